Background: an optimization exercise with open tools, aiming at small area, a short achievable clock period and few clock cycles. Do not read the settings as production practice.
At most, simulation tests tie the RTL to the original design; equivalence was not proved.
Runs are listed by start time; runs that overlapped did not see each other's results, and the first one shown may already differ from the original design.
Not every run is shown, and edits may drop behaviour that the tests do not exercise.
Function not checked in runs 3 to 5, 8, 9, 12 and 14: the RTL went through the layout flow alone.
Power is estimated from default activity; no workload was simulated. The clock port is modelled as an ideal driver; clocking choices that lean on that would not hold on a real chip.

[flow/run.sh]
#!/bin/bash
# synth_recipe.tcl (not shown) runs the flow's synth.tcl, then flattens the netlist and writes it again
# the make line also repeats each setting of config.mk as NAME=value (left out here)
make -C /OpenROAD-flow-scripts/flow DESIGN_CONFIG=/design/flow/config.mk WORK_HOME=/design/flow/orfs CLKGATE_MAP_FILE= SYNTH_SCRIPT=/design/flow/synth_recipe.tcl finish
[flow/design.v]
module npk_preview (
    input  wire        clk,
    input  wire        rst,
    input  wire        start,
    input  wire [2:0]  start_frames,     
    input  wire [16:0] start_out,        
    output wire        ready,
    input  wire        ld_valid,
    input  wire [7:0]  ld_data,
    output wire        ld_ready,
    output wire        out_valid,
    output wire [7:0]  out_data,
    input  wire        out_ready,
    output wire        done
);
    localparam S_IDLE = 3'd0;
    localparam S_LOAD = 3'd1;
    localparam S_MUL  = 3'd2;
    localparam S_DIV  = 3'd3;
    localparam S_EMIT = 3'd4;
    localparam S_DONE = 3'd5;
    reg [2:0]  state;
    reg [7:0]  img [0:63];       
    reg [6:0]  nbytes;           
    reg [6:0]  lcnt;
    reg [7:0]  src;              
    reg [16:0] outlen;
    reg [16:0] i;                
    reg [24:0] divd;             
    reg [16:0] rem;
    reg [4:0]  div_cnt;
    assign ready    = (state == S_IDLE);
    assign ld_ready = (state == S_LOAD);
    assign done     = (state == S_DONE);
    wire [24:0] prod    = i * src;
    wire [17:0] rem_sh  = {rem, divd[24]};
    wire        rem_ge  = (rem_sh >= {1'b0, outlen});
    wire [17:0] rem_dif = rem_sh - {1'b0, outlen};
    wire [16:0] rem_nx  = rem_ge ? rem_dif[16:0] : rem_sh[16:0];
    wire [24:0] q       = divd;
    wire [7:0]  src_m1  = src - 8'd1;
    wire [7:0]  jidx    = (q > {17'd0, src_m1}) ? src_m1 : q[7:0];
    wire [7:0]  byte_j  = img[jidx[6:1]];
    wire [3:0]  nib     = jidx[0] ? byte_j[3:0] : byte_j[7:4];
    assign out_valid = (state == S_EMIT);
    assign out_data  = (jidx[4:0] == 5'd0) ? 8'h78 : {nib, 4'd0};
    always @(posedge clk) begin
        if (rst) begin
            state <= S_IDLE;
        end else begin
            case (state)
                S_IDLE: begin
                    if (start) begin
                        nbytes <= {start_frames, 4'd0};
                        src    <= {start_frames, 5'd0};
                        outlen <= start_out;
                        lcnt   <= 7'd0;
                        i      <= 17'd0;
                        if (start_frames == 3'd0)
                            state <= S_DONE;
                        else
                            state <= S_LOAD;
                    end
                end
                S_LOAD: begin
                    if (ld_valid) begin
                        img[lcnt[5:0]] <= ld_data;
                        lcnt <= lcnt + 7'd1;
                        if (lcnt == nbytes - 7'd1)
                            state <= (outlen == 17'd0) ? S_DONE : S_MUL;
                    end
                end
                S_MUL: begin
                    divd    <= prod;
                    rem     <= 17'd0;
                    div_cnt <= 5'd0;
                    state   <= S_DIV;
                end
                S_DIV: begin
                    divd    <= {divd[23:0], rem_ge};
                    rem     <= rem_nx;
                    div_cnt <= div_cnt + 5'd1;
                    if (div_cnt == 5'd24)
                        state <= S_EMIT;
                end
                S_EMIT: begin
                    if (out_ready) begin
                        i <= i + 17'd1;
                        state <= (i == outlen - 17'd1) ? S_DONE : S_MUL;
                    end
                end
                S_DONE: begin
                    state <= S_IDLE;
                end
                default: state <= S_IDLE;
            endcase
        end
    end
endmodule
[flow/constraint.sdc]
create_clock -name core_clock -period 10.0 [get_ports {clk}]
set_input_delay 2.0000 -clock core_clock [delete_from_list [all_inputs] [get_ports {clk}]]
set_output_delay 2.0000 -clock core_clock [all_outputs]
set_load 0.01 [all_outputs]
[flow/config.mk]
export PLATFORM = sky130hd
export DESIGN_NAME = npk_preview
export DESIGN_NICKNAME = npk_preview
export VERILOG_FILES = /design/flow/design.v
export SDC_FILE = /design/flow/constraint.sdc
export NUM_CORES = 4
export LEC_CHECK = 0
export CAP_MARGIN = 20
export CORE_MARGIN = 2
export CORE_UTILIZATION = 40
export SLEW_MARGIN = 20
==> impl_metrics.yaml, run 1 <==
run_status:
  outcome: "complete, no violations"
worst_setup_path:
  cp_max_fo: 74
  r2r-end: "divd[21]$_DFFE_PP_"
  critPathMostFrequentCell: "ha_1"
  crit_arrival_ns: 6.92
  slowest_stage: "o41ai_1"
  crit_buf_inv: 3
  r2r_slack_ns: 5.71
  end_kind: "primary output"
  reg2reg_depth: 15
  worstReg2RegStart: "nbytes[6]$_DFFE_PP_"
  cp-start-kind: "register"
  critPathKind: "register to primary output"
  worstPathRequired_ns: 8.00
  crit_chain: "inv_1 > ha_1 > ha_1 > a21oi_1 > o2111ai_2 > nor2_4 > buf_12 > o221ai_1 > o211a_1 > o41ai_1 > o2bb2ai_1 > a311oi_1 > o21a_1 > clkdlybuf4s50_1"
  crit_family: "compound AO/OA/AOI/OAI gates"
  max_stage_delay_ns: 0.98
synth:
  synth_top_area_share: 0.655
  synthFlopType: "edfxtp_1"
  synth.most_common_cell: "edfxtp_1"
  yosys.area.top_type: "edfxtp_1"
  synth_edf_count: 603
  async_flop_share: 0
  synth_area_leaders: "edfxtp_1, nand2_1, mux2i_1, nor2_1, o221ai_1"
  ys_ff_latch: 606
  syn_area_mm2: 0.0276
  ys_seq_area_frac: 0.657
  avgSynthCellArea_um2: 13.2
  synth_warnings: 1
  synth_commonest_cells: "edfxtp_1, nand2_1, nor2_1"
  synth_cells: 2096
  synth.distinct_cells: 87
floorplanning:
  core_region_area_mm2: 0.0685
  ios: 45
  dieArea_mm2: 0.0712
  dieHeight_um: 267
  num_rows: 96
  die_w_um: 267
  start_util: 0.404
sta:
  fin_crit_ns: 8.92
  slew_violations: 0
  hold_violations: 0
  setup_viol: 0
  slew_headroom: 0.197
  tns_ns: 0
  fin_skew_ns: 0.0299
  rsz0062_at_grt: "false"
  min_period_over_period: 0.892
  max_freq_mhz: 112
  hold_ws_ns: 0.581
  worst-slew-pin-transition_ns: 1.20
routing:
  via_per_inst: 5.92
  antenna_left: 0
  num_vias: 18120
  routedWlPerCell_um: 25.0
  drt-initial-drc-count: 2069
  drc_errors: 0
  dr.pass1.iters: 5
  wl_um: 76500
clock_tree:
  post_cts_resized: 0
  clk-insertion-delay-late_ns: 0.62
  htreeDepth: 3
  cts_buffers: 69
  post-cts-setup-buffers: 0
  cts_tree: "built"
  clk_pin_slew_ns: 0.06
  cts.path.max_buffers: 3
  postCtsHoldBufs: 0
  cts-root-buf: "clkbuf_16"
  cts.sinks: 606
global_routing:
  grt_pass1_vias: 17818
  grt_pass1_wl_um: 114000
  track_usage: 0.215
  antenna_found_initial: 0
  grt-ovfl-total: 0
  grt_max_degree: 75
final_layout:
  fin_nets: 2227
  diodes: 0
  drive_above_1_share: 0.0872
  area_growth_pct: 12.7
  instances_no_fill: 3062
  final_area_mm2: 0.0311
pwr:
  ir_drop_v: 0.000111
  swShare: 0.264
  total_power_w: 0.00641
  leakage_nw: 10.4
  p_int_w: 0.00471
  power_density_mw_per_mm2: 206
  clockPowerShare: 0.387
  power_switching_w: 0.00169
  power_frac_comb: 0.144
  seqPwrFrac: 0.470
placed_design:
  detailed_place_hpwl_um: 49600
  placed_area_mm2: 0.0289
  port_buffers: 41
  place_inst: 2940
  routabilityCongestion: 0.927
worst_hold_path:
  whs_path_depth: 2
  hp-class: "register to register"
  whs_endpoint: "divd[10]$_DFFE_PP_"
  hp-start: "divd[9]$_DFFE_PP_"
flow_run:
  maxCapViolCount: 0
cells in the final DEF (no fill, tap or decap), types with 16 or more instances in the layout:
cell type | Yosys | layout
a211oi_1 | 19 | 19
a21oi_1 | 87 | 87
a31oi_1 | 23 | 23
and3_1 | 24 | 24
buf_4 | 7 | 43
clkbuf_16 | 0 | 71
clkdlybuf4s50_1 | 0 | 33
edfxtp_1 | 603 | 603
fa_1 | 17 | 17
ha_1 | 45 | 45
inv_1 | 76 | 76
mux2i_1 | 75 | 74
nand2_1 | 227 | 227
nand3_1 | 101 | 99
nor2_1 | 175 | 175
nor3_1 | 36 | 34
o21ai_0 | 55 | 55
o221ai_1 | 74 | 74
or3_1 | 16 | 16
xnor2_1 | 40 | 40
xor2_1 | 29 | 29
sequential cells by signal (all words and copies together), names as in the netlist:
signal and count:
nbytes 3, lcnt 7, i 17, div_cnt 5, rem 17, img 512, divd 25, outlen 17
state 3
cell type report:
| type | count | area (um2) |
|---|---|---|
| Clock buffer | 86 | 1830 |
| Clock inverter | 33 | 349 |
| Fill cell | 6074 | 37300 |
| Inverter | 78 | 293 |
| Multi-Input combinational cell | 1290 | 8670 |
| Sequential cell | 606 | 18200 |
| Tap cell | 882 | 1100 |
| Timing Repair Buffer | 87 | 733 |
metrics by stage:
| step | utilization | setup WS [ns] |
|---|---|---|
| finish | 0.455 | 1.08 |
| global route | 0.455 | 0.814 |
| CTS | 0.455 | 1.09 |
| detailed placement | 0.423 | 1.78 |
| global placement | 0.423 | 1.84 |
| floorplan | - | 3.81 |
power groups by stage:
| stage | Sequential, W | Clock, W | Combinational (W) |
|---|---|---|---|
| floorplan | 0.00300 | 0 | 0.000668 |
| global placement | 0.00306 | 0 | 0.000893 |
| detailed placement | 0.00306 | 0 | 0.000910 |
| CTS | 0.00301 | 0.00251 | 0.000918 |
| global route | 0.00302 | 0.00261 | 0.00102 |
| finish | 0.00301 | 0.00248 | 0.000920 |
cell families after synthesis:
logic type               share of synthesized area
AO/OA/AOI/OAI                                0.101
AND/OR/NAND/NOR                              0.113
flip-flops                                   0.657
adder cells (fa/ha/maj)                     0.0327
multiplexers                                0.0425
XOR/XNOR                                    0.0219
other                                     0.000136
buffers and inverters                       0.0312
routing by layer:
| layer | up-vias | track usage | share of wire |
|---|---|---|---|
| met2 | 773 | 0.347 | 0.47 |
| li1 | 8079 | - | - |
| met3 | 145 | 0.0411 | 0.077 |
| met1 | 9123 | 0.285 | 0.42 |
| met5 | - | 0 | 0 |
| met4 | 0 | 0.0893 | 0.034 |
how the worst max path moves through the flow:
stage | cells past startpoint | slack [ns] | to | start
after global placement | 14 | 1.84 | out_data[5] | nbytes[5]$_DFFE_PP_
final | 14 | 1.08 | out_data[5] | nbytes[5]$_DFFE_PP_
after detailed placement | 14 | 1.78 | out_data[5] | nbytes[5]$_DFFE_PP_
after floorplan | 2 | 3.81 | div_cnt[0]$_SDFFCE_PN0P_ | rst
after CTS | 14 | 1.09 | out_data[5] | nbytes[5]$_DFFE_PP_
after global routing | 14 | 0.81 | out_data[5] | nbytes[5]$_DFFE_PP_
worst reg2reg max path: stages (launching register included):
cell and delay, ns:
edfxtp_1 0.74, nand2_1 0.17, fa_1 0.55, inv_1 0.04, ha_1 0.20, inv_1 0.07
fa_1 0.21, nor2b_1 0.08, o31a_1 0.29, o211ai_1 0.18, nand2_1 0.10, a41o_1 0.28
o41ai_1 0.58, o21bai_1 0.13, a211oi_1 0.26, o21ai_0 0.11
Testbench counts, summed over its fixed seeds: cycles 1,004,002.
==> run 2, diff against run 1 <==
==> flow/design.v (replaced) <==
module npk_preview (
    input  wire        clk,
    input  wire        rst,
    input  wire        start,
    input  wire [2:0]  start_frames,     
    input  wire [16:0] start_out,        
    output wire        ready,
    input  wire        ld_valid,
    input  wire [7:0]  ld_data,
    output wire        ld_ready,
    output wire        out_valid,
    output wire [7:0]  out_data,
    input  wire        out_ready,
    output wire        done
);
    reg        ready_r;          
    reg        done_r;
    reg        load_r;           
    reg        emit_r;           
    reg        ldr_r;            
    reg        init_r;           
    reg [2:0]  frames;
    reg [16:0] outn;             
    reg [5:0]  lcnt;             
    reg [5:0]  pos;              
    wire take    = ldr_r & ld_valid;
    wire go      = ready_r & start;
    wire lastld  = (lcnt[3:0] == 4'hf) & (lcnt[5:4] == frames[1:0] - 2'd1);
    wire out0    = &outn;        
    reg [7:0]  ring [0:63];
    integer k;
    always @(posedge clk) begin
        ring[0] <= ldr_r ? ld_data : ring[63];
        for (k = 1; k < 64; k = k + 1)
            ring[k] <= ring[k-1];
    end
    reg [7:0] tap;
    always @(*) begin
        tap = ring[{pos[5:2], 2'b11}];
    end
    reg [17:0] e;                
    reg [7:0]  jj;               
    reg [1:0]  ahead;            
    reg        fpar;             
    reg [7:0]  bb0, bb1;       
    wire       eneg   = e[17];
    wire [7:0] src    = {frames, 5'd0};
    wire       jfst   = (jj[4:0] == 5'd0);
    wire       jend   = jfst & (jj[7:5] == frames);
    wire       have   = (ahead != 2'd0);
    reg        ov, sv;
    reg [4:0]  od, sd;
    wire emit   = emit_r & eneg & ~sv & (have | jfst) & ~jend;
    wire settle = emit_r & ~eneg & (~jj[0] | have);
    wire [17:0] x    = e + {10'd0, src};
    wire [17:0] y    = e + {1'b1, outn} + 18'd1 + ((eneg | init_r) ? {10'd0, src} : 18'd0);
    wire        jinc = settle | (emit & ~x[17]);
    wire        bstep = jinc & jj[0];
    wire        fetch = emit_r & (pos[1:0] == 2'b11) & (ahead != 2'd2);
    wire [7:0] cb   = jj[1] ? bb1 : bb0;
    wire [3:0] nib  = jj[0] ? cb[3:0] : cb[7:4];
    wire [4:0] val  = jfst ? 5'b01111 : {nib, 1'b0};
    wire ofree = ~ov | out_ready;
    wire fin   = emit_r & jend & ~sv & ofree;
    always @(posedge clk) begin
        pos  <= (ready_r) ? 6'd63 : (fetch ? pos : pos + 6'd1);
        lcnt <= (ready_r) ? 6'd0 : lcnt + {5'd0, take};
        if (ready_r) begin
            frames <= start_frames;
            outn   <= ~start_out;
        end
        if (ready_r) begin
            e    <= 18'd0;
            jj   <= 8'd0;
            ahead <= 2'd0;
            fpar <= 1'b0;
        end else begin
            if (init_r)
                e <= y;
            else if (settle)
                e <= y;
            else if (emit)
                e <= x[17] ? x : y;
            if (jinc) jj <= jj + 8'd1;
            ahead <= ahead + {1'b0, fetch} - {1'b0, bstep};
            if (fetch) begin
                fpar <= ~fpar;
                if (fpar) bb1 <= tap; else bb0 <= tap;
            end
        end
        if (load_r & take & lastld & ~out0) begin
            ov <= 1'b1;
            od <= 5'b01111;
        end else if (ofree) begin
            if (sv) begin
                ov <= 1'b1;
                od <= sd;
            end else begin
                ov <= emit;
                od <= val;
            end
        end
        if (ofree)
            sv <= 1'b0;
        else if (emit) begin
            sv <= 1'b1;
            sd <= val;
        end
        init_r <= go;
        if (rst) begin
            ready_r <= 1'b1;
            done_r  <= 1'b0;
            load_r  <= 1'b0;
            emit_r  <= 1'b0;
            ldr_r   <= 1'b0;
            ov      <= 1'b0;
            sv      <= 1'b0;
        end else begin
            if (go) begin
                ready_r <= 1'b0;
                done_r  <= (start_frames == 3'd0);
                load_r  <= (start_frames != 3'd0);
                ldr_r   <= (start_frames != 3'd0);
                emit_r  <= 1'b0;
            end else if (load_r) begin
                if (take & lastld) begin
                    load_r  <= 1'b0;
                    ldr_r   <= 1'b0;
                    emit_r  <= ~out0;
                    done_r  <= out0;
                end else begin
                    ldr_r <= ldr_r ? take : (pos + 6'd2 == lcnt);
                end
            end else if (emit_r) begin
                if (fin) begin
                    emit_r  <= 1'b0;
                    done_r  <= 1'b1;
                end
            end else begin
                ready_r <= 1'b1;
                done_r  <= 1'b0;
            end
        end
    end
    assign ready     = ready_r;
    assign done      = done_r;
    assign ld_ready  = ldr_r;
    assign out_valid = ov;
    assign out_data  = {od, 3'b000};
endmodule
==> run 2 against run 1 <==
Still clean. Sequential cell count rose by 1. Wire length fell by 60%. Power fell by 19%. Die area fell by 38%. Combinational power fell by 75%. Non-clock buffer count fell by 39. Fmax rose by 130%. Register-to-register slack improved by 0.62 ns. Critical path depth fell by 12.
==> impl_metrics.yaml, run 2 <==
routing:
  antenna_left: 0
  drt-initial-drc-count: 502
  wl_um: 30800
  dr.pass1.iters: 4
  routedWlPerCell_um: 16.0
  num_vias: 9073
  via_per_inst: 4.72
  drc_errors: 0
clock_tree:
  post-cts-setup-buffers: 0
  cts_buffers: 57
  htreeDepth: 2
  postCtsHoldBufs: 0
  cts-root-buf: "clkbuf_16"
  clk_pin_slew_ns: 0.06
  clk-insertion-delay-late_ns: 0.61
  cts.path.max_buffers: 3
  cts_tree: "built"
  post_cts_resized: 0
  cts.sinks: 607
synth:
  yosys.area.top_type: "dfxtp_1"
  synth_area_leaders: "dfxtp_1, edfxtp_1, ha_1, nor2_1, nand2_1"
  synth.most_common_cell: "dfxtp_1"
  synth_edf_count: 41
  ys_seq_area_frac: 0.740
  synth_commonest_cells: "dfxtp_1, nor2_1, nand2_1"
  ys_ff_latch: 607
  syn_area_mm2: 0.0170
  synth.distinct_cells: 80
  synth_warnings: 2
  synth_top_area_share: 0.668
  async_flop_share: 0
  synth_cells: 1262
  avgSynthCellArea_um2: 13.4
  synthFlopType: "dfxtp_1"
sta:
  fin_crit_ns: 3.82
  rsz0062_at_grt: "false"
  setup_viol: 0
  fin_skew_ns: 0.0319
  min_period_over_period: 0.382
  worst-slew-pin-transition_ns: 0.967
  slew_violations: 0
  max_freq_mhz: 262
  hold_violations: 0
  hold_ws_ns: 0.316
  tns_ns: 0
  slew_headroom: 0.354
global_routing:
  grt_pass1_vias: 8966
  grt_pass1_wl_um: 49100
  grt-ovfl-total: 0
  track_usage: 0.143
  antenna_found_initial: 0
  grt_max_degree: 70
final_layout:
  final_cell_mix: "dfxtp_1, nor2_1, clkbuf_16"
  drive_above_1_share: 0.112
  final_area_mm2: 0.0201
  largest_register_ffs: 512
  diodes: 0
  final_common_cell: "dfxtp_1"
  area_growth_pct: 18.6
  fin_util: 0.480
  fin_nets: 1412
pwr:
  power_density_mw_per_mm2: 259
  ir_drop_v: 0.000141
  total_power_w: 0.00521
  leakage_nw: 8.15
worst_setup_path:
  end_kind: "primary output"
  slowest_stage: "clkdlybuf4s50_1"
  crit_chain: "buf_4 > clkdlybuf4s50_1"
  crit_buf_inv: 2
  worstPathRequired_ns: 8.00
  cp_max_fo: 12
  crit_family: "buffers and inverters"
  crit_arrival_ns: 1.82
  max_stage_delay_ns: 0.60
  cp-start-kind: "register"
  critPathKind: "register to primary output"
floorplanning:
  core_region_area_mm2: 0.0419
  dieArea_mm2: 0.0441
  dieHeight_um: 210
  ios: 45
  die_w_um: 210
  start_util: 0.405
  num_rows: 75
flow_run:
  maxCapViolCount: 0
placed_design:
  port_buffers: 41
  routabilityCongestion: 0.811
  detailed_place_hpwl_um: 19800
  placed_area_mm2: 0.0180
worst_hold_path:
  hp-class: "register to register"
run_status:
  outcome: "complete, no violations"
run 2: kinds of logic (layout without fill, tap and decap cells):
family                   Yosys count  after routing  share of synthesized area
buffers and inverters             84            202                     0.0195
flip-flops                       607            607                      0.740
adder cells (fa/ha/maj)           46             46                     0.0361
AND/OR/NAND/NOR                  254            254                     0.0732
multiplexers                      45             45                     0.0329
XOR/XNOR                          39             39                     0.0201
AO/OA/AOI/OAI                    186            186                     0.0779
other                              1              3                   0.000221
run 2: path summary, 6_finish.rpt:
| check | start | endpoint | slack [ns] | cells after the start |
|---|---|---|---|---|
| hold / removal | ring[22][5]$_DFF_P_ | ring[23][5]$_DFF_P_ | 0.32 | 0 |
| setup / recovery | ldr_r$_SDFFE_PP0P_ | ld_ready | 6.18 | 2 |
| hold reg to reg | ring[22][5]$_DFF_P_ | ring[23][5]$_DFF_P_ | 0.32 | 0 |
| setup reg to reg | e[17]$_SDFFE_PP0P_ | e[14]$_SDFFE_PP0P_ | 6.33 | 11 |
run 2: area by class of cell:
class                      count  area (um2)
tap                          539         674
inverter                      46         173
clock buffer                  74        1670
timing repair buffer          48         463
clock inverter                34         497
multi-input combinational    573        4100
sequential                   607       12600
fill                        3645       21800
run 2: worst register-to-register path: stages, from the launching register on:
cell and delay [ns]:
dfxtp_1 0.50, o21ai_0 0.20, fa_1 0.51, inv_1 0.04
ha_1 0.34, nand3_1 0.09, o211ai_1 0.12, o41ai_1 0.72
nor3_1 0.20, a211o_1 0.36, xnor2_1 0.15, a2111oi_2 0.34
run 2: metal layers:
layer  GRT usage  vias to the layer above  wire [um]
met5           0                        -          0
met4      0.0562                        0        773
met3      0.0292                       51       1390
met2       0.214                      172      13300
met1       0.203                     4353      15300
li1            -                     4497          -
run 2: per-stage QoR:
step / worst slack [ns] / cells
after floorplan: 6.74 / 1264
after global placement: 6.31 / 1813
after detailed placement: 6.27 / 1813
after CTS: 6.13 / 1921
after global routing: 6.13 / 1921
final: 6.18 / 1921
run 2: power breakdown:
part / switching, W / internal, W / total [W] / leakage [nW]
combinational: 0.000137 / 0.0000909 / 0.000228 / 2.06
clock: 0.000931 / 0.00145 / 0.00238 / 1.07
sequential: 0.0000452 / 0.00255 / 0.00260 / 5.02
total: 0.00111 / 0.00409 / 0.00521 / 8.15
Testbench counts for the RTL of run 2, summed over its fixed seeds: cycles 40,390.
==> run 3, diff against run 2 <==
==> flow/design.v (replaced) <==
module npk_preview (
    input  wire        clk,
    input  wire        rst,
    input  wire        start,
    input  wire [2:0]  start_frames,     
    input  wire [16:0] start_out,        
    output wire        ready,
    input  wire        ld_valid,
    input  wire [7:0]  ld_data,
    output wire        ld_ready,
    output wire        out_valid,
    output wire [7:0]  out_data,
    input  wire        out_ready,
    output wire        done
);
    reg        ready_q, idle_n;      
    reg        done_q;
    reg        load_r;               
    reg        emit_r;               
    reg        ldr_q, ldr;           
    reg        init_r;               
    reg [2:0]  frames;
    reg [16:0] outn;                 
    reg [5:0]  lcnt;                 
    reg [5:0]  pos;                  
    wire idle    = ~idle_n;
    wire take    = ldr & ld_valid;
    wire go      = idle & start;
    wire lastld  = (lcnt[3:0] == 4'hf) & (lcnt[5:4] == frames[1:0] - 2'd1);
    wire out0    = &outn;            
    wire ldend   = load_r & take & lastld;
    reg [7:0]  ring [0:63];
    integer k;
    always @(posedge clk) begin
        ring[0] <= ldr ? ld_data : ring[63];
        for (k = 1; k < 64; k = k + 1)
            ring[k] <= ring[k-1];
    end
    wire [7:0] tap = ring[{pos[5:2], 2'b11}];
    reg [17:0] e;                    
    reg [7:0]  jj;                   
    reg [1:0]  ahead;                
    reg        fpar;                 
    reg [7:0]  bb0, bb1;             
    wire       eneg   = e[17];
    wire [7:0] src    = {frames, 5'd0};
    wire       jfst   = (jj[4:0] == 5'd0);
    wire       jend   = jfst & (jj[7:5] == frames);
    wire       have   = (ahead != 2'd0);
    reg        ov_q, ovn;            
    reg [4:0]  od;
    wire oready   = ovn | out_ready;                 
    wire emit_pre = emit_r & eneg & (have | jfst) & ~jend;
    wire emit     = emit_pre & oready;
    wire settle   = emit_r & ~eneg & (~jj[0] | have);
    wire [17:0] x    = e + {10'd0, src};
    wire        xge  = ~x[17];
    wire [17:0] y    = e + {1'b1, outn} + 18'd1 + ((eneg | init_r) ? {10'd0, src} : 18'd0);
    wire [17:0] e_em = xge ? y : x;                  
    wire [17:0] e_st = (settle | init_r) ? y : e;    
    wire        fetch = emit_r & (pos[1:0] == 2'b11) & (ahead != 2'd2);
    wire [7:0] cb   = jj[1] ? bb1 : bb0;
    wire [3:0] nib  = jj[0] ? cb[3:0] : cb[7:4];
    wire [4:0] val  = jfst ? 5'b01111 : {nib, 1'b0};
    wire jinc_st = settle;
    wire jinc_em = emit_pre & xge;
    wire [7:0] jj1 = jj + 8'd1;
    wire [1:0] ah_f = ahead + {1'b0, fetch};
    wire [1:0] ah_fb = ah_f - 2'd1;
    wire fin_pre = emit_r & jend;
    always @(posedge clk) begin
        pos  <= idle ? 6'd63 : (fetch ? pos : pos + 6'd1);
        lcnt <= idle ? 6'd0 : lcnt + {5'd0, take};
        if (idle) begin
            frames <= start_frames;
            outn   <= ~start_out;
        end
        if (idle) begin
            e     <= 18'd0;
            jj    <= 8'd0;
            ahead <= 2'd0;
            fpar  <= 1'b0;
        end else begin
            e <= (emit_pre & oready) ? e_em : e_st;
            if (jinc_st | (jinc_em & oready)) jj <= jj1;
            ahead <= ((jinc_st | (jinc_em & oready)) & jj[0]) ? ah_fb : ah_f;
            if (fetch) begin
                fpar <= ~fpar;
                if (fpar) bb1 <= tap; else bb0 <= tap;
            end
        end
        if (ldend) begin
            od <= 5'b01111;
        end else if (oready) begin
            od <= val;
        end
        init_r <= go;
        if (rst) begin
            ready_q <= 1'b1;
            idle_n  <= 1'b0;
            done_q  <= 1'b0;
            load_r  <= 1'b0;
            emit_r  <= 1'b0;
            ldr_q   <= 1'b0;
            ldr     <= 1'b0;
            ov_q    <= 1'b0;
            ovn     <= 1'b1;
        end else begin
            if (ldend) begin
                ov_q <= ~out0;
                ovn  <= out0;
            end else if (oready) begin
                ov_q <= emit_pre;
                ovn  <= ~emit_pre;
            end
            if (go) begin
                ready_q <= 1'b0;
                idle_n  <= 1'b1;
                done_q  <= (start_frames == 3'd0);
                load_r  <= (start_frames != 3'd0);
                ldr_q   <= (start_frames != 3'd0);
                ldr     <= (start_frames != 3'd0);
                emit_r  <= 1'b0;
            end else if (load_r) begin
                if (take & lastld) begin
                    load_r <= 1'b0;
                    ldr_q  <= 1'b0;
                    ldr    <= 1'b0;
                    emit_r <= ~out0;
                    done_q <= out0;
                end else begin
                    ldr_q <= ldr ? take : (pos + 6'd2 == lcnt);
                    ldr   <= ldr ? take : (pos + 6'd2 == lcnt);
                end
            end else if (emit_r) begin
                if (fin_pre & oready) begin
                    emit_r <= 1'b0;
                    done_q <= 1'b1;
                end
            end else if (idle_n) begin
                ready_q <= 1'b1;
                idle_n  <= 1'b0;
                done_q  <= 1'b0;
            end
        end
    end
    assign ready     = ready_q;
    assign done      = done_q;
    assign ld_ready  = ldr_q;
    assign out_valid = ov_q;
    assign out_data  = {od, 3'b000};
endmodule
==> run 3 against run 2 <==
Still clean on timing, DRC and antenna. Core utilization decreased by 0.42 points. Synthesized area shrank 1.4%. Cell area fell by 2.9%. Cell count fell by 2.0%. Sequential power hardly changed. Critical endpoint unchanged. Largest power group unchanged.
==> impl_metrics.yaml, run 3 <==
worst_setup_path:
  worstPathRequired_ns: 8.00
  crit_chain: "clkdlybuf4s50_1"
  cp_num_cells: 1
  r2r_slack_ns: 6.63
  crit_buf_inv: 1
  end_kind: "primary output"
  worstReg2RegStart: "frames[0]$_DFFE_PN_"
  reg2reg_depth: 11
  critPathKind: "register to primary output"
  cp-start-kind: "register"
  max_stage_delay_ns: 0.94
  cp_max_fo: 12
  crit_arrival_ns: 2.22
  slowest_stage: "dfxtp_1"
  r2r-end: "e[17]$_SDFFE_PN0P_"
  crit_family: "flip-flops"
floorplanning:
  num_rows: 74
  die_w_um: 209
  start_util: 0.407
  core_region_area_mm2: 0.0411
  dieHeight_um: 209
  ios: 45
  dieArea_mm2: 0.0435
sta:
  tns_ns: 0
  min_period_over_period: 0.422
  max_freq_mhz: 237
  slew_violations: 0
  slew_headroom: 0.365
  fin_skew_ns: 0.0134
  hold_violations: 0
  rsz0062_at_grt: "false"
  setup_viol: 0
  hold_ws_ns: 0.319
  worst-slew-pin-transition_ns: 0.951
  fin_crit_ns: 4.22
synth:
  synth_area_leaders: "dfxtp_1, edfxtp_1, ha_1, nand2_1, a21oi_1"
  synth.most_common_cell: "dfxtp_1"
  syn_area_mm2: 0.0167
  synth.distinct_cells: 72
  async_flop_share: 0
  avgSynthCellArea_um2: 13.5
  ys_ff_latch: 603
  ys_seq_area_frac: 0.743
  synth_edf_count: 36
  synth_commonest_cells: "dfxtp_1, nand2_1, nor2_1"
  synth_top_area_share: 0.678
  synthFlopType: "dfxtp_1"
  yosys.area.top_type: "dfxtp_1"
  synth_cells: 1243
  synth_warnings: 2
final_layout:
  area_growth_pct: 16.9
  drive_above_1_share: 0.0984
  fin_nets: 1386
  final_common_cell: "dfxtp_1"
  final_cell_mix: "dfxtp_1, nand2_1, clkbuf_16"
  largest_register_ffs: 512
  diodes: 0
global_routing:
  top_usage_layer: "met2"
  track_usage: 0.143
  grt_util_met3: 0.0350
  antenna_found_initial: 0
  grt_pass1_wl_um: 48800
  grt-ovfl-total: 0
  gr-usage-met1: 0.197
  grt_pass1_vias: 8946
  grt_max_degree: 52
  use_met2: 0.221
clock_tree:
  postCtsHoldBufs: 0
  cts_tree: "built"
  post-cts-setup-buffers: 0
  cts_buffers: 55
  cts.sinks: 603
  cts.path.max_buffers: 3
  cts-root-buf: "clkbuf_16"
  clk-insertion-delay-late_ns: 0.58
  post_cts_resized: 0
  clk_pin_slew_ns: 0.06
  htreeDepth: 2
pwr:
  ir_drop_v: 0.000146
  power_density_mw_per_mm2: 250
  leakage_nw: 7.89
run_status:
  outcome: "complete, no violations"
routing:
  drt-initial-drc-count: 475
  routedWlPerCell_um: 16.1
  via_per_inst: 4.73
  dr.pass1.iters: 5
  drc_errors: 0
  wl_um: 30300
  antenna_left: 0
  num_vias: 8899
worst_hold_path:
  hp-start: "ring[18][3]$_DFF_P_"
  hp-class: "register to register"
  whs_endpoint: "ring[19][3]$_DFF_P_"
  whs_path_depth: 0
placed_design:
  detailed_place_hpwl_um: 19500
  port_buffers: 41
  routabilityCongestion: 0.816
flow_run:
  maxCapViolCount: 0
[run 3: per-layer routing]
layer,routed length (um),up-vias
met5,0,-
met4,584,0
met3,1210,51
met2,13400,142
met1,15100,4297
li1,-,4409
[run 3: cell type report]
type                       count  area (um2)
inverter                      41         154
multi-input combinational    559        3980
timing repair buffer          48         463
sequential                   603       12400
clock buffer                  84        1690
tap                          532         666
clock inverter                16         171
fill                        3649       21500
[run 3: how the worst max path moves through the flow]
stage / startpoint / endpoint / slack (ns)
floorplan: out_ready / e[17]$_SDFFE_PN0P_ / 6.50
detailed placement: out_ready / ahead[1]$_SDFF_PN0_ / 5.24
global placement: out_ready / ahead[1]$_SDFF_PN0_ / 5.26
global route: ldr$_SDFFE_PP0P_ / ld_ready / 5.66
CTS: ldr$_SDFFE_PP0P_ / ld_ready / 5.69
finish: ldr$_SDFFE_PP0P_ / ld_ready / 5.78
[run 3: logic make-up after synthesis]
family | share of synthesized area
AND/OR/NAND/NOR | 0.0736
flip-flops | 0.743
XOR/XNOR | 0.0215
multiplexers | 0.0328
other | 0.000224
AO/OA/AOI/OAI | 0.0729
adder cells (fa/ha/maj) | 0.0359
buffers and inverters | 0.0204
[run 3: power by group]
group          switching, W  total [W]  internal [W]  leakage [nW]
Clock              0.000854    0.00209       0.00124         0.916
Combinational      0.000123   0.000210     0.0000876          1.99
Sequential        0.0000529    0.00260       0.00254          4.98
Total               0.00103    0.00490       0.00387          7.89
[run 3: stage by stage]
stage | total power [W] | setup slack (ns) | area [um2] | cells | util
4_1_cts | 0.00496 | 5.69 | 19600 | 1883 | 0.476
3_5_place_dp | 0.00286 | 5.24 | 17700 | 1783 | 0.430
3_3_place_gp | 0.00285 | 5.26 | 17700 | 1783 | 0.430
5_1_grt | 0.00510 | 5.66 | 19600 | 1883 | 0.476
6_report | 0.00490 | 5.78 | 19600 | 1883 | 0.476
2_1_floorplan | 0.00277 | 6.50 | 16700 | 1245 | -
==> run 4, diff against run 3 <==
--- a/flow/design.v
+++ b/flow/design.v
@@ -36,7 +36,7 @@
         for (k = 1; k < 64; k = k + 1)
             ring[k] <= ring[k-1];
     end
-    wire [7:0] tap = ring[{pos[5:2], 2'b11}];
+    wire [7:0] tap = ring[{pos[5:3], 3'b111}];
     reg [17:0] e;                    
     reg [7:0]  jj;                   
     reg [1:0]  ahead;                
@@ -58,7 +58,7 @@
     wire [17:0] y    = e + {1'b1, outn} + 18'd1 + ((eneg | init_r) ? {10'd0, src} : 18'd0);
     wire [17:0] e_em = xge ? y : x;                  
     wire [17:0] e_st = (settle | init_r) ? y : e;    
-    wire        fetch = emit_r & (pos[1:0] == 2'b11) & (ahead != 2'd2);
+    wire        fetch = emit_r & (pos[2:0] == 3'b111) & (ahead != 2'd2);
     wire [7:0] cb   = jj[1] ? bb1 : bb0;
     wire [3:0] nib  = jj[0] ? cb[3:0] : cb[7:4];
     wire [4:0] val  = jfst ? 5'b01111 : {nib, 1'b0};
==> flow/flow/run.sh (new file) <==
#!/bin/bash
# Layout flow: the standard ORFS flow (standard.sh) with tighter
# timing-repair targets, plain buffers on the ports and a leaner clock tree.
export SETUP_SLACK_MARGIN=7.5
export BUFFER_PORTS_ARGS="-buffer_cell sky130_fd_sc_hd__buf_2"
export CTS_ARGS="-sink_clustering_enable -repair_clock_nets -dont_use_dummy_load -sink_clustering_size 30 -sink_clustering_max_diameter 100 -buf_list {sky130_fd_sc_hd__clkbuf_16}"
bash standard.sh > standard.log 2>&1
==> flow/standard.sh (new file) <==
#!/bin/bash
# synth_recipe.tcl (not shown) runs the flow's synth.tcl, then flattens the netlist and writes it again
# the make line also repeats each setting of config.mk as NAME=value (left out here)
make -C /OpenROAD-flow-scripts/flow DESIGN_CONFIG=/design/flow/config.mk WORK_HOME=/design/flow/orfs CLKGATE_MAP_FILE= SYNTH_SCRIPT=/design/flow/synth_recipe.tcl "${@:-finish}"
removed: flow/run.sh
==> run 4 against run 3 <==
Register-to-register slack gained 0.31 ns. Combinational power shrank 3%. Sequential cell count did not move. Highest routed layer unchanged. Critical endpoint unchanged.
==> impl_metrics.yaml, run 4 <==
clock_tree:
  clk_pin_slew_ns: 0.12
  cts.path.max_buffers: 3
  htreeDepth: 1
  cts_tree: "built"
  clk-insertion-delay-late_ns: 0.57
  cts-root-buf: "clkbuf_16"
  cts.sinks: 603
  cts_buffers: 24
  postCtsHoldBufs: 0
placed_design:
  routabilityCongestion: 0.856
  port_buffers: 41
  detailed_place_hpwl_um: 16500
  placed_area_mm2: 0.0170
sta:
  fin_skew_ns: 0.0506
  min_period_over_period: 0.311
  max_freq_mhz: 321
  hold_violations: 0
  rsz0062_at_grt: "true"
  worst-slew-pin-transition_ns: 0.908
  tns_ns: 0
  slew_violations: 0
  setup_viol: 0
  fin_crit_ns: 3.11
  slew_headroom: 0.392
floorplanning:
  dieArea_mm2: 0.0420
  ios: 45
  die_w_um: 205
  dieHeight_um: 205
  start_util: 0.406
  core_region_area_mm2: 0.0398
  num_rows: 73
synth:
  synth_cells: 1134
  synth.distinct_cells: 67
  synth_commonest_cells: "dfxtp_1, nor2_1, inv_1"
  synth.most_common_cell: "dfxtp_1"
  yosys.area.top_type: "dfxtp_1"
  synth_area_leaders: "dfxtp_1, edfxtp_1, ha_1, mux4_2, xnor2_1"
  syn_area_mm2: 0.0162
  synth_edf_count: 36
  synth_warnings: 2
  avgSynthCellArea_um2: 14.2
  ys_ff_latch: 603
  synth_top_area_share: 0.703
  ys_seq_area_frac: 0.770
  async_flop_share: 0
  synthFlopType: "dfxtp_1"
routing:
  wl_um: 25900
  antenna_left: 0
  via_per_inst: 4.59
  dr.pass1.iters: 8
  drt-initial-drc-count: 479
  routedWlPerCell_um: 15.0
  num_vias: 7937
  drc_errors: 0
worst_hold_path:
  whs_endpoint: "ring[52][6]$_DFF_P_"
  whs_path_depth: 0
  hp-class: "register to register"
  hp-start: "ring[51][6]$_DFF_P_"
global_routing:
  track_usage: 0.124
  grt_pass1_wl_um: 41300
  grt_pass1_vias: 7808
  grt_max_degree: 55
  grt-ovfl-total: 0
  antenna_found_initial: 0
worst_setup_path:
  end_kind: "primary output"
  slowest_stage: "dfxtp_2"
  cp_max_fo: 2
  reg2reg_depth: 9
  critPathKind: "register to primary output"
  max_stage_delay_ns: 0.35
  crit_chain: "buf_12 > buf_6"
  cp-start-kind: "register"
  r2r-end: "e[17]$_SDFFE_PN0P_"
  crit_arrival_ns: 1.11
  worstReg2RegStart: "e[17]$_SDFFE_PN0P_"
  worstPathRequired_ns: 8.00
  r2r_slack_ns: 6.94
run_status:
  outcome: "complete, no violations"
flow_run:
  maxCapViolCount: 0
final_layout:
  drive_above_1_share: 0.169
  final_cell_mix: "dfxtp_1, inv_1, nor2_1"
  largest_register_ffs: 512
  fin_util: 0.460
  final_area_mm2: 0.0183
  area_growth_pct: 13.3
  multiInputGateArea_mm2: 0.00383
  ff_latch_area_mm2: 0.0125
  fin_nets: 1285
  diodes: 0
  nFillCells: 3553
  final_common_cell: "dfxtp_1"
pwr:
  leakage_nw: 7.14
  power_density_mw_per_mm2: 209
  ir_drop_v: 0.000125
  total_power_w: 0.00383
run 4: cell count changes after synthesis, sizes merged, moves of 6 or more:
cell / before / now
a211oi: 7 / 18
a22o: 8 / 2
a21oi: 47 / 38
xor2: 17 / 10
nand2: 74 / 40
a22oi: 14 / 3
o21ai: 38 / 26
mux2i: 20 / 13
nand3: 26 / 19
a31oi: 3 / 10
buf: 18 / 9
run 4: how the worst max path moves through the flow:
| stage | start | end | slack [ns] |
|---|---|---|---|
| 2_1_floorplan | out_ready | e[12]$_SDFFE_PN0P_ | 6.55 |
| 3_3_place_gp | out_ready | e[9]$_SDFFE_PN0P_ | 6.20 |
| 3_5_place_dp | out_ready | e[9]$_SDFFE_PN0P_ | 6.17 |
| 4_1_cts | ldr$_SDFFE_PP0P_ | ld_ready | 6.86 |
| 5_1_grt | ldr$_SDFFE_PP0P_ | ld_ready | 6.86 |
| 6_report | ldr$_SDFFE_PP0P_ | ld_ready | 6.89 |
run 4: area by class of cell:
cell class	count	area share
sequential	603	0.681
multi-input combinational	458	0.210
tap	525	0.0359
clock buffer	24	0.0328
timing repair buffer	74	0.0317
inverter	45	0.00936
run 4: logic make-up (layout without fill, tap and decap cells):
family          Yosys count  count (layout)  synth area share
xor+xnor                 37              37            0.0201
buf+inv                  75             143            0.0187
fa+ha+maj                46              46            0.0380
compound gates          154             154            0.0635
simple gates            179             179            0.0554
mux                      39              39            0.0345
other cells               1               3          0.000232
flops                   603             603             0.770
run 4: what timing repair did:
item,CTS,global route
gates resized for setup,76,35
hold endpoints to repair,0,0
pin swaps,32,20
cloned,1,0
endpoints found under the setup margin,42,41
setup buffers,20,6
run 4: per-layer routing:
layer	share of wire	track usage
met3	0.040	0.0191
met4	0.020	0.0290
met2	0.45	0.198
met5	0	0
met1	0.49	0.176
run 4: power breakdown:
group | internal (W) | switching (W)
clock | 0.000433 | 0.000652
combinational | 0.0000887 | 0.000114
sequential | 0.00250 | 0.0000372
run 4: per-stage QoR:
step	std cells	hold WS [ns]	setup slack [ns]
4_1_cts	1723	0.295	6.86
3_5_place_dp	1678	0.312	6.17
2_1_floorplan	1136	0.310	6.55
3_3_place_gp	1678	0.310	6.20
5_1_grt	1729	0.293	6.86
6_report	1729	0.300	6.89
run 4: worst max-delay path: cells and delay by family, from the launching register on:
kind / cells / cell delay [ns]
flip-flops: 1 / 0.35
buffers and inverters: 2 / 0.23
==> run 5, diff against run 4 <==
==> flow/flow/run.sh (replaced) <==
#!/bin/bash
# Layout flow: the standard ORFS flow (standard.sh) with tighter
# timing-repair targets, plain buffers on the ports and a leaner clock tree.
export SETUP_SLACK_MARGIN=7.5
export BUFFER_PORTS_ARGS="-buffer_cell sky130_fd_sc_hd__buf_2"
export CTS_ARGS="-sink_clustering_enable -repair_clock_nets -dont_use_dummy_load -sink_clustering_size 20 -sink_clustering_max_diameter 60 -buf_list {sky130_fd_sc_hd__clkbuf_8 sky130_fd_sc_hd__clkbuf_16}"
bash standard.sh > standard.log 2>&1
==> run 5 against run 4 <==
Critical endpoint unchanged. Combinational power about the same. Cell count increased by 1.2%. Power increased by 8.6%. Fmax increased by 0.62%. First-iteration DRC count decreased by 8.1%. Clock skew increased by 0.025 ns. Still clean on timing, DRC and antenna. Global-route usage increased by 0.67 points. Die area unchanged. Wire length increased by 2.8%. Cell area increased by 2.4%. Largest power group unchanged.
==> impl_metrics.yaml, run 5 <==
synth:
  synth_edf_count: 36
  synth_warnings: 2
  ys_ff_latch: 603
  synth_area_leaders: "dfxtp_1, edfxtp_1, ha_1, mux4_2, xnor2_1"
  synth.distinct_cells: 67
  synth_commonest_cells: "dfxtp_1, nor2_1, inv_1"
  synth_top_area_share: 0.703
  synthFlopType: "dfxtp_1"
  syn_area_mm2: 0.0162
  synth_cells: 1134
  yosys.area.top_type: "dfxtp_1"
  synth.most_common_cell: "dfxtp_1"
  async_flop_share: 0
  avgSynthCellArea_um2: 14.2
  ys_seq_area_frac: 0.770
global_routing:
  grt_max_degree: 55
  grt_pass1_vias: 8181
  antenna_found_initial: 0
  grt-ovfl-total: 0
  grt_pass1_wl_um: 42700
  track_usage: 0.130
routing:
  drc_errors: 0
  antenna_left: 0
  wl_um: 26600
  dr.pass1.iters: 5
  via_per_inst: 4.62
  routedWlPerCell_um: 15.2
  num_vias: 8077
  drt-initial-drc-count: 440
worst_setup_path:
  crit_arrival_ns: 1.09
  crit_chain: "buf_12 > buf_6"
  worstReg2RegStart: "frames[2]$_DFFE_PN_"
  end_kind: "primary output"
  critPathKind: "register to primary output"
  startpoint: "ldr$_SDFFE_PP0P_"
  slowest_stage: "dfxtp_2"
  r2r_slack_ns: 7.04
  max_stage_delay_ns: 0.33
  worstPathRequired_ns: 8.00
  cp_max_fo: 2
  r2r-end: "e[17]$_SDFFE_PN0P_"
  crit_path_end: "ld_ready"
  cp-start-kind: "register"
  reg2reg_depth: 9
pwr:
  power_switching_w: 0.000861
  seqPwrFrac: 0.611
  total_power_w: 0.00416
  p_int_w: 0.00330
  clockPowerShare: 0.341
  power_density_mw_per_mm2: 222
  swShare: 0.207
  leakage_nw: 7.37
  ir_drop_v: 0.000134
  power_frac_comb: 0.048
worst_hold_path:
  hp-class: "register to register"
final_layout:
  final_cell_mix: "dfxtp_1, inv_1, nor2_1"
  diodes: 0
  largest_register_ffs: 512
  nFillCells: 3526
  final_common_cell: "dfxtp_1"
  ff_latch_area_mm2: 0.0125
  drive_above_1_share: 0.184
  area_growth_pct: 16.0
  multiInputGateArea_mm2: 0.00383
  fin_nets: 1305
placed_design:
  port_buffers: 41
  routabilityCongestion: 0.856
  detailed_place_hpwl_um: 16500
sta:
  slew_headroom: 0.388
  worst-slew-pin-transition_ns: 0.914
  tns_ns: 0
  min_period_over_period: 0.309
  slew_violations: 0
  hold_violations: 0
  fin_skew_ns: 0.0752
  setup_viol: 0
  fin_crit_ns: 3.09
  rsz0062_at_grt: "true"
  max_freq_mhz: 323
floorplanning:
  die_w_um: 205
  ios: 45
  start_util: 0.406
  dieArea_mm2: 0.0420
  num_rows: 73
  core_region_area_mm2: 0.0398
  dieHeight_um: 205
clock_tree:
  cts.sinks: 603
  clk_pin_slew_ns: 0.08
  cts_buffers: 40
  cts_tree: "built"
  cts-root-buf: "clkbuf_16"
  cts.path.max_buffers: 3
  postCtsHoldBufs: 0
  htreeDepth: 2
  clk-insertion-delay-late_ns: 0.57
flow_run:
  maxCapViolCount: 0
run_status:
  outcome: "complete, no violations"
-- run 5: worst min path at each step --
stage / from / endpoint / slack [ns] / depth (start not counted)
after CTS: ring[38][2]$_DFF_P_ / ring[39][2]$_DFF_P_ / 0.28 / 0
after detailed placement: ring[41][7]$_DFF_P_ / ring[42][7]$_DFF_P_ / 0.31 / 0
final: ring[1][2]$_DFF_P_ / ring[2][2]$_DFF_P_ / 0.29 / 0
after global routing: ring[38][2]$_DFF_P_ / ring[39][2]$_DFF_P_ / 0.29 / 0
after floorplan: ring[9][0]$_DFF_P_ / ring[10][0]$_DFF_P_ / 0.31 / 0
after global placement: ring[53][0]$_DFF_P_ / ring[54][0]$_DFF_P_ / 0.31 / 0
-- run 5: final cells by class --
| class | instances | share of cell area |
|---|---|---|
| Clock buffer | 40 | 0.0534 |
| Inverter | 45 | 0.00915 |
| Multi-Input combinational cell | 459 | 0.204 |
| Sequential cell | 603 | 0.665 |
| Tap cell | 525 | 0.0351 |
| Timing Repair Buffer | 77 | 0.0331 |
-- run 5: through the flow --
step,std cells,area [um2],hold WS (ns),worst slack [ns],util
after floorplan,1136,16300,0.310,6.55,-
after global placement,1678,17000,0.310,6.20,0.428
after detailed placement,1678,17000,0.312,6.17,0.428
after CTS,1742,18600,0.283,6.88,0.466
after global routing,1749,18700,0.289,6.87,0.470
final,1749,18700,0.286,6.91,0.470
-- run 5: cells by family after synthesis --
family / share of synthesized area
adders and majority gates: 0.0380
xor gates and xnor gates: 0.0201
other: 0.000232
AOI/OAI and AO/OA: 0.0635
and+or+nand+nor: 0.0554
DFF: 0.770
buffers and inverters: 0.0187
muxes: 0.0345
-- run 5: repair_timing --
item,in CTS,in global routing
endpoints found under the setup margin,41,41
setup buffers,23,7
cloned,1,0
pin swaps,28,21
resized for setup,81,36
-- run 5: power by group through the flow --
stage,Clock [W],Combinational (W),Sequential (W)
finish,0.00142,0.000201,0.00254
CTS,0.00147,0.000191,0.00254
global route,0.00156,0.000222,0.00255
global placement,0,0.000172,0.00260
floorplan,0,0.000132,0.00258
detailed placement,0,0.000173,0.00260
-- run 5: per-layer routing --
layer	GRT usage	wire (um)	up-vias
met1	0.175	12700	3829
met2	0.204	11800	164
met5	0	0	-
met3	0.0320	1360	60
met4	0.0473	702	0
li1	-	-	4024
-- run 5: critical path: cells and delay by family, from the launching register on --
kind	cells	cell delay, ns
buf+inv	2	0.23
flops	1	0.33
==> run 6, diff against run 5 <==
--- a/flow/design.v
+++ b/flow/design.v
@@ -17,18 +17,18 @@
     reg        done_q;
     reg        load_r;               
     reg        emit_r;               
-    reg        ldr_q, ldr;           
-    reg        init_r;               
+    reg        ldr_q, ldr_n;         
     reg [2:0]  frames;
     reg [16:0] outn;                 
     reg [5:0]  lcnt;                 
     reg [5:0]  pos;                  
     wire idle    = ~idle_n;
+    wire ldr     = ~ldr_n;
     wire take    = ldr & ld_valid;
     wire go      = idle & start;
     wire lastld  = (lcnt[3:0] == 4'hf) & (lcnt[5:4] == frames[1:0] - 2'd1);
     wire out0    = &outn;            
-    wire ldend   = load_r & take & lastld;
+    wire ldend   = take & lastld;
     reg [7:0]  ring [0:63];
     integer k;
     always @(posedge clk) begin
@@ -43,7 +43,6 @@
     reg        fpar;                 
     reg [7:0]  bb0, bb1;             
     wire       eneg   = e[17];
-    wire [7:0] src    = {frames, 5'd0};
     wire       jfst   = (jj[4:0] == 5'd0);
     wire       jend   = jfst & (jj[7:5] == frames);
     wire       have   = (ahead != 2'd0);
@@ -51,13 +50,14 @@
     reg [4:0]  od;
     wire oready   = ovn | out_ready;                 
     wire emit_pre = emit_r & eneg & (have | jfst) & ~jend;
-    wire emit     = emit_pre & oready;
     wire settle   = emit_r & ~eneg & (~jj[0] | have);
-    wire [17:0] x    = e + {10'd0, src};
-    wire        xge  = ~x[17];
-    wire [17:0] y    = e + {1'b1, outn} + 18'd1 + ((eneg | init_r) ? {10'd0, src} : 18'd0);
+    wire [12:0] xh   = e[17:5] + {10'd0, frames};
+    wire [17:0] x    = {xh, e[4:0]};
+    wire        xge  = ~xh[12];
+    wire [7:0]  s    = load_r ? {frames, 5'd0} : (eneg ? x[7:0] : e[7:0]);
+    wire [17:0] y    = {10'd0, s} + {1'b1, outn} + 18'd1;
     wire [17:0] e_em = xge ? y : x;                  
-    wire [17:0] e_st = (settle | init_r) ? y : e;    
+    wire [17:0] e_st = (settle | load_r) ? y : e;    
     wire        fetch = emit_r & (pos[2:0] == 3'b111) & (ahead != 2'd2);
     wire [7:0] cb   = jj[1] ? bb1 : bb0;
     wire [3:0] nib  = jj[0] ? cb[3:0] : cb[7:4];
@@ -67,21 +67,28 @@
     wire [7:0] jj1 = jj + 8'd1;
     wire [1:0] ah_f = ahead + {1'b0, fetch};
     wire [1:0] ah_fb = ah_f - 2'd1;
-    wire fin_pre = emit_r & jend;
     always @(posedge clk) begin
-        pos  <= idle ? 6'd63 : (fetch ? pos : pos + 6'd1);
-        lcnt <= idle ? 6'd0 : lcnt + {5'd0, take};
         if (idle) begin
             frames <= start_frames;
             outn   <= ~start_out;
         end
         if (idle) begin
-            e     <= 18'd0;
+            lcnt <= 6'd0;
+            pos  <= 6'd0;
+        end else if (load_r) begin
+            lcnt <= lcnt + {5'd0, take};
+            if (ldend)
+                pos <= lcnt;             
+            else if (!take)
+                pos <= pos + 6'd1;
+        end else if (!fetch) begin
+            pos <= pos + 6'd1;
+        end
+        if (load_r) begin
             jj    <= 8'd0;
             ahead <= 2'd0;
             fpar  <= 1'b0;
         end else begin
-            e <= (emit_pre & oready) ? e_em : e_st;
             if (jinc_st | (jinc_em & oready)) jj <= jj1;
             ahead <= ((jinc_st | (jinc_em & oready)) & jj[0]) ? ah_fb : ah_f;
             if (fetch) begin
@@ -89,12 +96,11 @@
                 if (fpar) bb1 <= tap; else bb0 <= tap;
             end
         end
-        if (ldend) begin
+        e <= (emit_pre & oready) ? e_em : e_st;
+        if (ldend & load_r)
             od <= 5'b01111;
-        end else if (oready) begin
+        else if (oready)
             od <= val;
-        end
-        init_r <= go;
         if (rst) begin
             ready_q <= 1'b1;
             idle_n  <= 1'b0;
@@ -102,11 +108,11 @@
             load_r  <= 1'b0;
             emit_r  <= 1'b0;
             ldr_q   <= 1'b0;
-            ldr     <= 1'b0;
+            ldr_n   <= 1'b1;
             ov_q    <= 1'b0;
             ovn     <= 1'b1;
         end else begin
-            if (ldend) begin
+            if (ldend & load_r) begin
                 ov_q <= ~out0;
                 ovn  <= out0;
             end else if (oready) begin
@@ -119,21 +125,21 @@
                 done_q  <= (start_frames == 3'd0);
                 load_r  <= (start_frames != 3'd0);
                 ldr_q   <= (start_frames != 3'd0);
-                ldr     <= (start_frames != 3'd0);
+                ldr_n   <= (start_frames == 3'd0);
                 emit_r  <= 1'b0;
             end else if (load_r) begin
-                if (take & lastld) begin
+                if (ldend) begin
                     load_r <= 1'b0;
                     ldr_q  <= 1'b0;
-                    ldr    <= 1'b0;
+                    ldr_n  <= 1'b1;
                     emit_r <= ~out0;
                     done_q <= out0;
                 end else begin
-                    ldr_q <= ldr ? take : (pos + 6'd2 == lcnt);
-                    ldr   <= ldr ? take : (pos + 6'd2 == lcnt);
+                    ldr_q <= ldr ? take : (pos == 6'd63);
+                    ldr_n <= ldr ? ~take : (pos != 6'd63);
                 end
             end else if (emit_r) begin
-                if (fin_pre & oready) begin
+                if (jend & oready) begin
                     emit_r <= 1'b0;
                     done_q <= 1'b1;
                 end
==> flow/flow/run.sh (replaced) <==
#!/bin/bash
# Layout flow: the standard ORFS flow (standard.sh) with tighter
# timing-repair targets, plain buffers on the ports and a leaner clock tree.
export SETUP_SLACK_MARGIN=6.5
export BUFFER_PORTS_ARGS="-buffer_cell sky130_fd_sc_hd__buf_2"
export CTS_ARGS="-sink_clustering_enable -repair_clock_nets -dont_use_dummy_load -sink_clustering_size 25 -sink_clustering_max_diameter 100 -buf_list {sky130_fd_sc_hd__clkbuf_16}"
bash standard.sh > standard.log 2>&1
==> run 6 against run 5 <==
Cell area decreased by 8.5%. Power decreased by 4.1%. Sequential share of layout area increased by 7.1 points. Wire length decreased by 15%. Die area decreased by 2.9%. Still clean. First-iteration DRC count decreased by 36%. Highest routed layer unchanged. Sequential cell count unchanged. Clock-buffer cell count decreased by 12. Via count decreased by 13%. Fmax decreased by 5.9%.
==> impl_metrics.yaml, run 6 <==
run_status:
  outcome: "complete, no violations"
routing:
  drc_errors: 0
  routedWlPerCell_um: 14.2
  antenna_left: 0
  drt-initial-drc-count: 281
  dr.pass1.iters: 4
  num_vias: 7017
  wl_um: 22700
  via_per_inst: 4.38
sta:
  min_period_over_period: 0.328
  fin_crit_ns: 3.28
  fin_skew_ns: 0.0709
  rsz0062_at_grt: "true"
  max_freq_mhz: 305
  hold_ws_ns: 0.291
  tns_ns: 0
  slew_violations: 0
  slew_headroom: 0.364
  setup_viol: 0
  hold_violations: 0
  worst-slew-pin-transition_ns: 0.953
clock_tree:
  htreeDepth: 1
  clk-insertion-delay-late_ns: 0.57
  cts_buffers: 28
  cts.path.max_buffers: 3
  cts.sinks: 603
  postCtsHoldBufs: 0
  cts-root-buf: "clkbuf_16"
  cts_tree: "built"
  clk_pin_slew_ns: 0.10
worst_setup_path:
  crit_arrival_ns: 3.56
  crit_chain: "ha_1 > fa_1 > mux2i_1 > o21ai_0 > ha_1 > a21o_1 > a21oi_1 > a21boi_0 > xnor2_1 > mux2i_1"
  max_stage_delay_ns: 0.51
  critPathKind: "register to register"
  crit_family: "adder cells"
  reg2reg_depth: 10
  cp-start-kind: "register"
  end_kind: "register"
  slowest_stage: "edfxtp_1"
  worstPathRequired_ns: 10.28
  cp_num_cells: 10
  cp_max_fo: 5
  crit_buf_inv: 0
floorplanning:
  num_rows: 72
  die_w_um: 202
  core_region_area_mm2: 0.0386
  ios: 45
  dieArea_mm2: 0.0408
  dieHeight_um: 202
  start_util: 0.406
flow_run:
  maxCapViolCount: 0
global_routing:
  antenna_found_initial: 0
  grt-ovfl-total: 0
  grt_max_degree: 41
  track_usage: 0.112
  grt_pass1_wl_um: 36300
  grt_pass1_vias: 6724
final_layout:
  fin_nets: 1140
  drive_above_1_share: 0.113
  instances_no_fill: 1603
  largest_register_ffs: 512
  area_growth_pct: 9.27
  final_common_cell: "dfxtp_1"
  final_cell_mix: "dfxtp_1, edfxtp_1, nand2_1"
worst_hold_path:
  whs_path_depth: 0
  hp-class: "register to register"
synth:
  syn_area_mm2: 0.0157
  synth_commonest_cells: "dfxtp_1, edfxtp_1, nand2_1"
  synth_edf_count: 54
  synth.most_common_cell: "dfxtp_1"
  yosys.area.top_type: "dfxtp_1"
  avgSynthCellArea_um2: 15.1
  synth_area_leaders: "dfxtp_1, edfxtp_1, mux4_2, ha_1, mux2_2"
  synthFlopType: "dfxtp_1"
  synth.distinct_cells: 66
  ys_seq_area_frac: 0.804
  synth_top_area_share: 0.701
  synth_cells: 1035
  ys_ff_latch: 603
  synth_warnings: 2
  async_flop_share: 0
pwr:
  power_density_mw_per_mm2: 233
  ir_drop_v: 0.000129
  leakage_nw: 6.71
  total_power_w: 0.00399
placed_design:
  place_inst: 1574
  detailed_place_hpwl_um: 14300
  port_buffers: 41
  routabilityCongestion: 0.807
-- run 6: cell count changes in the layout (fill, tap and decap cells not counted), moves of 10 or more --
| cell | previous run | this run |
|---|---|---|
| buf_6 | 21 | 0 |
| ha_1 | 39 | 19 |
| buf_4 | 25 | 6 |
| edfxtp_1 | 36 | 54 |
| buf_2 | 28 | 41 |
| xnor2_1 | 27 | 14 |
| clkbuf_16 | 40 | 28 |
| a21oi_1 | 35 | 24 |
| inv_1 | 43 | 33 |
| nand2_1 | 35 | 45 |
-- run 6: routing by layer --
metal	vias up	part of all wire	track usage
met5	-	0	0
met2	102	0.42	0.169
met4	0	0.020	0.0265
li1	3528	-	-
met1	3358	0.51	0.163
met3	29	0.052	0.0253
-- run 6: area by class of cell --
type                       instances  area (um2)
antenna                            1        2.50
clock buffer                      28         701
fill                            3430       21500
inverter                          34         141
multi-input combinational        372        2780
sequential                       603       12600
tap                              518         648
timing repair buffer              47         250
-- run 6: kinds of logic after synthesis --
group	synth area share
AO/OA/AOI/OAI	0.0416
XOR/XNOR	0.0184
adder cells (fa/ha/maj)	0.0177
buffers and inverters	0.0203
flip-flops	0.804
multiplexers	0.0405
other	0.000239
AND/OR/NAND/NOR	0.0569
-- run 6: path summary, 6_finish.rpt --
kind	startpoint	end	slack, ns
max	frames[0]$_DFFE_PN_	e[9]$_DFFE_PP_	6.72
min reg2reg	ring[57][6]$_DFF_P_	ring[58][6]$_DFF_P_	0.29
min	ring[57][6]$_DFF_P_	ring[58][6]$_DFF_P_	0.29
max reg2reg	frames[0]$_DFFE_PN_	e[9]$_DFFE_PP_	6.72
-- run 6: report_power, final --
part           internal, W  switching [W]
Sequential         0.00260      0.0000558
Clock             0.000499       0.000661
Combinational    0.0000793      0.0000985
Total              0.00317       0.000815
-- run 6: repair_timing --
action / 4_1_cts / 5_1_grt
setup endpoints to repair: 1 / 7
setup buffers: 0 / 0
pin swaps: 0 / 0
resized for setup: 1 / 2
cloned: 0 / 0
-- run 6: through the flow --
| step | setup WS, ns | cell area (um2) | util |
|---|---|---|---|
| final | 6.72 | 17100 | 0.443 |
| after global routing | 6.50 | 17100 | 0.443 |
| after CTS | 6.59 | 17100 | 0.443 |
| after detailed placement | 6.00 | 16400 | 0.425 |
| after global placement | 6.03 | 16400 | 0.425 |
| after floorplan | 6.68 | 15700 | - |
Testbench counts for the RTL of run 6, summed over its fixed seeds: cycles 40,390.
==> run 7, diff against run 6 <==
==> flow/flow/run.sh (replaced) <==
#!/bin/bash
# Layout flow: the standard ORFS flow (standard.sh) with tighter
# timing-repair targets, plain buffers on the ports and a leaner clock tree.
export SETUP_SLACK_MARGIN=7
export BUFFER_PORTS_ARGS="-buffer_cell sky130_fd_sc_hd__buf_2"
export CTS_ARGS="-sink_clustering_enable -repair_clock_nets -dont_use_dummy_load -sink_clustering_size 25 -sink_clustering_max_diameter 100 -buf_list {sky130_fd_sc_hd__clkbuf_16}"
bash standard.sh > standard.log 2>&1
==> run 7 against run 6 <==
Still clean. Clock power about the same. Combinational power increased by 17%. Cell count is 0.94% higher. Sequential share of layout area down 0.99 points. Fmax rose by 9.3%. Synthesized area did not move. Hold slack worse by 0.023 ns. Die area unchanged. Critical path depth decreased by 9. Cell area is 1.5% higher. Non-clock buffer count grew 15. Sequential cell count is the same. Highest routed layer unchanged.
==> impl_metrics.yaml, run 7 <==
sta:
  tns_ns: 0
  rsz0062_at_grt: "true"
  setup_viol: 0
  fin_crit_ns: 3.00
  min_period_over_period: 0.300
  hold_violations: 0
  slew_headroom: 0.465
  max_freq_mhz: 333
  timing.final.ws_setup_ns: 7.00
  slew_violations: 0
  fin_skew_ns: 0.0710
  worst-slew-pin-transition_ns: 0.800
run_status:
  outcome: "complete, no violations"
global_routing:
  antenna_found_initial: 0
  grt_pass1_wl_um: 37100
  track_usage: 0.114
  grt_pass1_vias: 6916
  grt_max_degree: 39
  grt-ovfl-total: 0
placed_design:
  detailed_place_hpwl_um: 14500
  port_buffers: 41
  placed_area_mm2: 0.0164
  place_worst_setup_slack_ns: 6.06
  routabilityCongestion: 0.779
synth:
  synth_area_leaders: "dfxtp_1, edfxtp_1, mux4_2, ha_1, mux2_2"
  avgSynthCellArea_um2: 15.1
  synth_warnings: 2
  synth.most_common_cell: "dfxtp_1"
  syn_area_mm2: 0.0157
  async_flop_share: 0
  synth_top_area_share: 0.701
  synth_cells: 1035
  synth_commonest_cells: "dfxtp_1, edfxtp_1, nand2_1"
  synthFlopType: "dfxtp_1"
  synth_edf_count: 54
  ys_ff_latch: 603
  ys_seq_area_frac: 0.804
  synth.distinct_cells: 66
  yosys.area.top_type: "dfxtp_1"
clock_tree:
  cts.path.max_buffers: 3
  cts_buffers: 28
  clk-insertion-delay-late_ns: 0.58
  clk_pin_slew_ns: 0.09
  cts-root-buf: "clkbuf_16"
  cts_tree: "built"
  cts.sinks: 603
  htreeDepth: 1
floorplanning:
  dieArea_mm2: 0.0408
  start_util: 0.406
  die_w_um: 202
  ios: 45
  core_region_area_mm2: 0.0386
  dieHeight_um: 202
  num_rows: 72
worst_setup_path:
  r2r_slack_ns: 7.10
  max_stage_delay_ns: 0.37
  slowest_stage: "dfxtp_4"
  r2r-end: "e[16]$_DFFE_PP_"
  cp_max_fo: 2
  crit_chain: "buf_6"
  worstPathRequired_ns: 8.00
  cp-start-kind: "register"
  crit_buf_inv: 1
  crit_arrival_ns: 1.00
  reg2reg_depth: 13
  worstReg2RegStart: "frames[0]$_DFFE_PN_"
  crit_family: "flip-flops"
  critPathKind: "register to primary output"
  end_kind: "primary output"
pwr:
  leakage_nw: 6.81
  power_frac_comb: 0.052
  ir_drop_v: 0.000157
  power_switching_w: 0.000823
  seqPwrFrac: 0.660
  p_int_w: 0.00319
  swShare: 0.205
  clockPowerShare: 0.288
  power_density_mw_per_mm2: 231
final_layout:
  area_growth_pct: 10.9
  fin_nets: 1156
  final_cell_mix: "dfxtp_1, edfxtp_1, nand2_1"
  diodes: 0
  final_common_cell: "dfxtp_1"
  final_area_mm2: 0.0174
  drive_above_1_share: 0.143
  fin_util: 0.450
  largest_register_ffs: 512
routing:
  met1_length_um: 11800
  wl_met3_um: 851
  drt-initial-drc-count: 285
  routedWlPerCell_um: 14.3
  num_vias: 7087
  dr.pass1.iters: 4
  wl_um: 23100
  via_per_inst: 4.38
  antenna_left: 0
  wl_met2_um: 9840
  drc_errors: 0
  top_layer: "met4"
worst_hold_path:
  hp-start: "ring[17][1]$_DFF_P_"
  whs_path_depth: 0
  hp-class: "register to register"
  whs_endpoint: "ring[18][1]$_DFF_P_"
flow_run:
  maxCapViolCount: 0
-- run 7: changes by cell type in the layout (fill, tap and decap cells not counted), moves of 4 or more --
cell / before / now
a21oi_1: 24 / 19
a21oi_2: 1 / 5
buf_6: 0 / 9
dfxtp_1: 549 / 540
dfxtp_2: 0 / 6
buf_2: 41 / 32
buf_4: 6 / 21
-- run 7: layout make-up --
class                   count  area, um2
fillers                  3430      21300
well taps                 518        648
multi-input cells         373       2850
flip-flops and latches    603      12600
inverters                  34        141
repair buffers             62        419
clock buffers              28        701
-- run 7: per-layer routing --
metal,global-route usage,vias to the layer above
met1,0.165,3389
met5,0,-
met3,0.0182,36
li1,-,3566
met4,0.0320,0
met2,0.176,96
-- run 7: repair_timing --
action,in CTS,in global routing
pin swaps,2,5
setup buffers,7,7
setup endpoints to repair,32,20
gates resized for setup,28,8
hold buffers,0,0
gates cloned,0,1
-- run 7: worst max-delay path by stage --
stage	from	endpoint	depth (start not counted)
2_1_floorplan	out_ready	e[0]$_DFFE_PP_	4
3_3_place_gp	out_ready	e[4]$_DFFE_PP_	5
3_5_place_dp	out_ready	e[4]$_DFFE_PP_	5
4_1_cts	od[3]$_SDFFE_PP1N_	out_data[6]	1
5_1_grt	frames[0]$_DFFE_PN_	e[16]$_DFFE_PP_	13
6_report	od[3]$_SDFFE_PP1N_	out_data[6]	1
-- run 7: cell families (layout without fill, tap and decap cells) --
family,count (synthesis),in the layout,synth area share
AOI/OAI and AO/OA,100,101,0.0416
buffers and inverters,62,124,0.0203
adders and majority gates,21,21,0.0177
muxes,44,44,0.0405
and+or+nand+nor,171,171,0.0569
other,1,3,0.000239
xor gates and xnor gates,33,33,0.0184
DFF,603,603,0.804
-- run 7: power by group through the flow --
| stage | registers [W] | logic (W) | clock network [W] |
|---|---|---|---|
| after floorplan | 0.00268 | 0.000135 | 0 |
| after global placement | 0.00270 | 0.000175 | 0 |
| after detailed placement | 0.00270 | 0.000180 | 0 |
| after CTS | 0.00265 | 0.000199 | 0.00121 |
| after global routing | 0.00267 | 0.000232 | 0.00129 |
| final | 0.00265 | 0.000209 | 0.00116 |
-- run 7: stage by stage --
stage | hold WS [ns] | instances | power (W)
finish | 0.268 | 1618 | 0.00401
global route | 0.263 | 1618 | 0.00419
CTS | 0.265 | 1610 | 0.00406
floorplan | 0.310 | 1037 | 0.00282
global placement | 0.310 | 1575 | 0.00288
detailed placement | 0.312 | 1575 | 0.00288
==> run 8, diff against run 7 <==
--- a/flow/design.v
+++ b/flow/design.v
@@ -48,22 +48,23 @@
     wire       have   = (ahead != 2'd0);
     reg        ov_q, ovn;            
     reg [4:0]  od;
-    wire oready   = ovn | out_ready;                 
-    wire emit_pre = emit_r & eneg & (have | jfst) & ~jend;
+    reg        sv;
+    reg [4:0]  sd;
+    wire ofree    = ovn | out_ready;                 
+    wire emit     = emit_r & eneg & (have | jfst) & ~jend & ~sv;
     wire settle   = emit_r & ~eneg & (~jj[0] | have);
-    wire [12:0] xh   = e[17:5] + {10'd0, frames};
-    wire [17:0] x    = {xh, e[4:0]};
-    wire        xge  = ~xh[12];
-    wire [7:0]  s    = load_r ? {frames, 5'd0} : (eneg ? x[7:0] : e[7:0]);
+    wire [3:0]  x3   = {1'b0, e[7:5]} + {1'b0, frames};
+    wire        xge  = (&e[17:8]) & x3[3];
+    wire [9:0]  xu   = e[17:8] + {9'd0, x3[3]};
+    wire [17:0] x    = {xu, x3[2:0], e[4:0]};
+    wire [2:0]  s3   = load_r ? frames : (eneg ? x3[2:0] : e[7:5]);
+    wire [7:0]  s    = {s3, (load_r ? 5'd0 : e[4:0])};
     wire [17:0] y    = {10'd0, s} + {1'b1, outn} + 18'd1;
-    wire [17:0] e_em = xge ? y : x;                  
-    wire [17:0] e_st = (settle | load_r) ? y : e;    
     wire        fetch = emit_r & (pos[2:0] == 3'b111) & (ahead != 2'd2);
     wire [7:0] cb   = jj[1] ? bb1 : bb0;
     wire [3:0] nib  = jj[0] ? cb[3:0] : cb[7:4];
     wire [4:0] val  = jfst ? 5'b01111 : {nib, 1'b0};
-    wire jinc_st = settle;
-    wire jinc_em = emit_pre & xge;
+    wire jinc = settle | (emit & xge);
     wire [7:0] jj1 = jj + 8'd1;
     wire [1:0] ah_f = ahead + {1'b0, fetch};
     wire [1:0] ah_fb = ah_f - 2'd1;
@@ -89,18 +90,23 @@
             ahead <= 2'd0;
             fpar  <= 1'b0;
         end else begin
-            if (jinc_st | (jinc_em & oready)) jj <= jj1;
-            ahead <= ((jinc_st | (jinc_em & oready)) & jj[0]) ? ah_fb : ah_f;
+            if (jinc) jj <= jj1;
+            ahead <= (jinc & jj[0]) ? ah_fb : ah_f;
             if (fetch) begin
                 fpar <= ~fpar;
                 if (fpar) bb1 <= tap; else bb0 <= tap;
             end
         end
-        e <= (emit_pre & oready) ? e_em : e_st;
+        if (load_r | settle | (emit & xge))
+            e <= y;
+        else if (emit)
+            e <= x;
         if (ldend & load_r)
             od <= 5'b01111;
-        else if (oready)
-            od <= val;
+        else if (ofree)
+            od <= sv ? sd : val;
+        if (~ofree & emit)
+            sd <= val;
         if (rst) begin
             ready_q <= 1'b1;
             idle_n  <= 1'b0;
@@ -111,14 +117,19 @@
             ldr_n   <= 1'b1;
             ov_q    <= 1'b0;
             ovn     <= 1'b1;
+            sv      <= 1'b0;
         end else begin
             if (ldend & load_r) begin
                 ov_q <= ~out0;
                 ovn  <= out0;
-            end else if (oready) begin
-                ov_q <= emit_pre;
-                ovn  <= ~emit_pre;
+            end else if (ofree) begin
+                ov_q <= sv | emit;
+                ovn  <= ~(sv | emit);
             end
+            if (ofree)
+                sv <= 1'b0;
+            else if (emit)
+                sv <= 1'b1;
             if (go) begin
                 ready_q <= 1'b0;
                 idle_n  <= 1'b1;
@@ -139,7 +150,7 @@
                     ldr_n <= ldr ? ~take : (pos != 6'd63);
                 end
             end else if (emit_r) begin
-                if (jend & oready) begin
+                if (jend & ~sv & ofree) begin
                     emit_r <= 1'b0;
                     done_q <= 1'b1;
                 end
==> run 8 against run 7 <==
Global-route usage about the same. Setup slack worse by 0.024 ns. Critical endpoint is now ld_ready. Register-to-register slack got worse by 0.08 ns. Sequential power hardly changed. Core utilization rose by 0.17 points. Synthesized area is 2.3% higher. Synthesized cell count increased by 3.4%. Largest power group unchanged.
==> impl_metrics.yaml, run 8 <==
run_status:
  outcome: "complete, no violations"
floorplanning:
  dieArea_mm2: 0.0417
  ios: 45
  die_w_um: 204
  num_rows: 73
  start_util: 0.405
  dieHeight_um: 204
  core_region_area_mm2: 0.0396
clock_tree:
  cts_tree: "built"
  clk-insertion-delay-late_ns: 0.58
  cts-root-buf: "clkbuf_16"
  cts.sinks: 609
  cts_buffers: 28
  htreeDepth: 1
  clk_pin_slew_ns: 0.10
  postCtsHoldBufs: 0
  cts.path.max_buffers: 3
final_layout:
  instances_no_fill: 1660
  final_cell_mix: "dfxtp_1, edfxtp_1, nand2_1"
  area_growth_pct: 11.6
  fin_util: 0.452
  final_area_mm2: 0.0179
  fin_nets: 1194
  final_common_cell: "dfxtp_1"
  drive_above_1_share: 0.156
  largest_register_ffs: 512
  diodes: 0
worst_setup_path:
  r2r_slack_ns: 7.02
  r2r-end: "e[13]$_DFFE_PP_"
  crit_arrival_ns: 1.03
  critPathKind: "register to primary output"
  slowest_stage: "dfxtp_4"
  cp-start-kind: "register"
  worstPathRequired_ns: 8.00
  worstReg2RegStart: "e[5]$_DFFE_PP_"
  end_kind: "primary output"
  crit_buf_inv: 1
  reg2reg_depth: 13
  crit_family: "flip-flops"
  cp_max_fo: 2
  max_stage_delay_ns: 0.37
  crit_chain: "buf_6"
sta:
  max_freq_mhz: 330
  worst-slew-pin-transition_ns: 0.822
  hold_violations: 0
  tns_ns: 0
  fin_skew_ns: 0.0642
  slew_headroom: 0.449
  min_period_over_period: 0.303
  setup_viol: 0
  fin_crit_ns: 3.03
  rsz0062_at_grt: "true"
  timing.final.ws_setup_ns: 6.97
  slew_violations: 0
synth:
  synth_commonest_cells: "dfxtp_1, edfxtp_1, nand2_1"
  ys_ff_latch: 609
  synth_edf_count: 59
  syn_area_mm2: 0.0160
  synth_warnings: 2
  synthFlopType: "dfxtp_1"
  avgSynthCellArea_um2: 15.0
  synth.most_common_cell: "dfxtp_1"
  synth.distinct_cells: 60
  synth_area_leaders: "dfxtp_1, edfxtp_1, mux4_2, ha_1, mux2_2"
  async_flop_share: 0
  synth_cells: 1070
  ys_seq_area_frac: 0.797
  synth_top_area_share: 0.686
  yosys.area.top_type: "dfxtp_1"
global_routing:
  grt-ovfl-total: 0
  grt_max_degree: 51
  grt_pass1_wl_um: 37700
  track_usage: 0.114
  grt_pass1_vias: 7065
  antenna_found_initial: 0
worst_hold_path:
  hp-start: "ring[8][6]$_DFF_P_"
  whs_path_depth: 0
  hp-class: "register to register"
  whs_endpoint: "ring[9][6]$_DFF_P_"
routing:
  antenna_left: 0
  num_vias: 7360
  routedWlPerCell_um: 14.2
  drc_errors: 0
  via_per_inst: 4.43
  drt-initial-drc-count: 338
  wl_um: 23600
  dr.pass1.iters: 4
placed_design:
  routabilityCongestion: 0.838
  place_worst_setup_slack_ns: 6.29
  place_inst: 1615
  placed_area_mm2: 0.0169
  detailed_place_hpwl_um: 14400
  port_buffers: 41
pwr:
  power_density_mw_per_mm2: 223
  leakage_nw: 6.98
  ir_drop_v: 0.000132
flow_run:
  maxCapViolCount: 0
-- run 8: cell count changes after synthesis, moves of 6 or more --
cell	change
buf_6	-6
or3_1	-6
o211ai_1	+9
clkbuf_1	+7
mux2i_1	+10
o22ai_1	-6
mux2_2	+7
o21ai_1	-16
-- run 8: per-layer routing --
metal | GRT usage | share of wire | vias to the layer above
met5 | 0 | 0 | -
li1 | - | - | 3705
met3 | 0.0225 | 0.039 | 34
met2 | 0.167 | 0.42 | 104
met4 | 0.0295 | 0.020 | 0
met1 | 0.171 | 0.53 | 3517
-- run 8: area by class of cell --
type / count / area [um2]
Clock buffer: 28 / 701
Fill cell: 3555 / 21700
Timing Repair Buffer: 63 / 443
Sequential cell: 609 / 12800
Tap cell: 525 / 657
Multi-Input combinational cell: 399 / 3170
Inverter: 36 / 143
-- run 8: what timing repair did --
item	in CTS	in global routing
pin swaps	9	12
setup buffers	11	6
resized for setup	34	22
endpoints found under the setup margin	37	36
-- run 8: stage by stage --
stage	hold WS, ns	power [W]
CTS	0.273	0.00402
finish	0.277	0.00399
global placement	0.310	0.00283
floorplan	0.310	0.00279
detailed placement	0.312	0.00284
global route	0.290	0.00416
-- run 8: worst max path at each step --
stage	cells after the start	endpoint	slack, ns	start
floorplan	6	done_q$_SDFFE_PP0P_	6.92	out_ready
global placement	6	ovn$_SDFFE_PP1P_	6.30	ld_valid
detailed placement	6	ovn$_SDFFE_PP1P_	6.29	ld_valid
CTS	1	ld_ready	6.93	ldr_q$_SDFFE_PP0P_
global route	13	e[13]$_DFFE_PP_	6.87	frames[0]$_DFFE_PN_
finish	1	ld_ready	6.97	ldr_q$_SDFFE_PP0P_
-- run 8: cells by family (layout without fill, tap and decap cells) --
kind of cell | Yosys count | after routing | synth area share
flops | 609 | 609 | 0.797
xor+xnor | 32 | 32 | 0.0175
simple gates | 187 | 187 | 0.0596
mux | 63 | 63 | 0.0529
other cells | 1 | 3 | 0.000234
fa+ha+maj | 24 | 24 | 0.0197
compound gates | 90 | 90 | 0.0368
buf+inv | 64 | 127 | 0.0165
-- run 8: power breakdown --
group,internal [W],switching (W)
clock network,0.000500,0.000674
logic,0.0000830,0.0000975
registers,0.00259,0.0000435
==> run 9, diff against run 8 <==
==> flow/flow/run.sh (replaced) <==
#!/bin/bash
# Layout flow: the standard ORFS flow (standard.sh) with tighter
# timing-repair targets, plain buffers on the ports and a leaner clock tree.
export SETUP_SLACK_MARGIN=7.3
export BUFFER_PORTS_ARGS="-buffer_cell sky130_fd_sc_hd__buf_2"
export CTS_ARGS="-sink_clustering_enable -repair_clock_nets -dont_use_dummy_load -sink_clustering_size 25 -sink_clustering_max_diameter 100 -buf_list {sky130_fd_sc_hd__clkbuf_16}"
bash standard.sh > standard.log 2>&1
==> run 9 against run 8 <==
Highest routed layer unchanged. Critical path type unchanged. Sequential cell count did not move. Critical path depth did not move. Global-route usage fell by 0.10 points. Cell count rose by 0.78%. Clock skew fell by 0.015 ns. Register-to-register slack improved by 0.06 ns. Still clean on timing, DRC and antenna. Sequential share of layout area fell by 0.75 points. Largest cell class unchanged. Via count barely moved. Hold slack improved by 0.012 ns.
==> impl_metrics.yaml, run 9 <==
pwr:
  clockPowerShare: 0.293
  power_switching_w: 0.000815
  swShare: 0.204
  power_frac_comb: 0.047
  total_power_w: 0.00400
  leakage_nw: 7.06
  power_density_mw_per_mm2: 221
  p_int_w: 0.00319
  ir_drop_v: 0.000137
  seqPwrFrac: 0.660
worst_hold_path:
  hp-class: "register to register"
  whs_endpoint: "ring[58][7]$_DFF_P_"
  hp-start: "ring[57][7]$_DFF_P_"
  whs_path_depth: 0
synth:
  synth.distinct_cells: 60
  async_flop_share: 0
  ys_seq_area_frac: 0.797
  synth_warnings: 2
  yosys.area.top_type: "dfxtp_1"
  ys_ff_latch: 609
  syn_area_mm2: 0.0160
  synth_edf_count: 59
  synth_area_leaders: "dfxtp_1, edfxtp_1, mux4_2, ha_1, mux2_2"
  synth_commonest_cells: "dfxtp_1, edfxtp_1, nand2_1"
  synth_top_area_share: 0.686
  synthFlopType: "dfxtp_1"
  synth.most_common_cell: "dfxtp_1"
  synth_cells: 1070
  avgSynthCellArea_um2: 15.0
sta:
  slew_headroom: 0.326
  setup_viol: 0
  slew_violations: 0
  min_period_over_period: 0.303
  fin_skew_ns: 0.0492
  rsz0062_at_grt: "true"
  max_freq_mhz: 330
  fin_crit_ns: 3.03
  tns_ns: 0
  hold_violations: 0
  worst-slew-pin-transition_ns: 1.01
worst_setup_path:
  cp_max_fo: 2
  critPathKind: "register to primary output"
  cp-start-kind: "register"
  reg2reg_depth: 13
  crit_family: "flip-flops"
  crit_buf_inv: 1
  crit_arrival_ns: 1.03
  end_kind: "primary output"
  worstReg2RegStart: "frames[0]$_DFFE_PN_"
  r2r-end: "e[11]$_DFFE_PP_"
  max_stage_delay_ns: 0.37
  slowest_stage: "dfxtp_4"
  r2r_slack_ns: 7.08
  crit_chain: "buf_6"
  worstPathRequired_ns: 8.00
clock_tree:
  cts_tree: "built"
  htreeDepth: 1
  clk_pin_slew_ns: 0.10
  clk-insertion-delay-late_ns: 0.58
  cts_buffers: 28
  cts-root-buf: "clkbuf_16"
  cts.sinks: 609
  cts.path.max_buffers: 3
routing:
  drc_errors: 0
  via_per_inst: 4.40
  wl_um: 23600
  dr.pass1.iters: 4
  num_vias: 7366
  drt-initial-drc-count: 342
  routedWlPerCell_um: 14.1
  antenna_left: 0
placed_design:
  detailed_place_hpwl_um: 14700
  port_buffers: 41
  routabilityCongestion: 0.786
final_layout:
  nFillCells: 3540
  final_common_cell: "dfxtp_1"
  drive_above_1_share: 0.178
  final_cell_mix: "dfxtp_1, edfxtp_1, nand2_1"
  largest_register_ffs: 512
  diodes: 0
  area_growth_pct: 12.9
  fin_nets: 1207
global_routing:
  grt_pass1_wl_um: 37600
  antenna_found_initial: 0
  grt_max_degree: 46
  grt-ovfl-total: 0
  grt_pass1_vias: 7143
  track_usage: 0.113
floorplanning:
  die_w_um: 204
  dieHeight_um: 204
  ios: 45
  dieArea_mm2: 0.0417
  start_util: 0.405
  core_region_area_mm2: 0.0396
  num_rows: 73
flow_run:
  maxCapViolCount: 0
run_status:
  outcome: "complete, no violations"
==> run 9: stage by stage <==
step	hold slack, ns	utilization	area, um2	cells	worst slack, ns
6_report	0.289	0.457	18100	1673	6.97
2_1_floorplan	0.310	-	16200	1072	6.92
5_1_grt	0.291	0.457	18100	1673	6.93
4_1_cts	0.287	0.452	17900	1658	6.94
3_3_place_gp	0.310	0.426	16900	1614	6.22
3_5_place_dp	0.312	0.426	16900	1614	6.20
==> run 9: power groups by stage <==
stage                     Sequential, W  Clock, W  Combinational, W
after floorplan                 0.00267         0          0.000117
after global placement          0.00270         0          0.000145
after detailed placement        0.00270         0          0.000146
after CTS                       0.00264   0.00121          0.000174
after global routing            0.00266   0.00129          0.000208
final                           0.00264   0.00117          0.000189
==> run 9: area by class of cell <==
class                      count  area (um2)  area share
clock buffer                  28         701      0.0387
inverter                      36         145     0.00802
multi-input combinational    399        3260       0.180
sequential                   609       12800       0.707
tap                          525         657      0.0363
timing repair buffer          75         534      0.0295
timing repair inverter         1        5.00    0.000276
==> run 9: routing by layer <==
| metal | GRT usage | part of all wire | up-vias |
|---|---|---|---|
| met1 | 0.169 | 0.52 | 3515 |
| met2 | 0.172 | 0.43 | 91 |
| met5 | 0 | 0 | - |
| met4 | 0.0285 | 0.022 | 0 |
| li1 | - | - | 3727 |
| met3 | 0.0158 | 0.034 | 33 |
==> run 9: logic make-up (layout without fill, tap and decap cells) <==
| kind of cell | Yosys count | count (layout) | synth area share |
|---|---|---|---|
| flip-flops | 609 | 609 | 0.797 |
| AND/OR/NAND/NOR | 187 | 187 | 0.0596 |
| AO/OA/AOI/OAI | 90 | 90 | 0.0368 |
| buffers and inverters | 64 | 140 | 0.0165 |
| multiplexers | 63 | 63 | 0.0529 |
| XOR/XNOR | 32 | 32 | 0.0175 |
| adder cells (fa/ha/maj) | 24 | 24 | 0.0197 |
| other | 1 | 3 | 0.000234 |
==> run 9: worst max path at each step <==
stage                                endpoint  cells after the start                start  slack [ns]
after detailed placement     ovn$_SDFFE_PP1P_                      6             ld_valid        6.20
after CTS                            ld_ready                      1   ldr_q$_SDFFE_PP0P_        6.94
after floorplan           done_q$_SDFFE_PP0P_                      6            out_ready        6.92
after global routing          e[11]$_DFFE_PP_                     13  frames[0]$_DFFE_PN_        6.93
after global placement       ovn$_SDFFE_PP1P_                      6             ld_valid        6.22
final                                ld_ready                      1   ldr_q$_SDFFE_PP0P_        6.97
==> run 9: repair_timing <==
action	CTS	global route
cloned	0	1
setup endpoints to repair	54	40
hold buffers	0	0
pin swaps	27	16
setup buffers	16	13
resized for setup	42	18
==> run 10, diff against run 9 <==
==> flow/design.v: back to that of run 6 <==
==> flow/flow/run.sh (replaced) <==
#!/bin/bash
# Layout flow: the standard ORFS flow (standard.sh) with tighter
# timing-repair targets, plain buffers on the ports and a leaner clock tree.
export SETUP_SLACK_MARGIN=7
export BUFFER_PORTS_ARGS="-buffer_cell sky130_fd_sc_hd__buf_1"
export CTS_ARGS="-sink_clustering_enable -repair_clock_nets -dont_use_dummy_load -sink_clustering_size 16 -sink_clustering_max_diameter 60 -buf_list {sky130_fd_sc_hd__clkbuf_8}"
bash standard.sh > standard.log 2>&1
==> run 10 against run 9 <==
Sequential share of layout area up 2.0 points. Global-route usage up 0.35 points. Die area down 2.2%. Power down 0.52%. Cell count down 1.8%. Core utilization down 0.73 points. Fmax down 0.27%. Sequential cell count down 6. Combinational power up 28%. Cell area down 4.1%. Critical path type unchanged. Largest cell class unchanged. Largest power group unchanged.
==> impl_metrics.yaml, run 10 <==
sta:
  min_period_over_period: 0.304
  fin_skew_ns: 0.0771
  worst-slew-pin-transition_ns: 0.716
  hold_violations: 0
  rsz0062_at_grt: "true"
  slew_headroom: 0.521
  fin_crit_ns: 3.04
  setup_viol: 0
  slew_violations: 0
  timing.final.ws_setup_ns: 6.96
  tns_ns: 0
  max_freq_mhz: 329
pwr:
  leakage_nw: 6.76
  ir_drop_v: 0.000116
  power_density_mw_per_mm2: 229
  total_power_w: 0.00398
worst_setup_path:
  critPathKind: "register to primary output"
  crit_arrival_ns: 1.04
  cp_max_fo: 2
  end_kind: "primary output"
  slowest_stage: "dfxtp_4"
  worstPathRequired_ns: 8.00
  crit_chain: "buf_6"
  crit_family: "flip-flops"
  crit_buf_inv: 1
  max_stage_delay_ns: 0.37
  cp-start-kind: "register"
routing:
  routedWlPerCell_um: 14.0
  antenna_left: 0
  drc_errors: 0
  wl_um: 23100
  via_per_inst: 4.38
  dr.pass1.iters: 4
  num_vias: 7203
  drt-initial-drc-count: 291
synth:
  synth_comb_area_leader: "simple AND/OR/NAND/NOR gates"
  async_flop_share: 0
  synth.area.mux_share: 0.0405
  yosys.area.top_type: "dfxtp_1"
  syn_area_mm2: 0.0157
  synth.distinct_cells: 66
  ys_seq_area_frac: 0.804
  synth_commonest_cells: "dfxtp_1, edfxtp_1, nand2_1"
  synthFlopType: "dfxtp_1"
  yosys.area_share.simple: 0.0569
  synth_warnings: 2
  synth_cells: 1035
  synth_compound_area_frac: 0.0416
  synthAdderAreaFrac: 0.0177
  synth_area_leaders: "dfxtp_1, edfxtp_1, mux4_2, ha_1, mux2_2"
  synth_top_area_share: 0.701
  synth.most_common_cell: "dfxtp_1"
  synth-xor-area-share: 0.0184
  ys_ff_latch: 603
  synth_edf_count: 54
  avgSynthCellArea_um2: 15.1
global_routing:
  track_usage: 0.116
  grt_pass1_wl_um: 37600
  grt_max_degree: 39
  grt-ovfl-total: 0
  antenna_found_initial: 0
  grt_pass1_vias: 7139
final_layout:
  final_common_cell: "dfxtp_1"
  final_cell_mix: "dfxtp_1, edfxtp_1, clkbuf_8"
  fin_nets: 1181
  area_growth_pct: 10.8
  fin_util: 0.449
  drive_above_1_share: 0.138
  largest_register_ffs: 512
  diodes: 0
  nFillCells: 3418
placed_design:
  port_buffers: 41
  place_worst_setup_slack_ns: 6.00
  detailed_place_hpwl_um: 14300
  routabilityCongestion: 0.794
clock_tree:
  htreeDepth: 2
  clk-insertion-delay-late_ns: 0.61
  cts.path.max_buffers: 3
  cts.sinks: 603
  cts_buffers: 47
  clk_pin_slew_ns: 0.09
  cts-root-buf: "clkbuf_8"
  cts_tree: "built"
worst_hold_path:
  hp-class: "register to register"
floorplanning:
  core_region_area_mm2: 0.0386
  die_w_um: 202
  start_util: 0.406
  dieArea_mm2: 0.0408
  num_rows: 72
  dieHeight_um: 202
  ios: 45
flow_run:
  maxCapViolCount: 0
run_status:
  outcome: "complete, no violations"
==> run 10: cell type report <==
| class | count | area [um2] | share of cell area |
|---|---|---|---|
| Clock buffer | 47 | 647 | 0.0372 |
| Tap cell | 518 | 648 | 0.0373 |
| Multi-Input combinational cell | 372 | 2860 | 0.164 |
| Sequential cell | 603 | 12600 | 0.727 |
| Timing Repair Buffer | 69 | 444 | 0.0256 |
| Inverter | 34 | 141 | 0.00814 |
==> run 10: final timing paths <==
check                                    startpoint                  end  slack (ns)  cells past startpoint
worst max-delay path             od[3]$_SDFFE_PP1N_          out_data[6]        6.96                      1
worst min-delay path            ring[45][3]$_DFF_P_  ring[46][3]$_DFF_P_        0.30                      0
worst max register to register       e[5]$_DFFE_PP_      e[16]$_DFFE_PP_        7.06                     13
worst min register to register  ring[45][3]$_DFF_P_  ring[46][3]$_DFF_P_        0.30                      0
==> run 10: metal layers <==
metal,share of wire,track usage,vias up
met5,0,0,-
met4,0.026,0.0407,0
met3,0.048,0.0272,47
met2,0.42,0.174,125
met1,0.50,0.165,3422
li1,-,-,3609
==> run 10: cell families after synthesis <==
kind of cell	after synthesis
flops	603
compound gates	100
buf+inv	62
simple gates	171
fa+ha+maj	21
mux	44
other cells	1
xor+xnor	33
==> run 10: stage by stage <==
step / cell area (um2) / std cells / hold WS [ns]
after floorplan: 15700 / 1037 / 0.310
after detailed placement: 16400 / 1575 / 0.312
final: 17400 / 1643 / 0.296
after global routing: 17400 / 1643 / 0.282
after global placement: 16400 / 1575 / 0.310
after CTS: 17200 / 1633 / 0.287
==> run 10: repair_timing <==
item	CTS	global route
pin swaps	3	13
resized for setup	39	14
hold buffers	0	0
setup buffers	11	10
endpoints found under the setup margin	32	27
==> run 10: power by group <==
group	switching, W	internal, W	leakage, nW	total, W
Sequential	0.0000510	0.00260	5.02	0.00265
Clock	0.000670	0.000421	0.338	0.00109
Combinational	0.000123	0.000118	1.40	0.000241
Total	0.000844	0.00313	6.76	0.00398
Testbench counts for the RTL of run 10, summed over its fixed seeds: cycles 40,390.
==> run 11, diff against run 10 <==
==> flow/flow/run.sh (replaced) <==
#!/bin/bash
# Layout flow: the standard ORFS flow (standard.sh) with tighter
# timing-repair targets, plain buffers on the ports and a leaner clock tree.
export SETUP_SLACK_MARGIN=7
export BUFFER_PORTS_ARGS="-buffer_cell sky130_fd_sc_hd__buf_1"
export CTS_ARGS="-sink_clustering_enable -repair_clock_nets -dont_use_dummy_load -sink_clustering_size 10 -sink_clustering_max_diameter 50 -buf_list {sky130_fd_sc_hd__clkbuf_4 sky130_fd_sc_hd__clkbuf_16}"
bash standard.sh > standard.log 2>&1
==> run 11 against run 10 <==
Cell area is 6.6% higher. Non-clock buffer count is 2 higher. Combinational power down 4%. Critical path depth unchanged. Clock skew fell by 0.018 ns. Synthesized area stayed put. Sequential share of layout area decreased by 4.5 points. Cell count grew 1.6%. Clock power increased by about 90%. First-iteration DRC count rose by 13%. Critical path type unchanged. Highest routed layer unchanged.
==> impl_metrics.yaml, run 11 <==
clock_tree:
  cts.path.max_buffers: 3
  clk-insertion-delay-late_ns: 0.56
  cts.sinks: 603
  cts-root-buf: "clkbuf_16"
  cts_tree: "built"
  cts_buffers: 72
  htreeDepth: 3
  postCtsHoldBufs: 0
  clk_pin_slew_ns: 0.05
worst_setup_path:
  crit_family: "flip-flops"
  critPathKind: "register to primary output"
  cp_num_cells: 1
  worstReg2RegStart: "e[5]$_DFFE_PP_"
  crit_buf_inv: 1
  end_kind: "primary output"
  crit_chain: "buf_6"
  slowest_stage: "dfxtp_4"
  cp-start-kind: "register"
  max_stage_delay_ns: 0.35
  cp_max_fo: 2
  startpoint: "od[3]$_SDFFE_PP1N_"
  worstPathRequired_ns: 8.00
  crit_arrival_ns: 1.00
  reg2reg_depth: 13
routing:
  num_vias: 7396
  dr.pass1.iters: 4
  wl_um: 23900
  antenna_left: 0
  drc_errors: 0
  via_per_inst: 4.43
  drt-initial-drc-count: 328
  routedWlPerCell_um: 14.3
sta:
  hold_violations: 0
  fin_skew_ns: 0.0592
  tns_ns: 0
  slew_violations: 0
  hold_ws_ns: 0.289
  worst-slew-pin-transition_ns: 0.710
  max_freq_mhz: 333
  fin_crit_ns: 3.00
  rsz0062_at_grt: "true"
  min_period_over_period: 0.300
  slew_headroom: 0.525
  setup_viol: 0
final_layout:
  final_common_cell: "dfxtp_1"
  area_growth_pct: 18.1
  nFillCells: 3313
  fin_util: 0.479
  ff_latch_area_mm2: 0.0126
  largest_register_ffs: 512
  diodes: 0
  fin_nets: 1208
  drive_above_1_share: 0.155
  multiInputGateArea_mm2: 0.00284
  final_cell_mix: "dfxtp_1, clkbuf_16, edfxtp_1"
synth:
  async_flop_share: 0
  synth_compound_area_frac: 0.0416
  synth_comb_area_leader: "simple AND/OR/NAND/NOR gates"
  ys_seq_area_frac: 0.804
  synth_cells: 1035
  synth.area.mux_share: 0.0405
  synth.most_common_cell: "dfxtp_1"
  syn_area_mm2: 0.0157
  synth_edf_count: 54
  synth-xor-area-share: 0.0184
  synthAdderAreaFrac: 0.0177
  ys_ff_latch: 603
  synth_top_area_share: 0.701
  yosys.area.top_type: "dfxtp_1"
  yosys.area_share.simple: 0.0569
  avgSynthCellArea_um2: 15.1
  synth_commonest_cells: "dfxtp_1, edfxtp_1, nand2_1"
  synthFlopType: "dfxtp_1"
  synth_warnings: 2
  synth.distinct_cells: 66
  synth_area_leaders: "dfxtp_1, edfxtp_1, mux4_2, ha_1, mux2_2"
placed_design:
  detailed_place_hpwl_um: 14300
  routabilityCongestion: 0.794
  port_buffers: 41
floorplanning:
  core_region_area_mm2: 0.0386
  dieArea_mm2: 0.0408
  ios: 45
  dieHeight_um: 202
  die_w_um: 202
  num_rows: 72
  start_util: 0.406
pwr:
  power_density_mw_per_mm2: 268
  seqPwrFrac: 0.536
  ir_drop_v: 0.000150
  power_frac_comb: 0.047
  swShare: 0.199
  power_switching_w: 0.000986
  p_int_w: 0.00397
  leakage_nw: 7.32
  clockPowerShare: 0.418
worst_hold_path:
  hp-class: "register to register"
  whs_path_depth: 0
  hp-start: "ring[58][3]$_DFF_P_"
global_routing:
  grt_pass1_wl_um: 39200
  grt_pass1_vias: 7544
  grt-ovfl-total: 0
  grt_max_degree: 39
  antenna_found_initial: 0
  track_usage: 0.122
flow_run:
  maxCapViolCount: 0
run_status:
  outcome: "complete, no violations"
run 11: cell count changes in the layout (fill, tap and decap cells not counted), sizes merged:
cell    delta
buf        +3
clkbuf    +24
run 11: path summary, 6_finish.rpt:
kind / end / slack [ns]
worst max-delay path: out_data[6] / 7.00
worst min-delay path: ring[59][3]$_DFF_P_ / 0.29
worst max register to register: e[16]$_DFFE_PP_ / 7.09
worst min register to register: ring[59][3]$_DFF_P_ / 0.29
run 11: power groups by stage:
stage | combinational, W | clock (W) | sequential (W)
after floorplan | 0.000135 | 0 | 0.00268
after global placement | 0.000172 | 0 | 0.00270
after detailed placement | 0.000177 | 0 | 0.00270
after CTS | 0.000208 | 0.00214 | 0.00266
after global routing | 0.000255 | 0.00224 | 0.00267
final | 0.000231 | 0.00207 | 0.00266
run 11: logic make-up (layout without fill, tap and decap cells):
kind of cell	Yosys count	in the layout
compound gates	100	100
simple gates	171	171
other cells	1	3
mux	44	44
buf+inv	62	177
flops	603	603
xor+xnor	33	33
fa+ha+maj	21	21
run 11: layout make-up:
| type | count | share of cell area |
|---|---|---|
| well taps | 518 | 0.0350 |
| inverters | 34 | 0.00764 |
| flip-flops and latches | 603 | 0.682 |
| multi-input cells | 372 | 0.154 |
| repair buffers | 71 | 0.0245 |
| clock buffers | 72 | 0.0973 |
run 11: what timing repair did:
action                                 in CTS  in global routing
endpoints found under the hold margin       0                  0
setup endpoints to repair                  34                 33
pin swaps                                   3                 10
setup buffers                              10                 13
gates cloned                                0                  0
gates resized for setup                    30                 20
run 11: metrics by stage:
step           power [W]  worst slack [ns]  area (um2)  cells
2_1_floorplan    0.00282              6.91       15700   1037
3_3_place_gp     0.00287              6.03       16400   1575
3_5_place_dp     0.00288              6.00       16400   1575
4_1_cts          0.00501              6.96       18300   1657
5_1_grt          0.00516              6.89       18500   1670
6_report         0.00496              7.00       18500   1670
run 11: metal layers:
| metal | global-route usage | vias to the layer above | part of all wire |
|---|---|---|---|
| met4 | 0.0544 | 0 | 0.031 |
| met3 | 0.0277 | 62 | 0.043 |
| li1 | - | 3674 | - |
| met1 | 0.169 | 3530 | 0.49 |
| met5 | 0 | - | 0 |
| met2 | 0.182 | 130 | 0.43 |
==> run 12, diff against run 11 <==
--- a/flow/design.v
+++ b/flow/design.v
@@ -36,7 +36,7 @@
         for (k = 1; k < 64; k = k + 1)
             ring[k] <= ring[k-1];
     end
-    wire [7:0] tap = ring[{pos[5:3], 3'b111}];
+    wire [7:0] tap = ring[{pos[5:4], 4'b1111}];
     reg [17:0] e;                    
     reg [7:0]  jj;                   
     reg [1:0]  ahead;                
@@ -58,7 +58,7 @@
     wire [17:0] y    = {10'd0, s} + {1'b1, outn} + 18'd1;
     wire [17:0] e_em = xge ? y : x;                  
     wire [17:0] e_st = (settle | load_r) ? y : e;    
-    wire        fetch = emit_r & (pos[2:0] == 3'b111) & (ahead != 2'd2);
+    wire        fetch = emit_r & (pos[3:0] == 4'b1111) & (ahead != 2'd2);
     wire [7:0] cb   = jj[1] ? bb1 : bb0;
     wire [3:0] nib  = jj[0] ? cb[3:0] : cb[7:4];
     wire [4:0] val  = jfst ? 5'b01111 : {nib, 1'b0};
==> flow/flow/run.sh (replaced) <==
#!/bin/bash
# Layout flow: the standard ORFS flow (standard.sh) with tighter
# timing-repair targets, plain buffers on the ports and a leaner clock tree.
export SETUP_SLACK_MARGIN=7
export BUFFER_PORTS_ARGS="-buffer_cell sky130_fd_sc_hd__buf_2"
export CTS_ARGS="-sink_clustering_enable -repair_clock_nets -dont_use_dummy_load -sink_clustering_size 25 -sink_clustering_max_diameter 100 -buf_list {sky130_fd_sc_hd__clkbuf_16}"
bash standard.sh > standard.log 2>&1
==> run 12 against run 11 <==
Die area down 2.2%. Synthesized cell count down 3.5%. First-iteration DRC count shrank 17%. Critical path type unchanged. Largest power group unchanged.
==> impl_metrics.yaml, run 12 <==
run_status:
  outcome: "complete, no violations"
floorplanning:
  start_util: 0.407
  ios: 45
  dieHeight_um: 200
  die_w_um: 200
  core_region_area_mm2: 0.0377
  dieArea_mm2: 0.0399
  num_rows: 71
clock_tree:
  cts_tree: "built"
  cts.sinks: 603
  clk-insertion-delay-late_ns: 0.56
  cts.path.max_buffers: 3
  cts_buffers: 28
  htreeDepth: 1
  clk_pin_slew_ns: 0.10
  postCtsHoldBufs: 0
  cts-root-buf: "clkbuf_16"
final_layout:
  drive_above_1_share: 0.143
  final_cell_mix: "dfxtp_1, edfxtp_1, nor2_1"
  largest_register_ffs: 512
  final_area_mm2: 0.0171
  multiInputGateArea_mm2: 0.00268
  area_growth_pct: 11.7
  fin_nets: 1117
  diodes: 0
  final_common_cell: "dfxtp_1"
  ff_latch_area_mm2: 0.0126
  nFillCells: 3332
routing:
  wl_um: 21000
  num_vias: 6773
  drc_errors: 0
  antenna_left: 0
  dr.pass1.iters: 4
  drt-initial-drc-count: 271
  via_per_inst: 4.31
  routedWlPerCell_um: 13.3
global_routing:
  grt-ovfl-total: 0
  antenna_found_initial: 0
  grt_pass1_vias: 6583
  grt_max_degree: 39
  track_usage: 0.107
  grt_pass1_wl_um: 33800
synth:
  synth_top_area_share: 0.717
  syn_area_mm2: 0.0153
  synthFlopType: "dfxtp_1"
  yosys.area.top_type: "dfxtp_1"
  async_flop_share: 0
  synth_commonest_cells: "dfxtp_1, edfxtp_1, nor2_1"
  synth_warnings: 2
  avgSynthCellArea_um2: 15.3
  synth_area_leaders: "dfxtp_1, edfxtp_1, mux4_2, ha_1, nor2_1"
  ys_seq_area_frac: 0.823
  synth_edf_count: 54
  synth.most_common_cell: "dfxtp_1"
  ys_ff_latch: 603
  synth.distinct_cells: 63
  synth_cells: 999
sta:
  slew_violations: 0
  rsz0062_at_grt: "true"
  worst-slew-pin-transition_ns: 0.924
  min_period_over_period: 0.303
  slew_headroom: 0.383
  tns_ns: 0
  fin_crit_ns: 3.03
  setup_viol: 0
  max_freq_mhz: 331
  hold_violations: 0
  fin_skew_ns: 0.0315
worst_setup_path:
  cp_max_fo: 2
  critPathKind: "register to primary output"
  slowest_stage: "dfxtp_2"
  end_kind: "primary output"
  crit_family: "flip-flops"
  crit_buf_inv: 1
  max_stage_delay_ns: 0.37
  worstPathRequired_ns: 8.00
  crit_arrival_ns: 1.03
  crit_chain: "buf_6"
  cp-start-kind: "register"
placed_design:
  port_buffers: 41
  routabilityCongestion: 0.762
  detailed_place_hpwl_um: 13000
  placed_area_mm2: 0.0162
flow_run:
  maxCapViolCount: 0
pwr:
  ir_drop_v: 0.000137
  leakage_nw: 6.64
  power_density_mw_per_mm2: 230
  total_power_w: 0.00394
worst_hold_path:
  hp-class: "register to register"
## run 12: cell families after synthesis
kind of cell	count (synthesis)	synth area share
buffers and inverters	49	0.0138
AOI/OAI and AO/OA	91	0.0394
other	1	0.000245
xor gates and xnor gates	38	0.0217
and+or+nand+nor	168	0.0549
muxes	29	0.0295
adders and majority gates	20	0.0173
DFF	603	0.823
## run 12: report_power, final
| group | internal [W] | total (W) | switching (W) |
|---|---|---|---|
| Sequential | 0.00256 | 0.00260 | 0.0000413 |
| Combinational | 0.0000861 | 0.000180 | 0.0000938 |
| Clock | 0.000499 | 0.00116 | 0.000663 |
## run 12: layer usage
layer / vias to the layer above / share of wire / track usage
li1: 3420 / - / -
met1: 3236 / 0.52 / 0.158
met2: 83 / 0.43 / 0.162
met3: 34 / 0.032 / 0.0186
met4: 0 / 0.023 / 0.0305
met5: - / 0 / 0
## run 12: layout make-up
| class | instances | area share |
|---|---|---|
| repair buffers | 53 | 0.0208 |
| multi-input cells | 349 | 0.157 |
| inverters | 29 | 0.00636 |
| well taps | 511 | 0.0374 |
| flip-flops and latches | 603 | 0.738 |
| clock buffers | 28 | 0.0410 |
## run 12: final timing paths
| path | from | to | slack (ns) | cells past startpoint |
|---|---|---|---|---|
| worst max-delay path | ldr_q$_SDFFE_PP0P_ | ld_ready | 6.97 | 1 |
| worst max register to register | frames[0]$_DFFE_PN_ | e[13]$_DFFE_PP_ | 7.05 | 10 |
| worst min register to register | ring[52][7]$_DFF_P_ | ring[53][7]$_DFF_P_ | 0.29 | 0 |
| worst min-delay path | ring[52][7]$_DFF_P_ | ring[53][7]$_DFF_P_ | 0.29 | 0 |
## run 12: per-stage QoR
step,utilization,cells,hold WS [ns],worst slack [ns]
after CTS,0.451,1569,0.287,6.94
final,0.454,1573,0.292,6.97
after global placement,0.429,1535,0.310,6.37
after floorplan,-,1001,0.310,6.89
after global routing,0.454,1573,0.293,6.91
after detailed placement,0.429,1535,0.312,6.38
## run 12: what timing repair did
action / 4_1_cts / 5_1_grt
setup buffers: 6 / 4
pin swaps: 2 / 6
endpoints found under the setup margin: 19 / 26
resized for setup: 32 / 16
endpoints found under the hold margin: 0 / 0
==> run 13, diff against run 12 <==
--- a/flow/design.v
+++ b/flow/design.v
@@ -36,7 +36,7 @@
         for (k = 1; k < 64; k = k + 1)
             ring[k] <= ring[k-1];
     end
-    wire [7:0] tap = ring[{pos[5:4], 4'b1111}];
+    wire [7:0] tap = ring[{pos[5:3], 3'b111}];
     reg [17:0] e;                    
     reg [7:0]  jj;                   
     reg [1:0]  ahead;                
@@ -58,7 +58,7 @@
     wire [17:0] y    = {10'd0, s} + {1'b1, outn} + 18'd1;
     wire [17:0] e_em = xge ? y : x;                  
     wire [17:0] e_st = (settle | load_r) ? y : e;    
-    wire        fetch = emit_r & (pos[3:0] == 4'b1111) & (ahead != 2'd2);
+    wire        fetch = emit_r & (pos[2:0] == 3'b111) & (ahead != 2'd2);
     wire [7:0] cb   = jj[1] ? bb1 : bb0;
     wire [3:0] nib  = jj[0] ? cb[3:0] : cb[7:4];
     wire [4:0] val  = jfst ? 5'b01111 : {nib, 1'b0};
--- a/flow/config.mk
+++ b/flow/config.mk
@@ -7,5 +7,5 @@
 export LEC_CHECK = 0
 export CAP_MARGIN = 20
 export CORE_MARGIN = 2
-export CORE_UTILIZATION = 40
+export CORE_UTILIZATION = 60
 export SLEW_MARGIN = 20
==> run 13 against run 12 <==
Still clean. Die area decreased by 31%. Clock skew is 0.023 ns higher. Clock power barely moved. Cell count is 9.2% lower. Synthesized area is 2.3% higher. Critical path type is now register to register.
==> impl_metrics.yaml, run 13 <==
clock_tree:
  htreeDepth: 1
  cts_buffers: 28
  clk_pin_slew_ns: 0.10
  cts_tree: "built"
  cts.path.max_buffers: 3
  cts-root-buf: "clkbuf_16"
  clk-insertion-delay-late_ns: 0.58
  cts.sinks: 603
  postCtsHoldBufs: 0
final_layout:
  largest_register_ffs: 512
  fin_nets: 1150
  final_common_cell: "dfxtp_1"
  drive_above_1_share: 0.138
  diodes: 0
  final_cell_mix: "dfxtp_1, edfxtp_1, nand2_1"
  area_growth_pct: 9.12
  nFillCells: 1902
pwr:
  power_frac_comb: 0.052
  seqPwrFrac: 0.661
  power_density_mw_per_mm2: 235
  p_int_w: 0.00320
  swShare: 0.204
  total_power_w: 0.00401
  ir_drop_v: 0.000223
  power_switching_w: 0.000817
  leakage_nw: 6.80
  clockPowerShare: 0.287
routing:
  num_vias: 7081
  via_per_inst: 4.96
  dr.pass1.iters: 4
  routedWlPerCell_um: 15.7
  antenna_left: 0
  drt-initial-drc-count: 385
  drc_errors: 0
  wl_um: 22500
floorplanning:
  core_region_area_mm2: 0.0258
  dieArea_mm2: 0.0274
  die_w_um: 166
  dieHeight_um: 166
  start_util: 0.607
  num_rows: 59
  ios: 45
sta:
  fin_crit_ns: 3.04
  slew_violations: 0
  slew_headroom: 0.360
  hold_violations: 0
  tns_ns: 0
  rsz0062_at_grt: "true"
  setup_viol: 0
  fin_skew_ns: 0.0540
  min_period_over_period: 0.304
  worst-slew-pin-transition_ns: 0.959
  max_freq_mhz: 329
synth:
  avgSynthCellArea_um2: 15.1
  synth_area_leaders: "dfxtp_1, edfxtp_1, mux4_2, ha_1, mux2_2"
  ys_ff_latch: 603
  synthFlopType: "dfxtp_1"
  ys_seq_area_frac: 0.804
  synth_edf_count: 54
  synth_warnings: 2
  synth.distinct_cells: 66
  async_flop_share: 0
  syn_area_mm2: 0.0157
  synth_cells: 1035
  synth_commonest_cells: "dfxtp_1, edfxtp_1, nand2_1"
  synth.most_common_cell: "dfxtp_1"
  synth_top_area_share: 0.701
  yosys.area.top_type: "dfxtp_1"
worst_setup_path:
  critPathMostFrequentCell: "o21ai_1"
  crit_buf_inv: 1
  r2r_slack_ns: 6.96
  worstReg2RegStart: "frames[0]$_DFFE_PN_"
  crit_chain: "ha_2 > fa_2 > xnor2_2 > nor2_1 > a21oi_1 > o21ai_1 > ha_1 > nand2_2 > o21a_1 > a31oi_4 > buf_4 > nand3_2 > xor2_1 > o21ai_1"
  critPathKind: "register to register"
  slowest_stage: "edfxtp_1"
  r2r-end: "e[10]$_DFFE_PP_"
  startpoint: "frames[0]$_DFFE_PN_"
  crit_family: "adder cells"
  cp_max_fo: 5
  reg2reg_depth: 14
  cp-start-kind: "register"
  worstPathRequired_ns: 10.29
  crit_arrival_ns: 3.33
  max_stage_delay_ns: 0.43
  end_kind: "register"
global_routing:
  grt_pass1_vias: 7097
  antenna_found_initial: 0
  grt_max_degree: 35
  track_usage: 0.166
  grt_pass1_wl_um: 36500
  grt-ovfl-total: 0
placed_design:
  port_buffers: 41
  detailed_place_hpwl_um: 14300
  routabilityCongestion: 0.772
worst_hold_path:
  whs_path_depth: 0
  hp-start: "ring[1][2]$_DFF_P_"
  hp-class: "register to register"
  whs_endpoint: "ring[2][2]$_DFF_P_"
flow_run:
  maxCapViolCount: 0
run_status:
  outcome: "complete, no violations"
[run 13: changes by cell type after synthesis, moves of 6 or more]
| cell | previous run | this run |
|---|---|---|
| o21ai_1 | 1 | 16 |
| o21ai_0 | 23 | 11 |
| or3_1 | 1 | 8 |
| mux2_2 | 9 | 15 |
| mux2i_1 | 8 | 14 |
| nor2_1 | 47 | 41 |
| nor3_1 | 13 | 7 |
[run 13: repair_timing]
action | CTS | global route
gates cloned | 0 | 0
pin swaps | 2 | 4
resized for setup | 31 | 7
setup buffers | 3 | 7
endpoints found under the setup margin | 32 | 23
[run 13: kinds of logic after synthesis]
kind of cell / after synthesis / synth area share
multiplexers: 44 / 0.0405
adder cells (fa/ha/maj): 21 / 0.0177
AO/OA/AOI/OAI: 100 / 0.0416
XOR/XNOR: 33 / 0.0184
buffers and inverters: 62 / 0.0203
flip-flops: 603 / 0.804
AND/OR/NAND/NOR: 171 / 0.0569
other: 1 / 0.000239
[run 13: power by group through the flow]
stage | Sequential, W | Combinational (W) | Clock (W)
after floorplan | 0.00268 | 0.000135 | 0
final | 0.00265 | 0.000210 | 0.00115
after detailed placement | 0.00271 | 0.000174 | 0
after global routing | 0.00267 | 0.000234 | 0.00128
after CTS | 0.00266 | 0.000193 | 0.00119
after global placement | 0.00271 | 0.000172 | 0
[run 13: area by class of cell]
class,count,area [um2],share of cell area
Clock buffer,28,701,0.0410
Multi-Input combinational cell,372,2840,0.166
Tap cell,335,419,0.0245
Inverter,34,141,0.00826
Timing Repair Buffer,57,385,0.0225
Sequential cell,603,12600,0.738
[run 13: worst max path at each step]
stage	endpoint	slack, ns	depth (start not counted)
after floorplan	e[0]$_DFFE_PP_	6.91	4
after global placement	e[4]$_DFFE_PP_	6.11	5
after detailed placement	e[4]$_DFFE_PP_	6.07	5
after CTS	out_valid	6.94	1
after global routing	e[16]$_DFFE_PP_	6.74	13
final	e[10]$_DFFE_PP_	6.96	14
[run 13: per-layer routing]
layer | up-vias | part of all wire | track usage
met1 | 3422 | 0.49 | 0.240
met5 | - | 0 | 0
met3 | 36 | 0.036 | 0.0272
li1 | 3539 | - | -
met2 | 84 | 0.45 | 0.261
met4 | 0 | 0.030 | 0.0510
[run 13: stage by stage]
step	hold WS (ns)	area (um2)	setup slack, ns	cells	utilization
4_1_cts	0.275	17000	6.94	1422	0.659
3_5_place_dp	0.312	16200	6.07	1391	0.627
6_report	0.272	17100	6.96	1429	0.662
3_3_place_gp	0.309	16200	6.11	1391	0.627
2_1_floorplan	0.310	15700	6.91	1037	-
5_1_grt	0.269	17100	6.74	1429	0.662
Testbench counts for the RTL of run 13, summed over its fixed seeds: cycles 40,390.
==> run 14, diff against run 13 <==
--- a/flow/design.v
+++ b/flow/design.v
@@ -29,19 +29,35 @@
     wire lastld  = (lcnt[3:0] == 4'hf) & (lcnt[5:4] == frames[1:0] - 2'd1);
     wire out0    = &outn;            
     wire ldend   = take & lastld;
-    reg [7:0]  ring [0:63];
+    wire lhead   = (lcnt[5:1] == 5'd0);      
+    wire pwrap   = (pos == 6'd61);
+    wire [5:0] pos1 = pwrap ? 6'd0 : pos + 6'd1;
+    reg [7:0]  ring [0:61];
     integer k;
     always @(posedge clk) begin
-        ring[0] <= ldr ? ld_data : ring[63];
-        for (k = 1; k < 64; k = k + 1)
+        ring[0] <= ldr ? ld_data : ring[61];
+        for (k = 1; k < 62; k = k + 1)
             ring[k] <= ring[k-1];
     end
-    wire [7:0] tap = ring[{pos[5:3], 3'b111}];
+    reg [7:0] tap;
+    always @(*) begin
+        case (pos[5:3])
+            3'd0: tap = ring[7];
+            3'd1: tap = ring[15];
+            3'd2: tap = ring[23];
+            3'd3: tap = ring[31];
+            3'd4: tap = ring[39];
+            3'd5: tap = ring[47];
+            3'd6: tap = ring[55];
+            default: tap = ring[61];
+        endcase
+    end
+    wire attap = (pos[2:0] == 3'b111) | pwrap;
     reg [17:0] e;                    
     reg [7:0]  jj;                   
     reg [1:0]  ahead;                
-    reg        fpar;                 
     reg [7:0]  bb0, bb1;             
+    wire       fpar   = jj[1] ^ ahead[0];    
     wire       eneg   = e[17];
     wire       jfst   = (jj[4:0] == 5'd0);
     wire       jend   = jfst & (jj[7:5] == frames);
@@ -58,7 +74,7 @@
     wire [17:0] y    = {10'd0, s} + {1'b1, outn} + 18'd1;
     wire [17:0] e_em = xge ? y : x;                  
     wire [17:0] e_st = (settle | load_r) ? y : e;    
-    wire        fetch = emit_r & (pos[2:0] == 3'b111) & (ahead != 2'd2);
+    wire        fetch = emit_r & attap & (ahead != 2'd2);
     wire [7:0] cb   = jj[1] ? bb1 : bb0;
     wire [3:0] nib  = jj[0] ? cb[3:0] : cb[7:4];
     wire [4:0] val  = jfst ? 5'b01111 : {nib, 1'b0};
@@ -78,21 +94,21 @@
         end else if (load_r) begin
             lcnt <= lcnt + {5'd0, take};
             if (ldend)
-                pos <= lcnt;             
-            else if (!take)
-                pos <= pos + 6'd1;
+                pos <= lcnt - 6'd2;      
+            else if (!take && !lhead)
+                pos <= pos1;
         end else if (!fetch) begin
-            pos <= pos + 6'd1;
+            pos <= pos1;
         end
         if (load_r) begin
             jj    <= 8'd0;
-            ahead <= 2'd0;
-            fpar  <= 1'b0;
+            ahead <= 2'd2;
+            if (take & lhead & ~lcnt[0]) bb0 <= ld_data;
+            if (take & lhead &  lcnt[0]) bb1 <= ld_data;
         end else begin
             if (jinc_st | (jinc_em & oready)) jj <= jj1;
             ahead <= ((jinc_st | (jinc_em & oready)) & jj[0]) ? ah_fb : ah_f;
             if (fetch) begin
-                fpar <= ~fpar;
                 if (fpar) bb1 <= tap; else bb0 <= tap;
             end
         end
@@ -135,8 +151,8 @@
                     emit_r <= ~out0;
                     done_q <= out0;
                 end else begin
-                    ldr_q <= ldr ? take : (pos == 6'd63);
-                    ldr_n <= ldr ? ~take : (pos != 6'd63);
+                    ldr_q <=   lhead | (ldr ? take : pwrap);
+                    ldr_n <= ~(lhead | (ldr ? take : pwrap));
                 end
             end else if (emit_r) begin
                 if (jend & oready) begin
--- a/flow/config.mk
+++ b/flow/config.mk
@@ -7,5 +7,5 @@
 export LEC_CHECK = 0
 export CAP_MARGIN = 20
 export CORE_MARGIN = 2
-export CORE_UTILIZATION = 60
+export CORE_UTILIZATION = 40
 export SLEW_MARGIN = 20
==> run 14 against run 13 <==
Cell count rose by 16%. Largest cell class unchanged. First-iteration DRC count fell by 9.9%. Sequential cell count fell by 17. Die area rose by 48%. Critical endpoint is now out_data[5]. Critical path type is now register to primary output. Non-clock buffer count rose by 6. Register-to-register slack got worse by 0.02 ns. Critical path depth fell by 13. Cell area rose by 2.3%. Clock skew rose by 0.040 ns. Clock power barely moved. Synthesized area fell by 0.45%.
==> impl_metrics.yaml, run 14 <==
worst_setup_path:
  cp_num_cells: 1
  crit_family: "flip-flops"
  crit_buf_inv: 1
  end_kind: "primary output"
  crit_chain: "buf_6"
  cp_max_fo: 2
  max_stage_delay_ns: 0.37
  critPathKind: "register to primary output"
  slowest_stage: "dfxtp_4"
  crit_arrival_ns: 1.09
  reg2reg_depth: 13
  worstPathRequired_ns: 8.00
  cp-start-kind: "register"
synth:
  async_flop_share: 0
  synth_top_area_share: 0.682
  ys_ff_latch: 586
  synthFlopType: "dfxtp_1"
  synth_edf_count: 54
  synth_commonest_cells: "dfxtp_1, nand2_1, edfxtp_1"
  synth.distinct_cells: 68
  yosys.area.top_type: "dfxtp_1"
  synth_warnings: 2
  avgSynthCellArea_um2: 14.5
  ys_seq_area_frac: 0.786
  synth.most_common_cell: "dfxtp_1"
  syn_area_mm2: 0.0156
  synth_area_leaders: "dfxtp_1, edfxtp_1, ha_1, xnor2_1, mux2i_1"
  synth_cells: 1080
final_layout:
  fin_nets: 1202
  largest_register_ffs: 496
  final_area_mm2: 0.0175
  diodes: 0
  drive_above_1_share: 0.149
  final_cell_mix: "dfxtp_1, nand2_1, edfxtp_1"
  area_growth_pct: 12.2
  final_common_cell: "dfxtp_1"
routing:
  drc_errors: 0
  num_vias: 7388
  via_per_inst: 4.45
  wl_um: 23900
  drt-initial-drc-count: 347
  dr.pass1.iters: 4
  antenna_left: 0
  routedWlPerCell_um: 14.4
  met1_length_um: 12400
  top_layer: "met4"
  wl_met2_um: 9900
  wl_met3_um: 975
floorplanning:
  dieHeight_um: 202
  num_rows: 72
  die_w_um: 202
  dieArea_mm2: 0.0406
  start_util: 0.405
  ios: 45
  core_region_area_mm2: 0.0386
clock_tree:
  cts-root-buf: "clkbuf_16"
  cts_buffers: 28
  postCtsHoldBufs: 0
  cts.path.max_buffers: 3
  cts_tree: "built"
  cts.sinks: 586
  clk-insertion-delay-late_ns: 0.60
  clk_pin_slew_ns: 0.09
  htreeDepth: 1
global_routing:
  track_usage: 0.117
  grt_pass1_wl_um: 38200
  grt_pass1_vias: 7119
  grt-ovfl-total: 0
  grt_max_degree: 52
  antenna_found_initial: 0
placed_design:
  routabilityCongestion: 0.840
  detailed_place_hpwl_um: 15300
  placed_area_mm2: 0.0164
  port_buffers: 41
  place_worst_setup_slack_ns: 6.42
sta:
  min_period_over_period: 0.309
  setup_viol: 0
  timing.final.ws_setup_ns: 6.91
  hold_violations: 0
  rsz0062_at_grt: "true"
  slew_violations: 0
  worst-slew-pin-transition_ns: 0.797
  tns_ns: 0
  fin_crit_ns: 3.09
  slew_headroom: 0.468
  max_freq_mhz: 324
  fin_skew_ns: 0.0943
  hold_ws_ns: 0.263
flow_run:
  maxCapViolCount: 0
pwr:
  power_density_mw_per_mm2: 225
  ir_drop_v: 0.000109
  leakage_nw: 6.82
worst_hold_path:
  hp-class: "register to register"
  whs_path_depth: 0
run_status:
  outcome: "complete, no violations"
-- run 14: power by group --
group / internal, W / total [W] / switching, W
Combinational: 0.000114 / 0.000240 / 0.000126
Clock: 0.000497 / 0.00114 / 0.000647
Sequential: 0.00250 / 0.00255 / 0.0000483
Total: 0.00311 / 0.00393 / 0.000822
-- run 14: layout make-up --
class	count	area [um2]
Clock buffer	28	701
Fill cell	3496	21000
Inverter	34	130
Multi-Input combinational cell	431	3280
Sequential cell	586	12300
Tap cell	518	648
Timing Repair Buffer	63	440
-- run 14: cell families (layout without fill, tap and decap cells) --
group / Yosys count / after routing / share of synthesized area
flip-flops: 586 / 586 / 0.786
AND/OR/NAND/NOR: 200 / 200 / 0.0638
AO/OA/AOI/OAI: 111 / 111 / 0.0471
buffers and inverters: 65 / 125 / 0.0176
XOR/XNOR: 46 / 46 / 0.0258
multiplexers: 46 / 46 / 0.0382
adder cells (fa/ha/maj): 25 / 25 / 0.0210
other: 1 / 3 / 0.000240
-- run 14: metrics by stage --
| step | power [W] | std cells | util |
|---|---|---|---|
| finish | 0.00393 | 1660 | 0.454 |
| global route | 0.00410 | 1660 | 0.454 |
| CTS | 0.00394 | 1650 | 0.449 |
| detailed placement | 0.00278 | 1615 | 0.427 |
| global placement | 0.00278 | 1615 | 0.427 |
| floorplan | 0.00272 | 1082 | - |
-- run 14: path summary, 6_finish.rpt --
kind | end | slack (ns) | start
max | out_data[5] | 6.91 | od[2]$_SDFFE_PP1N_
min | ring[41][7]$_DFF_P_ | 0.26 | ring[40][7]$_DFF_P_
max reg2reg | e[14]$_DFFE_PP_ | 6.94 | e[5]$_DFFE_PP_
min reg2reg | ring[41][7]$_DFF_P_ | 0.26 | ring[40][7]$_DFF_P_
-- run 14: timing repair --
item | in CTS | in global routing
pin swaps | 3 | 21
gates resized for setup | 37 | 30
setup buffers | 7 | 10
setup endpoints to repair | 29 | 28
-- run 14: metal layers --
| metal | vias up | GRT usage |
|---|---|---|
| li1 | 3716 | - |
| met1 | 3503 | 0.179 |
| met2 | 121 | 0.171 |
| met3 | 48 | 0.0175 |
| met4 | 0 | 0.0360 |
| met5 | - | 0 |
==> run 15, diff against run 14 <==
==> flow/design.v: back to that of run 6 <==
--- a/flow/config.mk
+++ b/flow/config.mk
@@ -5,7 +5,7 @@
 export SDC_FILE = /design/flow/constraint.sdc
 export NUM_CORES = 4
 export LEC_CHECK = 0
-export CAP_MARGIN = 20
+export CAP_MARGIN = 0
 export CORE_MARGIN = 2
 export CORE_UTILIZATION = 40
-export SLEW_MARGIN = 20
+export SLEW_MARGIN = 0
==> run 15 against run 14 <==
Still clean. Combinational power down 13%. Sequential cell count increased by 17. Sequential power up 4%. Critical endpoint is now out_data[6]. Largest cell class unchanged.
==> impl_metrics.yaml, run 15 <==
clock_tree:
  htreeDepth: 1
  clk_pin_slew_ns: 0.09
  cts-root-buf: "clkbuf_16"
  cts_tree: "built"
  clk-insertion-delay-late_ns: 0.58
  cts.sinks: 603
  cts_buffers: 28
  cts.path.max_buffers: 3
synth:
  async_flop_share: 0
  synth_cells: 1035
  synth.most_common_cell: "dfxtp_1"
  yosys.area.top_type: "dfxtp_1"
  synth.distinct_cells: 66
  ys_seq_area_frac: 0.804
  syn_area_mm2: 0.0157
  synth_warnings: 2
  synth_area_leaders: "dfxtp_1, edfxtp_1, mux4_2, ha_1, mux2_2"
  synth_edf_count: 54
  synth_top_area_share: 0.701
  synthFlopType: "dfxtp_1"
  avgSynthCellArea_um2: 15.1
  synth_commonest_cells: "dfxtp_1, edfxtp_1, nand2_1"
  ys_ff_latch: 603
placed_design:
  detailed_place_hpwl_um: 14500
  routabilityCongestion: 0.779
  place_inst: 1575
  port_buffers: 41
routing:
  via_per_inst: 4.38
  antenna_left: 0
  num_vias: 7087
  routedWlPerCell_um: 14.3
  dr.pass1.iters: 4
  wl_um: 23100
  drc_errors: 0
  drt-initial-drc-count: 285
sta:
  hold_violations: 0
  tns_ns: 0
  slew_headroom: 0.465
  setup_viol: 0
  worst-slew-pin-transition_ns: 0.800
  hold_ws_ns: 0.268
  max_freq_mhz: 333
  slew_violations: 0
  fin_skew_ns: 0.0710
  rsz0062_at_grt: "true"
  fin_crit_ns: 3.00
  min_period_over_period: 0.300
worst_setup_path:
  worstPathRequired_ns: 8.00
  end_kind: "primary output"
  r2r-end: "e[16]$_DFFE_PP_"
  crit_path_end: "out_data[6]"
  cp_max_fo: 2
  cp-start-kind: "register"
  crit_family: "flip-flops"
  crit_arrival_ns: 1.00
  cp_num_cells: 1
  max_stage_delay_ns: 0.37
  critPathKind: "register to primary output"
  startpoint: "od[3]$_SDFFE_PP1N_"
  crit_buf_inv: 1
  worstReg2RegStart: "frames[0]$_DFFE_PN_"
  r2r_slack_ns: 7.10
  reg2reg_depth: 13
  slowest_stage: "dfxtp_4"
  crit_chain: "buf_6"
pwr:
  total_power_w: 0.00401
  seqPwrFrac: 0.660
  power_frac_comb: 0.052
  swShare: 0.205
  ir_drop_v: 0.000157
  leakage_nw: 6.81
  power_switching_w: 0.000823
  p_int_w: 0.00319
  clockPowerShare: 0.288
  power_density_mw_per_mm2: 231
floorplanning:
  num_rows: 72
  die_w_um: 202
  ios: 45
  start_util: 0.406
  dieHeight_um: 202
  dieArea_mm2: 0.0408
  core_region_area_mm2: 0.0386
final_layout:
  diodes: 0
  final_common_cell: "dfxtp_1"
  instances_no_fill: 1618
  drive_above_1_share: 0.143
  largest_register_ffs: 512
  fin_nets: 1156
  area_growth_pct: 10.9
  final_cell_mix: "dfxtp_1, edfxtp_1, nand2_1"
  nFillCells: 3430
worst_hold_path:
  hp-class: "register to register"
global_routing:
  track_usage: 0.114
  antenna_found_initial: 0
  grt_pass1_vias: 6916
  grt-ovfl-total: 0
  grt_max_degree: 39
  grt_pass1_wl_um: 37100
flow_run:
  maxCapViolCount: 0
run_status:
  outcome: "complete, no violations"
-- run 15: changes by cell type after synthesis, sizes merged, moves of 6 or more --
| cell | delta |
|---|---|
| dfxtp | +17 |
| xnor2 | -17 |
| nand2 | -16 |
| mux2i | -13 |
| o21ai | -9 |
| mux2 | +7 |
| nand3 | -6 |
| nor2 | -6 |
| or3 | +6 |
-- run 15: how the worst min path moves through the flow --
stage                              from                   to  slack, ns  cells after the start
floorplan            ring[9][0]$_DFF_P_  ring[10][0]$_DFF_P_       0.31                      0
global placement    ring[11][0]$_DFF_P_  ring[12][0]$_DFF_P_       0.31                      0
detailed placement  ring[32][6]$_DFF_P_  ring[33][6]$_DFF_P_       0.31                      0
CTS                 ring[43][3]$_DFF_P_  ring[44][3]$_DFF_P_       0.27                      0
global route        ring[43][4]$_DFF_P_  ring[44][4]$_DFF_P_       0.26                      0
finish              ring[17][1]$_DFF_P_  ring[18][1]$_DFF_P_       0.27                      0
-- run 15: metal layers --
layer	part of all wire	up-vias	track usage
met5	0	-	0
met4	0.026	0	0.0320
met3	0.037	36	0.0182
met2	0.43	96	0.176
met1	0.51	3389	0.165
li1	-	3566	-
-- run 15: kinds of logic (layout without fill, tap and decap cells) --
kind of cell    after synthesis  count (layout)  share of synthesized area
mux                          44              44                     0.0405
simple gates                171             171                     0.0569
xor+xnor                     33              33                     0.0184
other cells                   1               3                   0.000239
fa+ha+maj                    21              21                     0.0177
compound gates              100             101                     0.0416
buf+inv                      62             124                     0.0203
flops                       603             603                      0.804
-- run 15: power by group through the flow --
stage	combinational [W]	sequential [W]	clock, W
floorplan	0.000135	0.00268	0
global placement	0.000175	0.00270	0
detailed placement	0.000180	0.00270	0
CTS	0.000199	0.00265	0.00121
global route	0.000232	0.00267	0.00129
finish	0.000209	0.00265	0.00116
-- run 15: repair_timing --
item                       CTS  global route
gates resized for setup     28             8
setup endpoints to repair   32            20
gates cloned                 0             1
pin swaps                    2             5
hold buffers                 0             0
setup buffers                7             7
-- run 15: final cells by class --
class,instances,area (um2),area share
flip-flops and latches,603,12600,0.726
multi-input cells,373,2850,0.164
clock buffers,28,701,0.0403
well taps,518,648,0.0373
repair buffers,62,419,0.0241
inverters,34,141,0.00813
-- run 15: metrics by stage --
| stage | util | area (um2) | worst slack, ns |
|---|---|---|---|
| detailed placement | 0.425 | 16400 | 6.06 |
| CTS | 0.448 | 17300 | 6.96 |
| finish | 0.450 | 17400 | 7.00 |
| global route | 0.450 | 17400 | 6.91 |
| global placement | 0.425 | 16400 | 6.08 |
| floorplan | - | 15700 | 6.91 |
Testbench counts for the RTL of run 15, summed over its fixed seeds: cycles 40,390.
==> run 16, diff against run 15 <==
==> flow/config.mk (replaced) <==
export PLATFORM = sky130hd
export DESIGN_NAME = npk_preview
export DESIGN_NICKNAME = npk_preview
export VERILOG_FILES = /design/flow/design.v
export SDC_FILE = /design/flow/constraint.sdc
export NUM_CORES = 4
export LEC_CHECK = 0
export CAP_MARGIN = 20
export CORE_MARGIN = 2
export CORE_UTILIZATION = 45
export GPL_ROUTABILITY_DRIVEN = 0
export PLACE_DENSITY = 0.7
export SLEW_MARGIN = 20
==> run 16 against run 15 <==
Clock power barely moved. Critical path depth did not move. Combinational power rose by 2%. Global-route usage rose by 1.2 points. Critical endpoint unchanged.
==> impl_metrics.yaml, run 16 <==
sta:
  slew_violations: 0
  slew_headroom: 0.385
  setup_viol: 0
  fin_crit_ns: 3.01
  worst-slew-pin-transition_ns: 0.922
  min_period_over_period: 0.301
  hold_violations: 0
  max_freq_mhz: 332
  fin_skew_ns: 0.0549
  tns_ns: 0
  rsz0062_at_grt: "true"
synth:
  synth.distinct_cells: 66
  ys_seq_area_frac: 0.804
  synth_warnings: 2
  yosys.area.top_type: "dfxtp_1"
  syn_area_mm2: 0.0157
  synth_top_area_share: 0.701
  ys_ff_latch: 603
  synth.most_common_cell: "dfxtp_1"
  synth_commonest_cells: "dfxtp_1, edfxtp_1, nand2_1"
  avgSynthCellArea_um2: 15.1
  synth_cells: 1035
  synthFlopType: "dfxtp_1"
  synth_edf_count: 54
  async_flop_share: 0
  synth_area_leaders: "dfxtp_1, edfxtp_1, mux4_2, ha_1, mux2_2"
worst_setup_path:
  crit_family: "flip-flops"
  crit_arrival_ns: 1.01
  worstPathRequired_ns: 8.00
  cp-start-kind: "register"
  r2r-end: "e[16]$_DFFE_PP_"
  r2r_slack_ns: 7.07
  max_stage_delay_ns: 0.37
  end_kind: "primary output"
  reg2reg_depth: 13
  cp_max_fo: 2
  slowest_stage: "dfxtp_4"
  crit_buf_inv: 1
  worstReg2RegStart: "e[5]$_DFFE_PP_"
  crit_chain: "buf_6"
  critPathKind: "register to primary output"
final_layout:
  final_cell_mix: "dfxtp_1, edfxtp_1, nand2_1"
  ff_latch_area_mm2: 0.0126
  largest_register_ffs: 512
  nFillCells: 2897
  final_area_mm2: 0.0173
  area_growth_pct: 10.3
  fin_util: 0.502
  diodes: 0
  instances_no_fill: 1552
  final_common_cell: "dfxtp_1"
  multiInputGateArea_mm2: 0.00285
  drive_above_1_share: 0.143
  fin_nets: 1153
floorplanning:
  start_util: 0.455
  num_rows: 68
  ios: 45
  dieArea_mm2: 0.0364
  core_region_area_mm2: 0.0345
  die_w_um: 191
  dieHeight_um: 191
routing:
  drc_errors: 0
  antenna_left: 0
  routedWlPerCell_um: 14.4
  via_per_inst: 4.56
  num_vias: 7083
  wl_um: 22400
  drt-initial-drc-count: 376
  dr.pass1.iters: 4
clock_tree:
  cts_buffers: 28
  clk-insertion-delay-late_ns: 0.57
  cts.path.max_buffers: 3
  postCtsHoldBufs: 0
  cts.sinks: 603
  htreeDepth: 1
  cts-root-buf: "clkbuf_16"
  clk_pin_slew_ns: 0.09
  cts_tree: "built"
worst_hold_path:
  hp-class: "register to register"
  whs_endpoint: "ring[23][6]$_DFF_P_"
  whs_path_depth: 0
  hp-start: "ring[22][6]$_DFF_P_"
placed_design:
  place_inst: 1511
  port_buffers: 41
  detailed_place_hpwl_um: 14100
  placed_area_mm2: 0.0164
pwr:
  power_density_mw_per_mm2: 233
  ir_drop_v: 0.000143
  leakage_nw: 6.80
  total_power_w: 0.00402
global_routing:
  antenna_found_initial: 0
  grt_max_degree: 39
  track_usage: 0.126
  grt_pass1_wl_um: 36100
  grt_pass1_vias: 6858
  grt-ovfl-total: 0
flow_run:
  maxCapViolCount: 0
run_status:
  outcome: "complete, no violations"
-- run 16: cell counts after synthesis --
Identical to the previous run, type by type.
-- run 16: kinds of logic after synthesis --
| family | count (synthesis) | share of synthesized area |
|---|---|---|
| buf+inv | 62 | 0.0203 |
| compound gates | 100 | 0.0416 |
| simple gates | 171 | 0.0569 |
| fa+ha+maj | 21 | 0.0177 |
| mux | 44 | 0.0405 |
| xor+xnor | 33 | 0.0184 |
| other cells | 1 | 0.000239 |
| flops | 603 | 0.804 |
-- run 16: stage by stage --
step	worst slack, ns	hold WS, ns
after floorplan	6.91	0.310
after global placement	6.12	0.310
after detailed placement	6.11	0.312
after CTS	6.95	0.293
after global routing	6.93	0.305
final	6.99	0.292
-- run 16: where the power goes --
part / switching, W / leakage [nW] / total, W / internal, W
Clock: 0.000660 / 0.345 / 0.00116 / 0.000499
Combinational: 0.000111 / 1.44 / 0.000213 / 0.000103
Sequential: 0.0000561 / 5.02 / 0.00265 / 0.00260
Total: 0.000826 / 6.80 / 0.00402 / 0.00320
-- run 16: per-layer routing --
layer	routed length (um)	GRT usage
met2	9810	0.198
met5	0	0
met1	11300	0.179
met3	886	0.0232
met4	468	0.0331
-- run 16: area by class of cell --
type	instances	share of cell area
sequential	603	0.730
multi-input combinational	372	0.165
clock buffer	28	0.0405
tap	455	0.0329
timing repair buffer	60	0.0234
inverter	34	0.00817
-- run 16: how the worst max path moves through the flow --
| stage | to | depth (start not counted) | slack [ns] | startpoint |
|---|---|---|---|---|
| 2_1_floorplan | e[0]$_DFFE_PP_ | 4 | 6.91 | out_ready |
| 3_3_place_gp | e[4]$_DFFE_PP_ | 5 | 6.12 | out_ready |
| 3_5_place_dp | e[4]$_DFFE_PP_ | 5 | 6.11 | out_ready |
| 4_1_cts | e[16]$_DFFE_PP_ | 13 | 6.95 | frames[0]$_DFFE_PN_ |
| 5_1_grt | e[16]$_DFFE_PP_ | 13 | 6.93 | e[5]$_DFFE_PP_ |
| 6_report | out_data[6] | 1 | 6.99 | od[3]$_SDFFE_PP1N_ |
-- run 16: what timing repair did --
action / CTS / global route
resized for setup: 28 / 11
setup buffers: 4 / 9
pin swaps: 2 / 11
endpoints found under the hold margin: 0 / 0
endpoints found under the setup margin: 32 / 23
-- run 16: worst register-to-register path, delay by kind of cell (launching register included) --
family | cells | cell delay [ns]
DFF | 1 | 0.41
xor gates and xnor gates | 2 | 0.32
adders and majority gates | 3 | 0.93
and+or+nand+nor | 3 | 0.26
muxes | 1 | 0.08
AOI/OAI and AO/OA | 4 | 0.67
==> run 17, diff against run 16 <==
==> flow/flow/run.sh (replaced) <==
#!/bin/bash
# Layout flow: the standard ORFS flow (standard.sh) with tighter
# timing-repair targets, plain buffers on the ports and a leaner clock tree.
export SETUP_SLACK_MARGIN=7
export BUFFER_PORTS_ARGS="-buffer_cell sky130_fd_sc_hd__buf_1"
export CTS_ARGS="-sink_clustering_enable -repair_clock_nets -dont_use_dummy_load -sink_clustering_size 25 -sink_clustering_max_diameter 100 -buf_list {sky130_fd_sc_hd__clkbuf_16}"
bash standard.sh > standard.log 2>&1
--- a/flow/config.mk
+++ b/flow/config.mk
@@ -7,7 +7,5 @@
 export LEC_CHECK = 0
 export CAP_MARGIN = 20
 export CORE_MARGIN = 2
-export CORE_UTILIZATION = 45
-export GPL_ROUTABILITY_DRIVEN = 0
-export PLACE_DENSITY = 0.7
+export CORE_UTILIZATION = 40
 export SLEW_MARGIN = 20
==> run 17 against run 16 <==
Clock skew grew 0.013 ns. Sequential share of layout area shrank 0.46 points. Critical path depth is the same. Still clean on timing, DRC and antenna. Power grew 0.23%. Critical endpoint is now ld_ready. Highest routed layer unchanged. First-iteration DRC count shrank 21%.
==> impl_metrics.yaml, run 17 <==
final_layout:
  largest_register_ffs: 512
  drive_above_1_share: 0.119
  diodes: 0
  final_cell_mix: "dfxtp_1, edfxtp_1, nand2_1"
  final_common_cell: "dfxtp_1"
  nFillCells: 3420
  fin_nets: 1161
  area_growth_pct: 11.0
  instances_no_fill: 1623
worst_setup_path:
  crit_buf_inv: 1
  slowest_stage: "dfxtp_2"
  worstPathRequired_ns: 8.00
  crit_chain: "buf_6"
  crit_arrival_ns: 1.00
  cp-start-kind: "register"
  critPathKind: "register to primary output"
  cp_max_fo: 2
  end_kind: "primary output"
  max_stage_delay_ns: 0.37
  crit_family: "flip-flops"
sta:
  timing.final.ws_setup_ns: 7.00
  hold_violations: 0
  rsz0062_at_grt: "true"
  tns_ns: 0
  slew_headroom: 0.520
  max_freq_mhz: 333
  min_period_over_period: 0.300
  fin_crit_ns: 3.00
  worst-slew-pin-transition_ns: 0.717
  slew_violations: 0
  setup_viol: 0
  fin_skew_ns: 0.0678
floorplanning:
  core_region_area_mm2: 0.0386
  die_w_um: 202
  dieArea_mm2: 0.0408
  start_util: 0.406
  ios: 45
  dieHeight_um: 202
  num_rows: 72
clock_tree:
  cts.sinks: 603
  htreeDepth: 1
  cts.path.max_buffers: 3
  postCtsHoldBufs: 0
  cts-root-buf: "clkbuf_16"
  clk-insertion-delay-late_ns: 0.58
  clk_pin_slew_ns: 0.10
  cts_tree: "built"
  cts_buffers: 28
global_routing:
  track_usage: 0.114
  grt-ovfl-total: 0
  antenna_found_initial: 0
  grt_pass1_vias: 7008
  grt_pass1_wl_um: 37600
  grt_max_degree: 39
synth:
  async_flop_share: 0
  synth_edf_count: 54
  synth.most_common_cell: "dfxtp_1"
  synth_top_area_share: 0.701
  ys_ff_latch: 603
  syn_area_mm2: 0.0157
  ys_seq_area_frac: 0.804
  yosys.area.top_type: "dfxtp_1"
  synth_commonest_cells: "dfxtp_1, edfxtp_1, nand2_1"
  avgSynthCellArea_um2: 15.1
  synth_cells: 1035
  synth.distinct_cells: 66
  synth_warnings: 2
  synth_area_leaders: "dfxtp_1, edfxtp_1, mux4_2, ha_1, mux2_2"
  synthFlopType: "dfxtp_1"
worst_hold_path:
  hp-class: "register to register"
pwr:
  leakage_nw: 6.77
  ir_drop_v: 0.000150
  power_density_mw_per_mm2: 232
  total_power_w: 0.00403
routing:
  drc_errors: 0
  num_vias: 7087
  dr.pass1.iters: 4
  drt-initial-drc-count: 297
  antenna_left: 0
  via_per_inst: 4.37
  wl_um: 22700
  routedWlPerCell_um: 14.0
placed_design:
  detailed_place_hpwl_um: 14300
  port_buffers: 41
  place_inst: 1575
  routabilityCongestion: 0.794
  place_worst_setup_slack_ns: 6.00
run_status:
  outcome: "complete, no violations"
flow_run:
  maxCapViolCount: 0
-- run 17: cell counts after synthesis --
Identical to the previous run, type by type.
-- run 17: what timing repair did --
action | in CTS | in global routing
endpoints found under the setup margin | 34 | 31
setup buffers | 12 | 8
resized for setup | 37 | 14
pin swaps | 3 | 7
-- run 17: power breakdown --
group	internal [W]	leakage, nW	total, W	switching, W
Sequential	0.00260	5.02	0.00265	0.0000509
Clock	0.000499	0.345	0.00116	0.000662
Combinational	0.000110	1.40	0.000227	0.000117
Total	0.00320	6.77	0.00403	0.000829
-- run 17: routing by layer --
metal / track usage / vias to the layer above / routed length [um]
met5: 0 / - / 0
met4: 0.0305 / 0 / 540
met2: 0.175 / 114 / 9650
met3: 0.0176 / 36 / 900
met1: 0.169 / 3356 / 11600
li1: - / 3581 / -
-- run 17: worst paths after layout --
check	from	to	slack, ns	cells after the start
worst max-delay path	ldr_q$_SDFFE_PP0P_	ld_ready	7.00	1
worst min-delay path	ring[18][1]$_DFF_P_	ring[19][1]$_DFF_P_	0.27	0
worst max register to register	e[5]$_DFFE_PP_	e[16]$_DFFE_PP_	7.09	13
worst min register to register	ring[18][1]$_DFF_P_	ring[19][1]$_DFF_P_	0.27	0
-- run 17: area by class of cell --
type	count	area, um2	share of cell area
clock buffers	28	701	0.0402
well taps	518	648	0.0372
flip-flops and latches	603	12600	0.726
repair buffers	68	452	0.0259
inverters	34	141	0.00812
multi-input cells	372	2840	0.163
-- run 17: metrics by stage --
step                      hold WS [ns]  area (um2)   util
final                            0.274       17400  0.450
after global routing             0.276       17400  0.450
after CTS                        0.265       17300  0.447
after detailed placement         0.312       16400  0.424
after global placement           0.310       16400  0.424
after floorplan                  0.310       15700      -
-- run 17: logic make-up (layout without fill, tap and decap cells) --
kind of cell | count (synthesis) | in the layout | share of synthesized area
mux | 44 | 44 | 0.0405
other cells | 1 | 3 | 0.000239
flops | 603 | 603 | 0.804
fa+ha+maj | 21 | 21 | 0.0177
simple gates | 171 | 171 | 0.0569
compound gates | 100 | 100 | 0.0416
buf+inv | 62 | 130 | 0.0203
xor+xnor | 33 | 33 | 0.0184
==> run 18, diff against run 17 <==
--- a/flow/design.v
+++ b/flow/design.v
@@ -40,8 +40,8 @@
     reg [17:0] e;                    
     reg [7:0]  jj;                   
     reg [1:0]  ahead;                
-    reg        fpar;                 
     reg [7:0]  bb0, bb1;             
+    wire       fpar   = jj[1] ^ ahead[0];    
     wire       eneg   = e[17];
     wire       jfst   = (jj[4:0] == 5'd0);
     wire       jend   = jfst & (jj[7:5] == frames);
@@ -87,12 +87,10 @@
         if (load_r) begin
             jj    <= 8'd0;
             ahead <= 2'd0;
-            fpar  <= 1'b0;
         end else begin
             if (jinc_st | (jinc_em & oready)) jj <= jj1;
             ahead <= ((jinc_st | (jinc_em & oready)) & jj[0]) ? ah_fb : ah_f;
             if (fetch) begin
-                fpar <= ~fpar;
                 if (fpar) bb1 <= tap; else bb0 <= tap;
             end
         end
==> flow/flow/run.sh (replaced) <==
#!/bin/bash
# Layout flow: the standard ORFS flow (standard.sh) with tighter
# timing-repair targets, plain buffers on the ports and a leaner clock tree.
export SETUP_SLACK_MARGIN=7
export BUFFER_PORTS_ARGS="-buffer_cell sky130_fd_sc_hd__buf_2"
export CTS_ARGS="-sink_clustering_enable -repair_clock_nets -dont_use_dummy_load -sink_clustering_size 25 -sink_clustering_max_diameter 100 -buf_list {sky130_fd_sc_hd__clkbuf_16}"
bash standard.sh > standard.log 2>&1
==> run 18 against run 17 <==
Clock skew shrank 0.031 ns. Clock-buffer cell count stayed put. Sequential cell count down 1. Core utilization is essentially flat. Sequential power barely moved. Clock power about the same. Combinational power fell by 9.7%. Setup slack improved by 0.015 ns. Fmax is 0.49% higher. First-iteration DRC count rose by 12%. Largest cell class unchanged.
==> impl_metrics.yaml, run 18 <==
sta:
  timing.final.ws_setup_ns: 7.01
  max_freq_mhz: 335
  worst-slew-pin-transition_ns: 0.956
  hold_violations: 0
  slew_violations: 0
  fin_crit_ns: 2.99
  slew_headroom: 0.362
  min_period_over_period: 0.299
  rsz0062_at_grt: "true"
  setup_viol: 0
  fin_skew_ns: 0.0366
  tns_ns: 0
synth:
  synth_area_leaders: "dfxtp_1, edfxtp_1, ha_1, mux4_2, xor2_1"
  synth.distinct_cells: 63
  ys_seq_area_frac: 0.808
  synth_edf_count: 54
  synth_comb_area_leader: "simple AND/OR/NAND/NOR gates"
  synth.most_common_cell: "dfxtp_1"
  synth_warnings: 2
  synth_compound_area_frac: 0.0476
  yosys.area.top_type: "dfxtp_1"
  synthFlopType: "dfxtp_1"
  synthAdderAreaFrac: 0.0178
  synth_cells: 1041
  synth_commonest_cells: "dfxtp_1, edfxtp_1, nor2_1"
  synth.area.mux_share: 0.0376
  async_flop_share: 0
  avgSynthCellArea_um2: 15.0
  yosys.area_share.simple: 0.0557
  ys_ff_latch: 602
  synth-xor-area-share: 0.0185
  syn_area_mm2: 0.0156
  synth_top_area_share: 0.704
routing:
  num_vias: 7156
  dr.pass1.iters: 4
  routedWlPerCell_um: 13.8
  antenna_left: 0
  wl_um: 22400
  via_per_inst: 4.41
  drc_errors: 0
  drt-initial-drc-count: 333
floorplanning:
  core_region_area_mm2: 0.0386
  dieHeight_um: 201
  dieArea_mm2: 0.0406
  ios: 45
  num_rows: 72
  die_w_um: 201
  start_util: 0.404
worst_hold_path:
  hp-class: "register to register"
  hp-start: "ring[0][2]$_DFF_P_"
final_layout:
  drive_above_1_share: 0.136
  multiInputGateArea_mm2: 0.00289
  final_common_cell: "dfxtp_1"
  ff_latch_area_mm2: 0.0126
  nFillCells: 3483
  fin_nets: 1160
  area_growth_pct: 11.3
  largest_register_ffs: 512
  final_area_mm2: 0.0174
  final_cell_mix: "dfxtp_1, edfxtp_1, nor2_1"
  fin_util: 0.450
worst_setup_path:
  critPathKind: "register to primary output"
  end_kind: "primary output"
  slowest_stage: "dfxtp_2"
  crit_buf_inv: 1
  crit_family: "flip-flops"
  startpoint: "od[4]$_SDFFE_PP0N_"
  crit_arrival_ns: 0.99
  worstReg2RegStart: "frames[0]$_DFFE_PN_"
  cp_max_fo: 2
  crit_chain: "buf_6"
  cp-start-kind: "register"
  worstPathRequired_ns: 8.00
  max_stage_delay_ns: 0.34
placed_design:
  routabilityCongestion: 0.775
  place_worst_setup_slack_ns: 6.38
  detailed_place_hpwl_um: 14300
  placed_area_mm2: 0.0164
  port_buffers: 41
clock_tree:
  cts.sinks: 602
  cts_tree: "built"
  postCtsHoldBufs: 0
  cts_buffers: 28
  cts.path.max_buffers: 3
  clk_pin_slew_ns: 0.09
  cts-root-buf: "clkbuf_16"
  htreeDepth: 1
  clk-insertion-delay-late_ns: 0.56
flow_run:
  maxCapViolCount: 0
global_routing:
  grt_pass1_wl_um: 36100
  grt-ovfl-total: 0
  grt_pass1_vias: 6886
  grt_max_degree: 43
  track_usage: 0.110
  antenna_found_initial: 1
pwr:
  ir_drop_v: 0.000131
  power_density_mw_per_mm2: 231
  leakage_nw: 6.84
run_status:
  outcome: "complete, no violations"
-- run 18: where the power goes --
| part | internal (W) | switching, W | total, W |
|---|---|---|---|
| registers | 0.00259 | 0.0000533 | 0.00265 |
| logic | 0.000100 | 0.000105 | 0.000205 |
| clock network | 0.000499 | 0.000661 | 0.00116 |
| total | 0.00319 | 0.000819 | 0.00401 |
-- run 18: cell families (layout without fill, tap and decap cells) --
logic type / after synthesis / in the layout
other cells: 1 / 4
xor+xnor: 33 / 33
fa+ha+maj: 21 / 21
mux: 44 / 44
flops: 602 / 602
buf+inv: 57 / 118
compound gates: 113 / 113
simple gates: 170 / 170
-- run 18: path summary, 6_finish.rpt --
path              cells after the start                 end  slack (ns)
setup / recovery                      1         out_data[7]        7.01
hold / removal                        0  ring[1][2]$_DFF_P_        0.28
setup reg to reg                     11      e[9]$_DFFE_PP_        7.08
hold reg to reg                       0  ring[1][2]$_DFF_P_        0.28
-- run 18: layout make-up --
type                            count  share of cell area
Multi-Input combinational cell    384               0.166
Antenna cell                        1            0.000144
Clock buffer                       28              0.0404
Tap cell                          518              0.0373
Sequential cell                   602               0.726
Timing Repair Buffer               60              0.0233
Inverter                           30             0.00649
-- run 18: per-stage QoR --
| stage | total power, W | cells | hold WS, ns |
|---|---|---|---|
| final | 0.00401 | 1623 | 0.281 |
| after global routing | 0.00418 | 1622 | 0.282 |
| after CTS | 0.00405 | 1617 | 0.286 |
| after detailed placement | 0.00287 | 1580 | 0.312 |
| after global placement | 0.00286 | 1580 | 0.310 |
| after floorplan | 0.00281 | 1043 | 0.310 |
-- run 18: timing repair --
action | in CTS | in global routing
gates resized for setup | 31 | 8
endpoints found under the setup margin | 23 | 18
pin swaps | 1 | 6
setup buffers | 9 | 5
-- run 18: per-layer routing --
metal | part of all wire | global-route usage | wire [um]
met1 | 0.52 | 0.164 | 11600
met2 | 0.42 | 0.164 | 9410
met3 | 0.042 | 0.0201 | 943
met4 | 0.021 | 0.0299 | 479
met5 | 0 | 0 | 0
Testbench counts for the RTL of run 18, summed over its fixed seeds: cycles 40,390.
==> run 19, diff against run 18 <==
==> flow/flow/run.sh (replaced) <==
#!/bin/bash
# Layout flow: the standard ORFS flow (standard.sh) with tighter
# timing-repair targets, plain buffers on the ports and a leaner clock tree.
export SETUP_SLACK_MARGIN=7
export BUFFER_PORTS_ARGS="-buffer_cell sky130_fd_sc_hd__buf_2"
export CTS_ARGS="-sink_clustering_enable -repair_clock_nets -dont_use_dummy_load -sink_clustering_size 32 -sink_clustering_max_diameter 70 -buf_list {sky130_fd_sc_hd__clkbuf_16}"
bash standard.sh > standard.log 2>&1
==> run 19 against run 18 <==
Combinational power about the same. Fmax grew 0.34%. Core utilization shrank 0.23 points. Setup slack improved by 0.010 ns. Wire length about the same. Critical path type is now input port to register. Power shrank 1.4%. Cell count down 0.31%. Largest power group unchanged. Clock-buffer cell count down 3. Synthesized cell count stayed put.
==> impl_metrics.yaml, run 19 <==
sta:
  max_freq_mhz: 336
  worst-slew-pin-transition_ns: 0.963
  rsz0062_at_grt: "true"
  fin_skew_ns: 0.0513
  slew_violations: 0
  slew_headroom: 0.357
  setup_viol: 0
  fin_crit_ns: 2.98
  min_period_over_period: 0.298
  hold_ws_ns: 0.281
  tns_ns: 0
  hold_violations: 0
final_layout:
  final_cell_mix: "dfxtp_1, edfxtp_1, nor2_1"
  final_area_mm2: 0.0173
  drive_above_1_share: 0.132
  final_common_cell: "dfxtp_1"
  fin_nets: 1155
  nFillCells: 3490
  multiInputGateArea_mm2: 0.00289
  largest_register_ffs: 512
  area_growth_pct: 10.8
  ff_latch_area_mm2: 0.0126
pwr:
  seqPwrFrac: 0.669
  swShare: 0.205
  clockPowerShare: 0.278
  ir_drop_v: 0.000113
  power_density_mw_per_mm2: 229
  power_frac_comb: 0.053
  power_switching_w: 0.000811
  leakage_nw: 6.79
  p_int_w: 0.00314
worst_setup_path:
  end_kind: "register"
  r2r_slack_ns: 7.04
  crit_arrival_ns: 3.39
  reg2reg_depth: 12
  worstPathRequired_ns: 10.41
  crit_chain: "buf_2 > nor2_4 > a2111oi_4 > a21oi_2 > nor3_1 > mux2_1"
  worstReg2RegStart: "frames[0]$_DFFE_PN_"
  max_stage_delay_ns: 0.58
  crit_buf_inv: 1
  critPathKind: "input port to register"
  r2r-end: "e[9]$_DFFE_PP_"
  cp_max_fo: 17
  slowest_stage: "a21oi_2"
  crit_family: "compound AO/OA/AOI/OAI gates"
  cp_num_cells: 6
  cp-start-kind: "input port"
clock_tree:
  postCtsHoldBufs: 0
  cts_tree: "built"
  cts.path.max_buffers: 3
  htreeDepth: 1
  cts.sinks: 602
  cts-root-buf: "clkbuf_16"
  clk_pin_slew_ns: 0.11
  cts_buffers: 25
  clk-insertion-delay-late_ns: 0.55
placed_design:
  detailed_place_hpwl_um: 14300
  port_buffers: 41
  routabilityCongestion: 0.775
  placed_area_mm2: 0.0164
routing:
  via_per_inst: 4.39
  num_vias: 7098
  dr.pass1.iters: 4
  routedWlPerCell_um: 13.9
  wl_um: 22400
  drc_errors: 0
  drt-initial-drc-count: 353
  antenna_left: 0
synth:
  yosys.area.top_type: "dfxtp_1"
  syn_area_mm2: 0.0156
  avgSynthCellArea_um2: 15.0
  synth_cells: 1041
  synthFlopType: "dfxtp_1"
  ys_ff_latch: 602
  synth-xor-area-share: 0.0185
  synth_warnings: 2
  synth_commonest_cells: "dfxtp_1, edfxtp_1, nor2_1"
  synth_comb_area_leader: "simple AND/OR/NAND/NOR gates"
  synth_edf_count: 54
  ys_seq_area_frac: 0.808
  async_flop_share: 0
  synth_compound_area_frac: 0.0476
  synth.distinct_cells: 63
  synth_top_area_share: 0.704
  synth_area_leaders: "dfxtp_1, edfxtp_1, ha_1, mux4_2, xor2_1"
  synth.most_common_cell: "dfxtp_1"
  yosys.area_share.simple: 0.0557
  synthAdderAreaFrac: 0.0178
  synth.area.mux_share: 0.0376
floorplanning:
  dieHeight_um: 201
  ios: 45
  dieArea_mm2: 0.0406
  die_w_um: 201
  start_util: 0.404
  num_rows: 72
  core_region_area_mm2: 0.0386
global_routing:
  grt-ovfl-total: 0
  grt_max_degree: 43
  track_usage: 0.109
  grt_pass1_vias: 6851
  antenna_found_initial: 1
  grt_pass1_wl_um: 35800
worst_hold_path:
  whs_path_depth: 0
  hp-start: "ring[46][3]$_DFF_P_"
  whs_endpoint: "ring[47][3]$_DFF_P_"
  hp-class: "register to register"
flow_run:
  maxCapViolCount: 0
run_status:
  outcome: "complete, no violations"
run 19: cell counts after synthesis:
Identical to the previous run, type by type.
run 19: worst max-delay path by stage:
stage                                to  slack (ns)                 from
floorplan           done_q$_SDFFE_PP0P_        6.83            out_ready
global placement        e[10]$_DFFE_PP_        6.46            out_ready
detailed placement      e[10]$_DFFE_PP_        6.38            out_ready
CTS                                done        7.00  done_q$_SDFFE_PP0P_
global route             e[9]$_DFFE_PP_        6.90  frames[0]$_DFFE_PN_
finish               jj[6]$_SDFFE_PP0N_        7.02            out_ready
run 19: per-stage QoR:
step / std cells / setup slack [ns] / power, W / utilization
after global routing: 1617 / 6.90 / 0.00412 / 0.448
after global placement: 1580 / 6.46 / 0.00286 / 0.425
after floorplan: 1043 / 6.83 / 0.00281 / -
after detailed placement: 1580 / 6.38 / 0.00287 / 0.425
after CTS: 1610 / 7.00 / 0.00399 / 0.446
final: 1618 / 7.02 / 0.00396 / 0.448
run 19: routing by layer:
metal	global-route usage	up-vias	share of wire
met5	0	-	0
met4	0.0247	0	0.013
met3	0.0227	26	0.050
met2	0.164	112	0.42
met1	0.162	3378	0.52
li1	-	3582	-
run 19: cell families after synthesis:
family          after synthesis
fa+ha+maj                    21
mux                          44
simple gates                170
flops                       602
compound gates              113
xor+xnor                     33
buf+inv                      57
other cells                   1
run 19: repair_timing:
item | in CTS | in global routing
setup buffers | 5 | 7
resized for setup | 30 | 9
pin swaps | 2 | 8
endpoints found under the setup margin | 23 | 18
run 19: power groups by stage:
stage	Combinational, W	Sequential, W	Clock [W]
6_report	0.000208	0.00265	0.00110
5_1_grt	0.000230	0.00266	0.00123
4_1_cts	0.000192	0.00265	0.00114
3_5_place_dp	0.000169	0.00270	0
3_3_place_gp	0.000166	0.00270	0
2_1_floorplan	0.000131	0.00268	0
run 19: area by class of cell:
type	instances	area share
inverter	30	0.00652
timing repair buffer	58	0.0225
tap	518	0.0375
multi-input combinational	384	0.167
clock buffer	25	0.0362
antenna	1	0.000145
sequential	602	0.730

==> separate check: timing with driven ports <==
No port has a modelled driver above. Below, the same layouts with a new extraction and two added sets of constraints. Step 1: set_driving_cell puts a clkbuf_16 on clk and a buf_2 on each other input, an assumption about the parent block. Step 2 moves the port delays by t, midway between the first and last clock arrival at a register: inputs arrive t later, outputs are due t later. That takes back most of the time a late clock gives input paths. a / b / c = ideal / step 1 / step 2; a / b = the first two.
run | t (ns) | slack for setup (ns) | worst setup path after step 2 | clock arrival spread, ns
run 1 | 0.670 | 1.076 / 1.016 / 1.686 | register to output | 0.030 / 0.030
run 2 | 0.647 | 6.177 / 6.121 / 6.212 | input to register | 0.033 / 0.033
run 3 | 0.631 | 5.780 / 5.725 / 5.603 | input to register | 0.018 / 0.017
run 4 | 0.578 | 6.890 / 6.840 / 6.384 | input to register | 0.087 / 0.087
run 5 | 0.577 | 6.909 / 6.860 / 6.409 | input to register | 0.092 / 0.092
run 6 | 0.592 | 6.716 / 6.716 / 6.337 | input to register | 0.078 / 0.077
run 7 | 0.598 | 6.995 / 6.946 / 6.477 | input to register | 0.073 / 0.073
run 8 | 0.605 | 6.971 / 6.921 / 6.607 | input to register | 0.070 / 0.070
run 9 | 0.599 | 6.967 / 6.920 / 6.708 | input to register | 0.051 / 0.050
run 10 | 0.610 | 6.959 / 6.912 / 6.424 | input to register | 0.095 / 0.095
run 11 | 0.578 | 6.999 / 6.949 / 6.442 | input to register | 0.071 / 0.071
run 12 | 0.591 | 6.975 / 6.926 / 6.436 | input to register | 0.035 / 0.035
run 13 | 0.595 | 6.963 / 6.920 / 6.502 | input to register | 0.060 / 0.061
run 14 | 0.606 | 6.909 / 6.857 / 6.535 | input to register | 0.098 / 0.098
run 15 | 0.598 | 6.995 / 6.946 / 6.477 | input to register | 0.073 / 0.073
run 16 | 0.593 | 6.985 / 6.936 / 6.507 | input to register | 0.059 / 0.059
run 17 | 0.599 | 6.997 / 6.947 / 6.412 | input to register | 0.071 / 0.071
run 18 | 0.591 | 7.012 / 6.966 / 6.481 | input to register | 0.039 / 0.039
run 19 | 0.577 | 7.022 / 6.983 / 6.471 | input to register | 0.059 / 0.059
After both steps setup and hold are still met in every run listed. For run 17, which loses most, drivers alone change the setup slack by -0.050 ns; drivers and shift together by -0.585 ns.
